Source: an optimization exercise on an open RTL-to-GDS flow (aim: small area, a short achievable clock period and few clock cycles). Production flows keep margins and buffers that such runs may drop.
At most, simulation tests tie the RTL to the original design; equivalence was not proved.
The runs stand in the order in which they began. Some may have run side by side, so a run need not build on the results above it, and the first need not be the original design.
Not every run is shown, and edits may drop behaviour that the tests do not exercise.
Only the layout flow was run in runs 3, 4, 7, 9, 10, 15 and 16; the RTL was not checked for function there.
Power figures rest on the tool's default switching activity, not on a simulated workload.

## config.mk

```make
export PLATFORM = sky130hd
export DESIGN_NAME = tdm_deframer
export DESIGN_NICKNAME = tdm_deframer
export VERILOG_FILES = /design/flow/design.v
export SDC_FILE = /design/flow/constraint.sdc
export NUM_CORES = 4
export LEC_CHECK = 0
export CAP_MARGIN = 20
export CORE_MARGIN = 2
export CORE_UTILIZATION = 40
export PLACE_DENSITY = 0.6
export SLEW_MARGIN = 20
```

## constraint.sdc

```tcl
create_clock -name core_clock -period 10.0 [get_ports {clk}]
set_input_delay 2.0000 -clock core_clock [delete_from_list [all_inputs] [get_ports {clk}]]
set_output_delay 2.0000 -clock core_clock [all_outputs]
set_load 0.01 [all_outputs]
```

## run.sh

```bash
#!/bin/bash
# synth_recipe.tcl (not shown) runs the flow's synth.tcl, then flattens the netlist and writes it again
# the make line also repeats each setting of config.mk as NAME=value (left out here)
make -C /OpenROAD-flow-scripts/flow DESIGN_CONFIG=/design/flow/config.mk WORK_HOME=/design/flow/orfs CLKGATE_MAP_FILE= SYNTH_SCRIPT=/design/flow/synth_recipe.tcl finish
```

## design.v

```verilog
module tdm_deframer (
    input  wire        clk,
    input  wire        rst,           
    input  wire        ev_valid,
    output wire        ev_ready,
    input  wire [7:0]  ev_hdr,
    input  wire [31:0] ev_pos,
    input  wire [31:0] ev_payload,
    output reg  [1:0]  want,          
    output wire        fatal,
    output wire        rec_valid,
    input  wire        rec_ready,
    output reg  [4:0]  rec_cls,
    output reg         rec_line,
    output reg  [3:0]  rec_slot,
    output reg  [3:0]  rec_field,
    output reg  [19:0] rec_value,
    output reg  [4:0]  rec_width,
    output reg  [31:0] rec_start,
    output reg  [31:0] rec_end
);
    localparam [2:0] K_FALL  = 3'd1,
                     K_RISE  = 3'd2,
                     K_END   = 3'd3,
                     K_RESET = 3'd4,
                     K_META  = 3'd5,
                     K_SETUP = 3'd6;
    localparam [2:0] PH_UNCONF    = 3'd0,
                     PH_AWAIT_1ST = 3'd1,
                     PH_AWAIT_FAL = 3'd2,
                     PH_AWAIT_RIS = 3'd3,
                     PH_ENDED     = 3'd4,
                     PH_CFG_ERR   = 3'd5;
    localparam [3:0] F_BIT = 4'd0, F_SLOTRAW = 4'd1, F_READY = 4'd2,
                     F_VALID = 4'd3, F_RSV = 4'd4, F_CODEC = 4'd5,
                     F_RW = 4'd6, F_ADDR = 4'd7, F_DATA = 4'd8, F_RAW = 4'd9;
    localparam [4:0] CLS_ERROR = 5'd31;
    reg  [2:0]  phase;
    reg  [31:0] prev_pos;       
    reg  [31:0] last_pos;       
    reg         last_pos_vld;
    reg         sync_prev;
    reg         lat_out, lat_in;
    reg         frame_act;      
    reg  [3:0]  slot_k;         
    reg  [4:0]  slot_j;         
    reg  [19:0] sr_out, sr_in;  
    reg  [11:0] valid_out, valid_in;
    reg  [31:0] pos_s;          
    reg  [31:0] cap1, cap8, cap13, cap14, cap16;  
    reg         em_active;
    reg  [3:0]  em_ptr;
    reg  [31:0] em_a;           
    reg         em_lat_out, em_lat_in;
    reg         em_cmp;         
    reg  [3:0]  em_k;           
    reg         next_present;   
    reg  [3:0]  next_ptr;
    assign ev_ready  = !em_active;
    assign rec_valid = em_active;
    assign fatal     = (phase == PH_CFG_ERR);
    always @(*) begin
        case (phase)
            PH_AWAIT_1ST, PH_AWAIT_RIS: want = 2'd2;
            PH_AWAIT_FAL:               want = 2'd1;
            default:                    want = 2'd0;
        endcase
    end
    wire [2:0] kind     = ev_hdr[2:0];
    wire       hdr_rsvd = (kind == 3'd0) || (kind == 3'd7) || ev_hdr[7];
    wire       pos_ok   = !last_pos_vld || (ev_pos > last_pos);
    wire       ev_take  = ev_valid && ev_ready && !hdr_rsvd;
    wire do_setup = ev_take && (kind == K_SETUP);
    wire do_reset = ev_take && (kind == K_RESET) && (phase != PH_CFG_ERR);
    wire do_end   = ev_take && (kind == K_END) &&
                    (phase != PH_UNCONF) && (phase != PH_CFG_ERR);
    wire do_fall  = ev_take && (kind == K_FALL) && (phase == PH_AWAIT_FAL) && pos_ok;
    wire do_rise1 = ev_take && (kind == K_RISE) && (phase == PH_AWAIT_1ST) && pos_ok;
    wire do_rise  = ev_take && (kind == K_RISE) && (phase == PH_AWAIT_RIS) && pos_ok;
    wire       start   = !sync_prev && ev_hdr[3];
    wire       acc     = start || (frame_act && (slot_k < 4'd13));
    wire [4:0] acc_j   = start ? 5'd0 : slot_j;
    wire [3:0] acc_k   = start ? 4'd0 : slot_k;
    wire [4:0] acc_jn  = acc_j + 5'd1;
    wire [4:0] acc_w   = (acc_k == 4'd0) ? 5'd16 : 5'd20;
    wire       acc_cmp = (acc_jn == acc_w);
    wire [19:0] sr_out_n = {sr_out[18:0], lat_out};
    wire [19:0] sr_in_n  = {sr_in[18:0],  lat_in};
    always @(posedge clk) begin
        if (rst) begin
            phase        <= PH_UNCONF;
            last_pos_vld <= 1'b0;
            frame_act    <= 1'b0;
            em_active    <= 1'b0;
            em_ptr       <= 4'd0;
            em_cmp       <= 1'b0;
            em_k         <= 4'd0;
            em_a         <= 32'd0;
            em_lat_out   <= 1'b0;
            em_lat_in    <= 1'b0;
            prev_pos     <= 32'd0;
            last_pos     <= 32'd0;
            sync_prev    <= 1'b0;
            lat_out      <= 1'b0;
            lat_in       <= 1'b0;
            slot_k       <= 4'd0;
            slot_j       <= 5'd0;
            sr_out       <= 20'd0;
            sr_in        <= 20'd0;
            valid_out    <= 12'd0;
            valid_in     <= 12'd0;
            pos_s        <= 32'd0;
            cap1         <= 32'd0;
            cap8         <= 32'd0;
            cap13        <= 32'd0;
            cap14        <= 32'd0;
            cap16        <= 32'd0;
        end else begin
            if (em_active && rec_ready) begin
                if (next_present) begin
                    em_ptr <= next_ptr;
                end else begin
                    em_active <= 1'b0;
                end
            end
            if (do_setup) begin
                phase        <= (ev_payload[3:0] == 4'hf) ? PH_AWAIT_1ST : PH_CFG_ERR;
                last_pos_vld <= 1'b0;
                frame_act    <= 1'b0;
            end
            if (do_reset) begin
                phase        <= (phase == PH_UNCONF) ? PH_UNCONF : PH_AWAIT_1ST;
                last_pos_vld <= 1'b0;
                frame_act    <= 1'b0;
            end
            if (do_end) begin
                phase        <= PH_ENDED;
                last_pos_vld <= 1'b0;
                frame_act    <= 1'b0;
            end
            if (do_fall) begin
                lat_out      <= ev_hdr[4];
                lat_in       <= ev_hdr[5];
                last_pos     <= ev_pos;
                last_pos_vld <= 1'b1;
                phase        <= PH_AWAIT_RIS;
            end
            if (do_rise1) begin
                prev_pos     <= ev_pos;
                sync_prev    <= ev_hdr[3];
                last_pos     <= ev_pos;
                last_pos_vld <= 1'b1;
                phase        <= PH_AWAIT_FAL;
            end
            if (do_rise) begin
                sync_prev    <= ev_hdr[3];
                prev_pos     <= ev_pos;
                last_pos     <= ev_pos;
                last_pos_vld <= 1'b1;
                phase        <= PH_AWAIT_FAL;
                em_active    <= 1'b1;
                em_ptr       <= 4'd0;
                em_a         <= prev_pos;
                em_lat_out   <= lat_out;
                em_lat_in    <= lat_in;
                em_cmp       <= acc && acc_cmp;
                em_k         <= acc_k;
                if (start)
                    frame_act <= 1'b1;
                if (acc) begin
                    sr_out <= sr_out_n;
                    sr_in  <= sr_in_n;
                    if (acc_j == 5'd0)   pos_s <= prev_pos;
                    if (acc_jn == 5'd1)  cap1  <= ev_pos;
                    if (acc_jn == 5'd8)  cap8  <= ev_pos;
                    if (acc_jn == 5'd13) cap13 <= ev_pos;
                    if (acc_jn == 5'd14) cap14 <= ev_pos;
                    if (acc_jn == 5'd16) cap16 <= ev_pos;
                    if (acc_cmp) begin
                        slot_j <= 5'd0;
                        slot_k <= acc_k + 4'd1;
                        if (acc_k == 4'd0) begin
                            valid_out <= sr_out_n[14:3];
                            valid_in  <= sr_in_n[14:3];
                        end
                    end else begin
                        slot_j <= acc_jn;
                        slot_k <= acc_k;
                    end
                end
            end
        end
    end
    wire [19:0] v_out = (em_k == 4'd0) ? {4'd0, sr_out[15:0]} : sr_out;
    wire [19:0] v_in  = (em_k == 4'd0) ? {4'd0, sr_in[15:0]}  : sr_in;
    wire        vb_out = valid_out[4'd12 - em_k];   
    wire        vb_in  = valid_in[4'd12 - em_k];
    function [4:0] routine_mask;
        input        line;
        input [3:0]  k;
        input [19:0] v;
        input        vb;
        begin
            if (k == 4'd0)
                routine_mask = {1'b1, v[2], 3'b111};
            else if (!vb)
                routine_mask = 5'b00000;
            else if (k == 4'd1 && !line)
                routine_mask = {1'b0, (v[11:0] != 12'd0), 3'b111};
            else if (k == 4'd1)
                routine_mask = {(v[11:0] != 12'd0), 1'b1, 1'b1, v[19], 1'b1};
            else if (k == 4'd2)
                routine_mask = {2'b00, (v[3:0] != 4'd0), 2'b11};
            else
                routine_mask = 5'b00001;
        end
    endfunction
    wire [4:0]  rm_out  = routine_mask(1'b0, em_k, v_out, vb_out);
    wire [4:0]  rm_in   = routine_mask(1'b1, em_k, v_in,  vb_in);
    wire [13:0] present = em_cmp ? {rm_in, rm_out, 4'b1111} : 14'b00_0000_0000_0011;
    integer    i;
    always @(*) begin
        next_present = 1'b0;
        next_ptr     = 4'd0;
        for (i = 13; i >= 0; i = i - 1) begin
            if (i > em_ptr && present[i]) begin
                next_present = 1'b1;
                next_ptr     = i[3:0];
            end
        end
    end
    reg        r_line;
    reg [2:0]  r_idx;
    reg [3:0]  r_off;
    reg [19:0] r_v;
    always @(*) begin
        r_line = (em_ptr >= 4'd9) || (em_ptr == 4'd1) || (em_ptr == 4'd3);
        r_off  = (em_ptr >= 4'd9) ? em_ptr - 4'd9 : em_ptr - 4'd4;
        r_idx  = r_off[2:0];
        r_v    = r_line ? v_in : v_out;
        rec_line  = r_line;
        rec_cls   = 5'd0;
        rec_slot  = em_k;
        rec_field = F_BIT;
        rec_value = 20'd0;
        rec_width = 5'd1;
        rec_start = pos_s;
        rec_end   = prev_pos;
        if (em_ptr <= 4'd1) begin
            rec_cls   = {4'd0, r_line};
            rec_slot  = 4'd15;
            rec_field = F_BIT;
            rec_value = {19'd0, r_line ? em_lat_in : em_lat_out};
            rec_width = 5'd1;
            rec_start = em_a;
            rec_end   = prev_pos;
        end else if (em_ptr <= 4'd3) begin
            rec_cls   = {4'd1, r_line};
            rec_field = F_SLOTRAW;
            rec_value = r_v;
            rec_width = (em_k == 4'd0) ? 5'd16 : 5'd20;
        end else begin
            rec_cls = 5'd4 + (r_line ? 5'd13 : 5'd0) + {1'b0, em_k};
            if (em_k == 4'd0) begin
                case (r_idx)
                    3'd0: begin rec_field = F_READY; rec_value = {19'd0, r_v[15]};
                                rec_width = 5'd1;  rec_start = pos_s; rec_end = cap1; end
                    3'd1: begin rec_field = F_VALID; rec_value = {8'd0, r_v[14:3]};
                                rec_width = 5'd12; rec_start = cap1; rec_end = cap13; end
                    3'd2: begin rec_field = F_RSV;   rec_value = {19'd0, r_v[2]};
                                rec_width = 5'd1;  rec_start = cap13; rec_end = cap14; end
                    3'd3: begin rec_cls = CLS_ERROR;
                                rec_field = F_RSV;   rec_value = {19'd0, r_v[2]};
                                rec_width = 5'd1;  rec_start = cap13; rec_end = cap14; end
                    default: begin rec_field = F_CODEC; rec_value = {18'd0, r_v[1:0]};
                                rec_width = 5'd2;  rec_start = cap14; rec_end = prev_pos; end
                endcase
            end else if (em_k == 4'd1 && !r_line) begin
                case (r_idx)
                    3'd0: begin rec_field = F_RW;    rec_value = {19'd0, r_v[19]};
                                rec_width = 5'd1;  rec_start = pos_s; rec_end = cap1; end
                    3'd1: begin rec_field = F_ADDR;  rec_value = {13'd0, r_v[18:12]};
                                rec_width = 5'd7;  rec_start = cap1; rec_end = cap8; end
                    3'd2: begin rec_field = F_RSV;   rec_value = {8'd0, r_v[11:0]};
                                rec_width = 5'd12; rec_start = cap8; rec_end = prev_pos; end
                    default: begin rec_cls = CLS_ERROR;
                                rec_field = F_RSV;   rec_value = {8'd0, r_v[11:0]};
                                rec_width = 5'd12; rec_start = cap8; rec_end = prev_pos; end
                endcase
            end else if (em_k == 4'd1) begin
                case (r_idx)
                    3'd0: begin rec_field = F_RSV;   rec_value = {19'd0, r_v[19]};
                                rec_width = 5'd1;  rec_start = pos_s; rec_end = cap1; end
                    3'd1: begin rec_cls = CLS_ERROR;
                                rec_field = F_RSV;   rec_value = {19'd0, r_v[19]};
                                rec_width = 5'd1;  rec_start = pos_s; rec_end = cap1; end
                    3'd2: begin rec_field = F_ADDR;  rec_value = {13'd0, r_v[18:12]};
                                rec_width = 5'd7;  rec_start = cap1; rec_end = cap8; end
                    3'd3: begin rec_field = F_RSV;   rec_value = {8'd0, r_v[11:0]};
                                rec_width = 5'd12; rec_start = cap8; rec_end = prev_pos; end
                    default: begin rec_cls = CLS_ERROR;
                                rec_field = F_RSV;   rec_value = {8'd0, r_v[11:0]};
                                rec_width = 5'd12; rec_start = cap8; rec_end = prev_pos; end
                endcase
            end else if (em_k == 4'd2) begin
                case (r_idx)
                    3'd0: begin rec_field = F_DATA;  rec_value = {4'd0, r_v[19:4]};
                                rec_width = 5'd16; rec_start = pos_s; rec_end = cap16; end
                    3'd1: begin rec_field = F_RSV;   rec_value = {16'd0, r_v[3:0]};
                                rec_width = 5'd4;  rec_start = cap16; rec_end = prev_pos; end
                    default: begin rec_cls = CLS_ERROR;
                                rec_field = F_RSV;   rec_value = {16'd0, r_v[3:0]};
                                rec_width = 5'd4;  rec_start = cap16; rec_end = prev_pos; end
                endcase
            end else begin
                rec_field = F_RAW;
                rec_value = r_v;
                rec_width = 5'd20;
                rec_start = pos_s;
                rec_end   = prev_pos;
            end
        end
    end
endmodule
```

==> results.toml, run 1 <==
[cts]
ctsHoldBuffers = 0
cts_sinks = 380
htreeDepth = 2
clockBufferDepth = 3
cts_made_buffers = 44
clkLatencyLatePin_ns = 0.61
cts_root_buf = "clkbuf_16"
cts_tree = "done"
post-cts-setup-buffers = 0
cts_resized = 0
path_clk_slew_ns = 0.06

[sta]
worst_slew_pin_slew_ns = 1.19
fin_crit_sh_pct = 79.0
rsz0062_at_grt = "false"
slew_viol_final = 0
finClkSkew_ns = 0.0402
period_needed_ns = 7.90
finalSetupTns_ns = 0
fin_ws_ns = 2.10
hold_violations = 0
max_freq_ghz = 0.127
max-slew-margin-rel_pct = 20.6
finalSetupViolCount = 0

[synthesis]
synthArstFlopShare_pct = 0
syn_avg_cell_area_sq_um = 7.76
yosys.area.top_type = "dfxtp_1"
ys_seq_area_share_pct = 32.0
ys_types = 113
synth-simple-area-share_pct = 18.8
ys.flop_type = "dfxtp_1"
synth_enable_flop_cells = 0
synth_nets = 3194
synth_compound_gate_area_share_pct = 27.1
synth_comb_area_leader = "compound AO/OA/AOI/OAI gates"
synth-xor-area-share_pct = 0.468
synthMuxAreaShare_pct = 12.3
ys_top_cells_by_count = "nand2_1, nor2_1, dfxtp_1"
ys_ff_latch = 380
synth_fa_ha_area_share_pct = 2.79
syn_inst = 3065
netlist_area_sq_um = 23800
ys_warn_count = 1
synth_top_area_share_pct = 32.0
ys_top_cells_by_area = "dfxtp_1, mux2i_1, a21oi_1"
yosysMostFrequentCell = "nand2_1"

[placed_design]
io_buffers = 154
dp_cells = 3771
place.gp.congestion = 0.889
hpwl_mm = 55.8
dpl_worst_slack_ns = 2.88

[min_path]
hp-class = "reg -> reg"

[detailed_routing]
vias = 24400
avgRoutedWirePerCell_microns = 24.3
routed_wirelength_mm = 93.6
drc_errors = 0
drt_first_pass_iters = 6
drt_iter0_drc = 2802
routed_via_density = 6.33
ant_nets = 0

[final_layout]
finalNonFillerCells = 3854
final_nets = 3176
drive_gt1_share_pct = 7.76
diodes = 0
area_delta_synth_final_pct = 14.2

[critical_path]
cp-end-kind = "primary output"
cp_slowest_stage_delay_ns = 0.79
critPathArrivalTime_ns = 5.90
crit_chain = "inv_1 -> ha_1 -> or3b_1 -> nand3_4 -> nand4_4 -> buf_4 -> or2_1 -> a31oi_4 -> nor2_1 -> nor3_2 -> clkdlybuf4s50_1"
path_max_fanout = 19
critical_path_required_ns = 8.00
crit_slowest_cell = "a31oi_4"
startpoint_type = "flip-flop"
crit_type = "reg -> out"

[power]
irDropWorstVdd_mv = 0.137
power.density_nw_per_um2 = 123
p_leak_uw = 0.0105

[status]
status = "no timing/DRC/antenna violations"

[global_route]
grt_pass1_wl_mm = 139
track_usage_pct = 29.5
antenna_found_initial = 1
grt.overflow.total = 0
grt_max_degree = 198
grt_pass1_vias = 23100

[floorplanning]
initial_core_util_pct = 40.4
dieArea_sq_um = 61400
die_h_microns = 248
die_x_microns = 248
core_sq_um = 58900
num_rows = 89
io_pins = 184

[run]
cap_viol_max_count = 0
cells in the final DEF (no fill, tap or decap), drive strengths merged, types with 40 or more instances in the layout:
| cell | count |
|---|---|
| buf | 59 |
| a21oi | 373 |
| ha | 53 |
| clkdlybuf4s50 | 153 |
| nor2 | 404 |
| clkbuf | 69 |
| inv | 56 |
| o22ai | 61 |
| dfxtp | 380 |
| a211oi | 91 |
| mux2i | 273 |
| o31ai | 40 |
| nand2 | 446 |
| o21ai | 145 |
path summary, 6_finish.rpt:
check                                  start  slack [ns]          end  depth (start not counted)
worst max-delay path               em_ptr[0]        2.10  rec_end[12]                         11
worst min register to register      em_a[12]        0.45     em_a[12]                          2
worst min-delay path                em_a[12]        0.45     em_a[12]                          2
worst max register to register  last_pos[28]        6.06     em_a[24]                         10
state kept, by name, indices dropped and copies added (netlist names), 4 cells and up:
name / cells
slot_j: 5
valid_out: 12
em_ptr: 4
sr_in: 20
last_pos: 32
cap14: 32
pos_s: 32
prev_pos: 32
cap8: 32
cap13: 32
cap1: 32
em_k: 4
sr_out: 20
slot_k: 4
em_a: 32
valid_in: 12
cap16: 32
report_power, final:
part / leakage (uW) / switching (uW) / internal (uW) / total (uW)
Combinational: 0.00666 / 76.0 / 35.4 / 111
Clock: 0.000748 / 704 / 1010 / 1710
Sequential: 0.00306 / 1.79 / 1520 / 1520
through the flow:
step | hold WS, ns | total power [uW] | util [%] | area [sq um]
after CTS | 0.452 | 3350 | 46.0 | 27100
final | 0.450 | 3340 | 46.1 | 27200
after detailed placement | 0.444 | 1660 | 43.4 | 25600
after global routing | 0.467 | 3420 | 46.1 | 27200
after global placement | 0.439 | 1660 | 43.4 | 25500
after floorplan | 0.432 | 1610 | - | 23800
routing by layer:
metal | vias to the layer above | routed length, microns | track usage, % | part of all wire (%)
li1 | 11000 | - | - | -
met4 | 2 | 3920 | 12.3 | 4.2
met3 | 307 | 10000 | 6.77 | 11
met5 | - | 13 | 0 | 0.014
met1 | 11600 | 38300 | 39.0 | 41
met2 | 1452 | 41400 | 46.1 | 44
cell families after synthesis:
logic type      Yosys count
compound gates          981
mux                     285
flops                   380
fa+ha+maj                53
buf+inv                 331
simple gates           1024
xor+xnor                 11
worst max-delay path, delay by kind of cell (launching register included):
family                   cells  cell delay [ns]
AO/OA/AOI/OAI                1             0.79
adder cells (fa/ha/maj)      1             0.46
buffers and inverters        3             1.28
flip-flops                   1             0.43
AND/OR/NAND/NOR              6             2.31
layout make-up:
cell class / instances / area [sq um]
multi-input combinational: 2354 / 14800
fill: 5707 / 31700
clock buffer: 69 / 1350
timing repair buffer: 212 / 2030
clock inverter: 11 / 184
sequential: 380 / 7610
tap: 773 / 967
inverter: 55 / 209
Testbench counts, summed over its fixed seeds: cycles 69,083.
==> run 2, diff against run 1 <==
==> design.v (replaced) <==
module tdm_deframer (
    input  wire        clk,
    input  wire        rst,           
    input  wire        ev_valid,
    output wire        ev_ready,
    input  wire [7:0]  ev_hdr,
    input  wire [31:0] ev_pos,
    input  wire [31:0] ev_payload,
    output reg  [1:0]  want,          
    output wire        fatal,
    output wire        rec_valid,
    input  wire        rec_ready,
    output reg  [4:0]  rec_cls,
    output reg         rec_line,
    output reg  [3:0]  rec_slot,
    output reg  [3:0]  rec_field,
    output reg  [19:0] rec_value,
    output reg  [4:0]  rec_width,
    output reg  [31:0] rec_start,
    output reg  [31:0] rec_end
);
    localparam [2:0] K_FALL  = 3'd1,
                     K_RISE  = 3'd2,
                     K_END   = 3'd3,
                     K_RESET = 3'd4,
                     K_SETUP = 3'd6;
    localparam [2:0] PH_UNCONF    = 3'd0,
                     PH_AWAIT_1ST = 3'd1,
                     PH_AWAIT_FAL = 3'd2,
                     PH_AWAIT_RIS = 3'd3,
                     PH_ENDED     = 3'd4,
                     PH_CFG_ERR   = 3'd5;
    localparam [3:0] F_BIT = 4'd0, F_SLOTRAW = 4'd1, F_READY = 4'd2,
                     F_VALID = 4'd3, F_RSV = 4'd4, F_CODEC = 4'd5,
                     F_RW = 4'd6, F_ADDR = 4'd7, F_DATA = 4'd8, F_RAW = 4'd9;
    localparam [4:0] CLS_ERROR = 5'd31;
    reg  [2:0]  phase;
    reg  [31:0] last_pos;
    reg         last_pos_vld;
    reg         lat_out, lat_in;
    reg         hl;             
    reg         hl_sync, hl_first;
    reg         hb;             
    reg  [31:0] b_pos;
    reg         b_sync, b_first, b_lo, b_li;
    reg  [31:0] p_cur;          
    reg         sync_prev;
    reg         frame_act;
    reg  [3:0]  slot_k;
    reg  [4:0]  slot_j;
    reg  [19:0] sr_out, sr_in;
    reg  [11:0] valid_out, valid_in;
    reg  [31:0] pos_s;          
    reg  [31:0] cap_a;          
    reg  [31:0] cap_b;          
    reg  [31:0] cap_c;          
    reg         bit_ph;         
    reg         sv;             
    reg  [3:0]  em_ptr;
    reg  [3:0]  em_k;
    assign fatal = (phase == PH_CFG_ERR);
    always @(*) begin
        case (phase)
            PH_AWAIT_1ST, PH_AWAIT_RIS: want = 2'd2;
            PH_AWAIT_FAL:               want = 2'd1;
            default:                    want = 2'd0;
        endcase
    end
    assign ev_ready = !(hb && hl);
    wire [2:0] kind     = ev_hdr[2:0];
    wire       hdr_rsvd = (kind == 3'd0) || (kind == 3'd7) || ev_hdr[7];
    wire       pos_ok   = !last_pos_vld || (ev_pos > last_pos);
    wire       ev_take  = ev_valid && ev_ready && !hdr_rsvd;
    wire do_setup = ev_take && (kind == K_SETUP);
    wire do_reset = ev_take && (kind == K_RESET) && (phase != PH_CFG_ERR);
    wire do_end   = ev_take && (kind == K_END) &&
                    (phase != PH_UNCONF) && (phase != PH_CFG_ERR);
    wire do_fall  = ev_take && (kind == K_FALL) && (phase == PH_AWAIT_FAL) && pos_ok;
    wire do_rise1 = ev_take && (kind == K_RISE) && (phase == PH_AWAIT_1ST) && pos_ok;
    wire do_rise  = ev_take && (kind == K_RISE) && (phase == PH_AWAIT_RIS) && pos_ok;
    wire        h_v     = hb || hl;
    wire [31:0] h_pos   = hb ? b_pos   : last_pos;
    wire        h_sync  = hb ? b_sync  : hl_sync;
    wire        h_first = hb ? b_first : hl_first;
    wire        h_lo    = hb ? b_lo    : lat_out;
    wire        h_li    = hb ? b_li    : lat_in;
    wire pop   = !sv && h_v && (h_first || (bit_ph && rec_ready));
    wire pop_b = pop && hb;
    wire pop_l = pop && !hb;
    wire move  = hl && (!hb || pop_b) && !pop_l;
    wire       start   = !sync_prev && h_sync;
    wire       acc     = start || (frame_act && (slot_k != 4'd13));
    wire [4:0] acc_j   = start ? 5'd0 : slot_j;
    wire [3:0] acc_k   = start ? 4'd0 : slot_k;
    wire [4:0] acc_jn  = acc_j + 5'd1;
    wire [4:0] acc_w   = (acc_k == 4'd0) ? 5'd16 : 5'd20;
    wire       acc_cmp = (acc_jn == acc_w);
    wire [19:0] sr_out_n = {sr_out[18:0], h_lo};
    wire [19:0] sr_in_n  = {sr_in[18:0],  h_li};
    wire       cap_b_at = (acc_k == 4'd0) ? (acc_jn == 5'd13) :
                          (acc_k == 4'd1) ? (acc_jn == 5'd8)  :
                          (acc_k == 4'd2) && (acc_jn == 5'd16);
    wire        em_last;
    reg        nx_present;
    reg  [3:0] em_ptr_nx;
    always @(posedge clk) begin
        if (do_setup) begin
            phase        <= (ev_payload[3:0] == 4'hf) ? PH_AWAIT_1ST : PH_CFG_ERR;
            last_pos_vld <= 1'b0;
        end
        if (do_reset) begin
            phase        <= (phase == PH_UNCONF) ? PH_UNCONF : PH_AWAIT_1ST;
            last_pos_vld <= 1'b0;
        end
        if (do_end) begin
            phase        <= PH_ENDED;
            last_pos_vld <= 1'b0;
        end
        if (do_fall) begin
            lat_out      <= ev_hdr[4];
            lat_in       <= ev_hdr[5];
            phase        <= PH_AWAIT_RIS;
        end
        if (do_rise1 || do_rise)
            phase        <= PH_AWAIT_FAL;
        if (do_fall || do_rise1 || do_rise) begin
            last_pos     <= ev_pos;
            last_pos_vld <= 1'b1;
        end
        if (move) begin
            b_pos   <= last_pos;
            b_sync  <= hl_sync;
            b_first <= hl_first;
            b_lo    <= lat_out;
            b_li    <= lat_in;
        end
        if (do_rise1 || do_rise) begin
            hl_sync  <= ev_hdr[3];
            hl_first <= do_rise1;
        end
        hb <= move || (hb && !pop_b);
        hl <= do_rise1 || do_rise || (hl && !move && !pop_l);
        if (!sv && h_v && !h_first && rec_ready)
            bit_ph <= !bit_ph;
        if (sv && rec_ready && em_last)
            sv <= 1'b0;
        else if (sv && rec_ready)
            em_ptr <= em_ptr_nx;
        if (pop) begin
            p_cur     <= h_pos;
            sync_prev <= h_sync;
            if (h_first) begin
                frame_act <= 1'b0;
            end else begin
                if (start)
                    frame_act <= 1'b1;
                sv     <= acc && acc_cmp;
                em_ptr <= 4'd2;
                em_k   <= acc_k;
                if (acc) begin
                    sr_out <= sr_out_n;
                    sr_in  <= sr_in_n;
                    if (acc_j == 5'd0)   pos_s <= p_cur;
                    if (acc_jn == 5'd1)  cap_a <= h_pos;
                    if (cap_b_at)        cap_b <= h_pos;
                    if (acc_jn == 5'd14) cap_c <= h_pos;
                    if (acc_cmp) begin
                        slot_j <= 5'd0;
                        slot_k <= acc_k + 4'd1;
                        if (acc_k == 4'd0) begin
                            valid_out <= sr_out_n[14:3];
                            valid_in  <= sr_in_n[14:3];
                        end
                    end else begin
                        slot_j <= acc_jn;
                        slot_k <= acc_k;
                    end
                end
            end
        end
        if (rst) begin
            phase        <= PH_UNCONF;
            last_pos_vld <= 1'b0;
            hb           <= 1'b0;
            hl           <= 1'b0;
            bit_ph       <= 1'b0;
            sv           <= 1'b0;
        end
    end
    wire [19:0] v_out = (em_k == 4'd0) ? {4'd0, sr_out[15:0]} : sr_out;
    wire [19:0] v_in  = (em_k == 4'd0) ? {4'd0, sr_in[15:0]}  : sr_in;
    wire        vb_out = valid_out[4'd12 - em_k];
    wire        vb_in  = valid_in[4'd12 - em_k];
    function [4:0] routine_mask;
        input        line;
        input [3:0]  k;
        input [19:0] v;
        input        vb;
        begin
            if (k == 4'd0)
                routine_mask = {1'b1, v[2], 3'b111};
            else if (!vb)
                routine_mask = 5'b00000;
            else if (k == 4'd1 && !line)
                routine_mask = {1'b0, (v[11:0] != 12'd0), 3'b111};
            else if (k == 4'd1)
                routine_mask = {(v[11:0] != 12'd0), 1'b1, 1'b1, v[19], 1'b1};
            else if (k == 4'd2)
                routine_mask = {2'b00, (v[3:0] != 4'd0), 2'b11};
            else
                routine_mask = 5'b00001;
        end
    endfunction
    wire [4:0]  rm_out  = routine_mask(1'b0, em_k, v_out, vb_out);
    wire [4:0]  rm_in   = routine_mask(1'b1, em_k, v_in,  vb_in);
    wire [13:0] present = {rm_in, rm_out, 4'b1100};
    integer    i;
    always @(*) begin
        nx_present = 1'b0;
        em_ptr_nx  = 4'd0;
        for (i = 13; i >= 0; i = i - 1) begin
            if (i > em_ptr && present[i]) begin
                nx_present = 1'b1;
                em_ptr_nx  = i[3:0];
            end
        end
    end
    assign em_last = !nx_present;
    assign rec_valid = sv || (h_v && !h_first);
    reg        r_line;
    reg [2:0]  r_idx;
    reg [3:0]  r_off;
    reg [19:0] r_v;
    always @(*) begin
        r_line = (em_ptr >= 4'd9) || (em_ptr == 4'd3);
        r_off  = (em_ptr >= 4'd9) ? em_ptr - 4'd9 : em_ptr - 4'd4;
        r_idx  = r_off[2:0];
        r_v    = r_line ? v_in : v_out;
        rec_line  = r_line;
        rec_cls   = 5'd0;
        rec_slot  = em_k;
        rec_field = F_BIT;
        rec_value = 20'd0;
        rec_width = 5'd1;
        rec_start = pos_s;
        rec_end   = p_cur;
        if (!sv) begin
            rec_line  = bit_ph;
            rec_cls   = {4'd0, bit_ph};
            rec_slot  = 4'd15;
            rec_field = F_BIT;
            rec_value = {19'd0, bit_ph ? h_li : h_lo};
            rec_width = 5'd1;
            rec_start = p_cur;
            rec_end   = h_pos;
        end else if (em_ptr <= 4'd3) begin
            rec_cls   = {4'd1, r_line};
            rec_field = F_SLOTRAW;
            rec_value = r_v;
            rec_width = (em_k == 4'd0) ? 5'd16 : 5'd20;
        end else begin
            rec_cls = 5'd4 + (r_line ? 5'd13 : 5'd0) + {1'b0, em_k};
            if (em_k == 4'd0) begin
                case (r_idx)
                    3'd0: begin rec_field = F_READY; rec_value = {19'd0, r_v[15]};
                                rec_width = 5'd1;  rec_start = pos_s; rec_end = cap_a; end
                    3'd1: begin rec_field = F_VALID; rec_value = {8'd0, r_v[14:3]};
                                rec_width = 5'd12; rec_start = cap_a; rec_end = cap_b; end
                    3'd2: begin rec_field = F_RSV;   rec_value = {19'd0, r_v[2]};
                                rec_width = 5'd1;  rec_start = cap_b; rec_end = cap_c; end
                    3'd3: begin rec_cls = CLS_ERROR;
                                rec_field = F_RSV;   rec_value = {19'd0, r_v[2]};
                                rec_width = 5'd1;  rec_start = cap_b; rec_end = cap_c; end
                    default: begin rec_field = F_CODEC; rec_value = {18'd0, r_v[1:0]};
                                rec_width = 5'd2;  rec_start = cap_c; rec_end = p_cur; end
                endcase
            end else if (em_k == 4'd1 && !r_line) begin
                case (r_idx)
                    3'd0: begin rec_field = F_RW;    rec_value = {19'd0, r_v[19]};
                                rec_width = 5'd1;  rec_start = pos_s; rec_end = cap_a; end
                    3'd1: begin rec_field = F_ADDR;  rec_value = {13'd0, r_v[18:12]};
                                rec_width = 5'd7;  rec_start = cap_a; rec_end = cap_b; end
                    3'd2: begin rec_field = F_RSV;   rec_value = {8'd0, r_v[11:0]};
                                rec_width = 5'd12; rec_start = cap_b; rec_end = p_cur; end
                    default: begin rec_cls = CLS_ERROR;
                                rec_field = F_RSV;   rec_value = {8'd0, r_v[11:0]};
                                rec_width = 5'd12; rec_start = cap_b; rec_end = p_cur; end
                endcase
            end else if (em_k == 4'd1) begin
                case (r_idx)
                    3'd0: begin rec_field = F_RSV;   rec_value = {19'd0, r_v[19]};
                                rec_width = 5'd1;  rec_start = pos_s; rec_end = cap_a; end
                    3'd1: begin rec_cls = CLS_ERROR;
                                rec_field = F_RSV;   rec_value = {19'd0, r_v[19]};
                                rec_width = 5'd1;  rec_start = pos_s; rec_end = cap_a; end
                    3'd2: begin rec_field = F_ADDR;  rec_value = {13'd0, r_v[18:12]};
                                rec_width = 5'd7;  rec_start = cap_a; rec_end = cap_b; end
                    3'd3: begin rec_field = F_RSV;   rec_value = {8'd0, r_v[11:0]};
                                rec_width = 5'd12; rec_start = cap_b; rec_end = p_cur; end
                    default: begin rec_cls = CLS_ERROR;
                                rec_field = F_RSV;   rec_value = {8'd0, r_v[11:0]};
                                rec_width = 5'd12; rec_start = cap_b; rec_end = p_cur; end
                endcase
            end else if (em_k == 4'd2) begin
                case (r_idx)
                    3'd0: begin rec_field = F_DATA;  rec_value = {4'd0, r_v[19:4]};
                                rec_width = 5'd16; rec_start = pos_s; rec_end = cap_b; end
                    3'd1: begin rec_field = F_RSV;   rec_value = {16'd0, r_v[3:0]};
                                rec_width = 5'd4;  rec_start = cap_b; rec_end = p_cur; end
                    default: begin rec_cls = CLS_ERROR;
                                rec_field = F_RSV;   rec_value = {16'd0, r_v[3:0]};
                                rec_width = 5'd4;  rec_start = cap_b; rec_end = p_cur; end
                endcase
            end else begin
                rec_field = F_RAW;
                rec_value = r_v;
                rec_width = 5'd20;
                rec_start = pos_s;
                rec_end   = p_cur;
            end
        end
    end
endmodule
==> results.toml, run 2 <==
[status]
status = "no timing/DRC/antenna violations"

[critical_path]
r2r-start = "hb"
crit_type = "reg -> out"
cpLargestDelayFamily = "compound AO/OA/AOI/OAI gates"
path_max_fanout = 69
reg2reg_depth = 14
startpoint_type = "flip-flop"
critPathArrivalTime_ns = 6.11
rrSetupSlack_ns = 5.78
crit_slowest_cell = "or4_1"
critPathBufInv = 2
cp_slowest_stage_delay_ns = 0.92
cp-end-kind = "primary output"
worstReg2RegEnd = "valid_out[8]"
critical_path_required_ns = 8.00
crit_chain = "inv_1 -> ha_1 -> nor3b_4 -> o21ai_1 -> nand2_4 -> or4_1 -> o21ai_4 -> a221oi_2 -> o22a_1 -> a211oi_1 -> clkdlybuf4s50_1"

[cts]
path_clk_slew_ns = 0.06
htreeDepth = 2
cts_sinks = 323
post-cts-setup-buffers = 0
clkLatencyLatePin_ns = 0.58
clockBufferDepth = 3
cts_made_buffers = 38
cts_resized = 0
cts_tree = "done"
ctsHoldBuffers = 0
cts_root_buf = "clkbuf_16"

[sta]
fin_crit_sh_pct = 81.1
finalSetupTns_ns = 0
max_freq_ghz = 0.123
worst_slew_pin_slew_ns = 1.16
period_needed_ns = 8.11
finClkSkew_ns = 0.0347
max-slew-margin-rel_pct = 22.1
hold_violations = 0
slew_viol_final = 0
finalSetupViolCount = 0
rsz0062_at_grt = "false"

[synthesis]
synth-simple-area-share_pct = 15.6
yosysMostFrequentCell = "nand2_1"
synth_top_area_share_pct = 48.4
ys_top_cells_by_area = "edfxtp_1, nand2_1, a21oi_1"
ys_types = 79
synth_enable_flop_cells = 311
synthArstFlopShare_pct = 0
synth_fa_ha_area_share_pct = 3.57
synth_nets = 2178
syn_inst = 2047
ys_warn_count = 1
synth-xor-area-share_pct = 0.499
ys.flop_type = "edfxtp_1"
ys_seq_area_share_pct = 49.7
ys_top_cells_by_count = "nand2_1, edfxtp_1, a21oi_1"
synth_compound_gate_area_share_pct = 23.2
synthMuxAreaShare_pct = 2.86
ys_ff_latch = 323
synth_comb_area_leader = "compound AO/OA/AOI/OAI gates"
yosys.area.top_type = "edfxtp_1"
syn_avg_cell_area_sq_um = 9.42
netlist_area_sq_um = 19300

[final_layout]
drive_gt1_share_pct = 6.91
diodes = 0
final_common_cell = "nand2_1"
layout_common_cells = "nand2_1, edfxtp_1, a21oi_1, nor2_1, clkdlybuf4s50_1"
fillCellCount = 4484
final_util_pct = 47.4
final_nets = 2257
design_area_sq_um = 22600
area_delta_synth_final_pct = 17.0

[floorplanning]
die_h_microns = 224
initial_core_util_pct = 40.5
die_x_microns = 224
core_sq_um = 47600
num_rows = 80
dieArea_sq_um = 50000
io_pins = 184

[min_path]
hp-start = "last_pos[24]"
hp-class = "reg -> reg"
holdPathStages = 0
min_to = "b_pos[24]"

[detailed_routing]
vias = 17400
drt_first_pass_iters = 8
routed_via_density = 6.28
drc_errors = 0
ant_nets = 0
avgRoutedWirePerCell_microns = 24.5
routed_wirelength_mm = 67.9
drt_iter0_drc = 2347

[global_route]
grt_max_degree = 82
track_usage_pct = 26.7
grt.overflow.total = 0
grt_pass1_wl_mm = 101
antenna_found_initial = 0
grt_pass1_vias = 16600

[placed_design]
io_buffers = 154
place_area_sq_um = 21400
hpwl_mm = 42.8
place.gp.congestion = 0.912

[run]
cap_viol_max_count = 0
[run 2: changes by cell type after synthesis, sizes merged, moves of 20 or more]
| cell | change |
|---|---|
| dfxtp | -368 |
| edfxtp | +311 |
| mux2i | -237 |
| nor2 | -230 |
| a21oi | -176 |
| clkbuf | -75 |
| nand2 | -65 |
| a211oi | -53 |
| buf | -47 |
| o22ai | -37 |
| o31ai | -36 |
| and3 | -20 |
[run 2: layer usage]
| layer | part of all wire [%] | global-route usage (%) | wire length, microns | up-vias |
|---|---|---|---|---|
| met3 | 10 | 4.80 | 6830 | 221 |
| met2 | 44 | 40.9 | 30000 | 1036 |
| met4 | 4.3 | 12.2 | 2940 | 0 |
| met5 | 0 | 0 | 0 | - |
| li1 | - | - | - | 7837 |
| met1 | 41 | 37.0 | 28100 | 8294 |
[run 2: worst max path at each step]
| stage | slack [ns] | cells after the start | end | startpoint |
|---|---|---|---|---|
| detailed placement | 2.76 | 11 | rec_end[29] | em_ptr[0] |
| CTS | 2.09 | 11 | rec_end[29] | em_ptr[0] |
| floorplan | 2.54 | 5 | cap_a[0] | rec_ready |
| global route | 1.81 | 11 | rec_end[30] | em_ptr[0] |
| finish | 1.89 | 11 | rec_end[29] | em_ptr[0] |
| global placement | 2.76 | 11 | rec_end[29] | em_ptr[0] |
[run 2: kinds of logic (layout without fill, tap and decap cells)]
| kind of cell | Yosys count | after routing |
|---|---|---|
| xor gates and xnor gates | 11 | 11 |
| buffers and inverters | 222 | 330 |
| and+or+nand+nor | 704 | 704 |
| AOI/OAI and AO/OA | 683 | 683 |
| DFF | 323 | 323 |
| muxes | 49 | 49 |
| adders and majority gates | 55 | 55 |
[run 2: cell type report]
cell class | instances | area (sq um) | area share, %
Multi-Input combinational cell | 1502 | 8930 | 39.6
Inverter | 68 | 255 | 1.13
Tap cell | 615 | 769 | 3.41
Sequential cell | 323 | 9580 | 42.5
Clock buffer | 47 | 995 | 4.41
Clock inverter | 22 | 203 | 0.898
Timing Repair Buffer | 193 | 1830 | 8.13
[run 2: per-stage QoR]
step	setup WS [ns]	hold WS [ns]	std cells
2_1_floorplan	2.54	0.422	2047
3_3_place_gp	2.76	0.427	2701
3_5_place_dp	2.76	0.432	2701
4_1_cts	2.09	0.446	2770
5_1_grt	1.81	0.451	2770
6_report	1.89	0.444	2770
Testbench counts for the RTL of run 2, summed over its fixed seeds: cycles 36,275.
Power of run 2 is not shown: the default activity estimate is doubtful for this run.
==> run 3, diff against run 2 <==
==> design.v (replaced) <==
module tdm_deframer (
    input  wire        clk,
    input  wire        rst,           
    input  wire        ev_valid,
    output wire        ev_ready,
    input  wire [7:0]  ev_hdr,
    input  wire [31:0] ev_pos,
    input  wire [31:0] ev_payload,
    output reg  [1:0]  want,          
    output wire        fatal,
    output wire        rec_valid,
    input  wire        rec_ready,
    output reg  [4:0]  rec_cls,
    output reg         rec_line,
    output reg  [3:0]  rec_slot,
    output reg  [3:0]  rec_field,
    output reg  [19:0] rec_value,
    output reg  [4:0]  rec_width,
    output reg  [31:0] rec_start,
    output reg  [31:0] rec_end
);
    localparam [2:0] K_FALL  = 3'd1,
                     K_RISE  = 3'd2,
                     K_END   = 3'd3,
                     K_RESET = 3'd4,
                     K_SETUP = 3'd6;
    localparam [2:0] PH_UNCONF    = 3'd0,
                     PH_AWAIT_1ST = 3'd1,
                     PH_AWAIT_FAL = 3'd2,
                     PH_AWAIT_RIS = 3'd3,
                     PH_ENDED     = 3'd4,
                     PH_CFG_ERR   = 3'd5;
    localparam [3:0] F_BIT = 4'd0, F_SLOTRAW = 4'd1, F_READY = 4'd2,
                     F_VALID = 4'd3, F_RSV = 4'd4, F_CODEC = 4'd5,
                     F_RW = 4'd6, F_ADDR = 4'd7, F_DATA = 4'd8, F_RAW = 4'd9;
    localparam [4:0] CLS_ERROR = 5'd31;
    reg  [2:0]  phase;
    reg  [31:0] last_pos;
    reg         last_pos_vld;
    reg         lat_out, lat_in;
    reg         hb;
    reg  [31:0] b_pos;
    reg         b_sync, b_first, b_lo, b_li;
    reg         hl;
    reg         hl_sync, hl_first;
    reg  [31:0] p_cur;          
    reg         sync_prev;
    reg         frame_act;
    reg  [3:0]  slot_k;
    reg  [4:0]  slot_j;
    reg  [19:0] sr_out, sr_in;
    reg  [11:0] valid_out, valid_in;
    reg  [31:0] pos_s;          
    reg  [31:0] cap_a;          
    reg  [31:0] cap_b;          
    reg  [31:0] cap_c;          
    reg         bit_ph;         
    reg         sv;             
    reg  [13:2] em_oh;          
    reg  [3:0]  em_k;           
    reg  [3:0]  em_kc;          
    assign fatal = (phase == PH_CFG_ERR);
    always @(*) begin
        case (phase)
            PH_AWAIT_1ST, PH_AWAIT_RIS: want = 2'd2;
            PH_AWAIT_FAL:               want = 2'd1;
            default:                    want = 2'd0;
        endcase
    end
    assign ev_ready = !(hb && hl);
    wire [2:0] kind     = ev_hdr[2:0];
    wire       hdr_rsvd = (kind == 3'd0) || (kind == 3'd7) || ev_hdr[7];
    wire       pos_ok   = !last_pos_vld || (ev_pos > last_pos);
    wire       ev_take  = ev_valid && ev_ready && !hdr_rsvd;
    wire do_setup = ev_take && (kind == K_SETUP);
    wire do_reset = ev_take && (kind == K_RESET) && (phase != PH_CFG_ERR);
    wire do_end   = ev_take && (kind == K_END) &&
                    (phase != PH_UNCONF) && (phase != PH_CFG_ERR);
    wire do_fall  = ev_take && (kind == K_FALL) && (phase == PH_AWAIT_FAL) && pos_ok;
    wire do_rise1 = ev_take && (kind == K_RISE) && (phase == PH_AWAIT_1ST) && pos_ok;
    wire do_rise  = ev_take && (kind == K_RISE) && (phase == PH_AWAIT_RIS) && pos_ok;
    wire do_rx    = do_rise1 || do_rise;
    wire pop    = !sv && hb && (b_first || (bit_ph && rec_ready));
    wire b_free = !hb || pop;
    wire       start   = !sync_prev && b_sync;
    wire       acc     = start || (frame_act && (slot_k != 4'd13));
    wire [4:0] acc_j   = start ? 5'd0 : slot_j;
    wire [3:0] acc_k   = start ? 4'd0 : slot_k;
    wire [4:0] acc_jn  = acc_j + 5'd1;
    wire       acc_k0  = (acc_k == 4'd0);
    wire       acc_cmp = acc_k0 ? (acc_j == 5'd15) : (acc_j == 5'd19);
    wire [19:0] sr_out_n = {sr_out[18:0], b_lo};
    wire [19:0] sr_in_n  = {sr_in[18:0],  b_li};
    wire       cap_b_at = acc_k0 ? (acc_j == 5'd12) :
                          (acc_k == 4'd1) ? (acc_j == 5'd7)  :
                          (acc_k == 4'd2) && (acc_j == 5'd15);
    wire [19:0] v_out = em_kc[0] ? {4'd0, sr_out[15:0]} : sr_out;
    wire [19:0] v_in  = em_kc[0] ? {4'd0, sr_in[15:0]}  : sr_in;
    wire        vb_out = valid_out[4'd12 - em_k];
    wire        vb_in  = valid_in[4'd12 - em_k];
    wire [4:0] rm_out = em_kc[0] ? {1'b1, v_out[2], 3'b111} :
                        !vb_out  ? 5'b00000 :
                        em_kc[1] ? {1'b0, (v_out[11:0] != 12'd0), 3'b111} :
                        em_kc[2] ? {2'b00, (v_out[3:0] != 4'd0), 2'b11} :
                                   5'b00001;
    wire [4:0] rm_in  = em_kc[0] ? {1'b1, v_in[2], 3'b111} :
                        !vb_in   ? 5'b00000 :
                        em_kc[1] ? {(v_in[11:0] != 12'd0), 1'b1, 1'b1, v_in[19], 1'b1} :
                        em_kc[2] ? {2'b00, (v_in[3:0] != 4'd0), 2'b11} :
                                   5'b00001;
    wire [13:2] present = {rm_in, rm_out, 2'b11};
    reg  [13:2] above, nx_oh;
    reg         seen;
    integer     i;
    always @(*) begin
        seen = 1'b0;
        for (i = 2; i <= 13; i = i + 1) begin
            above[i] = seen;
            seen = seen | em_oh[i];
        end
        seen = 1'b0;
        for (i = 2; i <= 13; i = i + 1) begin
            nx_oh[i] = present[i] && above[i] && !seen;
            seen = seen | (present[i] && above[i]);
        end
    end
    wire em_last = !seen;
    always @(posedge clk) begin
        if (do_setup) begin
            phase        <= (ev_payload[3:0] == 4'hf) ? PH_AWAIT_1ST : PH_CFG_ERR;
            last_pos_vld <= 1'b0;
        end
        if (do_reset) begin
            phase        <= (phase == PH_UNCONF) ? PH_UNCONF : PH_AWAIT_1ST;
            last_pos_vld <= 1'b0;
        end
        if (do_end) begin
            phase        <= PH_ENDED;
            last_pos_vld <= 1'b0;
        end
        if (do_fall) begin
            lat_out      <= ev_hdr[4];
            lat_in       <= ev_hdr[5];
            phase        <= PH_AWAIT_RIS;
        end
        if (do_rx)
            phase        <= PH_AWAIT_FAL;
        if (do_fall || do_rx) begin
            last_pos     <= ev_pos;
            last_pos_vld <= 1'b1;
        end
        if (b_free) begin
            if (hl) begin
                b_pos   <= last_pos;
                b_sync  <= hl_sync;
                b_first <= hl_first;
            end else begin
                b_pos   <= ev_pos;
                b_sync  <= ev_hdr[3];
                b_first <= (phase == PH_AWAIT_1ST);
            end
            b_lo <= lat_out;
            b_li <= lat_in;
        end
        if (do_rx) begin
            hl_sync  <= ev_hdr[3];
            hl_first <= do_rise1;
        end
        hb <= b_free ? (hl || do_rx) : 1'b1;
        hl <= b_free ? 1'b0 : (hl || do_rx);
        if (!sv && hb && !b_first && rec_ready)
            bit_ph <= !bit_ph;
        if (sv && rec_ready) begin
            if (em_last)
                sv <= 1'b0;
            em_oh <= nx_oh;
        end
        if (pop) begin
            p_cur     <= b_pos;
            sync_prev <= b_sync;
            if (b_first) begin
                frame_act <= 1'b0;
            end else begin
                if (start)
                    frame_act <= 1'b1;
                sv    <= acc && acc_cmp;
                em_oh <= 12'b1;
                em_k  <= acc_k;
                em_kc <= {acc_k > 4'd2, acc_k == 4'd2, acc_k == 4'd1, acc_k0};
                if (acc) begin
                    sr_out <= sr_out_n;
                    sr_in  <= sr_in_n;
                    if (acc_j == 5'd0)   pos_s <= p_cur;
                    if (acc_j == 5'd0)   cap_a <= b_pos;
                    if (cap_b_at)        cap_b <= b_pos;
                    if (acc_j == 5'd13)  cap_c <= b_pos;
                    if (acc_cmp) begin
                        slot_j <= 5'd0;
                        slot_k <= acc_k + 4'd1;
                        if (acc_k0) begin
                            valid_out <= sr_out_n[14:3];
                            valid_in  <= sr_in_n[14:3];
                        end
                    end else begin
                        slot_j <= acc_jn;
                        slot_k <= acc_k;
                    end
                end
            end
        end
        if (rst) begin
            phase        <= PH_UNCONF;
            last_pos_vld <= 1'b0;
            hb           <= 1'b0;
            hl           <= 1'b0;
            bit_ph       <= 1'b0;
            sv           <= 1'b0;
        end
    end
    assign rec_valid = sv || (hb && !b_first);
    wire e_raw  = em_oh[2] | em_oh[3];
    wire r_line = em_oh[3] | em_oh[9] | em_oh[10] | em_oh[11] | em_oh[12] | em_oh[13];
    wire [4:0] r_oh = em_oh[8:4] | em_oh[13:9];      
    wire [19:0] r_v = r_line ? v_in : v_out;
    wire k0 = em_kc[0], k1 = em_kc[1], k2 = em_kc[2], k3 = em_kc[3];
    wire k1o = k1 & !r_line, k1i = k1 & r_line;
    wire f_ready = k0 & r_oh[0];
    wire f_valid = k0 & r_oh[1];
    wire f_rsv0  = k0 & (r_oh[2] | r_oh[3]);
    wire f_codec = k0 & r_oh[4];
    wire f_rw    = k1o & r_oh[0];
    wire f_rsv1  = k1i & (r_oh[0] | r_oh[1]);
    wire f_addr  = (k1o & r_oh[1]) | (k1i & r_oh[2]);
    wire f_rsv12 = (k1o & (r_oh[2] | r_oh[3])) | (k1i & (r_oh[3] | r_oh[4]));
    wire f_data  = k2 & r_oh[0];
    wire f_rsv4  = k2 & (r_oh[1] | r_oh[2]);
    wire f_raw   = k3;
    wire f_err   = (k0 & r_oh[3]) | (k1o & r_oh[3]) | (k1i & (r_oh[1] | r_oh[4])) |
                   (k2 & r_oh[2]);
    always @(*) begin
        if (!sv) begin
            rec_line  = bit_ph;
            rec_cls   = {4'd0, bit_ph};
            rec_slot  = 4'd15;
            rec_field = F_BIT;
            rec_width = 5'd1;
            rec_value = {19'd0, bit_ph ? b_li : b_lo};
            rec_start = p_cur;
            rec_end   = b_pos;
        end else begin
            rec_line  = r_line;
            rec_slot  = em_k;
            if (e_raw)
                rec_cls = {4'd1, r_line};
            else if (f_err)
                rec_cls = CLS_ERROR;
            else
                rec_cls = 5'd4 + (r_line ? 5'd13 : 5'd0) + {1'b0, em_k};
            rec_field = e_raw ? F_SLOTRAW :
                        f_ready ? F_READY : f_valid ? F_VALID : f_codec ? F_CODEC :
                        f_rw ? F_RW : f_addr ? F_ADDR : f_data ? F_DATA :
                        f_raw ? F_RAW : F_RSV;
            rec_width = (e_raw & k0) ? 5'd16 : (e_raw | f_raw) ? 5'd20 :
                        f_valid ? 5'd12 : f_codec ? 5'd2 : f_addr ? 5'd7 :
                        f_rsv12 ? 5'd12 : f_data ? 5'd16 : f_rsv4 ? 5'd4 : 5'd1;
            rec_value = (e_raw | f_raw) ? r_v :
                        f_ready ? {19'd0, r_v[15]} :
                        f_valid ? {8'd0, r_v[14:3]} :
                        f_rsv0  ? {19'd0, r_v[2]} :
                        f_codec ? {18'd0, r_v[1:0]} :
                        (f_rw | f_rsv1) ? {19'd0, r_v[19]} :
                        f_addr  ? {13'd0, r_v[18:12]} :
                        f_rsv12 ? {8'd0, r_v[11:0]} :
                        f_data  ? {4'd0, r_v[19:4]} :
                                  {16'd0, r_v[3:0]};
            rec_start = (f_valid | f_addr) ? cap_a :
                        (f_rsv0 | f_rsv12 | f_rsv4) ? cap_b :
                        f_codec ? cap_c : pos_s;
            rec_end   = (f_ready | f_rw | f_rsv1) ? cap_a :
                        (f_valid | f_addr | f_data) ? cap_b :
                        f_rsv0 ? cap_c : p_cur;
        end
    end
endmodule
==> results.toml, run 3 <==
[status]
status = "no timing/DRC/antenna violations"

[sta]
period_needed_ns = 6.39
rsz0062_at_grt = "false"
max-slew-margin-rel_pct = 31.4
finalSetupTns_ns = 0
worst_slew_pin_slew_ns = 1.02
hold_violations = 0
finalSetupViolCount = 0
slew_viol_final = 0
max_freq_ghz = 0.156
finClkSkew_ns = 0.0198
fin_crit_sh_pct = 63.9

[synthesis]
ys_top_cells_by_count = "edfxtp_1, nand2_1, nor2_1"
ys_top_cells_by_area = "edfxtp_1, nand2_1, a221o_1"
synth_top_area_share_pct = 57.5
ys_types = 82
yosys.area.top_type = "edfxtp_1"
ys_ff_latch = 335
ys.flop_type = "edfxtp_1"
syn_avg_cell_area_sq_um = 11.9
netlist_area_sq_um = 16400
syn_inst = 1386
yosysMostFrequentCell = "edfxtp_1"
ys_warn_count = 1
ys_seq_area_share_pct = 60.0
synthArstFlopShare_pct = 0
synth_nets = 1509
synth_enable_flop_cells = 315

[power]
intPower_uw = 2370
p_leak_uw = 0.00712
comb_power_share_pct = 3.0
netSwitchingFraction_pct = 20.4
power_frac_seq_pct = 51.8
power.density_nw_per_um2 = 151
switching_power_uw = 607
power_uw = 2980
power.share.clock_pct = 45.3
irDropWorstVdd_mv = 0.129

[critical_path]
crit_type = "reg -> out"
crit_slowest_cell = "buf_4"
startpoint = "em_oh[10]"
critPathArrivalTime_ns = 4.39
worstReg2RegEnd = "pos_s[19]"
cp-end-kind = "primary output"
critPathBufInv = 3
critical_path_required_ns = 8.00
path_max_fanout = 64
cpLargestDelayFamily = "buffers and inverters"
crit_chain = "nor4_4 -> nand2_2 -> inv_2 -> o211a_2 -> nor3_4 -> buf_4 -> a31oi_1 -> a221o_1 -> clkdlybuf4s50_1"
cp_slowest_stage_delay_ns = 0.59
crit_end = "rec_end[30]"
r2r-start = "sv"
rrSetupSlack_ns = 5.81
reg2reg_depth = 7
startpoint_type = "flip-flop"
crit_cells = 9

[cts]
clkLatencyLatePin_ns = 0.55
htreeDepth = 2
cts_resized = 0
cts_root_buf = "clkbuf_16"
clockBufferDepth = 3
ctsHoldBuffers = 0
cts_made_buffers = 37
path_clk_slew_ns = 0.06
post-cts-setup-buffers = 0
cts_tree = "done"
cts_sinks = 335

[final_layout]
fillCellCount = 3702
final_util_pct = 48.5
diodes = 0
drive_gt1_share_pct = 9.48
layout_common_cells = "edfxtp_1, nand2_1, clkdlybuf4s50_1, nor2_1, a31oi_1"
area_delta_synth_final_pct = 20.2
final_nets = 1647
design_area_sq_um = 19800
final_common_cell = "edfxtp_1"
multiInputGateArea_sq_um = 6100
regArea_sq_um = 9860

[detailed_routing]
ant_nets = 0
avgRoutedWirePerCell_microns = 21.4
drt_iter0_drc = 927
vias = 11700
drt_first_pass_iters = 5
routed_wirelength_mm = 44.7
drc_errors = 0
routed_via_density = 5.62

[global_route]
grt_pass1_vias = 11500
grt_max_degree = 72
grt.overflow.total = 0
antenna_found_initial = 2
track_usage_pct = 21.1
grt_pass1_wl_mm = 67.6

[placed_design]
place_area_sq_um = 18600
hpwl_mm = 28.9
place.gp.congestion = 0.875
io_buffers = 154

[run]
cap_viol_max_count = 0

[floorplanning]
num_rows = 74
initial_core_util_pct = 40.4
core_sq_um = 40700
io_pins = 184
die_x_microns = 207
dieArea_sq_um = 42700
die_h_microns = 207

[min_path]
hp-class = "reg -> reg"
run 3: cell count changes after synthesis, moves of 24 or more:
cell / change
a211oi_1: -34
a21oi_1: -159
a221o_1: +32
a221oi_1: -32
a22oi_1: -29
clkbuf_1: -46
mux2_2: +26
nand2_1: -196
nor2_1: -48
nor2b_1: +60
o21ai_0: -94
o21ai_1: -24
run 3: stage by stage:
step / hold WS (ns) / setup WS [ns] / cells
final: 0.415 / 3.61 / 2082
after CTS: 0.419 / 3.58 / 2082
after detailed placement: 0.408 / 4.05 / 2017
after global routing: 0.430 / 3.34 / 2082
after global placement: 0.408 / 4.17 / 2017
after floorplan: 0.400 / 2.51 / 1386
run 3: area by class of cell:
cell class	instances	share of cell area, %
timing repair buffer	176	8.64
clock buffer	43	4.80
sequential	335	49.9
tap	532	3.37
inverter	61	1.16
multi-input combinational	913	30.9
clock inverter	22	1.23
run 3: metal layers:
layer  track usage, %  share of wire, %  vias up
li1                 -                 -     5530
met1             28.0                43     5639
met2             34.2                47      439
met3             3.88               6.9       94
met4             8.64               3.4        0
met5                0                 0        -
run 3: power groups by stage:
stage	clock network (uW)	registers, uW	logic (uW)
floorplan	0	1570	38.3
global placement	0	1570	88.1
detailed placement	0	1570	88.6
CTS	1380	1540	89.3
global route	1430	1540	97.4
finish	1350	1540	88.8
run 3: worst min path at each step:
stage	cells past startpoint	slack [ns]	from	end
finish	0	0.41	lat_out	b_lo
global placement	0	0.41	lat_out	b_lo
detailed placement	0	0.41	lat_out	b_lo
floorplan	0	0.40	lat_in	b_li
CTS	0	0.42	lat_out	b_lo
global route	0	0.43	lat_in	b_li
run 3: logic make-up after synthesis:
logic type / after synthesis / synth area share (%)
compound gates: 301 / 13.7
xor+xnor: 9 / 0.479
fa+ha+maj: 47 / 3.58
buf+inv: 138 / 3.30
flops: 335 / 60.0
mux: 65 / 4.68
simple gates: 491 / 14.3
==> run 4, diff against run 3 <==
--- a/config.mk
+++ b/config.mk
@@ -7,6 +7,7 @@
 export LEC_CHECK = 0
 export CAP_MARGIN = 20
 export CORE_MARGIN = 2
-export CORE_UTILIZATION = 40
-export PLACE_DENSITY = 0.6
+export CORE_UTILIZATION = 60
+export PLACE_DENSITY = 0.7
+export SETUP_SLACK_MARGIN = 5
 export SLEW_MARGIN = 20
==> results.toml, run 4 <==
[sta]
finClkSkew_ns = 0.0228
max-slew-margin-rel_pct = 31.9
worst_slew_pin_slew_ns = 1.01
finalSetupViolCount = 0
rsz0062_at_grt = "true"
hold_violations = 0
slew_viol_final = 0
period_needed_ns = 5.13
fin_ws_ns = 4.87
fin_crit_sh_pct = 51.3
max_freq_ghz = 0.195
finalSetupTns_ns = 0

[synthesis]
synth-simple-area-share_pct = 14.3
synth_comb_area_leader = "simple AND/OR/NAND/NOR gates"
synth-xor-area-share_pct = 0.479
yosysMostFrequentCell = "edfxtp_1"
synth_top_area_share_pct = 57.5
synthMuxAreaShare_pct = 4.68
syn_avg_cell_area_sq_um = 11.9
ys_top_cells_by_count = "edfxtp_1, nand2_1, nor2_1"
synth_compound_gate_area_share_pct = 13.7
netlist_area_sq_um = 16400
ys_top_cells_by_area = "edfxtp_1, nand2_1, a221o_1"
ys.flop_type = "edfxtp_1"
synth_fa_ha_area_share_pct = 3.58
synth_nets = 1509
syn_inst = 1386
synth_enable_flop_cells = 315
ys_seq_area_share_pct = 60.0
yosys.area.top_type = "edfxtp_1"
ys_warn_count = 1
synthArstFlopShare_pct = 0
ys_ff_latch = 335
ys_types = 82

[final_layout]
final_util_pct = 76.0
area_delta_synth_final_pct = 24.6
final_nets = 1706
fillCellCount = 1738
multiInputGateArea_sq_um = 6490
layout_common_cells = "edfxtp_1, nand2_1, nor2_1, nor2b_1, a221o_1"
diodes = 0
final_common_cell = "edfxtp_1"
drive_gt1_share_pct = 18.7
regArea_sq_um = 9880

[power]
comb_power_share_pct = 2.9
irDropWorstVdd_mv = 0.147
intPower_uw = 2330
power.share.clock_pct = 44.1
netSwitchingFraction_pct = 19.8
power.density_nw_per_um2 = 142
switching_power_uw = 575
power_frac_seq_pct = 53.0
power_uw = 2910
p_leak_uw = 0.00794

[cts]
htreeDepth = 2
clockBufferDepth = 3
cts_made_buffers = 36
cts_root_buf = "clkbuf_16"
clkLatencyLatePin_ns = 0.53
cts_sinks = 335
cts_tree = "done"
path_clk_slew_ns = 0.05

[critical_path]
crit_type = "reg -> out"
startpoint_type = "flip-flop"
critPathArrivalTime_ns = 3.13
cp-end-kind = "primary output"
critical_path_required_ns = 8.00
path_max_fanout = 7
rrSetupSlack_ns = 6.16

[detailed_routing]
ant_nets = 0
drt_iter0_drc = 1684
vias = 12600
drc_errors = 0
routed_via_density = 6.45
drt_first_pass_iters = 8
routed_wirelength_mm = 45.6
avgRoutedWirePerCell_microns = 23.4

[floorplanning]
core_sq_um = 27000
initial_core_util_pct = 61.0
num_rows = 60
io_pins = 184
die_h_microns = 170
dieArea_sq_um = 28700
die_x_microns = 170

[global_route]
use_met2_pct = 49.3
gr-max-usage-layer = "met2"
antenna_found_initial = 0
track_usage_pct = 31.1
grt_pass1_vias = 12100
grt_max_degree = 50
grt.overflow.total = 0
grt_pass1_wl_mm = 68.0
grtUsageMet3_pct = 5.39
grt_util_met1_pct = 43.5

[run]
cap_viol_max_count = 0

[min_path]
hp-class = "reg -> reg"

[status]
status = "no timing/DRC/antenna violations"

[placed_design]
io_buffers = 154
hpwl_mm = 27.0
place.gp.congestion = 0.920
dpl_worst_slack_ns = 3.68
[run 4: cell counts after synthesis]
Identical to the previous run, type by type.
[run 4: worst max-delay path, stage by stage, from the launching register on]
cell	delay, ns
dfxtp_4	0.36
nor4_4	0.27
buf_6	0.17
a21oi_1	0.08
o21a_2	0.24
or4_4	0.57
or3_4	0.38
o22ai_1	0.16
a211o_1	0.16
clkdlybuf4s15_2	0.23
[run 4: final cells by class]
cell class	instances	share of cell area [%]
clock buffer	47	4.85
clock inverter	15	0.696
inverter	61	1.18
multi-input combinational	917	31.7
sequential	335	48.2
tap	341	2.08
timing repair buffer	232	11.3
[run 4: cells by family (layout without fill, tap and decap cells)]
logic type	Yosys count	count (layout)
simple gates	491	495
flops	335	335
compound gates	301	301
buf+inv	138	355
mux	65	65
fa+ha+maj	47	47
xor+xnor	9	9
[run 4: power groups by stage]
stage | sequential [uW] | clock, uW | combinational, uW
after global routing | 1540 | 1340 | 92.4
after floorplan | 1570 | 0 | 38.3
after detailed placement | 1570 | 0 | 87.0
final | 1540 | 1280 | 85.3
after CTS | 1540 | 1290 | 87.0
after global placement | 1570 | 0 | 85.8
[run 4: through the flow]
stage | instance area [sq um] | instances | hold WS (ns)
floorplan | 16500 | 1386 | 0.400
global placement | 18300 | 1825 | 0.405
detailed placement | 18300 | 1825 | 0.406
CTS | 20100 | 1926 | 0.419
global route | 20500 | 1948 | 0.437
finish | 20500 | 1948 | 0.418
[run 4: final timing paths]
path | start | end | cells after the start
setup / recovery | em_oh[10] | rec_value[1] | 9
hold / removal | lat_in | b_li | 0
setup reg to reg | sv | cap_c[20] | 8
hold reg to reg | lat_in | b_li | 0
[run 4: layer usage]
layer  vias to the layer above  share of wire [%]
met5                         -                  0
met4                         0                3.1
met3                       110                9.6
met2                       708                 46
met1                      6075                 41
li1                       5665                  -
[run 4: repair_timing]
action,CTS,global route
endpoints found under the setup margin,248,119
hold buffers,0,0
pin swaps,27,32
cloned,8,3
resized for setup,143,186
setup buffers,31,19
==> run 5, diff against run 4 <==
--- a/design.v
+++ b/design.v
@@ -59,6 +59,12 @@
     reg  [13:2] em_oh;          
     reg  [3:0]  em_k;           
     reg  [3:0]  em_kc;          
+    reg  [3:0]  ss;             
+    reg  [3:0]  es;             
+    reg  [4:0]  d_cls, d_wid;   
+    reg  [3:0]  d_fld;
+    reg         d_line;
+    reg  [10:0] d_vm;           
     assign fatal = (phase == PH_CFG_ERR);
     always @(*) begin
         case (phase)
@@ -125,6 +131,57 @@
         end
     end
     wire em_last = !seen;
+    wire [4:0] nr_oh  = nx_oh[8:4] | nx_oh[13:9];
+    wire       n_line = nx_oh[3] | (|nx_oh[13:9]);
+    wire       n_rawe = nx_oh[3];                    
+    wire       n_k1o = em_kc[1] & !n_line, n_k1i = em_kc[1] & n_line;
+    wire       n_ready = em_kc[0] & nr_oh[0];
+    wire       n_valid = em_kc[0] & nr_oh[1];
+    wire       n_rsv0  = em_kc[0] & (nr_oh[2] | nr_oh[3]);
+    wire       n_codec = em_kc[0] & nr_oh[4];
+    wire       n_rw    = n_k1o & nr_oh[0];
+    wire       n_rsv1  = n_k1i & (nr_oh[0] | nr_oh[1]);
+    wire       n_addr  = (n_k1o & nr_oh[1]) | (n_k1i & nr_oh[2]);
+    wire       n_rsv12 = (n_k1o & (nr_oh[2] | nr_oh[3])) | (n_k1i & (nr_oh[3] | nr_oh[4]));
+    wire       n_data  = em_kc[2] & nr_oh[0];
+    wire       n_rsv4  = em_kc[2] & (nr_oh[1] | nr_oh[2]);
+    wire       n_raw   = em_kc[3] & !n_rawe;
+    wire       n_err   = (em_kc[0] & nr_oh[3]) | (n_k1o & nr_oh[3]) |
+                         (n_k1i & (nr_oh[1] | nr_oh[4])) | (em_kc[2] & nr_oh[2]);
+    wire       n_full  = n_rawe | n_raw;
+    reg  [3:0] ss_nx, es_nx;
+    reg  [4:0] cls_nx, wid_nx;
+    reg  [3:0] fld_nx;
+    reg  [10:0] vm_nx;
+    always @(*) begin
+        ss_nx[1] = n_valid | n_addr;
+        ss_nx[2] = n_rsv0 | n_rsv12 | n_rsv4;
+        ss_nx[3] = n_codec;
+        ss_nx[0] = !(ss_nx[1] | ss_nx[2] | ss_nx[3]);
+        es_nx[1] = n_ready | n_rw | n_rsv1;
+        es_nx[2] = n_valid | n_addr | n_data;
+        es_nx[3] = n_rsv0;
+        es_nx[0] = !(es_nx[1] | es_nx[2] | es_nx[3]);
+        cls_nx   = n_rawe ? 5'd3 : n_err ? CLS_ERROR :
+                   5'd4 + (n_line ? 5'd13 : 5'd0) + {1'b0, em_k};
+        fld_nx   = n_rawe ? F_SLOTRAW : n_ready ? F_READY : n_valid ? F_VALID :
+                   n_codec ? F_CODEC : n_rw ? F_RW : n_addr ? F_ADDR :
+                   n_data ? F_DATA : n_raw ? F_RAW : F_RSV;
+        wid_nx   = (n_rawe & em_kc[0]) ? 5'd16 : n_full ? 5'd20 :
+                   (n_valid | n_rsv12) ? 5'd12 : n_codec ? 5'd2 : n_addr ? 5'd7 :
+                   n_data ? 5'd16 : n_rsv4 ? 5'd4 : 5'd1;
+        vm_nx[0]  = n_full | n_rsv12 | n_rsv4 | n_codec;           
+        vm_nx[1]  = n_full | n_rsv12 | n_rsv4;                     
+        vm_nx[2]  = n_full | n_rsv12;                              
+        vm_nx[3]  = n_full;                                        
+        vm_nx[4]  = n_full & !em_kc[0];                            
+        vm_nx[5]  = n_valid;                                       
+        vm_nx[6]  = n_addr;                                        
+        vm_nx[7]  = n_data;                                        
+        vm_nx[8]  = n_ready;                                       
+        vm_nx[9]  = n_rsv0;                                        
+        vm_nx[10] = n_rw | n_rsv1;                                 
+    end
     always @(posedge clk) begin
         if (do_setup) begin
             phase        <= (ev_payload[3:0] == 4'hf) ? PH_AWAIT_1ST : PH_CFG_ERR;
@@ -171,8 +228,19 @@
         if (!sv && hb && !b_first && rec_ready)
             bit_ph <= !bit_ph;
         if (sv && rec_ready) begin
-            if (em_last)
+            if (em_last) begin
                 sv <= 1'b0;
+                ss <= 4'd0;
+                es <= 4'd0;
+            end else begin
+                ss <= ss_nx;
+                es <= es_nx;
+            end
+            d_cls  <= cls_nx;
+            d_wid  <= wid_nx;
+            d_fld  <= fld_nx;
+            d_line <= n_line;
+            d_vm   <= em_last ? 11'd0 : vm_nx;
             em_oh <= nx_oh;
         end
         if (pop) begin
@@ -184,7 +252,14 @@
                 if (start)
                     frame_act <= 1'b1;
                 sv    <= acc && acc_cmp;
+                ss    <= {3'd0, acc && acc_cmp};
+                es    <= {3'd0, acc && acc_cmp};
                 em_oh <= 12'b1;
+                d_cls  <= 5'd2;
+                d_wid  <= acc_k0 ? 5'd16 : 5'd20;
+                d_fld  <= F_SLOTRAW;
+                d_line <= 1'b0;
+                d_vm   <= (acc && acc_cmp) ? {6'd0, !acc_k0, 4'b1111} : 11'd0;
                 em_k  <= acc_k;
                 em_kc <= {acc_k > 4'd2, acc_k == 4'd2, acc_k == 4'd1, acc_k0};
                 if (acc) begin
@@ -215,70 +290,31 @@
             hl           <= 1'b0;
             bit_ph       <= 1'b0;
             sv           <= 1'b0;
+            ss           <= 4'd0;
+            es           <= 4'd0;
+            d_vm         <= 11'd0;
         end
     end
     assign rec_valid = sv || (hb && !b_first);
-    wire e_raw  = em_oh[2] | em_oh[3];
-    wire r_line = em_oh[3] | em_oh[9] | em_oh[10] | em_oh[11] | em_oh[12] | em_oh[13];
-    wire [4:0] r_oh = em_oh[8:4] | em_oh[13:9];      
-    wire [19:0] r_v = r_line ? v_in : v_out;
-    wire k0 = em_kc[0], k1 = em_kc[1], k2 = em_kc[2], k3 = em_kc[3];
-    wire k1o = k1 & !r_line, k1i = k1 & r_line;
-    wire f_ready = k0 & r_oh[0];
-    wire f_valid = k0 & r_oh[1];
-    wire f_rsv0  = k0 & (r_oh[2] | r_oh[3]);
-    wire f_codec = k0 & r_oh[4];
-    wire f_rw    = k1o & r_oh[0];
-    wire f_rsv1  = k1i & (r_oh[0] | r_oh[1]);
-    wire f_addr  = (k1o & r_oh[1]) | (k1i & r_oh[2]);
-    wire f_rsv12 = (k1o & (r_oh[2] | r_oh[3])) | (k1i & (r_oh[3] | r_oh[4]));
-    wire f_data  = k2 & r_oh[0];
-    wire f_rsv4  = k2 & (r_oh[1] | r_oh[2]);
-    wire f_raw   = k3;
-    wire f_err   = (k0 & r_oh[3]) | (k1o & r_oh[3]) | (k1i & (r_oh[1] | r_oh[4])) |
-                   (k2 & r_oh[2]);
     always @(*) begin
-        if (!sv) begin
-            rec_line  = bit_ph;
-            rec_cls   = {4'd0, bit_ph};
-            rec_slot  = 4'd15;
-            rec_field = F_BIT;
-            rec_width = 5'd1;
-            rec_value = {19'd0, bit_ph ? b_li : b_lo};
-            rec_start = p_cur;
-            rec_end   = b_pos;
-        end else begin
-            rec_line  = r_line;
-            rec_slot  = em_k;
-            if (e_raw)
-                rec_cls = {4'd1, r_line};
-            else if (f_err)
-                rec_cls = CLS_ERROR;
-            else
-                rec_cls = 5'd4 + (r_line ? 5'd13 : 5'd0) + {1'b0, em_k};
-            rec_field = e_raw ? F_SLOTRAW :
-                        f_ready ? F_READY : f_valid ? F_VALID : f_codec ? F_CODEC :
-                        f_rw ? F_RW : f_addr ? F_ADDR : f_data ? F_DATA :
-                        f_raw ? F_RAW : F_RSV;
-            rec_width = (e_raw & k0) ? 5'd16 : (e_raw | f_raw) ? 5'd20 :
-                        f_valid ? 5'd12 : f_codec ? 5'd2 : f_addr ? 5'd7 :
-                        f_rsv12 ? 5'd12 : f_data ? 5'd16 : f_rsv4 ? 5'd4 : 5'd1;
-            rec_value = (e_raw | f_raw) ? r_v :
-                        f_ready ? {19'd0, r_v[15]} :
-                        f_valid ? {8'd0, r_v[14:3]} :
-                        f_rsv0  ? {19'd0, r_v[2]} :
-                        f_codec ? {18'd0, r_v[1:0]} :
-                        (f_rw | f_rsv1) ? {19'd0, r_v[19]} :
-                        f_addr  ? {13'd0, r_v[18:12]} :
-                        f_rsv12 ? {8'd0, r_v[11:0]} :
-                        f_data  ? {4'd0, r_v[19:4]} :
-                                  {16'd0, r_v[3:0]};
-            rec_start = (f_valid | f_addr) ? cap_a :
-                        (f_rsv0 | f_rsv12 | f_rsv4) ? cap_b :
-                        f_codec ? cap_c : pos_s;
-            rec_end   = (f_ready | f_rw | f_rsv1) ? cap_a :
-                        (f_valid | f_addr | f_data) ? cap_b :
-                        f_rsv0 ? cap_c : p_cur;
-        end
+        rec_start = ({32{!sv}} & p_cur) | ({32{ss[0]}} & pos_s) | ({32{ss[1]}} & cap_a) |
+                    ({32{ss[2]}} & cap_b) | ({32{ss[3]}} & cap_c);
+        rec_end   = ({32{!sv}} & b_pos) | ({32{es[0]}} & p_cur) | ({32{es[1]}} & cap_a) |
+                    ({32{es[2]}} & cap_b) | ({32{es[3]}} & cap_c);
+    end
+    wire [19:0] r_v = d_line ? sr_in : sr_out;
+    wire [19:0] idm = {{4{d_vm[4]}}, {4{d_vm[3]}}, {8{d_vm[2]}}, {2{d_vm[1]}}, {2{d_vm[0]}}};
+    always @(*) begin
+        rec_line  = sv ? d_line : bit_ph;
+        rec_cls   = sv ? d_cls : {4'd0, bit_ph};
+        rec_slot  = sv ? em_k : 4'd15;
+        rec_field = sv ? d_fld : F_BIT;
+        rec_width = sv ? d_wid : 5'd1;
+        rec_value = (idm & r_v) |
+                    ({20{d_vm[5]}} & {8'd0, r_v[14:3]}) |
+                    ({20{d_vm[6]}} & {13'd0, r_v[18:12]}) |
+                    ({20{d_vm[7]}} & {4'd0, r_v[19:4]}) |
+                    {19'd0, (d_vm[8] & r_v[15]) | (d_vm[9] & r_v[2]) | (d_vm[10] & r_v[19]) |
+                            (!sv & (bit_ph ? b_li : b_lo))};
     end
 endmodule
--- a/config.mk
+++ b/config.mk
@@ -7,7 +7,7 @@
 export LEC_CHECK = 0
 export CAP_MARGIN = 20
 export CORE_MARGIN = 2
-export CORE_UTILIZATION = 60
-export PLACE_DENSITY = 0.7
+export CORE_UTILIZATION = 50
+export PLACE_DENSITY = 0.65
 export SETUP_SLACK_MARGIN = 5
 export SLEW_MARGIN = 20
==> results.toml, run 5 <==
[detailed_routing]
drt_first_pass_iters = 8
drt_iter0_drc = 1245
vias = 11500
routed_wirelength_mm = 41.6
avgRoutedWirePerCell_microns = 21.9
drc_errors = 0
routed_via_density = 6.08
ant_nets = 0

[sta]
rsz0062_at_grt = "false"
period_needed_ns = 4.77
max-slew-margin-rel_pct = 40.8
finalSetupViolCount = 0
hold_slack_ns = 0.420
finalSetupTns_ns = 0
fin_crit_sh_pct = 47.7
hold_violations = 0
finClkSkew_ns = 0.0201
max_freq_ghz = 0.210
worst_slew_pin_slew_ns = 0.888
slew_viol_final = 0

[power]
p_leak_uw = 0.00706
power_uw = 3300
power.density_nw_per_um2 = 166
irDropWorstVdd_mv = 0.137

[critical_path]
path_max_fanout = 32
reg2reg_depth = 14
critPathArrivalTime_ns = 4.96
startpoint_type = "input pin"
cp-end-kind = "flip-flop"
crit_type = "in -> reg"
critical_path_required_ns = 10.19

[cts]
post-cts-setup-buffers = 0
cts_made_buffers = 40
cts_tree = "done"
ctsHoldBuffers = 0
htreeDepth = 2
path_clk_slew_ns = 0.06
cts_resized = 0
clkLatencyLatePin_ns = 0.53
cts_sinks = 368
cts_root_buf = "clkbuf_16"
clockBufferDepth = 3

[synthesis]
synth-simple-area-share_pct = 9.57
synth_comb_area_leader = "compound AO/OA/AOI/OAI gates"
synth_nets = 1402
synth_top_area_share_pct = 57.3
yosysMostFrequentCell = "edfxtp_1"
ys_seq_area_share_pct = 63.7
ys_ff_latch = 368
synth_compound_gate_area_share_pct = 14.8
synthArstFlopShare_pct = 0
ys_warn_count = 1
ys_types = 79
syn_inst = 1279
ys_top_cells_by_count = "edfxtp_1, nand2_1, a22oi_1"
netlist_area_sq_um = 16500
yosys.area.top_type = "edfxtp_1"
synthMuxAreaShare_pct = 4.52
synth-xor-area-share_pct = 0.584
ys_top_cells_by_area = "edfxtp_1, dfxtp_1, a222oi_1"
ys.flop_type = "edfxtp_1"
syn_avg_cell_area_sq_um = 12.9
synth_enable_flop_cells = 315
synth_fa_ha_area_share_pct = 3.56

[final_layout]
multiInputGateArea_sq_um = 5510
final_nets = 1546
fillCellCount = 2593
layout_common_cells = "edfxtp_1, nand2_1, clkdlybuf4s50_1, a22oi_1, a222oi_1"
regArea_sq_um = 10500
drive_gt1_share_pct = 11.1
area_delta_synth_final_pct = 20.6
final_common_cell = "edfxtp_1"
diodes = 0

[global_route]
grt_max_degree = 67
grt.overflow.total = 0
grt_pass1_wl_mm = 63.5
grt_pass1_vias = 11300
antenna_found_initial = 1
track_usage_pct = 24.1

[floorplanning]
initial_core_util_pct = 50.7
io_pins = 184
dieArea_sq_um = 34500
num_rows = 66
core_sq_um = 32500
die_x_microns = 186
die_h_microns = 186

[status]
status = "no timing/DRC/antenna violations"

[run]
cap_viol_max_count = 0

[min_path]
hp-class = "reg -> reg"
holdPathStages = 0

[placed_design]
place.gp.congestion = 0.895
hpwl_mm = 27.0
io_buffers = 154
-- run 5: cells by family (layout without fill, tap and decap cells) --
group,Yosys count,after routing
mux,64,64
compound gates,316,316
xor+xnor,11,11
fa+ha+maj,47,47
buf+inv,140,316
simple gates,333,333
flops,368,368
-- run 5: per-layer routing --
layer,global-route usage [%],vias to the layer above,share of wire (%)
met1,32.7,5666,42
met5,0,-,0
met2,40.0,496,48
li1,-,5301,-
met4,7.31,0,2.7
met3,3.87,79,7.5
-- run 5: worst max-delay path, cell delays in order --
cell and delay, ns:
clkdlybuf4s50_1 0.48, ha_1 0.33, nand2_1 0.08, nor4_1 0.33
buf_4 0.21, and3_1 0.18, o21ai_0 0.09, a221oi_1 0.39
nor3b_1 0.09, nand3_1 0.19, o211ai_1 0.16, inv_1 0.11
buf_6 0.29
-- run 5: through the flow --
step           cells  worst slack (ns)  cell area [sq um]  utilization [%]
6_report        1897              5.23              19900             61.2
5_1_grt         1897              5.09              19900             61.2
4_1_cts         1897              5.14              19900             61.2
3_5_place_dp    1823              4.60              18500             57.0
3_3_place_gp    1823              4.72              18500             57.0
2_1_floorplan   1279              5.03              16500                -
-- run 5: final timing paths --
check,end,startpoint,slack [ns]
worst max-delay path,last_pos[2],ev_pos[25],5.23
worst min-delay path,b_li,lat_in,0.42
worst max register to register,d_cls[4],em_k[0],5.69
worst min register to register,b_li,lat_in,0.42
-- run 5: report_power, final --
group          leakage (uW)  total [uW]  switching, uW  internal (uW)
combinational       0.00307        89.1           40.2           49.0
clock              0.000671        1540            604            936
sequential          0.00332        1670           9.89           1660
total               0.00706        3300            654           2650
-- run 5: layout make-up --
| cell class | count | area share (%) |
|---|---|---|
| Sequential cell | 368 | 52.8 |
| Multi-Input combinational cell | 771 | 27.6 |
| Timing Repair Buffer | 176 | 8.59 |
| Clock buffer | 46 | 5.25 |
| Tap cell | 442 | 2.78 |
| Clock inverter | 28 | 1.66 |
| Inverter | 66 | 1.26 |
Testbench counts for the RTL of run 5, summed over its fixed seeds: cycles 36,275.
==> run 6, diff against run 5 <==
==> flow/run.sh (new file) <==
#!/bin/bash
# The standard layout (standard.sh: unchanged synthesis and ORFS steps) with two
# settings added to config.mk:
#  - every input and output port still gets a buffer, but a plain buf_1 rather than
#    the delay cell buffer_ports picks by default.
# standard.sh's full output goes to standard.log in this folder.
set -euo pipefail
cat >> config.mk <<'EOT'
export SETUP_SLACK_MARGIN = 6.5
export BUFFER_PORTS_ARGS = -buffer_cell sky130_fd_sc_hd__buf_1
EOT
bash standard.sh > standard.log 2>&1
==> standard.sh (new file) <==
#!/bin/bash
# synth_recipe.tcl (not shown) runs the flow's synth.tcl, then flattens the netlist and writes it again
# the make line also repeats each setting of config.mk as NAME=value (left out here)
make -C /OpenROAD-flow-scripts/flow DESIGN_CONFIG=/design/flow/config.mk WORK_HOME=/design/flow/orfs CLKGATE_MAP_FILE= SYNTH_SCRIPT=/design/flow/synth_recipe.tcl "${@:-finish}"
--- a/config.mk
+++ b/config.mk
@@ -9,5 +9,6 @@
 export CORE_MARGIN = 2
 export CORE_UTILIZATION = 50
 export PLACE_DENSITY = 0.65
-export SETUP_SLACK_MARGIN = 5
 export SLEW_MARGIN = 20
+export SETUP_SLACK_MARGIN = 6.5
+export BUFFER_PORTS_ARGS = -buffer_cell sky130_fd_sc_hd__buf_1
removed: run.sh
==> results.toml, run 6 <==
[placed_design]
place.gp.congestion = 0.899
io_buffers = 154
hpwl_mm = 26.5

[critical_path]
critPathBufInv = 4
crit_type = "reg -> out"
cpLargestDelayFamily = "buffers and inverters"
crit_slowest_cell = "dfxtp_4"
path_max_fanout = 9
cp_slowest_stage_delay_ns = 0.35
startpoint_type = "flip-flop"
cp-end-kind = "primary output"
critical_path_required_ns = 8.00
crit_chain = "buf_12 -> buf_4 -> mux2_2 -> a222oi_1 -> inv_1 -> clkbuf_2"
critPathArrivalTime_ns = 2.04

[global_route]
grt_max_degree = 43
grt_pass1_wl_mm = 66.6
track_usage_pct = 25.5
grt.overflow.total = 0
antenna_found_initial = 0
grt_pass1_vias = 11600

[detailed_routing]
drt_iter0_drc = 1566
drt_first_pass_iters = 9
avgRoutedWirePerCell_microns = 22.8
drc_errors = 0
vias = 12200
routed_via_density = 6.12
routed_wirelength_mm = 45.4
ant_nets = 0

[sta]
slew_viol_final = 0
max-slew-margin-rel_pct = 34.3
rsz0062_at_grt = "true"
finClkSkew_ns = 0.0150
hold_violations = 0
max_freq_ghz = 0.247
finalSetupViolCount = 0
finalSetupTns_ns = 0
period_needed_ns = 4.04
worst_slew_pin_slew_ns = 0.986
fin_crit_sh_pct = 40.4

[cts]
cts_made_buffers = 40
cts_tree = "done"
ctsHoldBuffers = 0
clkLatencyLatePin_ns = 0.54
htreeDepth = 2
path_clk_slew_ns = 0.06
cts_root_buf = "clkbuf_16"
clockBufferDepth = 3
cts_sinks = 368

[synthesis]
ys_types = 79
syn_avg_cell_area_sq_um = 12.9
yosysMostFrequentCell = "edfxtp_1"
synthArstFlopShare_pct = 0
synth_enable_flop_cells = 315
yosys.area.top_type = "edfxtp_1"
ys_top_cells_by_area = "edfxtp_1, dfxtp_1, a222oi_1"
netlist_area_sq_um = 16500
synth_nets = 1402
syn_inst = 1279
ys_top_cells_by_count = "edfxtp_1, nand2_1, a22oi_1"
ys_ff_latch = 368
synth_top_area_share_pct = 57.3
ys_seq_area_share_pct = 63.7
ys_warn_count = 1
ys.flop_type = "edfxtp_1"

[final_layout]
area_delta_synth_final_pct = 26.0
final_util_pct = 63.9
layout_common_cells = "edfxtp_1, nand2_1, buf_1, a22oi_1, a222oi_1"
final_nets = 1634
drive_gt1_share_pct = 25.5
final_common_cell = "edfxtp_1"
fillCellCount = 2455
diodes = 0

[floorplanning]
num_rows = 66
core_sq_um = 32500
io_pins = 184
die_h_microns = 186
die_x_microns = 186
initial_core_util_pct = 50.7
dieArea_sq_um = 34500

[min_path]
hp-class = "reg -> reg"

[status]
status = "no timing/DRC/antenna violations"

[run]
cap_viol_max_count = 0

[power]
p_leak_uw = 0.00744
irDropWorstVdd_mv = 0.134
power.density_nw_per_um2 = 153
-- run 6: stage by stage --
step | cells | total power, uW | cell area (sq um) | hold WS [ns] | setup WS [ns]
6_report | 1985 | 3180 | 20800 | 0.418 | 5.96
5_1_grt | 1985 | 3270 | 20800 | 0.423 | 5.90
4_1_cts | 1941 | 3180 | 20000 | 0.415 | 5.99
3_5_place_dp | 1817 | 1780 | 17700 | 0.405 | 4.87
3_3_place_gp | 1817 | 1780 | 17700 | 0.402 | 4.90
2_1_floorplan | 1279 | 1740 | 16800 | 0.400 | 5.73
-- run 6: worst paths after layout --
kind | startpoint | to | slack [ns] | depth (start not counted)
worst min register to register | lat_out | b_lo | 0.42 | 0
worst max-delay path | d_line | rec_value[11] | 5.96 | 6
worst min-delay path | lat_out | b_lo | 0.42 | 0
worst max register to register | em_oh[2] | d_cls[4] | 6.57 | 14
-- run 6: metal layers --
layer	wire, microns	GRT usage [%]	vias up
met1	18500	34.8	5984
li1	-	-	5498
met2	21800	41.3	586
met5	0	0	-
met3	3660	4.40	89
met4	1330	9.10	0
-- run 6: report_power, final --
group	internal [uW]	switching, uW	leakage (uW)	total (uW)
logic	38.7	46.5	0.00349	85.2
clock network	824	598	0.000622	1420
registers	1660	9.72	0.00333	1670
total	2520	654	0.00744	3180
-- run 6: kinds of logic after synthesis --
| group | synth area share (%) |
|---|---|
| buf+inv | 3.21 |
| simple gates | 9.57 |
| mux | 4.52 |
| xor+xnor | 0.584 |
| compound gates | 14.8 |
| fa+ha+maj | 3.56 |
| flops | 63.7 |
-- run 6: timing repair --
| item | in CTS | in global routing |
|---|---|---|
| cloned | 11 | 3 |
| pin swaps | 53 | 77 |
| setup buffers | 39 | 41 |
| endpoints found under the setup margin | 377 | 327 |
| gates resized for setup | 155 | 119 |
-- run 6: final cells by class --
type                    instances  area (sq um)  share of cell area, %
clock buffers                  52          1090                   5.23
clock inverters                22           175                  0.842
inverters                      66           284                   1.37
multi-input cells             774          6200                   29.8
flip-flops and latches        368         10500                   50.7
well taps                     442           553                   2.66
repair buffers                255          1870                   9.01
repair inverters                6          66.3                  0.319
==> run 7, diff against run 6 <==
--- a/design.v
+++ b/design.v
@@ -35,7 +35,8 @@
                      F_RW = 4'd6, F_ADDR = 4'd7, F_DATA = 4'd8, F_RAW = 4'd9;
     localparam [4:0] CLS_ERROR = 5'd31;
     reg  [2:0]  phase;
-    reg  [31:0] last_pos;
+    reg  [31:0] last_new, last_old;
+    reg         lp_new;
     reg         last_pos_vld;
     reg         lat_out, lat_in;
     reg         hb;
@@ -76,8 +77,24 @@
     assign ev_ready = !(hb && hl);
     wire [2:0] kind     = ev_hdr[2:0];
     wire       hdr_rsvd = (kind == 3'd0) || (kind == 3'd7) || ev_hdr[7];
-    wire       pos_ok   = !last_pos_vld || (ev_pos > last_pos);
+    wire [31:0] last_pos = lp_new ? last_new : last_old;
     wire       ev_take  = ev_valid && ev_ready && !hdr_rsvd;
+    function [1:0] gt_merge;
+        input [1:0] hi, lo;
+        gt_merge = {hi[1] | (hi[0] & lo[1]), hi[0] & lo[0]};
+    endfunction
+    reg  [1:0] gt_t [0:62];
+    integer    g;
+    always @(*) begin
+        for (g = 0; g < 32; g = g + 1)
+            gt_t[31 + g] = {ev_pos[g] & !last_pos[g], ev_pos[g] ~^ last_pos[g]};
+        for (g = 30; g >= 0; g = g - 1)
+            gt_t[g] = gt_merge(gt_t[2 * g + 2], gt_t[2 * g + 1]);
+    end
+    wire       pos_ok   = !last_pos_vld || gt_t[0][1];
+    wire cand_fall = ev_take && (kind == K_FALL) && (phase == PH_AWAIT_FAL);
+    wire cand_rise = ev_take && (kind == K_RISE) &&
+                     ((phase == PH_AWAIT_1ST) || (phase == PH_AWAIT_RIS));
     wire do_setup = ev_take && (kind == K_SETUP);
     wire do_reset = ev_take && (kind == K_RESET) && (phase != PH_CFG_ERR);
     wire do_end   = ev_take && (kind == K_END) &&
@@ -149,6 +166,8 @@
     wire       n_err   = (em_kc[0] & nr_oh[3]) | (n_k1o & nr_oh[3]) |
                          (n_k1i & (nr_oh[1] | nr_oh[4])) | (em_kc[2] & nr_oh[2]);
     wire       n_full  = n_rawe | n_raw;
+    wire [4:0] cls_out = 5'd4 + {1'b0, em_k};      
+    wire [4:0] cls_in  = 5'd17 + {1'b0, em_k};
     reg  [3:0] ss_nx, es_nx;
     reg  [4:0] cls_nx, wid_nx;
     reg  [3:0] fld_nx;
@@ -162,8 +181,7 @@
         es_nx[2] = n_valid | n_addr | n_data;
         es_nx[3] = n_rsv0;
         es_nx[0] = !(es_nx[1] | es_nx[2] | es_nx[3]);
-        cls_nx   = n_rawe ? 5'd3 : n_err ? CLS_ERROR :
-                   5'd4 + (n_line ? 5'd13 : 5'd0) + {1'b0, em_k};
+        cls_nx   = n_rawe ? 5'd3 : n_err ? CLS_ERROR : n_line ? cls_in : cls_out;
         fld_nx   = n_rawe ? F_SLOTRAW : n_ready ? F_READY : n_valid ? F_VALID :
                    n_codec ? F_CODEC : n_rw ? F_RW : n_addr ? F_ADDR :
                    n_data ? F_DATA : n_raw ? F_RAW : F_RSV;
@@ -195,20 +213,25 @@
             phase        <= PH_ENDED;
             last_pos_vld <= 1'b0;
         end
-        if (do_fall) begin
-            lat_out      <= ev_hdr[4];
-            lat_in       <= ev_hdr[5];
+        if (do_fall)
             phase        <= PH_AWAIT_RIS;
-        end
         if (do_rx)
             phase        <= PH_AWAIT_FAL;
-        if (do_fall || do_rx) begin
-            last_pos     <= ev_pos;
+        if (do_fall || do_rx)
             last_pos_vld <= 1'b1;
+        if (cand_fall) begin
+            lat_out      <= ev_hdr[4];
+            lat_in       <= ev_hdr[5];
+        end
+        if (cand_fall || cand_rise) begin
+            last_new     <= ev_pos;
+            lp_new       <= pos_ok;
+            if (lp_new)
+                last_old <= last_new;
         end
         if (b_free) begin
             if (hl) begin
-                b_pos   <= last_pos;
+                b_pos   <= last_new;
                 b_sync  <= hl_sync;
                 b_first <= hl_first;
             end else begin
@@ -219,9 +242,9 @@
             b_lo <= lat_out;
             b_li <= lat_in;
         end
-        if (do_rx) begin
+        if (cand_rise) begin
             hl_sync  <= ev_hdr[3];
-            hl_first <= do_rise1;
+            hl_first <= (phase == PH_AWAIT_1ST);
         end
         hb <= b_free ? (hl || do_rx) : 1'b1;
         hl <= b_free ? 1'b0 : (hl || do_rx);
--- a/config.mk
+++ b/config.mk
@@ -8,7 +8,10 @@
 export CAP_MARGIN = 20
 export CORE_MARGIN = 2
 export CORE_UTILIZATION = 50
+export CTS_CLUSTER_DIAMETER = 80
+export CTS_CLUSTER_SIZE = 30
 export PLACE_DENSITY = 0.65
 export SLEW_MARGIN = 20
+export TNS_END_PERCENT = 10
 export SETUP_SLACK_MARGIN = 6.5
 export BUFFER_PORTS_ARGS = -buffer_cell sky130_fd_sc_hd__buf_1
==> results.toml, run 7 <==
[sta]
fin_ws_ns = 6.02
slew_viol_final = 0
finalSetupTns_ns = 0
hold_violations = 0
period_needed_ns = 3.98
rsz0062_at_grt = "true"
finalSetupViolCount = 0
max-slew-margin-rel_pct = 28.9
max_freq_ghz = 0.251
finClkSkew_ns = 0.0354
worst_slew_pin_slew_ns = 1.06
fin_crit_sh_pct = 39.8

[synthesis]
ys_seq_area_share_pct = 64.4
synth_top_area_share_pct = 58.5
yosysMostFrequentCell = "edfxtp_1"
ys_top_cells_by_count = "edfxtp_1, nand2_1, a22oi_1"
synth_nets = 1444
ys_top_cells_by_area = "edfxtp_1, dfxtp_1, a222oi_1"
ys_types = 86
syn_avg_cell_area_sq_um = 13.5
synthArstFlopShare_pct = 0
netlist_area_sq_um = 17900
syn_inst = 1326
ys_warn_count = 2
ys.flop_type = "edfxtp_1"
ys_ff_latch = 401
yosys.area.top_type = "edfxtp_1"
synth_enable_flop_cells = 348

[min_path]
hp-class = "reg -> reg"
holdPathStages = 2
hp-start = "d_cls[3]"
min_to = "d_cls[3]"

[placed_design]
hpwl_mm = 27.1
place.gp.congestion = 0.883
dpl_worst_slack_ns = 4.94
io_buffers = 154

[critical_path]
critical_path_required_ns = 8.00
r2r-start = "em_k[0]"
crit_type = "reg -> out"
worstReg2RegEnd = "ss[2]"
startpoint_type = "flip-flop"
startpoint = "d_line"
critPathArrivalTime_ns = 1.98
reg2reg_depth = 8
path_max_fanout = 6
cp-end-kind = "primary output"
rrSetupSlack_ns = 6.51

[cts]
cts_tree = "done"
cts_sinks = 401
clockBufferDepth = 3
ctsHoldBuffers = 0
path_clk_slew_ns = 0.10
cts_root_buf = "clkbuf_16"
cts_made_buffers = 20
clkLatencyLatePin_ns = 0.55
htreeDepth = 1

[final_layout]
final_nets = 1586
final_common_cell = "edfxtp_1"
area_delta_synth_final_pct = 13.3
regArea_sq_um = 11500
final_util_pct = 57.2
layout_common_cells = "edfxtp_1, nand2_1, buf_1, a22oi_1, a222oi_1"
drive_gt1_share_pct = 15.2
multiInputGateArea_sq_um = 6020
fillCellCount = 2899
diodes = 0

[status]
status = "no timing/DRC/antenna violations"

[power]
switching_power_uw = 602
irDropWorstVdd_mv = 0.127
intPower_uw = 2270
comb_power_share_pct = 2.4
power_frac_seq_pct = 63.3
p_leak_uw = 0.00691
power_uw = 2870
netSwitchingFraction_pct = 20.9
power.density_nw_per_um2 = 142
power.share.clock_pct = 34.3

[run]
cap_viol_max_count = 0

[global_route]
grt_pass1_wl_mm = 66.0
grt_pass1_vias = 11400
track_usage_pct = 23.2
antenna_found_initial = 1
grt_max_degree = 67
grt.overflow.total = 0

[detailed_routing]
drc_errors = 0
drt_first_pass_iters = 9
avgRoutedWirePerCell_microns = 22.9
routed_via_density = 6.18
routed_wirelength_mm = 44.4
vias = 12000
drt_iter0_drc = 1346
ant_nets = 0

[floorplanning]
die_h_microns = 193
dieArea_sq_um = 37300
core_sq_um = 35400
io_pins = 184
num_rows = 69
initial_core_util_pct = 50.5
die_x_microns = 193
[run 7: power by group through the flow]
stage               registers (uW)  clock network [uW]  logic [uW]
finish                        1820                 985        69.2
global route                  1820                1060        76.9
CTS                           1820                1000        69.3
detailed placement            1860                   0        67.1
global placement              1860                   0        66.8
floorplan                     1850                   0        38.8
[run 7: through the flow]
stage / cell area [sq um] / hold WS, ns / std cells
final: 20200 / 0.442 / 1941
after global routing: 20200 / 0.467 / 1941
after CTS: 20100 / 0.448 / 1931
after detailed placement: 18900 / 0.426 / 1875
after global placement: 18900 / 0.421 / 1875
after floorplan: 17900 / 0.400 / 1326
[run 7: layout make-up]
| class | count | share of cell area [%] |
|---|---|---|
| timing repair buffer | 193 | 5.43 |
| tap | 461 | 2.85 |
| clock inverter | 13 | 0.822 |
| timing repair inverter | 6 | 0.464 |
| sequential | 401 | 57.0 |
| inverter | 56 | 1.12 |
| multi-input combinational | 790 | 29.7 |
| clock buffer | 21 | 2.60 |
[run 7: how the worst max path moves through the flow]
stage                                to  cells past startpoint
after floorplan                cap_a[0]                      5
after global placement         phase[0]                     10
after detailed placement       phase[0]                     10
after CTS                  rec_value[7]                      6
after global routing      rec_value[11]                      5
final                      rec_value[1]                      6
[run 7: cells by family after synthesis]
family                     Yosys count  synth area share, %
xor gates and xnor gates            10                0.490
DFF                                401                 64.4
buffers and inverters              138                 2.95
AOI/OAI and AO/OA                  321                 14.3
adders and majority gates           42                 2.94
and+or+nand+nor                    315                 8.52
muxes                               99                 6.43
[run 7: worst max-delay path, stage by stage, from the launching register on]
cell     delay [ns]
dfxtp_4        0.40
buf_6          0.13
buf_12         0.13
mux2_2         0.37
a22oi_1        0.21
nand2_1        0.09
buf_1          0.13
[run 7: metal layers]
metal  up-vias  global-route usage (%)  share of wire [%]
met1      5935                    31.9                 41
li1       5487                       -                  -
met4         0                    5.57                2.4
met5         -                       0                  0
met3        65                    4.29                8.4
met2       507                    38.3                 48
[run 7: timing repair]
item | 4_1_cts | 5_1_grt
pin swaps | 28 | 7
gates resized for setup | 77 | 19
setup buffers | 13 | 7
cloned | 9 | 3
setup endpoints to repair | 393 | 363
==> run 8, diff against run 7 <==
==> design.v: back to that of run 5 <==
==> results.toml, run 8 <==
[final_layout]
final_nets = 1562
layout_common_cells = "edfxtp_1, nand2_1, buf_1, a22oi_1, a222oi_1"
area_delta_synth_final_pct = 17.0
diodes = 0
final_common_cell = "edfxtp_1"
drive_gt1_share_pct = 15.6
design_area_sq_um = 19300
fillCellCount = 2677

[synthesis]
ys_top_cells_by_count = "edfxtp_1, nand2_1, a22oi_1"
yosys.area.top_type = "edfxtp_1"
netlist_area_sq_um = 16500
ys_top_cells_by_area = "edfxtp_1, dfxtp_1, a222oi_1"
ys_warn_count = 1
synthArstFlopShare_pct = 0
syn_avg_cell_area_sq_um = 12.9
synth_nets = 1402
ys.flop_type = "edfxtp_1"
synth_top_area_share_pct = 57.3
yosysMostFrequentCell = "edfxtp_1"
ys_ff_latch = 368
ys_seq_area_share_pct = 63.7
ys_types = 79
synth_enable_flop_cells = 315
syn_inst = 1279

[critical_path]
critPathArrivalTime_ns = 4.36
cpLargestDelayFamily = "simple AND/OR/NAND/NOR gates"
rrSetupSlack_ns = 6.07
crit_type = "in -> reg"
critPathBufInv = 5
critical_path_required_ns = 10.26
path_max_fanout = 8
startpoint = "ev_pos[25]"
crit_slowest_cell = "nor4_4"
r2r-start = "em_k[1]"
startpoint_type = "input pin"
cp_slowest_stage_delay_ns = 0.41
cp-end-kind = "flip-flop"
crit_chain = "buf_8 -> ha_4 -> nand2_4 -> nor4_4 -> and3_4 -> o21ai_2 -> a221oi_2 -> nor3b_1 -> nand3_1 -> o211ai_1 -> buf_4 -> buf_6 -> clkinvlp_4 -> buf_12"

[sta]
hold_violations = 0
worst_slew_pin_slew_ns = 0.992
rsz0062_at_grt = "true"
slew_viol_final = 0
finalSetupTns_ns = 0
max-slew-margin-rel_pct = 33.8
fin_crit_sh_pct = 41.0
max_freq_ghz = 0.244
finClkSkew_ns = 0.0333
finalSetupViolCount = 0
period_needed_ns = 4.10

[status]
status = "no timing/DRC/antenna violations"

[global_route]
grt.overflow.total = 0
grt_max_degree = 67
antenna_found_initial = 0
grt_pass1_wl_mm = 64.1
track_usage_pct = 24.4
grt_pass1_vias = 11200

[cts]
clkLatencyLatePin_ns = 0.53
path_clk_slew_ns = 0.11
htreeDepth = 1
clockBufferDepth = 3
cts_root_buf = "clkbuf_16"
cts_made_buffers = 19
cts_sinks = 368
cts_tree = "done"

[floorplanning]
die_x_microns = 186
dieArea_sq_um = 34500
io_pins = 184
core_sq_um = 32500
initial_core_util_pct = 50.7
num_rows = 66
die_h_microns = 186

[detailed_routing]
avgRoutedWirePerCell_microns = 23.6
drt_iter0_drc = 1577
ant_nets = 0
routed_wirelength_mm = 44.6
drt_first_pass_iters = 7
vias = 11700
drc_errors = 0
routed_via_density = 6.20

[min_path]
hp-start = "lat_out"
hp-class = "reg -> reg"

[placed_design]
place_area_sq_um = 17600
hpwl_mm = 26.7
place.gp.congestion = 0.901
io_buffers = 154

[run]
cap_viol_max_count = 0

[power]
p_leak_uw = 0.00673
power.density_nw_per_um2 = 141
irDropWorstVdd_mv = 0.108
## run 8: worst paths after layout
kind / end / cells after the start
min reg2reg: b_lo / 0
max reg2reg: d_cls[4] / 13
max: last_pos[20] / 14
min: b_lo / 0
## run 8: routing by layer
metal | track usage (%) | routed length, microns | vias up
met5 | 0 | 0 | -
met4 | 6.58 | 1080 | 0
met3 | 3.38 | 3910 | 71
met2 | 40.4 | 21600 | 583
met1 | 33.8 | 18100 | 5761
li1 | - | - | 5317
## run 8: cells by family (layout without fill, tap and decap cells)
| family | after synthesis | count (layout) | share of synthesized area [%] |
|---|---|---|---|
| DFF | 368 | 368 | 63.7 |
| and+or+nand+nor | 333 | 335 | 9.57 |
| AOI/OAI and AO/OA | 316 | 316 | 14.8 |
| buffers and inverters | 140 | 310 | 3.21 |
| muxes | 64 | 64 | 4.52 |
| adders and majority gates | 47 | 47 | 3.56 |
| xor gates and xnor gates | 11 | 11 | 0.584 |
## run 8: area by class of cell
cell class / instances / area, sq um / share of cell area [%]
flip-flops and latches: 368 / 10500 / 54.6
well taps: 442 / 553 / 2.86
repair inverters: 7 / 98.8 / 0.512
clock buffers: 23 / 500 / 2.59
inverters: 66 / 270 / 1.40
repair buffers: 204 / 1330 / 6.89
clock inverters: 10 / 186 / 0.966
multi-input cells: 773 / 5830 / 30.2
## run 8: stage by stage
| step | utilization (%) | power (uW) | std cells | hold slack, ns | setup WS [ns] |
|---|---|---|---|---|---|
| after CTS | 57.9 | 2730 | 1874 | 0.432 | 5.97 |
| after global routing | 59.3 | 2790 | 1893 | 0.456 | 5.85 |
| final | 59.3 | 2710 | 1893 | 0.431 | 5.90 |
| after detailed placement | 54.2 | 1780 | 1818 | 0.407 | 4.87 |
| after global placement | 54.2 | 1770 | 1818 | 0.406 | 4.86 |
| after floorplan | - | 1740 | 1279 | 0.400 | 5.73 |
## run 8: worst reg2reg max path: stages, from the launching register on
cell	delay, ns
edfxtp_1	0.54
inv_1	0.11
ha_2	0.52
mux4_2	0.54
nor2_1	0.17
o211ai_2	0.28
a31oi_4	0.36
inv_1	0.11
ha_1	0.29
ha_1	0.30
a31oi_1	0.20
xnor2_1	0.14
a21oi_1	0.05
a211oi_1	0.23
## run 8: report_power, final
| group | leakage [uW] | switching (uW) | internal [uW] |
|---|---|---|---|
| Combinational | 0.00308 | 43.6 | 36.1 |
| Clock | 0.000325 | 527 | 437 |
| Sequential | 0.00333 | 10.2 | 1660 |
| Total | 0.00673 | 580 | 2130 |
## run 8: what timing repair did
item,CTS,global route
gates resized for setup,64,84
pin swaps,20,26
setup buffers,16,11
hold buffers,0,0
gates cloned,7,8
setup endpoints to repair,328,339
Testbench counts for the RTL of run 8, summed over its fixed seeds: cycles 36,275.
==> run 9, diff against run 8 <==
--- a/design.v
+++ b/design.v
@@ -35,7 +35,8 @@
                      F_RW = 4'd6, F_ADDR = 4'd7, F_DATA = 4'd8, F_RAW = 4'd9;
     localparam [4:0] CLS_ERROR = 5'd31;
     reg  [2:0]  phase;
-    reg  [31:0] last_pos;
+    reg  [31:0] last_new, last_old;
+    reg         lp_new;
     reg         last_pos_vld;
     reg         lat_out, lat_in;
     reg         hb;
@@ -76,8 +77,24 @@
     assign ev_ready = !(hb && hl);
     wire [2:0] kind     = ev_hdr[2:0];
     wire       hdr_rsvd = (kind == 3'd0) || (kind == 3'd7) || ev_hdr[7];
-    wire       pos_ok   = !last_pos_vld || (ev_pos > last_pos);
+    wire [31:0] last_pos = lp_new ? last_new : last_old;
     wire       ev_take  = ev_valid && ev_ready && !hdr_rsvd;
+    function [1:0] gt_merge;
+        input [1:0] hi, lo;
+        gt_merge = {hi[1] | (!hi[0] & lo[1]), hi[0] | (!hi[1] & lo[0])};
+    endfunction
+    reg  [1:0] gt_t [0:62];
+    integer    g;
+    always @(*) begin
+        for (g = 0; g < 32; g = g + 1)
+            gt_t[31 + g] = {ev_pos[g] & !last_pos[g], !ev_pos[g] & last_pos[g]};
+        for (g = 30; g >= 0; g = g - 1)
+            gt_t[g] = gt_merge(gt_t[2 * g + 2], gt_t[2 * g + 1]);
+    end
+    wire       pos_ok   = !last_pos_vld || gt_t[0][1];
+    wire cand_fall = ev_take && (kind == K_FALL) && (phase == PH_AWAIT_FAL);
+    wire cand_rise = ev_take && (kind == K_RISE) &&
+                     ((phase == PH_AWAIT_1ST) || (phase == PH_AWAIT_RIS));
     wire do_setup = ev_take && (kind == K_SETUP);
     wire do_reset = ev_take && (kind == K_RESET) && (phase != PH_CFG_ERR);
     wire do_end   = ev_take && (kind == K_END) &&
@@ -149,6 +166,8 @@
     wire       n_err   = (em_kc[0] & nr_oh[3]) | (n_k1o & nr_oh[3]) |
                          (n_k1i & (nr_oh[1] | nr_oh[4])) | (em_kc[2] & nr_oh[2]);
     wire       n_full  = n_rawe | n_raw;
+    wire [4:0] cls_out = 5'd4 + {1'b0, em_k};      
+    wire [4:0] cls_in  = 5'd17 + {1'b0, em_k};
     reg  [3:0] ss_nx, es_nx;
     reg  [4:0] cls_nx, wid_nx;
     reg  [3:0] fld_nx;
@@ -162,8 +181,7 @@
         es_nx[2] = n_valid | n_addr | n_data;
         es_nx[3] = n_rsv0;
         es_nx[0] = !(es_nx[1] | es_nx[2] | es_nx[3]);
-        cls_nx   = n_rawe ? 5'd3 : n_err ? CLS_ERROR :
-                   5'd4 + (n_line ? 5'd13 : 5'd0) + {1'b0, em_k};
+        cls_nx   = n_rawe ? 5'd3 : n_err ? CLS_ERROR : n_line ? cls_in : cls_out;
         fld_nx   = n_rawe ? F_SLOTRAW : n_ready ? F_READY : n_valid ? F_VALID :
                    n_codec ? F_CODEC : n_rw ? F_RW : n_addr ? F_ADDR :
                    n_data ? F_DATA : n_raw ? F_RAW : F_RSV;
@@ -195,20 +213,25 @@
             phase        <= PH_ENDED;
             last_pos_vld <= 1'b0;
         end
-        if (do_fall) begin
-            lat_out      <= ev_hdr[4];
-            lat_in       <= ev_hdr[5];
+        if (do_fall)
             phase        <= PH_AWAIT_RIS;
-        end
         if (do_rx)
             phase        <= PH_AWAIT_FAL;
-        if (do_fall || do_rx) begin
-            last_pos     <= ev_pos;
+        if (do_fall || do_rx)
             last_pos_vld <= 1'b1;
+        if (cand_fall) begin
+            lat_out      <= ev_hdr[4];
+            lat_in       <= ev_hdr[5];
+        end
+        if (cand_fall || cand_rise) begin
+            last_new     <= ev_pos;
+            lp_new       <= pos_ok;
+            if (lp_new)
+                last_old <= last_new;
         end
         if (b_free) begin
             if (hl) begin
-                b_pos   <= last_pos;
+                b_pos   <= last_new;
                 b_sync  <= hl_sync;
                 b_first <= hl_first;
             end else begin
@@ -219,9 +242,9 @@
             b_lo <= lat_out;
             b_li <= lat_in;
         end
-        if (do_rx) begin
+        if (cand_rise) begin
             hl_sync  <= ev_hdr[3];
-            hl_first <= do_rise1;
+            hl_first <= (phase == PH_AWAIT_1ST);
         end
         hb <= b_free ? (hl || do_rx) : 1'b1;
         hl <= b_free ? 1'b0 : (hl || do_rx);
==> config.mk (replaced) <==
export PLATFORM = sky130hd
export DESIGN_NAME = tdm_deframer
export DESIGN_NICKNAME = tdm_deframer
export VERILOG_FILES = /design/flow/design.v
export SDC_FILE = /design/flow/constraint.sdc
export NUM_CORES = 4
export LEC_CHECK = 0
export CAP_MARGIN = 5
export CORE_MARGIN = 2
export CORE_UTILIZATION = 55
export CTS_CLUSTER_DIAMETER = 80
export CTS_CLUSTER_SIZE = 24
export PLACE_DENSITY = 0.7
export SLEW_MARGIN = 5
export TNS_END_PERCENT = 5
export SETUP_SLACK_MARGIN = 6.5
export BUFFER_PORTS_ARGS = -buffer_cell sky130_fd_sc_hd__buf_1
==> results.toml, run 9 <==
[status]
status = "no timing/DRC/antenna violations"

[sta]
finalSetupTns_ns = 0
hold_violations = 0
hold_slack_ns = 0.429
max_freq_ghz = 0.249
max-slew-margin-rel_pct = 45.0
slew_viol_final = 0
finalSetupViolCount = 0
rsz0062_at_grt = "true"
worst_slew_pin_slew_ns = 0.825
period_needed_ns = 4.02
finClkSkew_ns = 0.0177
fin_crit_sh_pct = 40.2
fin_ws_ns = 5.98

[synthesis]
ys_types = 77
synth_enable_flop_cells = 348
synth_top_area_share_pct = 59.0
ys.flop_type = "edfxtp_1"
synthArstFlopShare_pct = 0
synth_nets = 1454
syn_inst = 1367
ys_ff_latch = 401
ys_top_cells_by_area = "edfxtp_1, dfxtp_1, a222oi_1"
syn_avg_cell_area_sq_um = 13.0
netlist_area_sq_um = 17700
yosysMostFrequentCell = "edfxtp_1"
yosys.area.top_type = "edfxtp_1"
ys_top_cells_by_count = "edfxtp_1, nand2_1, a22oi_1"
ys_warn_count = 2
ys_seq_area_share_pct = 65.0

[final_layout]
final_nets = 1588
diodes = 0
fillCellCount = 2407
final_common_cell = "edfxtp_1"
layout_common_cells = "edfxtp_1, nand2_1, buf_1, a22oi_1, a222oi_1"
drive_gt1_share_pct = 11.4
area_delta_synth_final_pct = 11.7
design_area_sq_um = 19800

[detailed_routing]
drt_iter0_drc = 1595
ant_nets = 0
avgRoutedWirePerCell_microns = 22.6
drt_first_pass_iters = 10
routed_wirelength_mm = 43.4
routed_via_density = 6.38
vias = 12200
drc_errors = 0

[cts]
path_clk_slew_ns = 0.10
cts_made_buffers = 21
cts_sinks = 401
clkLatencyLatePin_ns = 0.53
cts_root_buf = "clkbuf_16"
ctsHoldBuffers = 0
cts_tree = "done"
htreeDepth = 1
clockBufferDepth = 3

[placed_design]
dpl_worst_slack_ns = 5.20
hpwl_mm = 27.0
place.gp.congestion = 0.910
io_buffers = 154
place_area_sq_um = 18600

[floorplanning]
die_x_microns = 183
num_rows = 65
initial_core_util_pct = 56.0
core_sq_um = 31600
io_pins = 184
die_h_microns = 183
dieArea_sq_um = 33700

[critical_path]
critical_path_required_ns = 8.00
crit_type = "reg -> out"
startpoint_type = "flip-flop"
crit_slowest_cell = "dfxtp_4"
crit_chain = "buf_12 -> buf_16 -> mux2_4 -> a222oi_1 -> inv_1 -> buf_1"
cp-end-kind = "primary output"
cp_slowest_stage_delay_ns = 0.37
critPathArrivalTime_ns = 2.02
path_max_fanout = 4

[power]
p_leak_uw = 0.00658
irDropWorstVdd_mv = 0.112
power.density_nw_per_um2 = 142
power_uw = 2810

[global_route]
grt.overflow.total = 0
grt_max_degree = 66
track_usage_pct = 25.2
antenna_found_initial = 0
grt_pass1_vias = 11600
grt_pass1_wl_mm = 65.6

[run]
cap_viol_max_count = 0

[min_path]
hp-class = "reg -> reg"
run 9: cell count changes after synthesis, moves of 9 or more:
cell / change
o22ai_1: +9
mux2i_1: +29
ha_1: -36
nand2_1: +13
nor2_1: +11
edfxtp_1: +33
a21o_1: -9
maj3_1: +9
run 9: metal layers:
| metal | GRT usage [%] | wire length [microns] | vias to the layer above |
|---|---|---|---|
| met2 | 41.3 | 20800 | 557 |
| li1 | - | - | 5606 |
| met1 | 36.3 | 18200 | 6016 |
| met5 | 0 | 0 | - |
| met4 | 4.64 | 752 | 0 |
| met3 | 3.66 | 3600 | 54 |
run 9: worst paths after layout:
path	from	endpoint	slack, ns	cells after the start
worst min-delay path	lat_out	b_lo	0.43	0
worst min register to register	lat_out	b_lo	0.43	0
worst max-delay path	d_line	rec_value[9]	5.98	6
worst max register to register	em_k[0]	d_vm[0]	6.50	10
run 9: timing repair:
action,CTS,global route
endpoints found under the setup margin,412,361
gates cloned,3,1
setup buffers,9,14
pin swaps,11,10
resized for setup,34,33
run 9: where the power goes:
part	switching (uW)	leakage, uW	internal [uW]
Sequential	10.1	0.00362	1810
Combinational	40.8	0.00266	27.2
Clock	524	0.000293	405
run 9: critical path, delay by kind of cell (launching register included):
kind | cells | cell delay [ns]
buffers and inverters | 4 | 0.47
flip-flops | 1 | 0.37
multiplexers | 1 | 0.33
AO/OA/AOI/OAI | 1 | 0.33
run 9: through the flow:
step	std cells	util, %
detailed placement	1853	58.9
finish	1917	62.5
global placement	1853	58.9
floorplan	1367	-
global route	1917	62.5
CTS	1902	61.6
run 9: logic make-up (layout without fill, tap and decap cells):
logic type / after synthesis / in the layout / synth area share (%)
flops: 401 / 401 / 65.0
fa+ha+maj: 20 / 20 / 1.29
buf+inv: 143 / 289 / 3.14
xor+xnor: 12 / 12 / 0.593
mux: 96 / 96 / 6.12
compound gates: 340 / 340 / 14.5
simple gates: 355 / 357 / 9.33
run 9: cell type report:
type	count	area, sq um	area share (%)
sequential	401	11500	58.4
timing repair buffer	191	986	4.98
tap	402	503	2.54
multi-input combinational	825	5900	29.8
inverter	61	241	1.22
clock inverter	4	37.5	0.190
clock buffer	33	571	2.88
==> run 10, diff against run 9 <==
--- a/design.v
+++ b/design.v
@@ -65,7 +65,8 @@
     reg  [4:0]  d_cls, d_wid;   
     reg  [3:0]  d_fld;
     reg         d_line;
-    reg  [10:0] d_vm;           
+    reg  [10:0] d_vo, d_vi;     
+    reg         bm_s, bm_e;     
     assign fatal = (phase == PH_CFG_ERR);
     always @(*) begin
         case (phase)
@@ -263,7 +264,10 @@
             d_wid  <= wid_nx;
             d_fld  <= fld_nx;
             d_line <= n_line;
-            d_vm   <= em_last ? 11'd0 : vm_nx;
+            d_vo   <= (em_last || n_line) ? 11'd0 : vm_nx;
+            d_vi   <= (em_last || !n_line) ? 11'd0 : vm_nx;
+            bm_s   <= em_last;
+            bm_e   <= em_last;
             em_oh <= nx_oh;
         end
         if (pop) begin
@@ -282,7 +286,10 @@
                 d_wid  <= acc_k0 ? 5'd16 : 5'd20;
                 d_fld  <= F_SLOTRAW;
                 d_line <= 1'b0;
-                d_vm   <= (acc && acc_cmp) ? {6'd0, !acc_k0, 4'b1111} : 11'd0;
+                d_vo   <= (acc && acc_cmp) ? {6'd0, !acc_k0, 4'b1111} : 11'd0;
+                d_vi   <= 11'd0;
+                bm_s   <= !(acc && acc_cmp);
+                bm_e   <= !(acc && acc_cmp);
                 em_k  <= acc_k;
                 em_kc <= {acc_k > 4'd2, acc_k == 4'd2, acc_k == 4'd1, acc_k0};
                 if (acc) begin
@@ -315,29 +322,37 @@
             sv           <= 1'b0;
             ss           <= 4'd0;
             es           <= 4'd0;
-            d_vm         <= 11'd0;
+            d_vo         <= 11'd0;
+            d_vi         <= 11'd0;
+            bm_s         <= 1'b1;
+            bm_e         <= 1'b1;
         end
     end
     assign rec_valid = sv || (hb && !b_first);
     always @(*) begin
-        rec_start = ({32{!sv}} & p_cur) | ({32{ss[0]}} & pos_s) | ({32{ss[1]}} & cap_a) |
+        rec_start = ({32{bm_s}} & p_cur) | ({32{ss[0]}} & pos_s) | ({32{ss[1]}} & cap_a) |
                     ({32{ss[2]}} & cap_b) | ({32{ss[3]}} & cap_c);
-        rec_end   = ({32{!sv}} & b_pos) | ({32{es[0]}} & p_cur) | ({32{es[1]}} & cap_a) |
+        rec_end   = ({32{bm_e}} & b_pos) | ({32{es[0]}} & p_cur) | ({32{es[1]}} & cap_a) |
                     ({32{es[2]}} & cap_b) | ({32{es[3]}} & cap_c);
     end
-    wire [19:0] r_v = d_line ? sr_in : sr_out;
-    wire [19:0] idm = {{4{d_vm[4]}}, {4{d_vm[3]}}, {8{d_vm[2]}}, {2{d_vm[1]}}, {2{d_vm[0]}}};
+    function [19:0] fval;
+        input [10:0] m;
+        input [19:0] v;
+        begin
+            fval = ({{4{m[4]}}, {4{m[3]}}, {8{m[2]}}, {2{m[1]}}, {2{m[0]}}} & v) |
+                   ({20{m[5]}} & {8'd0, v[14:3]}) |
+                   ({20{m[6]}} & {13'd0, v[18:12]}) |
+                   ({20{m[7]}} & {4'd0, v[19:4]}) |
+                   {19'd0, (m[8] & v[15]) | (m[9] & v[2]) | (m[10] & v[19])};
+        end
+    endfunction
     always @(*) begin
         rec_line  = sv ? d_line : bit_ph;
         rec_cls   = sv ? d_cls : {4'd0, bit_ph};
         rec_slot  = sv ? em_k : 4'd15;
         rec_field = sv ? d_fld : F_BIT;
         rec_width = sv ? d_wid : 5'd1;
-        rec_value = (idm & r_v) |
-                    ({20{d_vm[5]}} & {8'd0, r_v[14:3]}) |
-                    ({20{d_vm[6]}} & {13'd0, r_v[18:12]}) |
-                    ({20{d_vm[7]}} & {4'd0, r_v[19:4]}) |
-                    {19'd0, (d_vm[8] & r_v[15]) | (d_vm[9] & r_v[2]) | (d_vm[10] & r_v[19]) |
-                            (!sv & (bit_ph ? b_li : b_lo))};
+        rec_value = fval(d_vo, sr_out) | fval(d_vi, sr_in) |
+                    {19'd0, !sv & (bit_ph ? b_li : b_lo)};
     end
 endmodule
==> results.toml, run 10 <==
[status]
status = "no timing/DRC/antenna violations"

[sta]
period_needed_ns = 3.94
max-slew-margin-rel_pct = 44.7
fin_ws_ns = 6.06
worst_slew_pin_slew_ns = 0.829
max_freq_ghz = 0.254
finalSetupTns_ns = 0
finClkSkew_ns = 0.0152
slew_viol_final = 0
hold_violations = 0
fin_crit_sh_pct = 39.4
rsz0062_at_grt = "true"
finalSetupViolCount = 0

[floorplanning]
die_x_microns = 187
dieArea_sq_um = 34800
initial_core_util_pct = 56.1
num_rows = 66
io_pins = 184
core_sq_um = 32700
die_h_microns = 187

[detailed_routing]
drc_errors = 0
drt_iter0_drc = 1803
drt_first_pass_iters = 9
routed_via_density = 6.62
vias = 13500
avgRoutedWirePerCell_microns = 24.7
routed_wirelength_mm = 50.3
ant_nets = 0

[critical_path]
critical_path_required_ns = 8.00
path_max_fanout = 18
crit_slowest_cell = "dfxtp_4"
crit_type = "reg -> out"
worstReg2RegEnd = "d_vo[0]"
reg2reg_depth = 8
cp_slowest_stage_delay_ns = 0.47
crit_chain = "buf_16 -> a222oi_1 -> nand2_1 -> buf_1"
rrSetupSlack_ns = 6.42
startpoint_type = "flip-flop"
cp-end-kind = "primary output"
r2r-start = "em_kc[0]"
critPathArrivalTime_ns = 1.94

[min_path]
hp-class = "reg -> reg"
min_to = "b_lo"
hp-start = "lat_out"
holdPathStages = 0

[final_layout]
layout_common_cells = "edfxtp_1, nand2_1, buf_1, a22oi_1, a222oi_1"
drive_gt1_share_pct = 12.1
final_common_cell = "edfxtp_1"
final_nets = 1670
design_area_sq_um = 20700
area_delta_synth_final_pct = 13.0
diodes = 0
fillCellCount = 2530
finalNonFillerCells = 2041

[power]
switching_power_uw = 600
netSwitchingFraction_pct = 20.4
comb_power_share_pct = 2.2
intPower_uw = 2340
power_frac_seq_pct = 63.6
p_leak_uw = 0.00693
power.share.clock_pct = 34.2
power.density_nw_per_um2 = 142
power_uw = 2940
irDropWorstVdd_mv = 0.114

[synthesis]
netlist_area_sq_um = 18300
synth_top_area_share_pct = 57.0
ys_types = 83
synth_enable_flop_cells = 348
yosysMostFrequentCell = "edfxtp_1"
ys_top_cells_by_area = "edfxtp_1, dfxtp_1, a22oi_1"
ys_warn_count = 2
ys_top_cells_by_count = "edfxtp_1, nand2_1, a22oi_1"
syn_avg_cell_area_sq_um = 12.8
ys.flop_type = "edfxtp_1"
yosys.area.top_type = "edfxtp_1"
ys_ff_latch = 414
ys_seq_area_share_pct = 64.2
synthArstFlopShare_pct = 0
synth_nets = 1524
syn_inst = 1437

[placed_design]
place_area_sq_um = 19300
place.gp.congestion = 0.911
dp_cells = 1955
io_buffers = 154
dpl_worst_slack_ns = 5.19
hpwl_mm = 29.9

[global_route]
grt_pass1_vias = 12700
grt_max_degree = 66
grtUsageMet3_pct = 4.57
use_met2_pct = 44.1
grt_pass1_wl_mm = 72.8
grt.overflow.total = 0
gr-max-usage-layer = "met2"
antenna_found_initial = 0
track_usage_pct = 26.6
grt_util_met1_pct = 36.1

[cts]
clockBufferDepth = 3
cts_tree = "done"
cts_made_buffers = 22
path_clk_slew_ns = 0.09
cts_root_buf = "clkbuf_16"
clkLatencyLatePin_ns = 0.55
cts_sinks = 414
htreeDepth = 1
ctsHoldBuffers = 0

[run]
cap_viol_max_count = 0
## run 10: cell types whose count changed after synthesis, sizes merged, moves of 8 or more
| cell | delta |
|---|---|
| a22oi | +48 |
| a21oi | +8 |
| nand2 | -10 |
| clkbuf | +8 |
| maj3 | -8 |
| nand4 | +9 |
| dfxtp | +13 |
| mux2 | -23 |
## run 10: area by class of cell
cell class                 count  area [sq um]  share of cell area [%]
clock inverter                 5          47.5                   0.229
multi-input combinational    880          6180                    29.8
inverter                      57           214                    1.03
tap                          442           553                    2.67
sequential                   414         11800                    57.0
clock buffer                  35           641                    3.09
timing repair buffer         208          1280                    6.19
## run 10: worst max-delay path by stage
stage | cells after the start | start | slack (ns) | to
floorplan | 5 | rec_ready | 5.47 | cap_a[0]
global placement | 6 | rec_ready | 5.22 | cap_c[6]
detailed placement | 6 | rec_ready | 5.19 | cap_c[6]
CTS | 5 | sr_out[3] | 6.12 | rec_value[0]
global route | 5 | sr_out[3] | 6.07 | rec_value[0]
finish | 4 | es[3] | 6.06 | rec_end[30]
## run 10: power groups by stage
stage | clock network [uW] | logic (uW) | registers (uW)
floorplan | 0 | 34.7 | 1910
global placement | 0 | 62.3 | 1910
detailed placement | 0 | 63.6 | 1910
CTS | 1010 | 64.5 | 1870
global route | 1070 | 71.2 | 1870
finish | 1000 | 64.7 | 1870
## run 10: logic make-up after synthesis
family,synth area share [%]
flip-flops,64.2
AO/OA/AOI/OAI,17.0
AND/OR/NAND/NOR,9.51
buffers and inverters,3.25
multiplexers,4.70
adder cells (fa/ha/maj),0.805
XOR/XNOR,0.566
## run 10: stage by stage
step,util [%],hold slack (ns)
after floorplan,-,0.400
after global placement,58.9,0.407
after detailed placement,58.9,0.407
after CTS,61.8,0.427
after global routing,63.4,0.440
final,63.4,0.426
## run 10: worst max-delay path: cells and delay by family, from the launching register on
kind / cells / cell delay (ns)
AO/OA/AOI/OAI: 1 / 0.37
AND/OR/NAND/NOR: 1 / 0.17
buffers and inverters: 2 / 0.38
flip-flops: 1 / 0.47
## run 10: timing repair
item,CTS,global route
pin swaps,8,20
gates cloned,4,1
hold endpoints to repair,0,0
setup endpoints to repair,309,341
resized for setup,29,39
setup buffers,11,30
## run 10: per-layer routing
| layer | vias up | routed length [microns] |
|---|---|---|
| met4 | 0 | 1490 |
| met5 | - | 0 |
| met2 | 818 | 24300 |
| met3 | 101 | 5550 |
| li1 | 5987 | - |
| met1 | 6600 | 19000 |
==> run 11, diff against run 10 <==
--- a/design.v
+++ b/design.v
@@ -35,8 +35,7 @@
                      F_RW = 4'd6, F_ADDR = 4'd7, F_DATA = 4'd8, F_RAW = 4'd9;
     localparam [4:0] CLS_ERROR = 5'd31;
     reg  [2:0]  phase;
-    reg  [31:0] last_new, last_old;
-    reg         lp_new;
+    reg  [31:0] last_pos;
     reg         last_pos_vld;
     reg         lat_out, lat_in;
     reg         hb;
@@ -65,8 +64,7 @@
     reg  [4:0]  d_cls, d_wid;   
     reg  [3:0]  d_fld;
     reg         d_line;
-    reg  [10:0] d_vo, d_vi;     
-    reg         bm_s, bm_e;     
+    reg  [10:0] d_vm;           
     assign fatal = (phase == PH_CFG_ERR);
     always @(*) begin
         case (phase)
@@ -78,8 +76,6 @@
     assign ev_ready = !(hb && hl);
     wire [2:0] kind     = ev_hdr[2:0];
     wire       hdr_rsvd = (kind == 3'd0) || (kind == 3'd7) || ev_hdr[7];
-    wire [31:0] last_pos = lp_new ? last_new : last_old;
-    wire       ev_take  = ev_valid && ev_ready && !hdr_rsvd;
     function [1:0] gt_merge;
         input [1:0] hi, lo;
         gt_merge = {hi[1] | (!hi[0] & lo[1]), hi[0] | (!hi[1] & lo[0])};
@@ -93,9 +89,7 @@
             gt_t[g] = gt_merge(gt_t[2 * g + 2], gt_t[2 * g + 1]);
     end
     wire       pos_ok   = !last_pos_vld || gt_t[0][1];
-    wire cand_fall = ev_take && (kind == K_FALL) && (phase == PH_AWAIT_FAL);
-    wire cand_rise = ev_take && (kind == K_RISE) &&
-                     ((phase == PH_AWAIT_1ST) || (phase == PH_AWAIT_RIS));
+    wire       ev_take  = ev_valid && ev_ready && !hdr_rsvd;
     wire do_setup = ev_take && (kind == K_SETUP);
     wire do_reset = ev_take && (kind == K_RESET) && (phase != PH_CFG_ERR);
     wire do_end   = ev_take && (kind == K_END) &&
@@ -214,25 +208,20 @@
             phase        <= PH_ENDED;
             last_pos_vld <= 1'b0;
         end
-        if (do_fall)
+        if (do_fall) begin
+            lat_out      <= ev_hdr[4];
+            lat_in       <= ev_hdr[5];
             phase        <= PH_AWAIT_RIS;
+        end
         if (do_rx)
             phase        <= PH_AWAIT_FAL;
-        if (do_fall || do_rx)
+        if (do_fall || do_rx) begin
+            last_pos     <= ev_pos;
             last_pos_vld <= 1'b1;
-        if (cand_fall) begin
-            lat_out      <= ev_hdr[4];
-            lat_in       <= ev_hdr[5];
-        end
-        if (cand_fall || cand_rise) begin
-            last_new     <= ev_pos;
-            lp_new       <= pos_ok;
-            if (lp_new)
-                last_old <= last_new;
         end
         if (b_free) begin
             if (hl) begin
-                b_pos   <= last_new;
+                b_pos   <= last_pos;
                 b_sync  <= hl_sync;
                 b_first <= hl_first;
             end else begin
@@ -243,9 +232,9 @@
             b_lo <= lat_out;
             b_li <= lat_in;
         end
-        if (cand_rise) begin
+        if (do_rx) begin
             hl_sync  <= ev_hdr[3];
-            hl_first <= (phase == PH_AWAIT_1ST);
+            hl_first <= do_rise1;
         end
         hb <= b_free ? (hl || do_rx) : 1'b1;
         hl <= b_free ? 1'b0 : (hl || do_rx);
@@ -264,10 +253,7 @@
             d_wid  <= wid_nx;
             d_fld  <= fld_nx;
             d_line <= n_line;
-            d_vo   <= (em_last || n_line) ? 11'd0 : vm_nx;
-            d_vi   <= (em_last || !n_line) ? 11'd0 : vm_nx;
-            bm_s   <= em_last;
-            bm_e   <= em_last;
+            d_vm   <= em_last ? 11'd0 : vm_nx;
             em_oh <= nx_oh;
         end
         if (pop) begin
@@ -286,10 +272,7 @@
                 d_wid  <= acc_k0 ? 5'd16 : 5'd20;
                 d_fld  <= F_SLOTRAW;
                 d_line <= 1'b0;
-                d_vo   <= (acc && acc_cmp) ? {6'd0, !acc_k0, 4'b1111} : 11'd0;
-                d_vi   <= 11'd0;
-                bm_s   <= !(acc && acc_cmp);
-                bm_e   <= !(acc && acc_cmp);
+                d_vm   <= (acc && acc_cmp) ? {6'd0, !acc_k0, 4'b1111} : 11'd0;
                 em_k  <= acc_k;
                 em_kc <= {acc_k > 4'd2, acc_k == 4'd2, acc_k == 4'd1, acc_k0};
                 if (acc) begin
@@ -322,37 +305,29 @@
             sv           <= 1'b0;
             ss           <= 4'd0;
             es           <= 4'd0;
-            d_vo         <= 11'd0;
-            d_vi         <= 11'd0;
-            bm_s         <= 1'b1;
-            bm_e         <= 1'b1;
+            d_vm         <= 11'd0;
         end
     end
     assign rec_valid = sv || (hb && !b_first);
     always @(*) begin
-        rec_start = ({32{bm_s}} & p_cur) | ({32{ss[0]}} & pos_s) | ({32{ss[1]}} & cap_a) |
+        rec_start = ({32{!sv}} & p_cur) | ({32{ss[0]}} & pos_s) | ({32{ss[1]}} & cap_a) |
                     ({32{ss[2]}} & cap_b) | ({32{ss[3]}} & cap_c);
-        rec_end   = ({32{bm_e}} & b_pos) | ({32{es[0]}} & p_cur) | ({32{es[1]}} & cap_a) |
+        rec_end   = ({32{!sv}} & b_pos) | ({32{es[0]}} & p_cur) | ({32{es[1]}} & cap_a) |
                     ({32{es[2]}} & cap_b) | ({32{es[3]}} & cap_c);
     end
-    function [19:0] fval;
-        input [10:0] m;
-        input [19:0] v;
-        begin
-            fval = ({{4{m[4]}}, {4{m[3]}}, {8{m[2]}}, {2{m[1]}}, {2{m[0]}}} & v) |
-                   ({20{m[5]}} & {8'd0, v[14:3]}) |
-                   ({20{m[6]}} & {13'd0, v[18:12]}) |
-                   ({20{m[7]}} & {4'd0, v[19:4]}) |
-                   {19'd0, (m[8] & v[15]) | (m[9] & v[2]) | (m[10] & v[19])};
-        end
-    endfunction
+    wire [19:0] r_v = d_line ? sr_in : sr_out;
+    wire [19:0] idm = {{4{d_vm[4]}}, {4{d_vm[3]}}, {8{d_vm[2]}}, {2{d_vm[1]}}, {2{d_vm[0]}}};
     always @(*) begin
         rec_line  = sv ? d_line : bit_ph;
         rec_cls   = sv ? d_cls : {4'd0, bit_ph};
         rec_slot  = sv ? em_k : 4'd15;
         rec_field = sv ? d_fld : F_BIT;
         rec_width = sv ? d_wid : 5'd1;
-        rec_value = fval(d_vo, sr_out) | fval(d_vi, sr_in) |
-                    {19'd0, !sv & (bit_ph ? b_li : b_lo)};
+        rec_value = (idm & r_v) |
+                    ({20{d_vm[5]}} & {8'd0, r_v[14:3]}) |
+                    ({20{d_vm[6]}} & {13'd0, r_v[18:12]}) |
+                    ({20{d_vm[7]}} & {4'd0, r_v[19:4]}) |
+                    {19'd0, (d_vm[8] & r_v[15]) | (d_vm[9] & r_v[2]) | (d_vm[10] & r_v[19]) |
+                            (!sv & (bit_ph ? b_li : b_lo))};
     end
 endmodule
==> config.mk (replaced) <==
export PLATFORM = sky130hd
export DESIGN_NAME = tdm_deframer
export DESIGN_NICKNAME = tdm_deframer
export VERILOG_FILES = /design/flow/design.v
export SDC_FILE = /design/flow/constraint.sdc
export NUM_CORES = 4
export LEC_CHECK = 0
export CAP_MARGIN = 20
export CORE_MARGIN = 2
export CORE_UTILIZATION = 50
export CTS_CLUSTER_DIAMETER = 80
export CTS_CLUSTER_SIZE = 30
export PLACE_DENSITY = 0.65
export SLEW_MARGIN = 20
export TNS_END_PERCENT = 10
export SETUP_SLACK_MARGIN = 6.5
export BUFFER_PORTS_ARGS = -buffer_cell sky130_fd_sc_hd__buf_1
==> results.toml, run 11 <==
[placed_design]
io_buffers = 154
dpl_worst_slack_ns = 5.00
place_area_sq_um = 17400
place.gp.congestion = 0.896
hpwl_mm = 26.7

[floorplanning]
num_rows = 66
die_h_microns = 185
dieArea_sq_um = 34300
core_sq_um = 32500
initial_core_util_pct = 50.6
io_pins = 184
die_x_microns = 185

[synthesis]
ys.flop_type = "edfxtp_1"
ys_seq_area_share_pct = 64.1
yosys.area.top_type = "edfxtp_1"
ys_top_cells_by_area = "edfxtp_1, dfxtp_1, a222oi_1"
synth_enable_flop_cells = 315
ys_warn_count = 2
synthMuxAreaShare_pct = 3.72
synthArstFlopShare_pct = 0
synth_nets = 1380
yosysMostFrequentCell = "edfxtp_1"
synth_compound_gate_area_share_pct = 16.1
netlist_area_sq_um = 16400
synth-simple-area-share_pct = 10.4
syn_avg_cell_area_sq_um = 12.7
synth_top_area_share_pct = 57.6
synth_fa_ha_area_share_pct = 2.00
ys_ff_latch = 368
ys_types = 84
synth-xor-area-share_pct = 0.694
ys_top_cells_by_count = "edfxtp_1, nand2_1, a22oi_1"
synth_comb_area_leader = "compound AO/OA/AOI/OAI gates"
syn_inst = 1293

[sta]
finalSetupViolCount = 0
slew_viol_final = 0
max_freq_ghz = 0.251
fin_crit_sh_pct = 39.9
fin_ws_ns = 6.01
max-slew-margin-rel_pct = 37.3
hold_violations = 0
finClkSkew_ns = 0.0249
worst_slew_pin_slew_ns = 0.941
period_needed_ns = 3.99
rsz0062_at_grt = "true"
finalSetupTns_ns = 0

[global_route]
grt_max_degree = 67
antenna_found_initial = 0
grt_pass1_vias = 11000
track_usage_pct = 23.6
grt_pass1_wl_mm = 62.2
grt.overflow.total = 0

[cts]
path_clk_slew_ns = 0.11
cts_root_buf = "clkbuf_16"
clockBufferDepth = 3
htreeDepth = 1
ctsHoldBuffers = 0
cts_tree = "done"
cts_sinks = 368
clkLatencyLatePin_ns = 0.53
cts_made_buffers = 18

[critical_path]
crit_type = "reg -> out"
critPathArrivalTime_ns = 1.99
startpoint = "d_line"
r2r-start = "sr_out[4]"
path_max_fanout = 11
critical_path_required_ns = 8.00
cp-end-kind = "primary output"
startpoint_type = "flip-flop"

[detailed_routing]
ant_nets = 0
drt_first_pass_iters = 7
vias = 11700
routed_wirelength_mm = 42.9
drt_iter0_drc = 1542
routed_via_density = 6.12
avgRoutedWirePerCell_microns = 22.5
drc_errors = 0

[min_path]
hp-start = "lat_out"
hp-class = "reg -> reg"

[final_layout]
fillCellCount = 2666
layout_common_cells = "edfxtp_1, nand2_1, buf_1, a22oi_1, a222oi_1"
drive_gt1_share_pct = 15.5
diodes = 0
final_nets = 1543
final_common_cell = "edfxtp_1"
final_util_pct = 58.4
design_area_sq_um = 18900
area_delta_synth_final_pct = 15.4

[power]
power_uw = 2620
p_leak_uw = 0.00641
power.density_nw_per_um2 = 138
irDropWorstVdd_mv = 0.105

[status]
status = "no timing/DRC/antenna violations"

[run]
cap_viol_max_count = 0
[run 11: final cells by class]
| class | instances | area [sq um] | area share (%) |
|---|---|---|---|
| inverter | 50 | 208 | 1.10 |
| timing repair inverter | 5 | 55.1 | 0.291 |
| clock buffer | 23 | 490 | 2.59 |
| timing repair buffer | 217 | 1320 | 6.97 |
| sequential | 368 | 10500 | 55.7 |
| tap | 442 | 553 | 2.92 |
| multi-input combinational | 796 | 5670 | 29.9 |
| clock inverter | 9 | 98.8 | 0.522 |
[run 11: report_power, final]
group / switching, uW / leakage, uW / internal (uW)
clock: 508 / 0.000283 / 370
sequential: 10.4 / 0.00332 / 1660
combinational: 40.2 / 0.00280 / 30.1
total: 559 / 0.00641 / 2060
[run 11: cells by family (layout without fill, tap and decap cells)]
family                   Yosys count  count (layout)
AO/OA/AOI/OAI                    345             345
XOR/XNOR                          13              13
adder cells (fa/ha/maj)           30              30
buffers and inverters            129             304
flip-flops                       368             368
multiplexers                      53              53
AND/OR/NAND/NOR                  355             355
[run 11: timing repair]
item | in CTS | in global routing
setup buffers | 14 | 31
endpoints found under the setup margin | 306 | 351
endpoints found under the hold margin | 0 | 0
pin swaps | 24 | 31
gates cloned | 2 | 4
gates resized for setup | 53 | 70
[run 11: worst paths after layout]
| check | to | slack (ns) | cells after the start |
|---|---|---|---|
| setup / recovery | rec_value[4] | 6.01 | 6 |
| hold / removal | b_lo | 0.43 | 0 |
| setup reg to reg | d_cls[4] | 6.52 | 10 |
| hold reg to reg | b_lo | 0.43 | 0 |
[run 11: worst max-delay path: stages, from the launching register on]
cell	delay, ns
dfxtp_4	0.43
buf_12	0.15
buf_4	0.11
mux2_2	0.36
a22oi_1	0.18
nand2_1	0.08
buf_1	0.13
[run 11: per-stage QoR]
step	hold WS, ns	cells
after floorplan	0.400	1293
after global placement	0.410	1827
after detailed placement	0.413	1827
after CTS	0.437	1875
after global routing	0.448	1910
final	0.433	1910
[run 11: metal layers]
layer / share of wire (%) / global-route usage (%) / vias to the layer above
li1: - / - / 5351
met1: 42 / 33.1 / 5707
met2: 47 / 38.1 / 567
met3: 8.3 / 3.91 / 58
met4: 2.4 / 7.02 / 0
met5: 0 / 0 / -
Testbench counts for the RTL of run 11, summed over its fixed seeds: cycles 36,275.
==> run 12, diff against run 11 <==
==> config.mk (replaced) <==
export PLATFORM = sky130hd
export DESIGN_NAME = tdm_deframer
export DESIGN_NICKNAME = tdm_deframer
export VERILOG_FILES = /design/flow/design.v
export SDC_FILE = /design/flow/constraint.sdc
export NUM_CORES = 4
export LEC_CHECK = 0
export CAP_MARGIN = 5
export CORE_MARGIN = 2
export CORE_UTILIZATION = 60
export CTS_CLUSTER_DIAMETER = 80
export CTS_CLUSTER_SIZE = 24
export PLACE_DENSITY = 0.72
export SLEW_MARGIN = 5
export TNS_END_PERCENT = 5
export SETUP_SLACK_MARGIN = 6.5
export BUFFER_PORTS_ARGS = -buffer_cell sky130_fd_sc_hd__buf_1
==> results.toml, run 12 <==
[status]
status = "no timing/DRC/antenna violations"

[detailed_routing]
vias = 11700
dr.max_layer_used = "met4"
avgRoutedWirePerCell_microns = 23.2
drc_errors = 0
drt_first_pass_iters = 11
met1Wirelength_mm = 16.9
drt_iter0_drc = 1514
ant_nets = 0
wl_met2_mm = 19.5
wl_met3_mm = 4.00
routed_via_density = 6.54
routed_wirelength_mm = 41.4

[sta]
max_freq_ghz = 0.250
hold_slack_ns = 0.407
finalSetupTns_ns = 0
worst_slew_pin_slew_ns = 0.993
max-slew-margin-rel_pct = 33.8
slew_viol_final = 0
fin_ws_ns = 5.99
rsz0062_at_grt = "true"
fin_crit_sh_pct = 40.1
finalSetupViolCount = 0
period_needed_ns = 4.01
hold_violations = 0
finClkSkew_ns = 0.0184

[global_route]
grt_max_degree = 67
antenna_found_initial = 0
grt.overflow.total = 0
grt_pass1_vias = 11000
track_usage_pct = 27.4
grt_pass1_wl_mm = 61.1

[critical_path]
r2r-start = "em_kc[0]"
reg2reg_depth = 9
cp-end-kind = "primary output"
crit_chain = "buf_12 -> buf_6 -> mux2_4 -> a222oi_1 -> inv_1 -> buf_2"
worstReg2RegEnd = "d_wid[2]"
crit_slowest_cell = "dfxtp_4"
path_max_fanout = 4
cpLargestDelayFamily = "buffers and inverters"
critPathBufInv = 4
critPathArrivalTime_ns = 2.01
cp_slowest_stage_delay_ns = 0.38
startpoint = "d_line"
rrSetupSlack_ns = 6.44
crit_type = "reg -> out"
startpoint_type = "flip-flop"
critical_path_required_ns = 8.00

[power]
power.density_nw_per_um2 = 141
comb_power_share_pct = 2.6
power_frac_seq_pct = 64.2
netSwitchingFraction_pct = 19.8
intPower_uw = 2080
switching_power_uw = 515
p_leak_uw = 0.00622
power.share.clock_pct = 33.1
irDropWorstVdd_mv = 0.128

[synthesis]
synth_nets = 1380
yosys.area.top_type = "edfxtp_1"
ys_top_cells_by_area = "edfxtp_1, dfxtp_1, a222oi_1"
syn_inst = 1293
ys_seq_area_share_pct = 64.1
ys_ff_latch = 368
synth_enable_flop_cells = 315
synth_top_area_share_pct = 57.6
ys_top_cells_by_count = "edfxtp_1, nand2_1, a22oi_1"
yosysMostFrequentCell = "edfxtp_1"
netlist_area_sq_um = 16400
ys_warn_count = 2
ys.flop_type = "edfxtp_1"
synthArstFlopShare_pct = 0
syn_avg_cell_area_sq_um = 12.7
ys_types = 84

[floorplanning]
core_sq_um = 26900
num_rows = 60
die_h_microns = 169
die_x_microns = 169
dieArea_sq_um = 28700
initial_core_util_pct = 61.1
io_pins = 184

[final_layout]
area_delta_synth_final_pct = 12.5
drive_gt1_share_pct = 12.4
layout_common_cells = "edfxtp_1, nand2_1, buf_1, a22oi_1, a222oi_1"
diodes = 0
finalNonFillerCells = 1786
final_common_cell = "edfxtp_1"
final_nets = 1520

[cts]
htreeDepth = 1
clkLatencyLatePin_ns = 0.52
clockBufferDepth = 3
cts_tree = "done"
cts_sinks = 368
ctsHoldBuffers = 0
cts_root_buf = "clkbuf_16"
cts_made_buffers = 19
path_clk_slew_ns = 0.10

[min_path]
hp-class = "reg -> reg"
holdPathStages = 0
min_to = "b_li"
hp-start = "lat_in"

[placed_design]
place.gp.congestion = 0.873
hpwl_mm = 25.4
dpl_worst_slack_ns = 5.09
dp_cells = 1722
io_buffers = 154

[run]
cap_viol_max_count = 0
[run 12: cell counts after synthesis]
No cell type changed its count.
[run 12: layer usage]
layer / vias up / track usage (%)
li1: 5318 / -
met1: 5665 / 38.2
met2: 626 / 45.3
met3: 72 / 4.50
met4: 0 / 7.06
met5: - / 0
[run 12: area by class of cell]
class                   instances  area, sq um
repair inverters                5         50.0
inverters                      50          204
clock inverters                 2         38.8
flip-flops and latches        368        10500
well taps                     341          427
multi-input cells             800         5660
repair buffers                189         1010
fillers                      1932         8410
clock buffers                  31          531
[run 12: per-stage QoR]
stage | power [uW] | cell area, sq um | utilization (%)
floorplan | 1740 | 16500 | -
global placement | 1770 | 17300 | 64.3
detailed placement | 1770 | 17300 | 64.3
CTS | 2610 | 18200 | 67.6
global route | 2660 | 18500 | 68.7
finish | 2600 | 18500 | 68.7
[run 12: worst reg2reg max path: cells and delay by family, from the launching register on]
kind            cells  cell delay, ns
buf+inv             1            0.35
flops               1            0.93
compound gates      8            2.21
[run 12: logic make-up (layout without fill, tap and decap cells)]
| logic type | after synthesis | after routing | synth area share (%) |
|---|---|---|---|
| adders and majority gates | 30 | 30 | 2.00 |
| muxes | 53 | 53 | 3.72 |
| buffers and inverters | 129 | 277 | 3.02 |
| xor gates and xnor gates | 13 | 13 | 0.694 |
| AOI/OAI and AO/OA | 345 | 346 | 16.1 |
| DFF | 368 | 368 | 64.1 |
| and+or+nand+nor | 355 | 358 | 10.4 |
[run 12: power groups by stage]
stage	clock (uW)	combinational, uW	sequential [uW]
2_1_floorplan	0	38.1	1700
3_3_place_gp	0	63.3	1710
3_5_place_dp	0	64.5	1710
4_1_cts	869	66.5	1670
5_1_grt	917	75.2	1670
6_report	861	68.5	1670
[run 12: worst max-delay path by stage]
stage | to | slack, ns | depth (start not counted)
2_1_floorplan | last_pos[0] | 5.64 | 9
3_3_place_gp | last_pos[11] | 5.07 | 10
3_5_place_dp | last_pos[7] | 5.09 | 10
4_1_cts | rec_value[0] | 6.05 | 6
5_1_grt | rec_value[8] | 5.95 | 5
6_report | rec_value[7] | 5.99 | 6
[run 12: repair_timing]
item / 4_1_cts / 5_1_grt
setup endpoints to repair: 304 / 306
resized for setup: 46 / 47
setup buffers: 12 / 10
pin swaps: 15 / 14
gates cloned: 3 / 6
==> run 13, diff against run 12 <==
--- a/flow/run.sh
+++ b/flow/run.sh
@@ -6,7 +6,7 @@
 # standard.sh's full output goes to standard.log in this folder.
 set -euo pipefail
 cat >> config.mk <<'EOT'
-export SETUP_SLACK_MARGIN = 6.5
+export SETUP_SLACK_MARGIN = 6.0
 export BUFFER_PORTS_ARGS = -buffer_cell sky130_fd_sc_hd__buf_1
 EOT
 bash standard.sh > standard.log 2>&1
--- a/config.mk
+++ b/config.mk
@@ -13,5 +13,5 @@
 export PLACE_DENSITY = 0.72
 export SLEW_MARGIN = 5
 export TNS_END_PERCENT = 5
-export SETUP_SLACK_MARGIN = 6.5
+export SETUP_SLACK_MARGIN = 6.0
 export BUFFER_PORTS_ARGS = -buffer_cell sky130_fd_sc_hd__buf_1
==> results.toml, run 13 <==
[synthesis]
synthArstFlopShare_pct = 0
synth_enable_flop_cells = 315
ys_warn_count = 2
ys_seq_area_share_pct = 64.1
ys_ff_latch = 368
synth_top_area_share_pct = 57.6
ys.flop_type = "edfxtp_1"
netlist_area_sq_um = 16400
ys_top_cells_by_area = "edfxtp_1, dfxtp_1, a222oi_1"
synth_nets = 1380
yosysMostFrequentCell = "edfxtp_1"
ys_types = 84
yosys.area.top_type = "edfxtp_1"
ys_top_cells_by_count = "edfxtp_1, nand2_1, a22oi_1"
syn_inst = 1293
syn_avg_cell_area_sq_um = 12.7

[sta]
finalSetupTns_ns = 0
hold_slack_ns = 0.447
period_needed_ns = 4.01
max-slew-margin-rel_pct = 37.6
slew_viol_final = 0
max_freq_ghz = 0.249
finClkSkew_ns = 0.0130
finalSetupViolCount = 0
worst_slew_pin_slew_ns = 0.936
rsz0062_at_grt = "true"
fin_crit_sh_pct = 40.1
hold_violations = 0

[floorplanning]
dieArea_sq_um = 28700
core_sq_um = 26900
die_h_microns = 169
num_rows = 60
initial_core_util_pct = 61.1
io_pins = 184
die_x_microns = 169

[detailed_routing]
drc_errors = 0
drt_first_pass_iters = 10
wl_met3_mm = 3.02
wl_met2_mm = 18.8
routed_wirelength_mm = 39.7
met1Wirelength_mm = 17.1
vias = 11400
routed_via_density = 6.44
drt_iter0_drc = 1432
avgRoutedWirePerCell_microns = 22.5
ant_nets = 0
dr.max_layer_used = "met4"

[global_route]
grt_max_degree = 67
track_usage_pct = 27.0
grt_pass1_wl_mm = 60.6
antenna_found_initial = 0
grt_pass1_vias = 10800
grt.overflow.total = 0

[critical_path]
cp-end-kind = "primary output"
crit_type = "reg -> out"
path_max_fanout = 6
cp_slowest_stage_delay_ns = 0.41
critPathArrivalTime_ns = 2.01
crit_slowest_cell = "dfxtp_4"
crit_chain = "buf_6 -> buf_4 -> mux2_4 -> a222oi_1 -> inv_1 -> buf_2"
critical_path_required_ns = 8.00
startpoint_type = "flip-flop"

[power]
power.density_nw_per_um2 = 144
irDropWorstVdd_mv = 0.137
power_uw = 2610
p_leak_uw = 0.00606

[placed_design]
io_buffers = 154
place_area_sq_um = 17300
place.gp.congestion = 0.961
hpwl_mm = 25.8
dp_cells = 1728

[final_layout]
drive_gt1_share_pct = 9.17
finalNonFillerCells = 1769
final_common_cell = "edfxtp_1"
final_nets = 1503
layout_common_cells = "edfxtp_1, buf_1, nand2_1, a22oi_1, a222oi_1"
design_area_sq_um = 18100
fillCellCount = 2005
diodes = 0
area_delta_synth_final_pct = 10.1

[cts]
cts_made_buffers = 19
htreeDepth = 1
clkLatencyLatePin_ns = 0.52
cts_root_buf = "clkbuf_16"
cts_tree = "done"
cts_sinks = 368
ctsHoldBuffers = 0
path_clk_slew_ns = 0.09
clockBufferDepth = 3

[status]
status = "no timing/DRC/antenna violations"

[run]
cap_viol_max_count = 0

[min_path]
hp-class = "reg -> reg"
-- run 13: cell counts after synthesis --
Identical to the previous run, type by type.
-- run 13: layer usage --
layer,vias to the layer above,global-route usage (%)
met3,52,3.19
met2,516,43.4
met1,5548,39.6
li1,5281,-
met5,-,0
met4,0,7.47
-- run 13: path summary, 6_finish.rpt --
check | from | endpoint | slack (ns) | cells after the start
setup / recovery | d_line | rec_value[7] | 5.99 | 6
hold / removal | d_wid[1] | d_wid[1] | 0.45 | 2
setup reg to reg | em_k[1] | d_cls[0] | 6.19 | 11
hold reg to reg | d_wid[1] | d_wid[1] | 0.45 | 2
-- run 13: timing repair --
item / in CTS / in global routing
cloned: 0 / 1
resized for setup: 12 / 18
setup endpoints to repair: 136 / 121
pin swaps: 2 / 4
setup buffers: 6 / 1
-- run 13: kinds of logic after synthesis --
family | after synthesis | synth area share (%)
flops | 368 | 64.1
simple gates | 355 | 10.4
compound gates | 345 | 16.1
buf+inv | 129 | 3.02
mux | 53 | 3.72
fa+ha+maj | 30 | 2.00
xor+xnor | 13 | 0.694
-- run 13: per-stage QoR --
| step | utilization [%] | setup slack [ns] |
|---|---|---|
| finish | 67.2 | 5.99 |
| global route | 67.2 | 5.93 |
| CTS | 66.9 | 5.81 |
| detailed placement | 64.4 | 5.30 |
| global placement | 64.4 | 5.36 |
| floorplan | - | 5.50 |
-- run 13: final cells by class --
cell class,count,area (sq um),area share (%)
sequential,368,10500,58.3
multi-input combinational,796,5500,30.4
timing repair buffer,181,836,4.62
clock buffer,31,542,3.00
tap,341,427,2.36
inverter,50,193,1.07
clock inverter,2,38.8,0.215
-- run 13: worst max-delay path: cells and delay by family, from the launching register on --
kind	cells	cell delay, ns
DFF	1	0.41
buffers and inverters	4	0.47
muxes	1	0.32
AOI/OAI and AO/OA	1	0.29
-- run 13: report_power, final --
| group | total (uW) | internal, uW | switching (uW) |
|---|---|---|---|
| logic | 65.5 | 27.1 | 38.4 |
| clock network | 871 | 404 | 467 |
| registers | 1670 | 1660 | 10.2 |
==> run 14, diff against run 13 <==
--- a/flow/run.sh
+++ b/flow/run.sh
@@ -6,7 +6,7 @@
 # standard.sh's full output goes to standard.log in this folder.
 set -euo pipefail
 cat >> config.mk <<'EOT'
-export SETUP_SLACK_MARGIN = 6.0
+export SETUP_SLACK_MARGIN = 6.1
 export BUFFER_PORTS_ARGS = -buffer_cell sky130_fd_sc_hd__buf_1
 EOT
 bash standard.sh > standard.log 2>&1
--- a/config.mk
+++ b/config.mk
@@ -12,6 +12,6 @@
 export CTS_CLUSTER_SIZE = 24
 export PLACE_DENSITY = 0.72
 export SLEW_MARGIN = 5
-export TNS_END_PERCENT = 5
-export SETUP_SLACK_MARGIN = 6.0
+export TNS_END_PERCENT = 2
+export SETUP_SLACK_MARGIN = 6.1
 export BUFFER_PORTS_ARGS = -buffer_cell sky130_fd_sc_hd__buf_1
==> results.toml, run 14 <==
[global_route]
track_usage_pct = 27.1
antenna_found_initial = 0
grt_pass1_wl_mm = 60.5
grt.overflow.total = 0
grt_pass1_vias = 11000
grt_max_degree = 67

[placed_design]
io_buffers = 154
hpwl_mm = 25.4
place.gp.congestion = 0.873
place_area_sq_um = 17300
dp_cells = 1722

[synthesis]
synthArstFlopShare_pct = 0
yosysMostFrequentCell = "edfxtp_1"
yosys.area.top_type = "edfxtp_1"
synth_nets = 1380
synth_enable_flop_cells = 315
syn_avg_cell_area_sq_um = 12.7
ys_types = 84
ys_top_cells_by_area = "edfxtp_1, dfxtp_1, a222oi_1"
ys_top_cells_by_count = "edfxtp_1, nand2_1, a22oi_1"
netlist_area_sq_um = 16400
ys.flop_type = "edfxtp_1"
ys_ff_latch = 368
ys_warn_count = 2
ys_seq_area_share_pct = 64.1
syn_inst = 1293
synth_top_area_share_pct = 57.6

[min_path]
holdPathStages = 0
min_to = "b_li"
hp-start = "lat_in"
hp-class = "reg -> reg"

[critical_path]
rrSetupSlack_ns = 6.27
critPathArrivalTime_ns = 2.03
r2r-start = "em_k[1]"
worstReg2RegEnd = "d_cls[0]"
cpLargestDelayFamily = "flip-flops"
critical_path_required_ns = 8.00
critPathBufInv = 1
crit_chain = "a222oi_1 -> nand2_1 -> buf_1"
crit_slowest_cell = "dfxtp_2"
cp_slowest_stage_delay_ns = 0.92
reg2reg_depth = 11
cp-end-kind = "primary output"
startpoint_type = "flip-flop"
crit_type = "reg -> out"
path_max_fanout = 33

[sta]
max-slew-margin-rel_pct = 35.1
rsz0062_at_grt = "true"
fin_crit_sh_pct = 40.3
finalSetupTns_ns = 0
slew_viol_final = 0
max_freq_ghz = 0.248
period_needed_ns = 4.03
worst_slew_pin_slew_ns = 0.974
finalSetupViolCount = 0
finClkSkew_ns = 0.0174
hold_violations = 0

[floorplanning]
die_h_microns = 169
initial_core_util_pct = 61.1
die_x_microns = 169
core_sq_um = 26900
dieArea_sq_um = 28700
io_pins = 184
num_rows = 60

[detailed_routing]
routed_wirelength_mm = 40.3
ant_nets = 0
avgRoutedWirePerCell_microns = 22.8
routed_via_density = 6.53
drt_first_pass_iters = 9
drt_iter0_drc = 1543
drc_errors = 0
vias = 11600

[cts]
clkLatencyLatePin_ns = 0.52
cts_root_buf = "clkbuf_16"
ctsHoldBuffers = 0
cts_made_buffers = 19
htreeDepth = 1
cts_sinks = 368
cts_tree = "done"
path_clk_slew_ns = 0.10
clockBufferDepth = 3

[final_layout]
design_area_sq_um = 18200
final_common_cell = "edfxtp_1"
area_delta_synth_final_pct = 10.8
layout_common_cells = "edfxtp_1, nand2_1, buf_1, a22oi_1, a222oi_1"
drive_gt1_share_pct = 10.1
finalNonFillerCells = 1770
diodes = 0
final_nets = 1504
fillCellCount = 1960

[power]
power.density_nw_per_um2 = 143
p_leak_uw = 0.00609
irDropWorstVdd_mv = 0.128

[status]
status = "no timing/DRC/antenna violations"

[run]
cap_viol_max_count = 0
[run 14: cell counts after synthesis]
Identical to the previous run, type by type.
[run 14: worst register-to-register path: cells and delay by family, from the launching register on]
kind                     cells  cell delay (ns)
multiplexers                 2             0.63
flip-flops                   1             0.49
buffers and inverters        1             0.13
AO/OA/AOI/OAI                4             1.22
adder cells (fa/ha/maj)      1             0.55
AND/OR/NAND/NOR              3             0.60
[run 14: final cells by class]
cell class | count | area [sq um] | share of cell area (%)
tap | 341 | 427 | 2.35
inverter | 50 | 204 | 1.12
clock inverter | 2 | 38.8 | 0.213
timing repair buffer | 178 | 863 | 4.75
timing repair inverter | 3 | 25.0 | 0.138
clock buffer | 31 | 531 | 2.92
multi-input combinational | 797 | 5560 | 30.6
sequential | 368 | 10500 | 57.9
[run 14: stage by stage]
stage	setup slack [ns]	util, %	hold WS, ns	power, uW
floorplan	5.64	-	0.400	1740
global placement	5.07	64.3	0.407	1770
detailed placement	5.09	64.3	0.405	1770
CTS	5.88	67.2	0.415	2610
global route	5.93	67.7	0.417	2660
finish	5.97	67.7	0.411	2600
[run 14: worst max-delay path by stage]
stage               startpoint           end  slack (ns)  cells after the start
floorplan           ev_pos[20]   last_pos[0]        5.64                      9
global placement     ev_pos[0]  last_pos[11]        5.07                     10
detailed placement   ev_pos[0]   last_pos[7]        5.09                     10
CTS                      ss[2]  rec_start[1]        5.88                      4
global route         rec_ready      cap_c[1]        5.93                      6
finish                   es[3]   rec_end[31]        5.97                      3
[run 14: repair_timing]
| item | CTS | global route |
|---|---|---|
| resized for setup | 20 | 22 |
| pin swaps | 5 | 6 |
| cloned | 2 | 2 |
| setup endpoints to repair | 265 | 257 |
| setup buffers | 10 | 1 |
[run 14: power by group]
group	switching, uW	internal, uW	total, uW
clock network	467	396	863
logic	39.0	27.6	66.6
registers	10.2	1660	1670
[run 14: kinds of logic after synthesis]
logic type,synth area share (%)
mux,3.72
buf+inv,3.02
xor+xnor,0.694
fa+ha+maj,2.00
simple gates,10.4
flops,64.1
compound gates,16.1
[run 14: layer usage]
layer | GRT usage, % | part of all wire [%] | vias up
met5 | 0 | 0 | -
met4 | 7.25 | 2.4 | 0
met3 | 4.22 | 8.7 | 69
met2 | 44.6 | 48 | 578
met1 | 38.0 | 41 | 5640
li1 | - | - | 5277
==> run 15, diff against run 14 <==
--- a/design.v
+++ b/design.v
@@ -49,7 +49,7 @@
     reg  [3:0]  slot_k;
     reg  [4:0]  slot_j;
     reg  [19:0] sr_out, sr_in;
-    reg  [11:0] valid_out, valid_in;
+    reg  [12:1] valid_out, valid_in;    
     reg  [31:0] pos_s;          
     reg  [31:0] cap_a;          
     reg  [31:0] cap_b;          
@@ -58,7 +58,6 @@
     reg         sv;             
     reg  [13:2] em_oh;          
     reg  [3:0]  em_k;           
-    reg  [3:0]  em_kc;          
     reg  [3:0]  ss;             
     reg  [3:0]  es;             
     reg  [4:0]  d_cls, d_wid;   
@@ -82,6 +81,7 @@
     endfunction
     reg  [1:0] gt_t [0:62];
     integer    g;
+    integer    vk;
     always @(*) begin
         for (g = 0; g < 32; g = g + 1)
             gt_t[31 + g] = {ev_pos[g] & !last_pos[g], !ev_pos[g] & last_pos[g]};
@@ -112,10 +112,11 @@
     wire       cap_b_at = acc_k0 ? (acc_j == 5'd12) :
                           (acc_k == 4'd1) ? (acc_j == 5'd7)  :
                           (acc_k == 4'd2) && (acc_j == 5'd15);
-    wire [19:0] v_out = em_kc[0] ? {4'd0, sr_out[15:0]} : sr_out;
-    wire [19:0] v_in  = em_kc[0] ? {4'd0, sr_in[15:0]}  : sr_in;
-    wire        vb_out = valid_out[4'd12 - em_k];
-    wire        vb_in  = valid_in[4'd12 - em_k];
+    wire [19:0] v_out = (em_k == 4'd0) ? {4'd0, sr_out[15:0]} : sr_out;
+    wire [19:0] v_in  = (em_k == 4'd0) ? {4'd0, sr_in[15:0]}  : sr_in;
+    wire        vb_out = valid_out[em_k];
+    wire        vb_in  = valid_in[em_k];
+    wire [3:0]  em_kc  = {em_k > 4'd2, em_k == 4'd2, em_k == 4'd1, em_k == 4'd0};
     wire [4:0] rm_out = em_kc[0] ? {1'b1, v_out[2], 3'b111} :
                         !vb_out  ? 5'b00000 :
                         em_kc[1] ? {1'b0, (v_out[11:0] != 12'd0), 3'b111} :
@@ -274,7 +275,6 @@
                 d_line <= 1'b0;
                 d_vm   <= (acc && acc_cmp) ? {6'd0, !acc_k0, 4'b1111} : 11'd0;
                 em_k  <= acc_k;
-                em_kc <= {acc_k > 4'd2, acc_k == 4'd2, acc_k == 4'd1, acc_k0};
                 if (acc) begin
                     sr_out <= sr_out_n;
                     sr_in  <= sr_in_n;
@@ -286,8 +286,10 @@
                         slot_j <= 5'd0;
                         slot_k <= acc_k + 4'd1;
                         if (acc_k0) begin
-                            valid_out <= sr_out_n[14:3];
-                            valid_in  <= sr_in_n[14:3];
+                            for (vk = 1; vk <= 12; vk = vk + 1) begin
+                                valid_out[vk] <= sr_out_n[15 - vk];
+                                valid_in[vk]  <= sr_in_n[15 - vk];
+                            end
                         end
                     end else begin
                         slot_j <= acc_jn;
--- a/flow/run.sh
+++ b/flow/run.sh
@@ -6,7 +6,7 @@
 # standard.sh's full output goes to standard.log in this folder.
 set -euo pipefail
 cat >> config.mk <<'EOT'
-export SETUP_SLACK_MARGIN = 6.1
+export SETUP_SLACK_MARGIN = 6.0
 export BUFFER_PORTS_ARGS = -buffer_cell sky130_fd_sc_hd__buf_1
 EOT
 bash standard.sh > standard.log 2>&1
--- a/config.mk
+++ b/config.mk
@@ -12,6 +12,6 @@
 export CTS_CLUSTER_SIZE = 24
 export PLACE_DENSITY = 0.72
 export SLEW_MARGIN = 5
-export TNS_END_PERCENT = 2
-export SETUP_SLACK_MARGIN = 6.1
+export TNS_END_PERCENT = 5
+export SETUP_SLACK_MARGIN = 6.0
 export BUFFER_PORTS_ARGS = -buffer_cell sky130_fd_sc_hd__buf_1
==> results.toml, run 15 <==
[status]
status = "no timing/DRC/antenna violations"

[placed_design]
io_buffers = 154
hpwl_mm = 25.0
place.gp.congestion = 0.935
dp_cells = 1710

[sta]
slew_viol_final = 0
finalSetupViolCount = 0
fin_crit_sh_pct = 41.2
finClkSkew_ns = 0.0279
rsz0062_at_grt = "true"
finalSetupTns_ns = 0
max_freq_ghz = 0.243
period_needed_ns = 4.12
worst_slew_pin_slew_ns = 0.972
max-slew-margin-rel_pct = 35.2
hold_violations = 0

[critical_path]
path_max_fanout = 10
rrSetupSlack_ns = 6.25
startpoint_type = "input pin"
cp-end-kind = "flip-flop"
critical_path_required_ns = 10.25
critPathArrivalTime_ns = 4.37
r2r-start = "em_k[1]"
worstReg2RegEnd = "es[0]"
reg2reg_depth = 11
crit_type = "in -> reg"

[global_route]
grt.overflow.total = 0
antenna_found_initial = 1
track_usage_pct = 27.2
use_met2_pct = 45.6
grt_util_met1_pct = 39.0
grt_pass1_vias = 11000
grt_max_degree = 68
grtUsageMet3_pct = 2.81
gr-max-usage-layer = "met2"
grt_pass1_wl_mm = 60.6

[synthesis]
synth_top_area_share_pct = 57.5
synth_enable_flop_cells = 311
yosysMostFrequentCell = "edfxtp_1"
ys_top_cells_by_area = "edfxtp_1, dfxtp_1, a222oi_1"
ys_warn_count = 2
ys.flop_type = "edfxtp_1"
syn_avg_cell_area_sq_um = 12.7
netlist_area_sq_um = 16200
ys_ff_latch = 364
synthArstFlopShare_pct = 0
synth_nets = 1374
syn_inst = 1283
ys_types = 82
yosys.area.top_type = "edfxtp_1"
ys_top_cells_by_count = "edfxtp_1, nand2_1, a22oi_1"
ys_seq_area_share_pct = 64.0

[cts]
htreeDepth = 1
ctsHoldBuffers = 0
cts_tree = "done"
clockBufferDepth = 3
cts_root_buf = "clkbuf_16"
cts_made_buffers = 19
clkLatencyLatePin_ns = 0.53
path_clk_slew_ns = 0.09
cts_sinks = 364

[detailed_routing]
drc_errors = 0
routed_wirelength_mm = 39.3
drt_first_pass_iters = 9
vias = 11500
avgRoutedWirePerCell_microns = 22.3
routed_via_density = 6.50
ant_nets = 0
drt_iter0_drc = 1606

[final_layout]
area_delta_synth_final_pct = 10.4
diodes = 0
layout_common_cells = "edfxtp_1, nand2_1, buf_1, a22oi_1, a222oi_1"
finalNonFillerCells = 1763
fillCellCount = 1969
final_common_cell = "edfxtp_1"
final_nets = 1500
drive_gt1_share_pct = 10.9

[min_path]
hp-start = "lat_in"
hp-class = "reg -> reg"
holdPathStages = 0
min_to = "b_li"

[power]
power.density_nw_per_um2 = 144
p_leak_uw = 0.00592
irDropWorstVdd_mv = 0.135

[floorplanning]
die_x_microns = 169
dieArea_sq_um = 28400
die_h_microns = 169
initial_core_util_pct = 60.6
core_sq_um = 26800
num_rows = 60
io_pins = 184

[run]
cap_viol_max_count = 0
## run 15: cell count changes after synthesis, sizes merged, moves of 6 or more
cell / before / now
nor2b: 21 / 14
a211oi: 11 / 5
clkbuf: 70 / 61
o21ai: 58 / 51
and2: 32 / 26
maj3: 19 / 26
nand2: 150 / 170
mux2: 44 / 34
buf: 9 / 18
nand2b: 23 / 15
nor4: 4 / 11
## run 15: logic make-up after synthesis
logic type	synth area share (%)
AOI/OAI and AO/OA	15.1
xor gates and xnor gates	0.539
adders and majority gates	2.77
buffers and inverters	3.14
DFF	64.0
muxes	3.40
and+or+nand+nor	11.0
## run 15: per-stage QoR
stage | utilization [%] | setup WS (ns) | instance area [sq um] | total power (uW) | hold slack (ns)
final | 67.0 | 5.88 | 17900 | 2590 | 0.430
after global routing | 67.0 | 5.83 | 17900 | 2660 | 0.448
after CTS | 66.6 | 5.80 | 17800 | 2590 | 0.436
after detailed placement | 63.8 | 4.93 | 17100 | 1790 | 0.421
after global placement | 63.8 | 4.98 | 17100 | 1780 | 0.413
after floorplan | - | 5.48 | 16300 | 1750 | 0.400
## run 15: critical path: stages
cell and delay, ns:
buf_8 0.08, nor2b_2 0.04, maj3_2 0.29, maj3_2 0.29
maj3_2 0.30, or3_4 0.38, o41ai_4 0.32, buf_4 0.19
o21ai_4 0.08, buf_6 0.16, clkinvlp_4 0.10, buf_12 0.13
## run 15: cell type report
cell class / instances / area, sq um / share of cell area, %
sequential: 364 / 10400 / 58.1
multi-input combinational: 789 / 5430 / 30.3
timing repair buffer: 183 / 906 / 5.05
clock buffer: 30 / 517 / 2.88
tap: 341 / 427 / 2.38
inverter: 51 / 203 / 1.13
clock inverter: 4 / 35.0 / 0.195
timing repair inverter: 1 / 7.51 / 0.0418
## run 15: routing by layer
metal  wire (microns)  part of all wire [%]
met5                0                     0
met4              830                   2.1
met3             3100                   7.9
met2            19000                    48
met1            16300                    42
## run 15: what timing repair did
item | 4_1_cts | 5_1_grt
endpoints found under the setup margin | 144 | 141
pin swaps | 1 | 6
resized for setup | 14 | 16
cloned | 2 | 0
setup buffers | 10 | 7
## run 15: how the worst max path moves through the flow
stage	slack, ns	startpoint	endpoint
finish	5.88	ev_pos[24]	last_pos[7]
CTS	5.80	ev_pos[24]	last_pos[2]
detailed placement	4.93	ev_pos[12]	last_pos[9]
global placement	4.98	ev_pos[12]	last_pos[10]
floorplan	5.48	ev_pos[20]	last_pos[0]
global route	5.83	ev_pos[24]	last_pos[31]
## run 15: where the power goes
group	internal [uW]	switching (uW)
combinational	41.8	55.4
clock	366	462
sequential	1650	15.4
total	2050	533
==> run 16, diff against run 15 <==
--- a/config.mk
+++ b/config.mk
@@ -7,10 +7,10 @@
 export LEC_CHECK = 0
 export CAP_MARGIN = 5
 export CORE_MARGIN = 2
-export CORE_UTILIZATION = 60
+export CORE_UTILIZATION = 66
 export CTS_CLUSTER_DIAMETER = 80
 export CTS_CLUSTER_SIZE = 24
-export PLACE_DENSITY = 0.72
+export PLACE_DENSITY = 0.76
 export SLEW_MARGIN = 5
 export TNS_END_PERCENT = 5
 export SETUP_SLACK_MARGIN = 6.0
==> results.toml, run 16 <==
[status]
status = "no timing/DRC/antenna violations"

[power]
power_frac_seq_pct = 63.5
switching_power_uw = 539
power.share.clock_pct = 32.7
irDropWorstVdd_mv = 0.137
p_leak_uw = 0.00589
netSwitchingFraction_pct = 20.6
intPower_uw = 2080
comb_power_share_pct = 3.8
power.density_nw_per_um2 = 147

[cts]
htreeDepth = 1
cts_sinks = 364
cts_made_buffers = 19
cts_root_buf = "clkbuf_16"
clockBufferDepth = 3
cts_tree = "done"
path_clk_slew_ns = 0.09
clkLatencyLatePin_ns = 0.53

[floorplanning]
initial_core_util_pct = 67.0
num_rows = 57
die_h_microns = 161
die_x_microns = 161
io_pins = 184
dieArea_sq_um = 25900
core_sq_um = 24200

[synthesis]
ys_seq_area_share_pct = 64.0
yosys.area.top_type = "edfxtp_1"
ys_types = 82
netlist_area_sq_um = 16200
syn_avg_cell_area_sq_um = 12.7
ys_warn_count = 2
ys_top_cells_by_count = "edfxtp_1, nand2_1, a22oi_1"
ys.flop_type = "edfxtp_1"
ys_top_cells_by_area = "edfxtp_1, dfxtp_1, a222oi_1"
syn_inst = 1283
ys_ff_latch = 364
yosysMostFrequentCell = "edfxtp_1"
synth_top_area_share_pct = 57.5
synth_nets = 1374
synth_enable_flop_cells = 311
synthArstFlopShare_pct = 0

[detailed_routing]
avgRoutedWirePerCell_microns = 22.8
vias = 11500
drc_errors = 0
ant_nets = 0
routed_via_density = 6.64
routed_wirelength_mm = 39.5
drt_iter0_drc = 1456
drt_first_pass_iters = 10

[critical_path]
startpoint_type = "input pin"
critical_path_required_ns = 10.26
cp-end-kind = "flip-flop"
cpLargestDelayFamily = "adder cells"
crit_type = "in -> reg"
cp_slowest_stage_delay_ns = 0.48
crit_slowest_cell = "o41ai_4"
critPathBufInv = 4
crit_cells = 10
critPathMostFrequentCell = "maj3_2"
path_max_fanout = 8
critPathArrivalTime_ns = 4.41
crit_chain = "buf_8 -> inv_4 -> maj3_2 -> maj3_2 -> maj3_2 -> or3_4 -> o41ai_4 -> o21ai_4 -> clkinvlp_4 -> clkbuf_16"
reg2reg_depth = 11

[run]
cap_viol_max_count = 0

[global_route]
grt_pass1_vias = 10900
antenna_found_initial = 0
grt.overflow.total = 0
grt_max_degree = 68
track_usage_pct = 29.6
grt_pass1_wl_mm = 59.5

[final_layout]
final_nets = 1492
fillCellCount = 1689
area_delta_synth_final_pct = 9.89
drive_gt1_share_pct = 10.5
diodes = 0
multiInputGateArea_sq_um = 5430
layout_common_cells = "edfxtp_1, nand2_1, buf_1, a22oi_1, a222oi_1"
regArea_sq_um = 10400
final_common_cell = "edfxtp_1"

[placed_design]
place.gp.congestion = 0.946
io_buffers = 154
hpwl_mm = 25.5

[sta]
rsz0062_at_grt = "true"
hold_slack_ns = 0.438
worst_slew_pin_slew_ns = 0.977
fin_crit_sh_pct = 41.6
finalSetupTns_ns = 0
finalSetupViolCount = 0
max_freq_ghz = 0.241
finClkSkew_ns = 0.0219
slew_viol_final = 0
period_needed_ns = 4.16
max-slew-margin-rel_pct = 34.9
hold_violations = 0

[min_path]
hp-class = "reg -> reg"
holdPathStages = 0
## run 16: layout make-up
cell class	count	share of cell area (%)
clock buffer	30	2.89
clock inverter	4	0.329
inverter	51	1.11
timing repair buffer	175	4.60
sequential	364	58.3
timing repair inverter	1	0.0420
tap	324	2.27
multi-input combinational	789	30.4
## run 16: cell families after synthesis
family | Yosys count | share of synthesized area [%]
DFF | 364 | 64.0
muxes | 46 | 3.40
buffers and inverters | 130 | 3.14
adders and majority gates | 41 | 2.77
xor gates and xnor gates | 10 | 0.539
and+or+nand+nor | 368 | 11.0
AOI/OAI and AO/OA | 324 | 15.1
## run 16: worst paths after layout
path,startpoint,endpoint,slack (ns)
worst max-delay path,ev_pos[25],last_pos[10],5.84
worst min register to register,lat_out,b_lo,0.44
worst min-delay path,lat_out,b_lo,0.44
worst max register to register,em_k[1],d_cls[4],6.15
## run 16: worst register-to-register path: stages (launching register included)
cell and delay [ns]:
edfxtp_1 0.55, inv_1 0.19, ha_1 0.61, mux4_2 0.39
mux2i_1 0.21, or2_2 0.18, o21ai_0 0.11, a21o_1 0.26
o211ai_1 0.58, nand2_1 0.21, and3_1 0.23, o311ai_2 0.24
## run 16: metrics by stage
stage | total power, uW | cell area [sq um] | setup slack [ns] | instances | utilization (%)
finish | 2620 | 17900 | 5.84 | 1738 | 73.6
global route | 2680 | 17900 | 5.83 | 1738 | 73.6
CTS | 2620 | 17800 | 5.79 | 1733 | 73.2
detailed placement | 1790 | 17100 | 4.93 | 1692 | 70.4
global placement | 1790 | 17100 | 4.99 | 1692 | 70.4
floorplan | 1750 | 16300 | 5.48 | 1283 | -
## run 16: power groups by stage
| stage | registers [uW] | clock network (uW) | logic (uW) |
|---|---|---|---|
| after global routing | 1660 | 912 | 107 |
| after floorplan | 1690 | 0 | 63.2 |
| final | 1660 | 856 | 99.0 |
| after detailed placement | 1700 | 0 | 91.2 |
| after CTS | 1660 | 867 | 92.1 |
| after global placement | 1700 | 0 | 89.3 |
## run 16: routing by layer
layer  track usage, %  wire (microns)  vias up
li1                 -               -     5223
met2             48.0           18700      661
met5                0               0        -
met3             4.36            3790       57
met1             42.8           16200     5598
met4             7.39             799        0
## run 16: repair_timing
item	4_1_cts	5_1_grt
gates cloned	1	1
hold buffers	0	0
gates resized for setup	10	18
endpoints found under the hold margin	0	0
setup endpoints to repair	139	90
pin swaps	2	5
setup buffers	6	4

==> port drivers added, routing unchanged <==
The flow's constraints put no driver on any port. The routed layouts listed below were extracted and timed again, unchanged, in two steps. Step 1 sets driving cells, clkbuf_16 on the clock port and buf_2 on the other inputs (assumed; they add their load-dependent delay and slew). Step 2 also shifts input and output timing later by t, the mid clock arrival at the registers, as if the neighbouring blocks saw the same clock. Three values: ideal ports, drivers, drivers and shift; two values: the first two.
run | shift t [ns] | setup slack, ns | worst setup path at the end
run 1 | 0.655 | 2.101 / 2.038 / 2.693 | register to output
run 2 | 0.625 | 1.891 / 1.831 / 2.457 | register to output
run 3 | 0.593 | 3.608 / 3.557 / 4.149 | register to output
run 4 | 0.568 | 4.872 / 4.818 / 4.761 | input to register
run 5 | 0.572 | 5.234 / 5.268 / 4.697 | input to register
run 6 | 0.585 | 5.956 / 5.902 / 5.429 | input to register
run 7 | 0.591 | 6.019 / 5.963 / 5.529 | input to register
run 8 | 0.574 | 5.903 / 5.910 / 5.336 | input to register
run 9 | 0.576 | 5.976 / 5.926 / 5.693 | input to register
run 10 | 0.596 | 6.063 / 6.011 / 5.735 | input to register
run 11 | 0.577 | 6.010 / 5.955 / 5.548 | input to register
run 12 | 0.562 | 5.994 / 5.943 / 5.570 | input to register
run 13 | 0.564 | 5.986 / 5.937 / 5.467 | input to register
run 14 | 0.564 | 5.970 / 5.919 / 5.468 | input to register
run 15 | 0.564 | 5.880 / 5.882 / 5.318 | input to register
run 16 | 0.571 | 5.845 / 5.845 / 5.275 | input to register
After both steps every run listed still meets setup and hold. The setup slack of run 16, which loses most, moves by 0.000 ns with the drivers and by -0.570 ns with both steps.
